This is an optimization exercise on Yosys and OpenROAD, whose aim is a short achievable clock period and few clock cycles, not a production implementation.
At most, simulation tests tie the RTL to the original design; equivalence was not proved.
The runs stand in the order in which they began. Some may have run side by side, so a run need not build on the results above it, and the first need not be the original design.
The series may have gaps, and a smaller design here may also do less where the tests do not look.
Only the layout flow was run in runs 2, 3, 6 and 7; the RTL was not checked for function there.
Power and IR drop assume default switching activity.

--- flow/run.sh ---
#!/bin/bash
# synth_recipe.tcl (not shown) runs the flow's synth.tcl, then flattens the netlist and writes it again
# the make line also repeats each setting of config.mk as NAME=value (left out here)
make -C /OpenROAD-flow-scripts/flow DESIGN_CONFIG=/design/flow/config.mk WORK_HOME=/design/flow/orfs CLKGATE_MAP_FILE= SYNTH_SCRIPT=/design/flow/synth_recipe.tcl finish
--- flow/config.mk ---
export PLATFORM = sky130hd
export DESIGN_NAME = hc11mon_dl
export DESIGN_NICKNAME = hc11mon_dl
export VERILOG_FILES = /design/flow/design.v
export SDC_FILE = /design/flow/constraint.sdc
export NUM_CORES = 4
export LEC_CHECK = 0
export CAP_MARGIN = 20
export CORE_MARGIN = 2
export CORE_UTILIZATION = 40
export PLACE_DENSITY = 0.6
export SLEW_MARGIN = 20
--- flow/design.v ---
module hc11_decoder (
    input  wire        clk,
    input  wire        rst,
    input  wire        start,
    input  wire [15:0] addr,
    output reg         done,
    output reg         rd_req,
    output reg  [15:0] rd_addr,
    input  wire        rd_ack,
    input  wire [7:0]  rd_data,
    output reg  [2:0]  len,
    output reg  [47:0] raw,
    output reg         valid,
    output reg  [2:0]  fam,
    output reg  [3:0]  sfx,
    output reg  [2:0]  opform,
    output reg  [15:0] operand
);
    localparam FAM_NULL = 3'd0, FAM_LD = 3'd1, FAM_ST = 3'd2, FAM_SUB = 3'd3, FAM_AD = 3'd4;
    localparam SFX_NONE = 4'd0, SFX_DD = 4'd1, SFX_DB = 4'd2, SFX_CA = 4'd3, SFX_CB = 4'd4,
               SFX_DA = 4'd5, SFX_B = 4'd6, SFX_A = 4'd7, SFX_AA = 4'd8, SFX_AB = 4'd9,
               SFX_D = 4'd10, SFX_S = 4'd11, SFX_X = 4'd12, SFX_Y = 4'd13;
    localparam OF_NONE = 3'd0, OF_IMM8 = 3'd1, OF_IMM16 = 3'd2, OF_DIR = 3'd3,
               OF_IDX_X = 3'd4, OF_IDX_Y = 3'd5, OF_EXT = 3'd6;
    localparam S_IDLE = 3'd0, S_PFX_RD = 3'd1, S_PFX_EV = 3'd2, S_ZERO_RD = 3'd3,
               S_OP1_RD = 3'd4, S_OP2_RD = 3'd5, S_RAW_RD = 3'd6, S_DONE = 3'd7;
    reg [2:0]  state;
    reg [15:0] da;        
    reg [1:0]  k;         
    reg [7:0]  pb;        
    reg [7:0]  b;         
    reg [1:0]  mode;      
    reg        is16;
    reg        extra;     
    reg [7:0]  op_hi;
    reg [2:0]  ri;        
    wire [15:0] p = da + {14'd0, k};             
    wire [15:0] q = p + 16'd1 + {15'd0, extra};   
    wire [7:0] m      = b & 8'h85;
    wire [7:0] v      = b & 8'hCF;
    wire       is_ld  = (m == 8'h84);
    wire       is_st  = (m == 8'h85) && (b != 8'hCD);
    wire       is_sub = (m == 8'h80) || ((m == 8'h81) && (v == 8'h83));
    wire       is_ad  = (m == 8'h81) && (v != 8'h83);
    wire       is_esc = (m == 8'h00) || (b == 8'hCD);
    reg [3:0] sfx_n;
    reg       is16_n;
    always @(*) begin
        sfx_n  = SFX_NONE;
        is16_n = 1'b0;
        case (v)
            8'hC3: begin sfx_n = SFX_DD; is16_n = 1'b1; end
            8'hCB: sfx_n = SFX_DB;
            8'h89: sfx_n = SFX_CA;
            8'hC9: sfx_n = SFX_CB;
            8'h8B: sfx_n = SFX_DA;
            8'hC0: sfx_n = SFX_B;
            8'h80: sfx_n = SFX_A;
            8'h86, 8'h87: sfx_n = SFX_AA;
            8'hC6, 8'hC7: sfx_n = SFX_AB;
            8'h83, 8'hCC, 8'hCD: begin sfx_n = SFX_D; is16_n = 1'b1; end
            8'h8E, 8'h8F: begin sfx_n = SFX_S; is16_n = 1'b1; end
            8'hCE, 8'hCF: begin
                if (pb == 8'h00 || pb == 8'hCD) sfx_n = SFX_X;
                else if (pb == 8'h18)           sfx_n = SFX_Y;
                else                            sfx_n = SFX_NONE;
            end
            default: ;
        endcase
    end
    always @(posedge clk) begin
        if (rst) begin
            state  <= S_IDLE;
            done   <= 1'b0;
            rd_req <= 1'b0;
        end else begin
            done <= 1'b0;
            case (state)
                S_IDLE: begin
                    if (start) begin
                        da      <= addr;
                        k       <= 2'd0;
                        pb      <= 8'h00;
                        is16    <= 1'b0;
                        extra   <= 1'b0;
                        fam     <= FAM_NULL;
                        sfx     <= SFX_NONE;
                        opform  <= OF_NONE;
                        operand <= 16'h0000;
                        valid   <= 1'b0;
                        raw     <= 48'd0;
                        rd_req  <= 1'b1;
                        rd_addr <= addr;
                        state   <= S_PFX_RD;
                    end
                end
                S_PFX_RD: begin
                    if (rd_ack) begin
                        rd_req <= 1'b0;
                        b      <= rd_data;
                        state  <= S_PFX_EV;
                    end
                end
                S_PFX_EV: begin
                    if (is_ld || is_st || is_sub || is_ad) begin
                        valid <= 1'b1;
                        fam   <= is_ld ? FAM_LD : is_st ? FAM_ST : is_sub ? FAM_SUB : FAM_AD;
                        sfx   <= sfx_n;
                        is16  <= is16_n;
                        mode  <= b[5:4];
                        rd_req <= 1'b1;
                        rd_addr <= p + 16'd1;
                        if (b[5:4] == 2'b00 && is16_n)
                            state <= S_ZERO_RD;
                        else
                            state <= S_OP1_RD;
                    end else if (is_esc && k != 2'd3) begin
                        pb      <= b;
                        k       <= k + 2'd1;
                        rd_req  <= 1'b1;
                        rd_addr <= p + 16'd1;
                        state   <= S_PFX_RD;
                    end else begin
                        len     <= {1'b0, k} + 3'd1;
                        ri      <= 3'd0;
                        rd_req  <= 1'b1;
                        rd_addr <= da;
                        state   <= S_RAW_RD;
                    end
                end
                S_ZERO_RD: begin
                    if (rd_ack) begin
                        rd_req <= 1'b0;
                        if (rd_data == 8'h00) begin
                            extra <= 1'b1;
                            is16  <= 1'b0;
                        end
                        state <= S_OP1_RD;
                    end
                end
                S_OP1_RD: begin
                    if (!rd_req) begin
                        rd_req  <= 1'b1;
                        rd_addr <= q;
                    end else if (rd_ack) begin
                        rd_req <= 1'b0;
                        op_hi  <= rd_data;
                        if (mode == 2'b11 || (mode == 2'b00 && is16)) begin
                            state <= S_OP2_RD;
                        end else begin
                            operand <= {8'h00, rd_data};
                            case (mode)
                                2'b00: opform <= OF_IMM8;
                                2'b01: opform <= OF_DIR;
                                2'b10: begin
                                    if (pb == 8'h00 || pb == 8'h1A)      opform <= OF_IDX_X;
                                    else if (pb == 8'h18 || pb == 8'hCD) opform <= OF_IDX_Y;
                                    else                                 opform <= OF_DIR;
                                end
                                default: opform <= OF_EXT;
                            endcase
                            len     <= {1'b0, k} + 3'd2 + {2'd0, extra};
                            ri      <= 3'd0;
                            state   <= S_RAW_RD;
                        end
                    end
                end
                S_OP2_RD: begin
                    if (!rd_req) begin
                        rd_req  <= 1'b1;
                        rd_addr <= q + 16'd1;
                    end else if (rd_ack) begin
                        rd_req  <= 1'b0;
                        operand <= {op_hi, rd_data};
                        opform  <= (mode == 2'b11) ? OF_EXT : OF_IMM16;
                        len     <= {1'b0, k} + 3'd3;
                        ri      <= 3'd0;
                        state   <= S_RAW_RD;
                    end
                end
                S_RAW_RD: begin
                    if (!rd_req) begin
                        rd_req  <= 1'b1;
                        rd_addr <= da + {13'd0, ri};
                    end else if (rd_ack) begin
                        rd_req <= 1'b0;
                        raw[ri*8 +: 8] <= rd_data;
                        if (ri == len - 3'd1) begin
                            state <= S_DONE;
                        end else begin
                            ri <= ri + 3'd1;
                        end
                    end
                end
                S_DONE: begin
                    done  <= 1'b1;
                    state <= S_IDLE;
                end
                default: state <= S_IDLE;
            endcase
        end
    end
endmodule
module hc11mon_dl #(
    parameter [15:0] MIN      = 16'h0400,
    parameter [15:0] MAX      = 16'h7DFF,
    parameter [15:0] LF_START = 16'h1000,
    parameter [15:0] LF_MAX   = 16'h7DC0
) (
    input  wire        clk,
    input  wire        rst,
    input  wire        cmd_valid,
    output wire        cmd_ready,
    input  wire [1:0]  cmd_op,
    input  wire [15:0] cmd_start,
    input  wire [15:0] cmd_end,
    input  wire        in_valid,
    output wire        in_ready,
    input  wire [7:0]  in_data,
    input  wire        in_eos,
    output wire        mem_req,
    output wire        mem_we,
    output wire [15:0] mem_addr,
    output wire [7:0]  mem_wdata,
    input  wire        mem_ack,
    input  wire [7:0]  mem_rdata,
    output reg         ev_valid,
    input  wire        ev_ready,
    output reg  [2:0]  ev_type,
    output reg  [15:0] ev_addr,
    output reg  [15:0] ev_data,
    output reg  [15:0] ev_line,
    output reg  [2:0]  ev_kind,
    output reg         ev_flag,
    output reg  [2:0]  ev_len,
    output reg  [47:0] ev_raw,
    output reg  [2:0]  ev_fam,
    output reg  [3:0]  ev_sfx,
    output reg  [2:0]  ev_opform
);
    localparam OP_DECODE = 2'd0, OP_DISASM = 2'd1, OP_LOAD = 2'd2;
    localparam EV_ORG = 3'd1, EV_INSTR = 3'd2, EV_END = 3'd3, EV_PROGRESS = 3'd4,
               EV_SUMMARY = 3'd5, EV_REPORT = 3'd6;
    localparam ERR_BOUNDS = 3'd2, ERR_FORMAT = 3'd3, ERR_CHECKSUM = 3'd4,
               ERR_STREAMEND = 3'd5, ERR_RANGE = 3'd6;
    localparam M_IDLE     = 4'd0,
               M_EVWAIT   = 4'd1,
               M_DIS_LOOP = 4'd2,
               M_DIS_WAIT = 4'd3,
               M_L_FILL   = 4'd4,
               M_L_SCAN   = 4'd5,
               M_L_SHIFT  = 4'd6,
               M_L_HDR    = 4'd7,
               M_L_C1     = 4'd8,
               M_L_C2     = 4'd9,
               M_L_PAIR   = 4'd10,
               M_L_WR     = 4'd11;
    reg [3:0]  state;
    reg [3:0]  ret_state;    
    reg        single;       
    reg [16:0] cur;          
    reg [15:0] dend;
    reg [63:0] win;          
    reg [2:0]  fcnt;
    reg [15:0] line;
    reg [15:0] written;
    reg        first_v;
    reg [15:0] first;
    reg [7:0]  acc;
    reg [15:0] wc;
    reg [7:0]  cnt;
    reg [7:0]  c1, c2;
    reg [7:0]  wdat;
    reg        dec_start;
    wire       dec_done;
    wire       dec_rd_req;
    wire [15:0] dec_rd_addr;
    wire [2:0]  dec_len;
    wire [47:0] dec_raw;
    wire        dec_valid;
    wire [2:0]  dec_fam;
    wire [3:0]  dec_sfx;
    wire [2:0]  dec_opform;
    wire [15:0] dec_operand;
    hc11_decoder u_dec (
        .clk(clk), .rst(rst),
        .start(dec_start), .addr(cur[15:0]), .done(dec_done),
        .rd_req(dec_rd_req), .rd_addr(dec_rd_addr),
        .rd_ack(mem_ack), .rd_data(mem_rdata),
        .len(dec_len), .raw(dec_raw), .valid(dec_valid), .fam(dec_fam),
        .sfx(dec_sfx), .opform(dec_opform), .operand(dec_operand)
    );
    wire loading_wr = (state == M_L_WR);
    assign mem_req   = loading_wr | dec_rd_req;
    assign mem_we    = loading_wr;
    assign mem_addr  = loading_wr ? wc : dec_rd_addr;
    assign mem_wdata = wdat;
    assign cmd_ready = (state == M_IDLE);
    assign in_ready  = (state == M_L_FILL) || (state == M_L_SHIFT) ||
                       (state == M_L_C1) || (state == M_L_C2);
    wire   in_take   = in_valid & in_ready;
    function [4:0] hexval;           
        input [7:0] c;
        begin
            if (c >= 8'h30 && c <= 8'h39)      hexval = {1'b0, c[3:0]};
            else if (c >= 8'h41 && c <= 8'h46) hexval = {1'b0, c[3:0] + 4'd9};
            else                               hexval = 5'h10;
        end
    endfunction
    wire [4:0] h2 = hexval(win[23:16]);
    wire [4:0] h3 = hexval(win[31:24]);
    wire [4:0] h4 = hexval(win[39:32]);
    wire [4:0] h5 = hexval(win[47:40]);
    wire [4:0] h6 = hexval(win[55:48]);
    wire [4:0] h7 = hexval(win[63:56]);
    wire       hdr_bad = h2[4] | h3[4] | h4[4] | h5[4] | h6[4] | h7[4];
    wire [7:0] hdr_n  = {h2[3:0], h3[3:0]};
    wire [7:0] hdr_ah = {h4[3:0], h5[3:0]};
    wire [7:0] hdr_al = {h6[3:0], h7[3:0]};
    wire [15:0] hdr_la = {hdr_ah, hdr_al};
    wire [4:0] hc1 = hexval(c1);
    wire [4:0] hc2 = hexval(c2);
    wire       pair_bad = hc1[4] | hc2[4];
    wire [7:0] pair = {hc1[3:0], hc2[3:0]};
    wire [7:0] acc_n = acc + pair;
    wire [7:0] fsum = ~acc;
    task emit_report;
        input [2:0]  kind;
        input [15:0] a;
        input [15:0] d;
        input [15:0] l;
        begin
            ev_valid  <= 1'b1;
            ev_type   <= EV_REPORT;
            ev_kind   <= kind;
            ev_addr   <= a;
            ev_data   <= d;
            ev_line   <= l;
            ret_state <= M_IDLE;
            state     <= M_EVWAIT;
        end
    endtask
    always @(posedge clk) begin
        if (rst) begin
            state     <= M_IDLE;
            ev_valid  <= 1'b0;
            dec_start <= 1'b0;
        end else begin
            dec_start <= 1'b0;
            case (state)
                M_IDLE: begin
                    if (cmd_valid) begin
                        case (cmd_op)
                            OP_DECODE: begin
                                single    <= 1'b1;
                                cur       <= {1'b0, cmd_start};
                                dec_start <= 1'b1;
                                state     <= M_DIS_WAIT;
                            end
                            OP_DISASM: begin
                                single <= 1'b0;
                                cur    <= {1'b0, cmd_start};
                                dend   <= cmd_end;
                                if (cmd_start > cmd_end)
                                    emit_report(ERR_RANGE, cmd_start, cmd_end, 16'd0);
                                else if (cmd_start < MIN || cmd_start > MAX)
                                    emit_report(ERR_BOUNDS, cmd_start, 16'd0, 16'd0);
                                else if (cmd_end < MIN || cmd_end > MAX)
                                    emit_report(ERR_BOUNDS, cmd_end, 16'd0, 16'd0);
                                else begin
                                    ev_valid  <= 1'b1;
                                    ev_type   <= EV_ORG;
                                    ev_addr   <= cmd_start;
                                    ret_state <= M_DIS_LOOP;
                                    state     <= M_EVWAIT;
                                end
                            end
                            OP_LOAD: begin
                                line    <= 16'd1;
                                written <= 16'd0;
                                first_v <= 1'b0;
                                first   <= 16'd0;
                                fcnt    <= 3'd0;
                                state   <= M_L_FILL;
                            end
                            default: ;   
                        endcase
                    end
                end
                M_EVWAIT: begin
                    if (ev_ready) begin
                        ev_valid <= 1'b0;
                        state    <= ret_state;
                    end
                end
                M_DIS_LOOP: begin
                    if (cur <= {1'b0, dend}) begin
                        dec_start <= 1'b1;
                        state     <= M_DIS_WAIT;
                    end else begin
                        ev_valid  <= 1'b1;
                        ev_type   <= EV_END;
                        ev_addr   <= dend;
                        ret_state <= M_IDLE;
                        state     <= M_EVWAIT;
                    end
                end
                M_DIS_WAIT: begin
                    if (dec_done) begin
                        ev_valid  <= 1'b1;
                        ev_type   <= EV_INSTR;
                        ev_addr   <= cur[15:0];
                        ev_len    <= dec_len;
                        ev_raw    <= dec_raw;
                        ev_flag   <= dec_valid;
                        ev_fam    <= dec_fam;
                        ev_sfx    <= dec_sfx;
                        ev_opform <= dec_opform;
                        ev_data   <= dec_operand;
                        cur       <= cur + {14'd0, dec_len};
                        ret_state <= single ? M_IDLE : M_DIS_LOOP;
                        state     <= M_EVWAIT;
                    end
                end
                M_L_FILL: begin
                    if (in_take) begin
                        if (in_eos)
                            emit_report(ERR_STREAMEND, 16'd0, 16'd0, line);
                        else begin
                            win  <= {in_data, win[63:8]};
                            fcnt <= fcnt + 3'd1;
                            if (fcnt == 3'd7)
                                state <= M_L_SCAN;
                        end
                    end
                end
                M_L_SHIFT: begin
                    if (in_take) begin
                        if (in_eos)
                            emit_report(ERR_STREAMEND, 16'd0, 16'd0, line);
                        else begin
                            win   <= {in_data, win[63:8]};
                            state <= M_L_SCAN;
                        end
                    end
                end
                M_L_SCAN: begin
                    if (win[7:0] == "S" && win[15:8] == "9") begin
                        ev_valid  <= 1'b1;
                        ev_type   <= EV_SUMMARY;
                        ev_flag   <= first_v;
                        ev_addr   <= first;
                        ev_data   <= written;
                        ret_state <= M_IDLE;
                        state     <= M_EVWAIT;
                    end else if (win[7:0] == "S" && win[15:8] == "1") begin
                        state <= M_L_HDR;
                    end else begin
                        state <= M_L_SHIFT;
                    end
                end
                M_L_HDR: begin
                    if (hdr_bad)
                        emit_report(ERR_FORMAT, 16'd0, 16'd0, line);
                    else if (hdr_la < LF_START || hdr_la > LF_MAX)
                        emit_report(ERR_BOUNDS, hdr_la, 16'd0, line);
                    else begin
                        if (!first_v) begin
                            first_v <= 1'b1;
                            first   <= hdr_la;
                        end
                        acc   <= hdr_ah + hdr_al + hdr_n;
                        wc    <= hdr_la;
                        cnt   <= (hdr_n >= 8'd3) ? hdr_n - 8'd3 : 8'd0;
                        state <= M_L_C1;
                    end
                end
                M_L_C1: begin
                    if (in_take) begin
                        if (in_eos)
                            emit_report(ERR_STREAMEND, 16'd0, 16'd0, line);
                        else begin
                            c1    <= in_data;
                            state <= M_L_C2;
                        end
                    end
                end
                M_L_C2: begin
                    if (in_take) begin
                        if (in_eos)
                            emit_report(ERR_STREAMEND, 16'd0, 16'd0, line);
                        else begin
                            c2    <= in_data;
                            state <= M_L_PAIR;
                        end
                    end
                end
                M_L_PAIR: begin
                    if (pair_bad)
                        emit_report(ERR_FORMAT, 16'd0, 16'd0, line);
                    else if (cnt != 8'd0) begin
                        acc <= acc_n;
                        if (wc < MIN || wc > MAX)
                            emit_report(ERR_BOUNDS, wc, 16'd0, line);
                        else begin
                            wdat  <= pair;
                            state <= M_L_WR;
                        end
                    end else begin
                        if (fsum != pair || pair == 8'h00)
                            emit_report(ERR_CHECKSUM, 16'd0, {fsum, pair}, line);
                        else begin
                            ev_valid  <= 1'b1;
                            ev_type   <= EV_PROGRESS;
                            line      <= line + 16'd1;
                            fcnt      <= 3'd0;
                            ret_state <= M_L_FILL;
                            state     <= M_EVWAIT;
                        end
                    end
                end
                M_L_WR: begin
                    if (mem_ack) begin
                        wc      <= wc + 16'd1;
                        written <= written + 16'd1;
                        cnt     <= cnt - 8'd1;
                        state   <= M_L_C1;
                    end
                end
                default: state <= M_IDLE;
            endcase
        end
    end
endmodule
--- flow/constraint.sdc ---
create_clock -name core_clock -period 5.0 [get_ports {clk}]
set_input_delay 1.0000 -clock core_clock [delete_from_list [all_inputs] [get_ports {clk}]]
set_output_delay 1.0000 -clock core_clock [all_outputs]
set_load 0.01 [all_outputs]
==> flow_metrics.env, run 1 <==
export IMPL_clk_pin_slew_ns=0.06
export IMPL_via_count=19797
export IMPL_routed_top_layer="met5"
export IMPL_outcome="complete, no violations"
export IMPL_tns_ns=0
export IMPL_clock_sinks=478
export IMPL_syn_area_per_cell_um2=11.09
export IMPL_holdBufCountCts=0
export IMPL_comb_power_share=0.186
export IMPL_endpoint_kind="flop"
export IMPL_antenna_found_initial=3
export IMPL_setup_violations=0
export IMPL_core_area_um2=63310
export IMPL_clkPwrFrac=0.346
export IMPL_p_per_area_nw_per_um2=367.8
export IMPL_via_per_inst=5.804
export IMPL_grt_first_pass_wirelength_mm=122.2
export IMPL_die_area_um2=66400
export IMPL_routed_wl_mm=81.71
export IMPL_hold_viol=0
export IMPL_fillers=5757
export IMPL_fin_skew_ns=0.04443
export IMPL_synth_cell_types=101
export IMPL_worstMarginPinSlew_ns=1.076
export IMPL_maxCapViolCount=0
export IMPL_grt_max_degree=65
export IMPL_grt_pass1_vias=18925
export IMPL_ys_async_sr_fraction=0
export IMPL_synth_xor_area_frac=0.04545
export IMPL_io_pins=202
export IMPL_drv_slew=0
export IMPL_hold_path_class="reg -> reg"
export IMPL_rsz0062_at_grt="no"
export IMPL_power_switching_mw=3.246
export IMPL_cts_inserted_buffers=53
export IMPL_post_drt_wl_per_cell_um=23.95
export IMPL_multi_input_area_um2=10670
export IMPL_firstDrtPassIters=6
export IMPL_drc_errors=0
export IMPL_rows=92
export IMPL_mappedNetlistArea_um2=25740
export IMPL_cts_resized=0
export IMPL_clock_path_buffers=3
export IMPL_cts_setup_buffers=0
export IMPL_final_common_cell="edfxtp_1"
export IMPL_wl_met3_mm=6.029
export IMPL_yosys_area_share_adder=0.06056
export IMPL_critical_path_peak_fanout=8
export IMPL_synth_comb_area_leader="simple AND/OR/NAND/NOR gates"
export IMPL_dr_wl_met2_mm=38.03
export IMPL_drive_above_1_share=0.07842
export IMPL_internal_power_mw=8.021
export IMPL_layout_common_cells="edfxtp_1, nor2_1, nand2_1"
export IMPL_ys_seq_elements=478
export IMPL_synth_ff_type="edfxtp_1"
export IMPL_place_detailed_hpwl_mm=60.24
export IMPL_max_slew_margin_rel=0.2809
export IMPL_startpoint_type="flop"
export IMPL_port_buffer_count=201
export IMPL_htreeDepth=2
export IMPL_p_seq_frac=0.468
export IMPL_layout_nets=2695
export IMPL_start_util=0.4066
export IMPL_fmax_mhz=220.8
export IMPL_area_growth_pct=19.00
export IMPL_synth_fp_nets=2495
export IMPL_synth_compound_area_share=0.1400
export IMPL_synth_edf_count=467
export IMPL_netSwitchingFraction=0.2881
export IMPL_min_period_ns=4.529
export IMPL_irDropWorstVdd_uv=258.6
export IMPL_gp_congestion=0.9958
export IMPL_seqCellArea_um2=14240
export IMPL_grt_overflow=0
export IMPL_grtUsageTotal=0.2419
export IMPL_leakage_nw=11.00
export IMPL_wl_met1_mm=34.73
export IMPL_ys_warn_count=2
export IMPL_drtIter0Drc=2016
export IMPL_worstPathArrival_ns=4.87
export IMPL_seq_area_frac_synth=0.5533
export IMPL_clk_latency_ns=0.62
export IMPL_synthCells=2322
export IMPL_p_total_mw=11.27
export IMPL_min_period_over_period=0.9058
export IMPL_cts_tree="done"
export IMPL_die_x_um=257.7
export IMPL_synthMuxAreaShare=0.01312
export IMPL_required_ns=5.34
export IMPL_crit_type="reg -> reg"
export IMPL_cts_root_buf="clkbuf_16"
export IMPL_die_h_um=257.7
export IMPL_synth_simple_gate_area_frac=0.1507
export IMPL_ant_nets=0
==> critical path, stage by stage (launching register included) <==
cell	delay, ns
edfxtp_1	0.51
inv_1	0.14
ha_1	0.17
or3b_1	0.36
and4_1	0.31
a21oi_1	0.18
nor2_1	0.05
a31oi_1	0.65
fa_1	0.53
inv_1	0.11
ha_1	0.24
a21o_1	0.15
a21oi_1	0.22
o21bai_1	0.09
a21oi_1	0.19
xnor2_1	0.17
nand2_1	0.10
o21ai_0	0.08
==> power groups by stage <==
stage | logic (mW) | clock network [mW] | registers, mW
2_1_floorplan | 1.07 | 0 | 5.25
3_3_place_gp | 2.05 | 0 | 5.36
3_5_place_dp | 2.07 | 0 | 5.36
4_1_cts | 2.08 | 3.97 | 5.28
5_1_grt | 2.25 | 4.12 | 5.31
6_report | 2.10 | 3.90 | 5.27
==> final cells by class <==
type,instances,share of cell area
diodes,2,0.0001634
clock buffers,68,0.04579
clock inverters,28,0.01033
inverters,129,0.01581
multi-input cells,1601,0.3485
flip-flops and latches,478,0.4650
well taps,846,0.03456
repair buffers,259,0.07990
==> Yosys cell counts (18+ instances only) <==
master,number,area [µm²]
inv_1,125,469.2
xor2_1,56,490.5
nor2b_1,40,250.2
o221ai_1,33,289.0
nor4_1,30,187.7
o21bai_1,18,135.1
a21oi_1,112,560.5
and3_1,37,231.5
and2_1,21,131.4
xnor2_1,72,630.6
edfxtp_1,467,14020
mux2i_1,27,270.3
o21ai_0,101,505.5
a222oi_1,27,270.3
nand3_1,58,290.3
ha_1,103,1289
a22oi_1,70,525.5
nand2_1,224,840.8
nor3_1,36,180.2
clkbuf_1,96,360.4
nor2_1,252,945.9
nand4_1,21,131.4
==> per-layer routing <==
| metal | up-vias | global-route usage |
|---|---|---|
| met5 | - | 0 |
| met1 | 9781 | 0.3402 |
| li1 | 9036 | - |
| met2 | 833 | 0.3865 |
| met4 | 6 | 0.08430 |
| met3 | 141 | 0.03062 |
==> cell families after synthesis <==
kind of cell	Yosys count
AND/OR/NAND/NOR	805
AO/OA/AOI/OAI	516
flip-flops	478
buffers and inverters	243
XOR/XNOR	131
adder cells (fa/ha/maj)	117
multiplexers	32
==> through the flow <==
stage               hold WS (ns)    util  setup slack (ns)  cells  instance area (µm²)
global route              0.4338  0.4838            0.2650   3409                30630
CTS                       0.4237  0.4836            0.4896   3409                30620
finish                    0.4237  0.4838            0.4711   3411                30630
global placement          0.4043  0.4565            0.5376   3313                28900
detailed placement        0.4059  0.4565            0.4663   3313                28900
floorplan                 0.4003       -            0.1392   2322                25760
==> worst paths after layout <==
check,start,endpoint,slack (ns),cells past startpoint
hold / removal,u_dec.sfx[3],ev_sfx[3],0.42,0
setup / recovery,win[56],acc[6],0.47,17
setup reg to reg,win[56],acc[6],0.47,17
hold reg to reg,u_dec.sfx[3],ev_sfx[3],0.42,0
==> registers in the layout, summed over array words and instances, names as in the netlist, 8 cells and up <==
register and count:
win 64, ev_raw 48, u_dec.raw 48, cur 17, dend 16, ev_addr 16
ev_data 16, ev_line 16, first 16, line 16, u_dec.da 16, u_dec.operand 16
u_dec.rd_addr 16, wc 16, written 16, acc 8, c1 8, c2 8
cnt 8, u_dec.b 8, u_dec.op_hi 8, u_dec.pb 8, wdat 8
Testbench counts, summed over its fixed seeds: cycles 121,896.
==> run 2, diff against run 1 <==
==> flow/design.v (replaced) <==
module hc11_decoder (
    input  wire        st_opnd,    
    input  wire [1:0]  k,          
    input  wire [7:0]  pb,         
    input  wire [1:0]  ost,        
    input  wire [2:0]  opf,        
    input  wire [7:0]  hi,         
    input  wire [7:0]  b,
    output reg         n_st_opnd,
    output reg  [1:0]  n_k,
    output reg  [7:0]  n_pb,
    output reg  [1:0]  n_ost,
    output reg  [2:0]  n_opf,
    output reg         ld_fam,     
    output reg  [2:0]  n_fam,
    output reg  [3:0]  n_sfx,
    output reg         ld_hi,
    output reg         ends,
    output reg         e_null,     
    output reg  [2:0]  e_opform,
    output reg  [15:0] e_data
);
    localparam FAM_NULL = 3'd0, FAM_LD = 3'd1, FAM_ST = 3'd2, FAM_SUB = 3'd3, FAM_AD = 3'd4;
    localparam SFX_NONE = 4'd0, SFX_DD = 4'd1, SFX_DB = 4'd2, SFX_CA = 4'd3, SFX_CB = 4'd4,
               SFX_DA = 4'd5, SFX_B = 4'd6, SFX_A = 4'd7, SFX_AA = 4'd8, SFX_AB = 4'd9,
               SFX_D = 4'd10, SFX_S = 4'd11, SFX_X = 4'd12, SFX_Y = 4'd13;
    localparam OF_NONE = 3'd0, OF_IMM8 = 3'd1, OF_IMM16 = 3'd2, OF_DIR = 3'd3,
               OF_IDX_X = 3'd4, OF_IDX_Y = 3'd5, OF_EXT = 3'd6;
    localparam O_IMM16_FIRST = 2'd0, O_LAST8 = 2'd1, O_EXT_HI = 2'd2, O_LAST16 = 2'd3;
    wire [7:0] m      = b & 8'h85;
    wire [7:0] v      = b & 8'hCF;
    wire       is_ld  = (m == 8'h84);
    wire       is_st  = (m == 8'h85) && (b != 8'hCD);
    wire       is_sub = (m == 8'h80) || ((m == 8'h81) && (v == 8'h83));
    wire       is_ad  = (m == 8'h81) && (v != 8'h83);
    wire       is_esc = (m == 8'h00) || (b == 8'hCD);
    reg [3:0] sfx_n;
    reg       is16_n;
    always @(*) begin
        sfx_n  = SFX_NONE;
        is16_n = 1'b0;
        case (v)
            8'hC3: begin sfx_n = SFX_DD; is16_n = 1'b1; end
            8'hCB: sfx_n = SFX_DB;
            8'h89: sfx_n = SFX_CA;
            8'hC9: sfx_n = SFX_CB;
            8'h8B: sfx_n = SFX_DA;
            8'hC0: sfx_n = SFX_B;
            8'h80: sfx_n = SFX_A;
            8'h86, 8'h87: sfx_n = SFX_AA;
            8'hC6, 8'hC7: sfx_n = SFX_AB;
            8'h83, 8'hCC, 8'hCD: begin sfx_n = SFX_D; is16_n = 1'b1; end
            8'h8E, 8'h8F: begin sfx_n = SFX_S; is16_n = 1'b1; end
            8'hCE, 8'hCF: begin
                if (pb == 8'h00 || pb == 8'hCD) sfx_n = SFX_X;
                else if (pb == 8'h18)           sfx_n = SFX_Y;
                else                            sfx_n = SFX_NONE;
            end
            default: ;
        endcase
    end
    always @(*) begin
        n_st_opnd = st_opnd;
        n_k       = k;
        n_pb      = pb;
        n_ost     = ost;
        n_opf     = opf;
        ld_fam    = 1'b0;
        n_fam     = is_ld ? FAM_LD : is_st ? FAM_ST : is_sub ? FAM_SUB : FAM_AD;
        n_sfx     = sfx_n;
        ld_hi     = 1'b0;
        ends      = 1'b0;
        e_null    = 1'b0;
        e_opform  = opf;
        e_data    = {8'h00, b};
        if (!st_opnd) begin
            if (is_ld || is_st || is_sub || is_ad) begin
                ld_fam    = 1'b1;
                n_st_opnd = 1'b1;
                case (b[5:4])
                    2'b00: begin
                        n_ost = is16_n ? O_IMM16_FIRST : O_LAST8;
                        n_opf = is16_n ? OF_IMM16 : OF_IMM8;
                    end
                    2'b01: begin n_ost = O_LAST8; n_opf = OF_DIR; end
                    2'b10: begin
                        n_ost = O_LAST8;
                        if (pb == 8'h00 || pb == 8'h1A)      n_opf = OF_IDX_X;
                        else if (pb == 8'h18 || pb == 8'hCD) n_opf = OF_IDX_Y;
                        else                                 n_opf = OF_DIR;
                    end
                    default: begin n_ost = O_EXT_HI; n_opf = OF_EXT; end
                endcase
            end else if (is_esc && k != 2'd3) begin
                n_pb = b;
                n_k  = k + 2'd1;
            end else begin
                ends     = 1'b1;
                e_null   = 1'b1;
                e_opform = OF_NONE;
                e_data   = 16'h0000;
            end
        end else begin
            case (ost)
                O_IMM16_FIRST: begin
                    if (b == 8'h00) begin
                        n_ost = O_LAST8;
                        n_opf = OF_IMM8;
                    end else begin
                        n_ost = O_LAST16;
                        ld_hi = 1'b1;
                    end
                end
                O_EXT_HI: begin
                    n_ost = O_LAST16;
                    ld_hi = 1'b1;
                end
                O_LAST8: begin
                    ends = 1'b1;
                end
                default: begin
                    ends   = 1'b1;
                    e_data = {hi, b};
                end
            endcase
        end
    end
endmodule
module hc11mon_dl #(
    parameter [15:0] MIN      = 16'h0400,
    parameter [15:0] MAX      = 16'h7DFF,
    parameter [15:0] LF_START = 16'h1000,
    parameter [15:0] LF_MAX   = 16'h7DC0
) (
    input  wire        clk,
    input  wire        rst,
    input  wire        cmd_valid,
    output wire        cmd_ready,
    input  wire [1:0]  cmd_op,
    input  wire [15:0] cmd_start,
    input  wire [15:0] cmd_end,
    input  wire        in_valid,
    output wire        in_ready,
    input  wire [7:0]  in_data,
    input  wire        in_eos,
    output wire        mem_req,
    output wire        mem_we,
    output wire [15:0] mem_addr,
    output wire [7:0]  mem_wdata,
    input  wire        mem_ack,
    input  wire [7:0]  mem_rdata,
    output reg         ev_valid,
    input  wire        ev_ready,
    output reg  [2:0]  ev_type,
    output reg  [15:0] ev_addr,
    output reg  [15:0] ev_data,
    output reg  [15:0] ev_line,
    output reg  [2:0]  ev_kind,
    output reg         ev_flag,
    output reg  [2:0]  ev_len,
    output reg  [47:0] ev_raw,
    output reg  [2:0]  ev_fam,
    output reg  [3:0]  ev_sfx,
    output reg  [2:0]  ev_opform
);
    localparam OP_DECODE = 2'd0, OP_DISASM = 2'd1, OP_LOAD = 2'd2;
    localparam EV_ORG = 3'd1, EV_INSTR = 3'd2, EV_END = 3'd3, EV_PROGRESS = 3'd4,
               EV_SUMMARY = 3'd5, EV_REPORT = 3'd6;
    localparam ERR_BOUNDS = 3'd2, ERR_FORMAT = 3'd3, ERR_CHECKSUM = 3'd4,
               ERR_STREAMEND = 3'd5, ERR_RANGE = 3'd6;
    localparam T_IDLE = 3'd0, T_DCHK = 3'd1, T_DIS = 3'd2, T_DEND = 3'd3,
               T_FIN = 3'd4, T_LOAD = 3'd5;
    localparam L_WIN = 2'd0, L_C1 = 2'd1, L_C2 = 2'd2;
    function hexv;
        input [7:0] c;
        hexv = (c >= 8'h30 && c <= 8'h39) || (c >= 8'h41 && c <= 8'h46);
    endfunction
    function [3:0] hexn;
        input [7:0] c;
        hexn = c[6] ? c[3:0] + 4'd9 : c[3:0];
    endfunction
    function [7:0] hexc;
        input [3:0] v;
        hexc = (v < 4'd10) ? {4'h3, v} : {4'h4, v - 4'd9};
    endfunction
    reg [2:0]  ts;
    reg        cmd_ready_r;
    reg        single;
    reg [15:0] c_start, c_end;
    reg        mreq;
    reg        mwe;
    reg [15:0] ma;
    reg [7:0]  wdat;
    reg        rd_on;
    reg [1:0]  fc;
    reg [7:0]  f0_d, f1_d;
    reg [15:0] f0_ap1, f1_ap1;
    reg        f0_eq, f1_eq;
    reg        st_opnd;
    reg [1:0]  k;
    reg [7:0]  pb;
    reg [1:0]  ost;
    reg [2:0]  opf;
    reg [7:0]  hi;
    reg [2:0]  fam_r;
    reg [3:0]  sfx_r;
    reg [2:0]  pos;
    reg [47:0] raw;
    reg [15:0] ia;
    reg        seen_end;
    reg        t_v;
    reg [2:0]  t_type;
    reg [15:0] t_addr, t_data, t_line;
    reg [2:0]  t_kind;
    reg        t_flag;
    reg [2:0]  t_len;
    reg [47:0] t_raw;
    reg [2:0]  t_fam;
    reg [3:0]  t_sfx;
    reg [2:0]  t_opform;
    reg [1:0]  ls;
    reg [2:0]  wcnt;
    reg        full, s1f, s9f, hvf, rngf, wgo;
    reg [3:0]  wnib [0:7];
    reg [7:0]  whv, wS, w1, w9;
    reg [15:0] line;
    reg [15:0] written;
    reg        first_v;
    reg [15:0] first;
    reg [7:0]  acc;
    reg        add_pend;
    reg [7:0]  cnt;
    reg [7:0]  c1;
    reg        c1_hv;
    reg [3:0]  c1_nib;
    assign cmd_ready = cmd_ready_r;
    assign mem_req   = mreq;
    assign mem_we    = mwe;
    assign mem_addr  = ma;
    assign mem_wdata = wdat;
    wire can_push = !t_v;
    assign in_ready = (ts == T_LOAD) && can_push &&
                      ((ls == L_WIN && wgo) || ls == L_C1 || (ls == L_C2 && !mreq));
    wire in_take = in_valid && in_ready;
    wire [7:0] b = f0_d;
    wire        n_st_opnd;
    wire [1:0]  n_k;
    wire [7:0]  n_pb;
    wire [1:0]  n_ost;
    wire [2:0]  n_opf;
    wire        ld_fam;
    wire [2:0]  n_fam;
    wire [3:0]  n_sfx;
    wire        ld_hi;
    wire        d_ends;
    wire        e_null;
    wire [2:0]  e_opform;
    wire [15:0] e_data;
    hc11_decoder u_dec (
        .st_opnd(st_opnd), .k(k), .pb(pb), .ost(ost), .opf(opf), .hi(hi), .b(b),
        .n_st_opnd(n_st_opnd), .n_k(n_k), .n_pb(n_pb), .n_ost(n_ost), .n_opf(n_opf),
        .ld_fam(ld_fam), .n_fam(n_fam), .n_sfx(n_sfx), .ld_hi(ld_hi),
        .ends(d_ends), .e_null(e_null), .e_opform(e_opform), .e_data(e_data)
    );
    wire dpop = (ts == T_DIS) && (fc != 2'd0) && (!d_ends || can_push);
    wire dlast = d_ends && (single || seen_end || f0_eq);
    reg [47:0] raw_ev;
    always @(*) begin
        raw_ev = raw;
        case (pos)
            3'd0: raw_ev[7:0]   = b;
            3'd1: raw_ev[15:8]  = b;
            3'd2: raw_ev[23:16] = b;
            3'd3: raw_ev[31:24] = b;
            3'd4: raw_ev[39:32] = b;
            default: raw_ev[47:40] = b;
        endcase
    end
    integer i;
    wire [7:0]  hdr_n  = {wnib[2], wnib[3]};
    wire [7:0]  hdr_ah = {wnib[4], wnib[5]};
    wire [7:0]  hdr_al = {wnib[6], wnib[7]};
    wire [15:0] hdr_la = {hdr_ah, hdr_al};
    wire        hdr_go = full && s1f && hvf && rngf;
    wire        in_hv  = hexv(in_data);
    wire [3:0]  in_nib = hexn(in_data);
    wire [15:0] la_n   = {wnib[5], wnib[6], wnib[7], in_nib};
    wire        wc_bad = (ma < MIN) || (ma > MAX);
    wire [7:0]  fsum   = ~acc;
    wire        ck_ok  = (c1 == hexc(fsum[7:4])) && (in_data == hexc(fsum[3:0])) &&
                         (acc != 8'hFF);
    reg        push;
    reg [2:0]  p_type;
    reg [15:0] p_addr, p_data, p_line;
    reg [2:0]  p_kind;
    reg        p_flag;
    reg [2:0]  p_len;
    reg [47:0] p_raw;
    reg [2:0]  p_fam;
    reg [3:0]  p_sfx;
    reg [2:0]  p_opform;
    always @(*) begin
        push     = 1'b0;
        p_type   = EV_REPORT;
        p_addr   = 16'h0000;
        p_data   = 16'h0000;
        p_line   = line;
        p_kind   = ERR_FORMAT;
        p_flag   = 1'b0;
        p_len    = pos + 3'd1;
        p_raw    = raw_ev;
        p_fam    = e_null ? 3'd0 : fam_r;
        p_sfx    = e_null ? 4'd0 : sfx_r;
        p_opform = e_opform;
        case (ts)
            T_DCHK: begin
                push   = can_push;
                p_line = 16'd0;
                if (c_start > c_end) begin
                    p_kind = ERR_RANGE; p_addr = c_start; p_data = c_end;
                end else if (c_start < MIN || c_start > MAX) begin
                    p_kind = ERR_BOUNDS; p_addr = c_start;
                end else if (c_end < MIN || c_end > MAX) begin
                    p_kind = ERR_BOUNDS; p_addr = c_end;
                end else begin
                    p_type = EV_ORG; p_addr = c_start;
                end
            end
            T_DEND: begin
                push   = can_push;
                p_type = EV_END;
                p_addr = c_end;
            end
            T_DIS: begin
                push   = dpop && d_ends;
                p_type = EV_INSTR;
                p_addr = ia;
                p_flag = !e_null;
                p_data = e_data;
            end
            T_LOAD: begin
                if (in_take && in_eos) begin
                    push   = 1'b1;
                    p_kind = ERR_STREAMEND;
                end else begin
                    case (ls)
                        L_WIN: begin
                            if (full && s9f) begin
                                push   = can_push;
                                p_type = EV_SUMMARY;
                                p_flag = first_v;
                                p_addr = first;
                                p_data = written;
                            end else if (full && s1f && !(hvf && rngf)) begin
                                push   = can_push;
                                p_kind = hvf ? ERR_BOUNDS : ERR_FORMAT;
                                p_addr = hdr_la;
                            end
                        end
                        L_C2: begin
                            if (in_take) begin
                                if (!(c1_hv && in_hv)) begin
                                    push = 1'b1;
                                end else if (cnt != 8'd0) begin
                                    if (wc_bad) begin
                                        push   = 1'b1;
                                        p_kind = ERR_BOUNDS;
                                        p_addr = ma;
                                    end
                                end else if (ck_ok) begin
                                    push   = 1'b1;
                                    p_type = EV_PROGRESS;
                                end else begin
                                    push   = 1'b1;
                                    p_kind = ERR_CHECKSUM;
                                    p_data = {fsum, c1_nib, in_nib};
                                end
                            end
                        end
                        default: ;
                    endcase
                end
            end
            default: ;
        endcase
    end
    wire ev_pop = ev_valid && ev_ready;
    wire q_empty_next = (!ev_valid || ev_pop) && !t_v && !push;
    wire       rpush = mreq && mem_ack && !mwe && rd_on;
    wire [1:0] fc_n  = fc + {1'b0, rpush} - {1'b0, dpop};
    always @(posedge clk) begin
        if (rst) begin
            ts          <= T_IDLE;
            cmd_ready_r <= 1'b1;
            mreq        <= 1'b0;
            mwe         <= 1'b0;
            rd_on       <= 1'b0;
            fc          <= 2'd0;
            ev_valid    <= 1'b0;
            t_v         <= 1'b0;
            add_pend    <= 1'b0;
        end else begin
            if (ev_pop) begin
                if (t_v) begin
                    ev_type <= t_type; ev_addr <= t_addr; ev_data <= t_data; ev_line <= t_line;
                    ev_kind <= t_kind; ev_flag <= t_flag; ev_len <= t_len; ev_raw <= t_raw;
                    ev_fam <= t_fam; ev_sfx <= t_sfx; ev_opform <= t_opform;
                    if (push) begin
                        t_type <= p_type; t_addr <= p_addr; t_data <= p_data; t_line <= p_line;
                        t_kind <= p_kind; t_flag <= p_flag; t_len <= p_len; t_raw <= p_raw;
                        t_fam <= p_fam; t_sfx <= p_sfx; t_opform <= p_opform;
                    end else
                        t_v <= 1'b0;
                end else if (push) begin
                    ev_type <= p_type; ev_addr <= p_addr; ev_data <= p_data; ev_line <= p_line;
                    ev_kind <= p_kind; ev_flag <= p_flag; ev_len <= p_len; ev_raw <= p_raw;
                    ev_fam <= p_fam; ev_sfx <= p_sfx; ev_opform <= p_opform;
                end else
                    ev_valid <= 1'b0;
            end else if (push) begin
                if (!ev_valid) begin
                    ev_valid <= 1'b1;
                    ev_type <= p_type; ev_addr <= p_addr; ev_data <= p_data; ev_line <= p_line;
                    ev_kind <= p_kind; ev_flag <= p_flag; ev_len <= p_len; ev_raw <= p_raw;
                    ev_fam <= p_fam; ev_sfx <= p_sfx; ev_opform <= p_opform;
                end else begin
                    t_v <= 1'b1;
                    t_type <= p_type; t_addr <= p_addr; t_data <= p_data; t_line <= p_line;
                    t_kind <= p_kind; t_flag <= p_flag; t_len <= p_len; t_raw <= p_raw;
                    t_fam <= p_fam; t_sfx <= p_sfx; t_opform <= p_opform;
                end
            end
            if (rpush) ma <= ma + 16'd1;
            case ({rpush, dpop})
                2'b10: begin
                    if (fc == 2'd0) begin f0_d <= mem_rdata; f0_ap1 <= ma + 16'd1; f0_eq <= (ma == c_end); end
                    else begin            f1_d <= mem_rdata; f1_ap1 <= ma + 16'd1; f1_eq <= (ma == c_end); end
                end
                2'b01: begin
                    f0_d <= f1_d; f0_ap1 <= f1_ap1; f0_eq <= f1_eq;
                end
                2'b11: begin
                    if (fc == 2'd1) begin f0_d <= mem_rdata; f0_ap1 <= ma + 16'd1; f0_eq <= (ma == c_end); end
                    else begin
                        f0_d <= f1_d; f0_ap1 <= f1_ap1; f0_eq <= f1_eq;
                        f1_d <= mem_rdata; f1_ap1 <= ma + 16'd1; f1_eq <= (ma == c_end);
                    end
                end
                default: ;
            endcase
            fc <= fc_n;
            if (rd_on) mreq <= (fc_n != 2'd2);
            if (dpop) begin
                seen_end <= seen_end | f0_eq;
                raw      <= raw_ev;
                if (d_ends) begin
                    st_opnd <= 1'b0;
                    k       <= 2'd0;
                    pb      <= 8'h00;
                    pos     <= 3'd0;
                    ia      <= f0_ap1;
                    if (dlast) begin
                        rd_on <= 1'b0;
                        mreq  <= 1'b0;
                        fc    <= 2'd0;
                        ts    <= single ? T_FIN : T_DEND;
                    end
                end else begin
                    st_opnd <= n_st_opnd;
                    k       <= n_k;
                    pb      <= n_pb;
                    ost     <= n_ost;
                    opf     <= n_opf;
                    pos     <= pos + 3'd1;
                    if (ld_fam) begin fam_r <= n_fam; sfx_r <= n_sfx; end
                    if (ld_hi) hi <= b;
                end
            end
            if (mwe && mreq && mem_ack) begin
                mreq    <= 1'b0;
                ma      <= ma + 16'd1;
                written <= written + 16'd1;
            end
            if (add_pend) begin
                acc      <= acc + wdat;
                add_pend <= 1'b0;
            end
            case (ts)
                T_IDLE: begin
                    if (cmd_valid) begin
                        c_start  <= cmd_start;
                        c_end    <= cmd_end;
                        st_opnd  <= 1'b0;
                        k        <= 2'd0;
                        pb       <= 8'h00;
                        pos      <= 3'd0;
                        seen_end <= 1'b0;
                        ia       <= cmd_start;
                        fc       <= 2'd0;
                        case (cmd_op)
                            OP_DECODE, OP_DISASM: begin
                                single      <= (cmd_op == OP_DECODE);
                                ma          <= cmd_start;
                                mwe         <= 1'b0;
                                mreq        <= 1'b1;
                                rd_on       <= 1'b1;
                                cmd_ready_r <= 1'b0;
                                ts          <= (cmd_op == OP_DECODE) ? T_DIS : T_DCHK;
                            end
                            OP_LOAD: begin
                                mwe         <= 1'b1;
                                mreq        <= 1'b0;
                                rd_on       <= 1'b0;
                                cmd_ready_r <= 1'b0;
                                ts          <= T_LOAD;
                                ls          <= L_WIN;
                                wcnt        <= 3'd0;
                                full        <= 1'b0;
                                wgo         <= 1'b1;
                                line        <= 16'd1;
                                written     <= 16'd0;
                                first_v     <= 1'b0;
                                first       <= 16'd0;
                            end
                            default: ;
                        endcase
                    end
                end
                T_DCHK: begin
                    if (push) begin
                        if (p_type == EV_ORG)
                            ts <= T_DIS;
                        else begin
                            rd_on <= 1'b0;
                            mreq  <= 1'b0;
                            fc    <= 2'd0;
                            ts    <= T_FIN;
                        end
                    end
                end
                T_DIS: ;   
                T_DEND: begin
                    if (push) ts <= T_FIN;
                end
                T_FIN: begin
                    if (q_empty_next && (!mreq || mem_ack)) begin
                        ts          <= T_IDLE;
                        cmd_ready_r <= 1'b1;
                    end
                end
                T_LOAD: begin
                    if (in_take && in_eos) begin
                        ts <= T_FIN;
                    end else begin
                        case (ls)
                            L_WIN: begin
                                if (hdr_go) begin
                                    if (!first_v) begin
                                        first_v <= 1'b1;
                                        first   <= hdr_la;
                                    end
                                    acc <= hdr_n + hdr_ah + hdr_al;
                                    ma  <= hdr_la;
                                    cnt <= (hdr_n >= 8'd3) ? hdr_n - 8'd3 : 8'd0;
                                    if (in_take) begin
                                        c1     <= in_data;
                                        c1_hv  <= in_hv;
                                        c1_nib <= in_nib;
                                        ls     <= L_C2;
                                    end else
                                        ls <= L_C1;
                                end else if (full && (s9f || s1f)) begin
                                    if (push) ts <= T_FIN;
                                end else if (in_take) begin
                                    for (i = 0; i < 7; i = i + 1) begin
                                        wnib[i] <= wnib[i+1];
                                    end
                                    whv  <= {in_hv, whv[7:1]};
                                    wS   <= {in_data == "S", wS[7:1]};
                                    w1   <= {in_data == "1", w1[7:1]};
                                    w9   <= {in_data == "9", w9[7:1]};
                                    wnib[7] <= in_nib;
                                    if (wcnt == 3'd7) full <= 1'b1;
                                    wcnt <= wcnt + 3'd1;
                                    s1f  <= wS[1] && w1[2];
                                    s9f  <= wS[1] && w9[2];
                                    hvf  <= (&whv[7:3]) && in_hv;
                                    rngf <= (la_n >= LF_START) && (la_n <= LF_MAX);
                                    wgo  <= !(full || wcnt == 3'd7) || !(wS[1] && (w1[2] || w9[2])) ||
                                            (w1[2] && (&whv[7:3]) && in_hv &&
                                             (la_n >= LF_START) && (la_n <= LF_MAX));
                                end
                            end
                            L_C1: begin
                                if (in_take) begin
                                    c1     <= in_data;
                                    c1_hv  <= in_hv;
                                    c1_nib <= in_nib;
                                    ls     <= L_C2;
                                end
                            end
                            L_C2: begin
                                if (in_take) begin
                                    if (!(c1_hv && in_hv)) begin
                                        ts <= T_FIN;
                                    end else if (cnt != 8'd0) begin
                                        if (wc_bad)
                                            ts <= T_FIN;
                                        else begin
                                            mreq     <= 1'b1;
                                            wdat     <= {c1_nib, in_nib};
                                            add_pend <= 1'b1;
                                            cnt      <= cnt - 8'd1;
                                            ls       <= L_C1;
                                        end
                                    end else if (ck_ok) begin
                                        line <= line + 16'd1;
                                        ls   <= L_WIN;
                                        wcnt <= 3'd0;
                                        full <= 1'b0;
                                        wgo  <= 1'b1;
                                    end else
                                        ts <= T_FIN;
                                end
                            end
                            default: ;
                        endcase
                    end
                end
                default: ts <= T_IDLE;
            endcase
        end
    end
endmodule
==> run 2 against run 1 <==
Sequential share of layout area rose by 6.2 points. Power barely moved. Design area rose by 8.4%. Area after synthesis rose by 7.5%. Non-clock buffer count rose by 5. Clock skew fell by 0.018 ns. Register-to-register slack improved by 0.68 ns. Via count fell by 5.8%. Wire length fell by 4.2%. Setup slack improved by 0.55 ns. Cell count fell by 1.6%. Synthesized cell count fell by 6.9%. Critical path type is now in -> reg. Critical endpoint is now ev_addr[14]. Highest routed layer is now met4.
==> flow_metrics.env, run 2 <==
export IMPL_routed_wl_mm=78.31
export IMPL_seq_area_frac_synth=0.6324
export IMPL_leakage_nw=11.43
export IMPL_yosysTopAreaCellShare=0.6238
export IMPL_rsz0062_at_grt="no"
export IMPL_rr_worst_depth=14
export IMPL_r2r_setup_slack_ns=1.15
export IMPL_synth_edf_count=575
export IMPL_area_growth_pct=19.91
export IMPL_cts_tree="done"
export IMPL_antenna_found_initial=0
export IMPL_htreeDepth=3
export IMPL_firstDrtPassIters=5
export IMPL_gp_congestion=0.8864
export IMPL_tns_ns=0
export IMPL_holdBufCountCts=0
export IMPL_r2r_start="f0_d[4]"
export IMPL_layout_common_cells="edfxtp_1, nor2_1, clkdlybuf4s50_1"
export IMPL_critPathSlowestCell="clkdlybuf4s50_1"
export IMPL_synth_ff_type="edfxtp_1"
export IMPL_critical_path_peak_fanout=27
export IMPL_whs_endpoint="wS[4]"
export IMPL_final_common_cell="edfxtp_1"
export IMPL_port_buffer_count=201
export IMPL_hold_viol=0
export IMPL_mappedNetlistArea_um2=27680
export IMPL_cp_top_family="buffers and inverters"
export IMPL_worstMarginPinSlew_ns=1.126
export IMPL_required_ns=5.28
export IMPL_fin_skew_ns=0.02616
export IMPL_p_per_area_nw_per_um2=339.5
export IMPL_synthCells=2162
export IMPL_hp_start="wS[5]"
export IMPL_min_delay_path_depth=0
export IMPL_maxCapViolCount=0
export IMPL_setup_violations=0
export IMPL_stdcell_count=3357
export IMPL_drive_above_1_share=0.1200
export IMPL_ant_nets=0
export IMPL_cts_root_buf="clkbuf_16"
export IMPL_die_x_um=267.1
export IMPL_synth_area_leader_cell="edfxtp_1"
export IMPL_dp_cells=3241
export IMPL_netlist_top_cells_count="edfxtp_1, nor2_1, nand2_1, o21ai_0, clkbuf_1"
export IMPL_drc_errors=0
export IMPL_min_period_ns=3.984
export IMPL_critPathBufInv=6
export IMPL_ys_top_cells_by_area="edfxtp_1, mux2_2, nor2_1, ha_1, xnor2_1"
export IMPL_grt_max_degree=68
export IMPL_drtIter0Drc=1635
export IMPL_fillers=6008
export IMPL_synth_cell_types=88
export IMPL_outcome="complete, no violations"
export IMPL_layout_nets=2512
export IMPL_top_regs="ev_raw x48, raw x48, t_raw x48"
export IMPL_grt_pass1_vias=18220
export IMPL_finish_utilization=0.4839
export IMPL_grt_first_pass_wirelength_mm=116.2
export IMPL_fmax_mhz=251.0
export IMPL_syn_area_per_cell_um2=12.80
export IMPL_ys_async_sr_fraction=0
export IMPL_core_area_um2=68590
export IMPL_die_area_um2=71320
export IMPL_io_pins=202
export IMPL_diodes=0
export IMPL_drv_slew=0
export IMPL_cts_resized=0
export IMPL_via_count=18649
export IMPL_cp_cell_sequence="clkdlybuf4s50_1, inv_12, ha_4, o21ba_4, o211ai_1, buf_4, nand2_4, a31oi_4, or4_4, clkinv_4, ha_4, nor4_4, buf_12, buf_12"
export IMPL_clk_latency_ns=0.62
export IMPL_cts_setup_buffers=0
export IMPL_setup_ws_ns=1.016
export IMPL_via_per_inst=5.555
export IMPL_grt_overflow=0
export IMPL_dp_slack_ns=0.3799
export IMPL_critPathMaxStageDelay_ns=0.75
export IMPL_worstPathArrival_ns=4.27
export IMPL_ys_warn_count=3
export IMPL_post_drt_wl_per_cell_um=23.33
export IMPL_crit_type="in -> reg"
export IMPL_synth_fp_nets=2296
export IMPL_max_slew_margin_rel=0.2493
export IMPL_clock_sinks=587
export IMPL_rr_endpoint="mreq"
export IMPL_endpoint_kind="flop"
export IMPL_rows=96
export IMPL_cts_inserted_buffers=66
export IMPL_irDropWorstVdd_uv=209.7
export IMPL_clock_path_buffers=3
export IMPL_die_h_um=267.1
export IMPL_min_period_over_period=0.7967
export IMPL_clk_pin_slew_ns=0.06
export IMPL_startpoint_type="primary input"
export IMPL_hold_path_class="reg -> reg"
export IMPL_place_detailed_hpwl_mm=55.43
export IMPL_ys_seq_elements=587
export IMPL_grtUsageTotal=0.2181
export IMPL_yosysMostFrequentCell="edfxtp_1"
export IMPL_start_util=0.4036
[run 2: cell types whose count changed after synthesis, moves of 20 or more]
cell      change
edfxtp_1    +108
mux2_2       +92
nand2_1      -76
inv_1        -58
ha_1         -35
a22o_1       +33
a222oi_1     -26
nor2b_1      -25
nor4_1       -22
o221ai_1     -22
nand3_1      -20
[run 2: how the worst max path moves through the flow]
| stage | from | end | slack, ns | cells after the start |
|---|---|---|---|---|
| 3_5_place_dp | in_data[1] | ev_sfx[1] | 0.38 | 14 |
| 6_report | in_data[1] | ev_addr[14] | 1.02 | 14 |
| 3_3_place_gp | in_data[1] | ev_sfx[2] | 0.42 | 14 |
| 2_1_floorplan | in_data[1] | ev_addr[0] | -1.67 | 10 |
| 5_1_grt | f0_d[4] | mreq | 0.91 | 14 |
| 4_1_cts | in_data[1] | ev_addr[15] | 1.03 | 14 |
[run 2: cell type report]
type	count	area (µm²)	area share
Timing Repair Buffer	264	2547	0.07675
Clock buffer	79	1700	0.05123
Tap cell	931	1165	0.03510
Clock inverter	37	450.4	0.01357
Multi-Input combinational cell	1390	9545	0.2876
Sequential cell	587	17510	0.5274
Inverter	69	276.5	0.008331
[run 2: cells by family (layout without fill, tap and decap cells)]
family,count (synthesis),after routing,synth area share
AO/OA/AOI/OAI,428,428,0.1019
XOR/XNOR,111,111,0.03512
adder cells (fa/ha/maj),77,77,0.03724
buffers and inverters,185,449,0.02744
flip-flops,587,587,0.6324
multiplexers,138,138,0.05424
AND/OR/NAND/NOR,636,636,0.1116
[run 2: stage by stage]
step | hold slack (ns) | instance area [µm²] | power, mW
floorplan | 0.4003 | 27760 | 6.172
global placement | 0.4042 | 31040 | 6.497
detailed placement | 0.4045 | 31040 | 6.517
CTS | 0.4196 | 33190 | 11.37
global route | 0.4295 | 33190 | 11.64
finish | 0.4190 | 33190 | 11.27
[run 2: worst reg2reg max path, stage by stage, from the launching register on]
cell,delay (ns)
edfxtp_1,0.58
inv_1,0.32
ha_1,0.37
a311oi_1,0.41
nor2_1,0.10
a211o_1,0.31
inv_1,0.22
ha_1,0.28
ha_1,0.19
xor2_1,0.15
xnor2_1,0.20
nor2_1,0.07
a211oi_1,0.29
a22o_1,0.18
and3_1,0.14
[run 2: metal layers]
metal / routed length, µm / GRT usage / part of all wire
met4: 2470 / 0.07911 / 0.032
met2: 36670 / 0.3510 / 0.47
met5: 0 / 0 / 0
met1: 34000 / 0.3007 / 0.43
met3: 5170 / 0.03236 / 0.066
[run 2: power by group]
part / leakage [nW] / internal [mW] / total [mW] / switching (mW)
Clock: 1.04 / 2.82 / 4.84 / 2.02
Sequential: 5.34 / 5.52 / 5.67 / 0.148
Combinational: 5.05 / 0.327 / 0.759 / 0.432
==> run 3, diff against run 2 <==
--- a/flow/config.mk
+++ b/flow/config.mk
@@ -5,8 +5,10 @@
 export SDC_FILE = /design/flow/constraint.sdc
 export NUM_CORES = 4
 export LEC_CHECK = 0
+export ABC_CLOCK_PERIOD_IN_PS = 2000
 export CAP_MARGIN = 20
 export CORE_MARGIN = 2
 export CORE_UTILIZATION = 40
 export PLACE_DENSITY = 0.6
+export SETUP_SLACK_MARGIN = 2.8
 export SLEW_MARGIN = 20
==> run 3 against run 2 <==
Still clean on timing, DRC and antenna. Clock power is 1% lower. Utilization is 6.9 points higher. Maximum frequency is 22% higher. Critical path depth is 1 lower. Synthesized cell count stayed put. Critical endpoint is now ev_raw[38]. Highest routed layer unchanged.
==> flow_metrics.env, run 3 <==
export IMPL_cts_root_buf="clkbuf_16"
export IMPL_whs_ns=0.4171
export IMPL_layout_nets=2839
export IMPL_design_area_um2=37940
export IMPL_fin_skew_ns=0.03759
export IMPL_rsz0062_at_grt="yes"
export IMPL_grtUsageTotal=0.2498
export IMPL_area_growth_pct=37.05
export IMPL_clock_sinks=587
export IMPL_ys_warn_count=3
export IMPL_ys_async_sr_fraction=0
export IMPL_grt_first_pass_wirelength_mm=131.8
export IMPL_layout_common_cells="edfxtp_1, buf_4, nor2_1"
export IMPL_synth_edf_count=575
export IMPL_yosysMostFrequentCell="edfxtp_1"
export IMPL_hold_viol=0
export IMPL_io_pins=202
export IMPL_drive_above_1_share=0.3509
export IMPL_hold_path_class="reg -> reg"
export IMPL_p_per_area_nw_per_um2=305.1
export IMPL_min_period_ns=3.268
export IMPL_rows=96
export IMPL_holdBufCountCts=0
export IMPL_final_common_cell="edfxtp_1"
export IMPL_multi_input_area_um2=10960
export IMPL_drc_errors=0
export IMPL_tns_ns=0
export IMPL_cts_inserted_buffers=67
export IMPL_drv_slew=0
export IMPL_endpoint_kind="flop"
export IMPL_dp_slack_ns=0.4852
export IMPL_core_area_um2=68590
export IMPL_fmax_mhz=306.0
export IMPL_critical_path_peak_fanout=5
export IMPL_crit_type="in -> reg"
export IMPL_cts_tree="done"
export IMPL_start_util=0.4036
export IMPL_place_area_um2=31260
export IMPL_dp_cells=3243
export IMPL_mappedNetlistArea_um2=27680
export IMPL_worstMarginPinSlew_ns=1.092
export IMPL_ys_top_cells_by_area="edfxtp_1, mux2_2, nor2_1, ha_1, xnor2_1"
export IMPL_startpoint_type="primary input"
export IMPL_firstDrtPassIters=7
export IMPL_syn_area_per_cell_um2=12.80
export IMPL_fillers=5493
export IMPL_worstPathArrival_ns=3.66
export IMPL_place_detailed_hpwl_mm=54.57
export IMPL_routed_wl_mm=92.33
export IMPL_port_buffer_count=201
export IMPL_clk_pin_slew_ns=0.06
export IMPL_grt_overflow=0
export IMPL_synth_area_leader_cell="edfxtp_1"
export IMPL_post_drt_wl_per_cell_um=25.03
export IMPL_ys_seq_elements=587
export IMPL_die_area_um2=71320
export IMPL_maxCapViolCount=0
export IMPL_die_x_um=267.1
export IMPL_grt_pass1_vias=20303
export IMPL_irDropWorstVdd_uv=233.8
export IMPL_setup_violations=0
export IMPL_antenna_found_initial=5
export IMPL_max_slew_margin_rel=0.2625
export IMPL_synthCells=2162
export IMPL_seqCellArea_um2=17530
export IMPL_grt_max_degree=91
export IMPL_p_total_mw=11.58
export IMPL_synth_ff_type="edfxtp_1"
export IMPL_top_regs="ev_raw x48, raw x48, t_raw x48"
export IMPL_netlist_top_cells_count="edfxtp_1, nor2_1, nand2_1, o21ai_0, clkbuf_1"
export IMPL_die_h_um=267.1
export IMPL_leakage_nw=13.91
export IMPL_stdcell_count=3689
export IMPL_htreeDepth=3
export IMPL_via_per_inst=5.717
export IMPL_via_count=21090
export IMPL_ant_nets=0
export IMPL_seq_area_frac_synth=0.6324
export IMPL_clk_latency_ns=0.64
export IMPL_synth_fp_nets=2296
export IMPL_min_period_over_period=0.6535
export IMPL_setup_ws_ns=1.732
export IMPL_finish_utilization=0.5531
export IMPL_outcome="complete, no violations"
export IMPL_clock_path_buffers=3
export IMPL_drtIter0Drc=2451
export IMPL_required_ns=5.39
export IMPL_gp_congestion=0.8838
export IMPL_yosysTopAreaCellShare=0.6238
export IMPL_synth_cell_types=88
[run 3: cell count changes in the layout (fill, tap and decap cells not counted), sizes merged, moves of 4 or more]
cell / change
diode: +5
bufbuf: +7
buf: +462
clkbuf: +6
clkinvlp: +4
clkdlybuf4s50: -158
clkinv: +7
inv: -8
[run 3: layer usage]
layer,up-vias,wire length [µm],global-route usage,part of all wire
met5,-,0,0,0
met4,0,4584,0.1149,0.050
met3,242,7685,0.04018,0.083
met2,1159,43170,0.4005,0.47
met1,10451,36890,0.3341,0.40
li1,9238,-,-,-
[run 3: power breakdown]
part           leakage [nW]  internal, mW  switching [mW]  total [mW]
Sequential             5.34          5.52          0.0931        5.61
Clock                  1.03          2.71            2.08        4.79
Combinational          7.53         0.531           0.639        1.17
Total                  13.9          8.76            2.82        11.6
[run 3: layout make-up]
class                           instances  share of cell area
Multi-Input combinational cell       1394              0.2889
Inverter                               69            0.007915
Clock buffer                           80             0.04548
Tap cell                              931             0.03070
Antenna cell                            5           0.0003298
Clock inverter                         37             0.01082
Sequential cell                       587              0.4620
Timing Repair Buffer                  586              0.1539
[run 3: critical path: stages]
cell      delay [ns]
buf_8           0.09
or4b_4          0.53
or4_4           0.48
nand2_4         0.10
a31oi_4         0.09
or4_4           0.57
clkinv_4        0.08
ha_4            0.14
nor4_4          0.04
buf_6           0.14
buf_12          0.13
buf_16          0.14
buf_6           0.11
[run 3: path summary, 6_finish.rpt]
check                                start          end  slack, ns  cells after the start
worst max register to register   c_end[11]  ev_addr[11]       1.76                     11
worst max-delay path            in_data[5]   ev_raw[38]       1.73                     13
worst min register to register       w9[6]        w9[5]       0.42                      0
worst min-delay path                 w9[6]        w9[5]       0.42                      0
[run 3: repair_timing]
action | in CTS | in global routing
endpoints found under the hold margin | 0 | 0
endpoints found under the setup margin | 951 | 795
resized for setup | 1014 | 110
pin swaps | 101 | 56
cloned | 35 | 6
setup buffers | 235 | 47
[run 3: cell families (layout without fill, tap and decap cells)]
logic type | after synthesis | in the layout | share of synthesized area
adders and majority gates | 77 | 77 | 0.03724
muxes | 138 | 138 | 0.05424
buffers and inverters | 185 | 772 | 0.02744
and+or+nand+nor | 636 | 640 | 0.1116
AOI/OAI and AO/OA | 428 | 428 | 0.1019
other | 0 | 5 | 0
DFF | 587 | 587 | 0.6324
xor gates and xnor gates | 111 | 111 | 0.03512
==> run 4, diff against run 3 <==
==> flow/design.v (replaced) <==
module hc11_decoder (
    input  wire [7:0] b,
    output wire       c_fam,       
    output wire       c_esc,       
    output wire [2:0] c_famc,      
    output wire [3:0] c_sfx,       
    output wire       c_xy,        
    output wire       c_is16,      
    output wire [1:0] c_mode,      
    output wire       c_zero,      
    output wire       c_pbx,       
    output wire       c_pby,       
    output wire       c_pbix,      
    output wire       c_pbiy       
);
    localparam FAM_LD = 3'd1, FAM_ST = 3'd2, FAM_SUB = 3'd3, FAM_AD = 3'd4;
    localparam SFX_NONE = 4'd0, SFX_DD = 4'd1, SFX_DB = 4'd2, SFX_CA = 4'd3, SFX_CB = 4'd4,
               SFX_DA = 4'd5, SFX_B = 4'd6, SFX_A = 4'd7, SFX_AA = 4'd8, SFX_AB = 4'd9,
               SFX_D = 4'd10, SFX_S = 4'd11;
    wire [7:0] m      = b & 8'h85;
    wire [7:0] v      = b & 8'hCF;
    wire       is_ld  = (m == 8'h84);
    wire       is_st  = (m == 8'h85) && (b != 8'hCD);
    wire       is_sub = (m == 8'h80) || ((m == 8'h81) && (v == 8'h83));
    wire       is_ad  = (m == 8'h81) && (v != 8'h83);
    assign c_esc  = (m == 8'h00) || (b == 8'hCD);
    assign c_fam  = is_ld || is_st || is_sub || is_ad;
    assign c_famc = is_ld ? FAM_LD : is_st ? FAM_ST : is_sub ? FAM_SUB : FAM_AD;
    assign c_mode = b[5:4];
    assign c_zero = (b == 8'h00);
    assign c_xy   = (v == 8'hCE) || (v == 8'hCF);
    assign c_pbx  = (b == 8'h00) || (b == 8'hCD);
    assign c_pby  = (b == 8'h18);
    assign c_pbix = (b == 8'h00) || (b == 8'h1A);
    assign c_pbiy = (b == 8'h18) || (b == 8'hCD);
    reg [3:0] sfx_n;
    reg       is16_n;
    always @(*) begin
        sfx_n  = SFX_NONE;
        is16_n = 1'b0;
        case (v)
            8'hC3: begin sfx_n = SFX_DD; is16_n = 1'b1; end
            8'hCB: sfx_n = SFX_DB;
            8'h89: sfx_n = SFX_CA;
            8'hC9: sfx_n = SFX_CB;
            8'h8B: sfx_n = SFX_DA;
            8'hC0: sfx_n = SFX_B;
            8'h80: sfx_n = SFX_A;
            8'h86, 8'h87: sfx_n = SFX_AA;
            8'hC6, 8'hC7: sfx_n = SFX_AB;
            8'h83, 8'hCC, 8'hCD: begin sfx_n = SFX_D; is16_n = 1'b1; end
            8'h8E, 8'h8F: begin sfx_n = SFX_S; is16_n = 1'b1; end
            default: ;
        endcase
    end
    assign c_sfx  = sfx_n;
    assign c_is16 = is16_n;
endmodule
module hc11mon_dl #(
    parameter [15:0] MIN      = 16'h0400,
    parameter [15:0] MAX      = 16'h7DFF,
    parameter [15:0] LF_START = 16'h1000,
    parameter [15:0] LF_MAX   = 16'h7DC0
) (
    input  wire        clk,
    input  wire        rst,
    input  wire        cmd_valid,
    output wire        cmd_ready,
    input  wire [1:0]  cmd_op,
    input  wire [15:0] cmd_start,
    input  wire [15:0] cmd_end,
    input  wire        in_valid,
    output wire        in_ready,
    input  wire [7:0]  in_data,
    input  wire        in_eos,
    output wire        mem_req,
    output wire        mem_we,
    output wire [15:0] mem_addr,
    output wire [7:0]  mem_wdata,
    input  wire        mem_ack,
    input  wire [7:0]  mem_rdata,
    output reg         ev_valid,
    input  wire        ev_ready,
    output reg  [2:0]  ev_type,
    output reg  [15:0] ev_addr,
    output reg  [15:0] ev_data,
    output reg  [15:0] ev_line,
    output reg  [2:0]  ev_kind,
    output reg         ev_flag,
    output reg  [2:0]  ev_len,
    output reg  [47:0] ev_raw,
    output reg  [2:0]  ev_fam,
    output reg  [3:0]  ev_sfx,
    output reg  [2:0]  ev_opform
);
    localparam OP_DECODE = 2'd0, OP_DISASM = 2'd1, OP_LOAD = 2'd2;
    localparam EV_ORG = 3'd1, EV_INSTR = 3'd2, EV_END = 3'd3, EV_PROGRESS = 3'd4,
               EV_SUMMARY = 3'd5, EV_REPORT = 3'd6;
    localparam ERR_BOUNDS = 3'd2, ERR_FORMAT = 3'd3, ERR_CHECKSUM = 3'd4,
               ERR_STREAMEND = 3'd5, ERR_RANGE = 3'd6;
    localparam T_IDLE = 3'd0, T_DCHK = 3'd1, T_DIS = 3'd2, T_DEND = 3'd3,
               T_FIN = 3'd4, T_LOAD = 3'd5;
    localparam L_WIN = 2'd0, L_C1 = 2'd1, L_C2 = 2'd2, L_STOP = 2'd3;
    localparam SFX_NONE = 4'd0, SFX_X = 4'd12, SFX_Y = 4'd13;
    localparam OF_NONE = 3'd0, OF_IMM8 = 3'd1, OF_IMM16 = 3'd2, OF_DIR = 3'd3,
               OF_IDX_X = 3'd4, OF_IDX_Y = 3'd5, OF_EXT = 3'd6;
    localparam O_IMM16_FIRST = 2'd0, O_LAST8 = 2'd1, O_EXT_HI = 2'd2, O_LAST16 = 2'd3;
    function hexv;
        input [7:0] c;
        hexv = (c >= 8'h30 && c <= 8'h39) || (c >= 8'h41 && c <= 8'h46);
    endfunction
    function [3:0] hexn;
        input [7:0] c;
        hexn = c[6] ? c[3:0] + 4'd9 : c[3:0];
    endfunction
    function [7:0] hexc;
        input [3:0] v;
        hexc = (v < 4'd10) ? {4'h3, v} : {4'h4, v - 4'd9};
    endfunction
    reg [2:0]  ts;
    reg        cmd_ready_r;
    reg        in_ready_r;
    reg        single;
    reg [15:0] c_start, c_end;
    reg        r_range, r_sbad, r_ebad;
    reg        mreq;
    reg        mwe;
    reg [15:0] ma;
    reg [7:0]  wdat;
    localparam FW = 8 + 16 + 1 + 23;
    reg        rd_on;
    reg [1:0]  fc;
    reg [FW-1:0] f0, f1;
    reg        st_opnd;
    reg [1:0]  k;
    reg        pbx, pby, pbix, pbiy;
    reg [1:0]  ost;
    reg [2:0]  opf;
    reg [7:0]  hi;
    reg [2:0]  fam_r;
    reg [3:0]  sfx_r;
    reg [5:0]  pos1h;     
    reg [2:0]  pos;
    reg [47:0] raw;
    reg [15:0] ia;
    reg        seen_end;
    reg        t_v;
    reg [2:0]  t_type;
    reg [15:0] t_addr, t_data, t_line;
    reg [2:0]  t_kind;
    reg        t_flag;
    reg [2:0]  t_len;
    reg [47:0] t_raw;
    reg [2:0]  t_fam;
    reg [3:0]  t_sfx;
    reg [2:0]  t_opform;
    reg [1:0]  ls;
    reg [2:0]  wcnt;
    reg        full, s1f, s9f, hvf, rngf, wgo;
    reg [3:0]  wn0, wn1, wn2, wn3, wn4, wn5, wn6, wn7;
    reg [7:0]  whv, wS, w1, w9;
    reg [15:0] line;
    reg [15:0] written;
    reg        first_v;
    reg [15:0] first;
    reg [7:0]  acc;
    reg        add_pend;
    reg        al_pend;
    reg [7:0]  cnt;
    reg [7:0]  c1;
    reg        c1_hv;
    reg [3:0]  c1_nib;
    reg        pe_v;
    reg [2:0]  pe_type;
    reg [2:0]  pe_kind;
    reg [15:0] pe_addr, pe_data;
    assign cmd_ready = cmd_ready_r;
    assign in_ready  = in_ready_r;
    assign mem_req   = mreq;
    assign mem_we    = mwe;
    assign mem_addr  = ma;
    assign mem_wdata = wdat;
    wire can_push = !t_v;
    wire in_take  = in_valid && in_ready_r;
    wire       c_fam, c_esc, c_xy, c_is16, c_zero, c_pbx, c_pby, c_pbix, c_pbiy;
    wire [2:0] c_famc;
    wire [3:0] c_sfx;
    wire [1:0] c_mode;
    hc11_decoder u_cls (
        .b(mem_rdata), .c_fam(c_fam), .c_esc(c_esc), .c_famc(c_famc), .c_sfx(c_sfx),
        .c_xy(c_xy), .c_is16(c_is16), .c_mode(c_mode), .c_zero(c_zero),
        .c_pbx(c_pbx), .c_pby(c_pby), .c_pbix(c_pbix), .c_pbiy(c_pbiy)
    );
    wire [FW-1:0] f_new = {mem_rdata, ma + 16'd1, ma == c_end,
                           c_fam, c_esc, c_famc, c_sfx, c_xy, c_is16, c_mode, c_zero,
                           c_pbx, c_pby, c_pbix, c_pbiy, 5'd0};
    wire [7:0]  b      = f0[FW-1 -: 8];
    wire [15:0] h_ap1  = f0[FW-9 -: 16];
    wire        h_eq   = f0[23];
    wire        h_fam  = f0[22];
    wire        h_esc  = f0[21];
    wire [2:0]  h_famc = f0[20:18];
    wire [3:0]  h_sfx  = f0[17:14];
    wire        h_xy   = f0[13];
    wire        h_is16 = f0[12];
    wire [1:0]  h_mode = f0[11:10];
    wire        h_zero = f0[9];
    wire        h_pbx  = f0[8];
    wire        h_pby  = f0[7];
    wire        h_pbix = f0[6];
    wire        h_pbiy = f0[5];
    wire h_escg  = h_esc && (k != 2'd3);
    wire d_ends  = st_opnd ? ost[0] : !(h_fam || h_escg);
    wire d_null  = !st_opnd;
    wire dpop    = (ts == T_DIS) && (fc != 2'd0) && (!d_ends || can_push);
    wire dlast   = single || seen_end || h_eq;
    wire [47:0] raw_ev = {pos1h[5] ? b : raw[47:40], pos1h[4] ? b : raw[39:32],
                          pos1h[3] ? b : raw[31:24], pos1h[2] ? b : raw[23:16],
                          pos1h[1] ? b : raw[15:8],  pos1h[0] ? b : raw[7:0]};
    wire l_eval = (ts == T_LOAD) && (ls == L_WIN) && full && !pe_v && (s9f || (s1f && !(hvf && rngf)));
    reg        push;
    reg [2:0]  p_type;
    reg [15:0] p_addr, p_data, p_line;
    reg [2:0]  p_kind;
    reg        p_flag;
    reg [2:0]  p_len;
    reg [47:0] p_raw;
    reg [2:0]  p_fam;
    reg [3:0]  p_sfx;
    reg [2:0]  p_opform;
    always @(*) begin
        push     = 1'b0;
        p_type   = EV_REPORT;
        p_addr   = 16'h0000;
        p_data   = 16'h0000;
        p_line   = line;
        p_kind   = ERR_FORMAT;
        p_flag   = 1'b0;
        p_len    = pos + 3'd1;
        p_raw    = raw_ev;
        p_fam    = d_null ? 3'd0 : fam_r;
        p_sfx    = d_null ? 4'd0 : sfx_r;
        p_opform = d_null ? OF_NONE : opf;
        case (ts)
            T_DCHK: begin
                push   = can_push;
                p_line = 16'd0;
                if (r_range) begin
                    p_kind = ERR_RANGE; p_addr = c_start; p_data = c_end;
                end else if (r_sbad) begin
                    p_kind = ERR_BOUNDS; p_addr = c_start;
                end else if (r_ebad) begin
                    p_kind = ERR_BOUNDS; p_addr = c_end;
                end else begin
                    p_type = EV_ORG; p_addr = c_start;
                end
            end
            T_DEND: begin
                push   = can_push;
                p_type = EV_END;
                p_addr = c_end;
            end
            T_DIS: begin
                push   = dpop && d_ends;
                p_type = EV_INSTR;
                p_addr = ia;
                p_flag = !d_null;
                p_data = (st_opnd && ost[1]) ? {hi, b} : {8'h00, d_null ? 8'h00 : b};
            end
            default: begin
                if (pe_v) begin
                    push   = can_push;
                    p_type = pe_type;
                    p_kind = pe_kind;
                    p_addr = pe_addr;
                    p_data = pe_data;
                end else if (l_eval) begin
                    push = can_push;
                    if (s9f) begin
                        p_type = EV_SUMMARY;
                        p_flag = first_v;
                        p_addr = first;
                        p_data = written;
                    end else begin
                        p_kind = hvf ? ERR_BOUNDS : ERR_FORMAT;
                        p_addr = {wn4, wn5, wn6, wn7};
                    end
                end
            end
        endcase
    end
    wire ev_pop    = ev_valid && ev_ready;
    wire head_free = !ev_valid || ev_ready;
    wire ev_valid_n = t_v || push || (ev_valid && !ev_ready);
    wire t_v_n      = head_free ? (t_v && push) : (t_v || push);
    wire        in_hv  = hexv(in_data);
    wire [3:0]  in_nib = hexn(in_data);
    wire        wc_bad = (ma < MIN) || (ma > MAX);
    wire [7:0]  fsum   = ~acc;
    wire        ck_ok  = (c1 == hexc(fsum[7:4])) && (in_data == hexc(fsum[3:0])) &&
                         (acc != 8'hFF);
    wire        hdr_go = full && s1f && hvf && rngf;
    wire [7:0]  hdr_n  = {wn2, wn3};
    wire [15:0] la_n   = {wn5, wn6, wn7, in_nib};
    wire        rng_n  = (la_n >= LF_START) && (la_n <= LF_MAX);
    wire        pe_pushed = pe_v && can_push;
    reg [1:0]  ls_n;
    reg        ts_fin;        
    reg        pe_set;
    reg [2:0]  pe_type_n, pe_kind_n;
    reg [15:0] pe_addr_n, pe_data_n;
    reg        want_n;        
    reg        wr_n;          
    reg        mreq_wr_n;
    always @(*) begin
        ls_n      = ls;
        ts_fin    = 1'b0;
        pe_set    = 1'b0;
        pe_type_n = EV_REPORT;
        pe_kind_n = ERR_FORMAT;
        pe_addr_n = 16'h0000;
        pe_data_n = 16'h0000;
        wr_n      = 1'b0;
        want_n    = 1'b0;
        if (in_take && in_eos) begin
            pe_set    = 1'b1;
            pe_kind_n = ERR_STREAMEND;
            ls_n      = L_STOP;
            ts_fin    = 1'b1;
        end else begin
            case (ls)
                L_WIN: begin
                    if (hdr_go) begin
                        ls_n   = in_take ? L_C2 : L_C1;
                        want_n = 1'b1;
                    end else if (full && (s9f || s1f)) begin
                        if (l_eval && can_push) begin
                            ls_n   = L_STOP;
                            ts_fin = 1'b1;
                        end
                    end else if (in_take) begin
                        want_n = !(full || wcnt == 3'd7) || !(wS[1] && (w1[2] || w9[2])) ||
                                 (w1[2] && (&whv[7:3]) && in_hv && rng_n);
                    end else
                        want_n = wgo;
                end
                L_C1: begin
                    want_n = 1'b1;
                    if (in_take) ls_n = L_C2;
                end
                L_C2: begin
                    want_n = 1'b1;
                    if (in_take) begin
                        if (!(c1_hv && in_hv)) begin
                            pe_set = 1'b1;
                            ls_n   = L_STOP;
                            ts_fin = 1'b1;
                            want_n = 1'b0;
                        end else if (cnt != 8'd0) begin
                            if (wc_bad) begin
                                pe_set    = 1'b1;
                                pe_kind_n = ERR_BOUNDS;
                                pe_addr_n = ma;
                                ls_n      = L_STOP;
                                ts_fin    = 1'b1;
                                want_n    = 1'b0;
                            end else begin
                                wr_n = 1'b1;
                                ls_n = L_C1;
                            end
                        end else if (ck_ok) begin
                            pe_set    = 1'b1;
                            pe_type_n = EV_PROGRESS;
                            ls_n      = L_WIN;
                        end else begin
                            pe_set    = 1'b1;
                            pe_kind_n = ERR_CHECKSUM;
                            pe_data_n = {fsum, c1_nib, in_nib};
                            ls_n      = L_STOP;
                            ts_fin    = 1'b1;
                            want_n    = 1'b0;
                        end
                    end
                end
                default: ;
            endcase
        end
        mreq_wr_n = wr_n || (mreq && !mem_ack);
    end
    wire pe_v_n = pe_set || (pe_v && !can_push);
    wire pe_free_n = !pe_v_n || !t_v_n;
    wire al_wait_n  = (ls == L_WIN) && hdr_go && (hdr_n < 8'd4);
    wire ld_ready_n = want_n && pe_free_n &&
                      !(ls_n == L_C2 && (mreq_wr_n || al_wait_n)) && (ls_n != L_STOP);
    wire       rpush = mreq && mem_ack && !mwe && rd_on;
    wire [1:0] fc_n  = fc + {1'b0, rpush} - {1'b0, dpop};
    integer i;
    always @(posedge clk) begin
        if (rst) begin
            ts          <= T_IDLE;
            cmd_ready_r <= 1'b1;
            in_ready_r  <= 1'b0;
            mreq        <= 1'b0;
            mwe         <= 1'b0;
            rd_on       <= 1'b0;
            fc          <= 2'd0;
            ev_valid    <= 1'b0;
            t_v         <= 1'b0;
            add_pend    <= 1'b0;
            al_pend     <= 1'b0;
            pe_v        <= 1'b0;
        end else begin
            ev_valid <= ev_valid_n;
            t_v      <= t_v_n;
            if (head_free) begin
                if (t_v) begin
                    ev_type <= t_type; ev_addr <= t_addr; ev_data <= t_data; ev_line <= t_line;
                    ev_kind <= t_kind; ev_flag <= t_flag; ev_len <= t_len; ev_raw <= t_raw;
                    ev_fam <= t_fam; ev_sfx <= t_sfx; ev_opform <= t_opform;
                end else begin
                    ev_type <= p_type; ev_addr <= p_addr; ev_data <= p_data; ev_line <= p_line;
                    ev_kind <= p_kind; ev_flag <= p_flag; ev_len <= p_len; ev_raw <= p_raw;
                    ev_fam <= p_fam; ev_sfx <= p_sfx; ev_opform <= p_opform;
                end
            end
            if (t_v ? head_free : !head_free) begin
                t_type <= p_type; t_addr <= p_addr; t_data <= p_data; t_line <= p_line;
                t_kind <= p_kind; t_flag <= p_flag; t_len <= p_len; t_raw <= p_raw;
                t_fam <= p_fam; t_sfx <= p_sfx; t_opform <= p_opform;
            end
            if (rpush) ma <= ma + 16'd1;
            case ({rpush, dpop})
                2'b10: begin
                    if (fc == 2'd0) f0 <= f_new;
                    else            f1 <= f_new;
                end
                2'b01: f0 <= f1;
                2'b11: begin
                    if (fc == 2'd1) f0 <= f_new;
                    else begin f0 <= f1; f1 <= f_new; end
                end
                default: ;
            endcase
            fc <= fc_n;
            if (rd_on) mreq <= (fc_n != 2'd2);
            if (dpop) begin
                seen_end <= seen_end | h_eq;
                raw      <= raw_ev;
                if (d_ends) begin
                    st_opnd <= 1'b0;
                    k       <= 2'd0;
                    pbx <= 1'b1; pby <= 1'b0; pbix <= 1'b1; pbiy <= 1'b0;
                    pos     <= 3'd0;
                    pos1h   <= 6'd1;
                    ia      <= h_ap1;
                    if (dlast) begin
                        rd_on <= 1'b0;
                        mreq  <= 1'b0;
                        fc    <= 2'd0;
                        ts    <= single ? T_FIN : T_DEND;
                    end
                end else begin
                    pos   <= pos + 3'd1;
                    pos1h <= {pos1h[4:0], 1'b0};
                    if (!st_opnd) begin
                        if (h_fam) begin
                            st_opnd <= 1'b1;
                            fam_r   <= h_famc;
                            sfx_r   <= h_xy ? (pbx ? SFX_X : pby ? SFX_Y : SFX_NONE) : h_sfx;
                            case (h_mode)
                                2'b00: begin
                                    ost <= h_is16 ? O_IMM16_FIRST : O_LAST8;
                                    opf <= h_is16 ? OF_IMM16 : OF_IMM8;
                                end
                                2'b01: begin ost <= O_LAST8; opf <= OF_DIR; end
                                2'b10: begin
                                    ost <= O_LAST8;
                                    opf <= pbix ? OF_IDX_X : pbiy ? OF_IDX_Y : OF_DIR;
                                end
                                default: begin ost <= O_EXT_HI; opf <= OF_EXT; end
                            endcase
                        end else begin
                            k    <= k + 2'd1;
                            pbx  <= h_pbx;
                            pby  <= h_pby;
                            pbix <= h_pbix;
                            pbiy <= h_pbiy;
                        end
                    end else begin
                        hi <= b;
                        if (ost == O_IMM16_FIRST && h_zero) begin
                            ost <= O_LAST8;
                            opf <= OF_IMM8;
                        end else
                            ost <= O_LAST16;
                    end
                end
            end
            if (ts == T_LOAD) begin
                ls         <= ls_n;
                in_ready_r <= ld_ready_n;
                if (ts_fin) ts <= T_FIN;
            end
            pe_v <= pe_v_n;
            if (pe_set) begin
                pe_type <= pe_type_n;
                pe_kind <= pe_kind_n;
                pe_addr <= pe_addr_n;
                pe_data <= pe_data_n;
            end
            if (mwe) mreq <= mreq_wr_n;
            if (mwe && mreq && mem_ack) begin
                ma      <= ma + 16'd1;
                written <= written + 16'd1;
            end
            if (wr_n) begin
                wdat     <= {c1_nib, in_nib};
                add_pend <= 1'b1;
                cnt      <= cnt - 8'd1;
            end else
                add_pend <= 1'b0;
            if (add_pend)
                acc <= acc + wdat;
            else if (al_pend)
                acc <= acc + {wn6, wn7};
            al_pend <= 1'b0;
            if ((ts == T_LOAD) && (ls == L_WIN) && hdr_go && !(in_take && in_eos)) begin
                if (!first_v) begin
                    first_v <= 1'b1;
                    first   <= {wn4, wn5, wn6, wn7};
                end
                acc     <= hdr_n + {wn4, wn5};
                al_pend <= 1'b1;
                ma      <= {wn4, wn5, wn6, wn7};
                cnt     <= (hdr_n >= 8'd3) ? hdr_n - 8'd3 : 8'd0;
            end
            if ((ts == T_LOAD) && in_take && !in_eos) begin
                if (ls == L_WIN && !hdr_go) begin
                    wn0 <= wn1; wn1 <= wn2; wn2 <= wn3; wn3 <= wn4;
                    wn4 <= wn5; wn5 <= wn6; wn6 <= wn7; wn7 <= in_nib;
                    whv  <= {in_hv, whv[7:1]};
                    wS   <= {in_data == "S", wS[7:1]};
                    w1   <= {in_data == "1", w1[7:1]};
                    w9   <= {in_data == "9", w9[7:1]};
                    if (wcnt == 3'd7) full <= 1'b1;
                    wcnt <= wcnt + 3'd1;
                    s1f  <= wS[1] && w1[2];
                    s9f  <= wS[1] && w9[2];
                    hvf  <= (&whv[7:3]) && in_hv;
                    rngf <= rng_n;
                    wgo  <= want_n;
                end
                if ((ls == L_WIN && hdr_go) || ls == L_C1) begin
                    c1     <= in_data;
                    c1_hv  <= in_hv;
                    c1_nib <= in_nib;
                end
                if (ls == L_C2 && ls_n == L_WIN) begin
                    line <= line + 16'd1;
                    wcnt <= 3'd0;
                    full <= 1'b0;
                    wgo  <= 1'b1;
                end
            end
            case (ts)
                T_IDLE: begin
                    if (cmd_valid) begin
                        c_start  <= cmd_start;
                        c_end    <= cmd_end;
                        r_range  <= cmd_start > cmd_end;
                        r_sbad   <= (cmd_start < MIN) || (cmd_start > MAX);
                        r_ebad   <= (cmd_end < MIN) || (cmd_end > MAX);
                        st_opnd  <= 1'b0;
                        k        <= 2'd0;
                        pbx <= 1'b1; pby <= 1'b0; pbix <= 1'b1; pbiy <= 1'b0;
                        pos      <= 3'd0;
                        pos1h    <= 6'd1;
                        seen_end <= 1'b0;
                        ia       <= cmd_start;
                        fc       <= 2'd0;
                        case (cmd_op)
                            OP_DECODE, OP_DISASM: begin
                                single      <= (cmd_op == OP_DECODE);
                                ma          <= cmd_start;
                                mwe         <= 1'b0;
                                mreq        <= 1'b1;
                                rd_on       <= 1'b1;
                                cmd_ready_r <= 1'b0;
                                ts          <= (cmd_op == OP_DECODE) ? T_DIS : T_DCHK;
                            end
                            OP_LOAD: begin
                                mwe         <= 1'b1;
                                mreq        <= 1'b0;
                                rd_on       <= 1'b0;
                                cmd_ready_r <= 1'b0;
                                in_ready_r  <= 1'b1;
                                ts          <= T_LOAD;
                                ls          <= L_WIN;
                                wcnt        <= 3'd0;
                                full        <= 1'b0;
                                wgo         <= 1'b1;
                                line        <= 16'd1;
                                written     <= 16'd0;
                                first_v     <= 1'b0;
                                first       <= 16'd0;
                            end
                            default: ;
                        endcase
                    end
                end
                T_DCHK: begin
                    if (push) begin
                        if (!(r_range || r_sbad || r_ebad))
                            ts <= T_DIS;
                        else begin
                            rd_on <= 1'b0;
                            mreq  <= 1'b0;
                            fc    <= 2'd0;
                            ts    <= T_FIN;
                        end
                    end
                end
                T_DIS: ;    
                T_DEND: begin
                    if (push) ts <= T_FIN;
                end
                T_FIN: begin
                    in_ready_r <= 1'b0;
                    if (!ev_valid_n && !t_v_n && !pe_v_n && !(mreq && !mem_ack)) begin
                        ts          <= T_IDLE;
                        cmd_ready_r <= 1'b1;
                    end
                end
                T_LOAD: ;
                default: ts <= T_IDLE;
            endcase
        end
    end
endmodule
==> run 4 against run 3 <==
Sequential power rose by 16%. Power rose by 13%. Wire length rose by 1.1%. Die area rose by 9.4%. Design area rose by 5.8%. Global-route usage fell by 1.9 points. Clock power rose by 14%. Highest routed layer unchanged.
==> flow_metrics.env, run 4 <==
export IMPL_outcome="complete, no violations"
export IMPL_rsz0062_at_grt="yes"
export IMPL_clock_path_buffers=3
export IMPL_irDropWorstVdd_uv=218.9
export IMPL_hold_viol=0
export IMPL_ys_warn_count=2
export IMPL_power_switching_mw=3.094
export IMPL_tns_ns=0
export IMPL_yosysMostFrequentCell="edfxtp_1"
export IMPL_yosysTopAreaCellShare=0.6415
export IMPL_die_x_um=279.4
export IMPL_synthCells=2259
export IMPL_post_drt_wl_per_cell_um=25.07
export IMPL_netlist_top_cells_count="edfxtp_1, nand2_1, mux2_2, nor2_1, clkbuf_1"
export IMPL_firstDrtPassIters=8
export IMPL_whs_ns=0.4176
export IMPL_drtIter0Drc=2304
export IMPL_critPathSlowestCell="or3_4"
export IMPL_rr_worst_depth=12
export IMPL_final_common_cell="edfxtp_1"
export IMPL_grtUsageMet3=0.03578
export IMPL_fin_skew_ns=0.02796
export IMPL_port_buffer_count=201
export IMPL_synth_edf_count=648
export IMPL_grt_max_degree=76
export IMPL_gp_congestion=0.9307
export IMPL_min_period_over_period=0.6175
export IMPL_area_growth_pct=32.34
export IMPL_diodes=0
export IMPL_fillers=6135
export IMPL_min_delay_path_depth=0
export IMPL_clk_latency_ns=0.64
export IMPL_required_ns=5.46
export IMPL_min_period_ns=3.088
export IMPL_worstPathArrival_ns=3.55
export IMPL_layout_common_cells="edfxtp_1, nand2_1, mux2_2"
export IMPL_synth_fp_nets=2378
export IMPL_mappedNetlistArea_um2=30340
export IMPL_use_met2=0.3735
export IMPL_netSwitchingFraction=0.2369
export IMPL_worstMarginPinSlew_ns=0.9605
export IMPL_setup_ws_ns=1.912
export IMPL_place_detailed_hpwl_mm=56.92
export IMPL_ant_nets=0
export IMPL_start_util=0.4054
export IMPL_grt_busiest_layer="met2"
export IMPL_whs_endpoint="w1[4]"
export IMPL_die_h_um=279.4
export IMPL_grt_pass1_vias=20986
export IMPL_cts_root_buf="clkbuf_16"
export IMPL_via_per_inst=5.723
export IMPL_endpoint_kind="flop"
export IMPL_drv_slew=0
export IMPL_setup_violations=0
export IMPL_critPathBufInv=3
export IMPL_startpoint_type="flop"
export IMPL_comb_power_share=0.087
export IMPL_crit_type="reg -> reg"
export IMPL_io_pins=202
export IMPL_via_count=21317
export IMPL_r2r_start="cnt[1]"
export IMPL_max_slew_margin_rel=0.3537
export IMPL_grtUsageTotal=0.2308
export IMPL_ys_seq_elements=663
export IMPL_htreeDepth=3
export IMPL_dp_slack_ns=0.7313
export IMPL_cp_cell_sequence="inv_1, ha_2, or3b_4, or3_4, o21ba_4, o211a_1, and4bb_4, buf_4, buf_6, nand2_2, nor4_2, o21bai_1"
export IMPL_rr_endpoint="line[8]"
export IMPL_r2r_setup_slack_ns=1.91
export IMPL_fmax_mhz=323.9
export IMPL_grt_first_pass_wirelength_mm=134.6
export IMPL_drive_above_1_share=0.3589
export IMPL_synth_cell_types=81
export IMPL_rows=100
export IMPL_maxCapViolCount=0
export IMPL_synth_ff_type="edfxtp_1"
export IMPL_antenna_found_initial=0
export IMPL_die_area_um2=78060
export IMPL_p_seq_frac=0.496
export IMPL_critPathMaxStageDelay_ns=0.46
export IMPL_cp_top_family="simple AND/OR/NAND/NOR gates"
export IMPL_top_regs="ev_raw x48, raw x48, t_raw x48"
export IMPL_ys_top_cells_by_area="edfxtp_1, mux2_2, ha_1, nand2_1, nor2_1"
export IMPL_grtUsageMet1=0.3129
export IMPL_leakage_nw=14.56
export IMPL_cts_inserted_buffers=70
export IMPL_hp_start="w1[5]"
export IMPL_p_per_area_nw_per_um2=325.4
export IMPL_hold_path_class="reg -> reg"
export IMPL_layout_nets=2819
export IMPL_internal_power_mw=9.967
export IMPL_ys_async_sr_fraction=0
export IMPL_core_area_um2=74820
export IMPL_routed_wl_mm=93.38
export IMPL_holdBufCountCts=0
export IMPL_cts_tree="done"
export IMPL_grt_overflow=0
export IMPL_clk_pin_slew_ns=0.06
export IMPL_syn_area_per_cell_um2=13.43
export IMPL_drc_errors=0
export IMPL_clkPwrFrac=0.417
export IMPL_seq_area_frac_synth=0.6514
export IMPL_synth_area_leader_cell="edfxtp_1"
export IMPL_clock_sinks=663
export IMPL_finish_utilization=0.5365
export IMPL_critical_path_peak_fanout=6
export IMPL_p_total_mw=13.06
==> run 4: how the worst max path moves through the flow <==
stage | start | to | slack [ns] | depth (start not counted)
floorplan | in_data[6] | line[13] | 1.56 | 11
global placement | in_data[6] | line[9] | 0.75 | 9
detailed placement | in_data[6] | line[14] | 0.73 | 9
CTS | acc[0] | line[14] | 1.94 | 10
global route | cnt[0] | line[14] | 1.80 | 11
finish | cnt[1] | line[8] | 1.91 | 12
==> run 4: logic make-up (layout without fill, tap and decap cells) <==
| logic type | Yosys count | in the layout | share of synthesized area |
|---|---|---|---|
| buffers and inverters | 188 | 679 | 0.02483 |
| flip-flops | 663 | 663 | 0.6514 |
| XOR/XNOR | 100 | 100 | 0.02887 |
| AO/OA/AOI/OAI | 401 | 401 | 0.08818 |
| AND/OR/NAND/NOR | 630 | 636 | 0.1028 |
| multiplexers | 215 | 215 | 0.07791 |
| adder cells (fa/ha/maj) | 62 | 62 | 0.02607 |
==> run 4: worst reg2reg max path, cell delays in order (launching register included) <==
cell and delay [ns]:
edfxtp_1 0.40, inv_1 0.09, ha_2 0.19, or3b_4 0.40, or3_4 0.46, o21ba_4 0.25, o211a_1 0.16, and4bb_4 0.30
buf_4 0.15, buf_6 0.11, nand2_2 0.07, nor4_2 0.21, o21bai_1 0.15
==> run 4: per-layer routing <==
metal,wire (µm),up-vias
met1,38970,10737
met5,0,-
li1,-,9459
met3,6977,192
met2,43710,929
met4,3717,0
==> run 4: area by class of cell <==
cell class              count  area, µm²  area share
repair buffers            487       5074      0.1264
clock buffers              82       1839     0.04582
clock inverters            46      543.0     0.01353
inverters                  64      276.5    0.006888
multi-input cells        1414      11410      0.2841
well taps                 969       1212     0.03020
flip-flops and latches    663      19790      0.4931
==> run 4: what timing repair did <==
item                                    4_1_cts  5_1_grt
gates cloned                                 33       13
pin swaps                                   100       89
setup buffers                               144       63
gates resized for setup                     986      181
endpoints found under the setup margin      966      717
==> run 4: stage by stage <==
step | area (µm²) | cells
after floorplan | 30780 | 2259
after global placement | 33740 | 3343
after detailed placement | 33760 | 3344
after CTS | 38680 | 3649
after global routing | 40140 | 3725
final | 40140 | 3725
==> run 4: power groups by stage <==
stage / Clock, mW / Combinational [mW] / Sequential [mW]
after global routing: 5.73 / 1.22 / 6.49
after floorplan: 0 / 0.539 / 6.56
after global placement: 0 / 0.946 / 6.63
after detailed placement: 0 / 0.967 / 6.63
final: 5.45 / 1.14 / 6.48
after CTS: 5.54 / 1.06 / 6.47
Testbench counts for the RTL of run 4, summed over its fixed seeds: cycles 43,679.
==> run 5, diff against run 4 <==
==> flow/config.mk (replaced) <==
export PLATFORM = sky130hd
export DESIGN_NAME = hc11mon_dl
export DESIGN_NICKNAME = hc11mon_dl
export VERILOG_FILES = /design/flow/design.v
export SDC_FILE = /design/flow/constraint.sdc
export NUM_CORES = 4
export LEC_CHECK = 0
export ABC_CLOCK_PERIOD_IN_PS = 1500
export CAP_MARGIN = 20
export CORE_MARGIN = 2
export CORE_UTILIZATION = 40
export PLACE_DENSITY = 0.6
export SETUP_SLACK_MARGIN = 3.2
export SLEW_MARGIN = 20
==> run 5 against run 4 <==
Still clean. Clock power fell by 3%. Sequential power barely moved. Wire length rose by 12%. First-iteration DRC count rose by 21%. Clock skew rose by 0.0074 ns. Utilization rose by 4.6 points. Power rose by 2.2%. Combinational power rose by 37%. Non-clock buffer count rose by 156.
==> flow_metrics.env, run 5 <==
export IMPL_rows=100
export IMPL_io_pins=202
export IMPL_min_period_over_period=0.6055
export IMPL_synth_area_leader_cell="edfxtp_1"
export IMPL_layout_common_cells="edfxtp_1, buf_4, buf_6"
export IMPL_synthCells=2259
export IMPL_seqCellArea_um2=19800
export IMPL_post_drt_wl_per_cell_um=26.93
export IMPL_synth_edf_count=648
export IMPL_clock_path_buffers=3
export IMPL_firstDrtPassIters=11
export IMPL_leakage_nw=16.15
export IMPL_netlist_top_cells_count="edfxtp_1, nand2_1, mux2_2, nor2_1, clkbuf_1"
export IMPL_place_detailed_hpwl_mm=56.88
export IMPL_routed_wl_mm=104.8
export IMPL_grtUsageMet3=0.04487
export IMPL_critical_path_peak_fanout=6
export IMPL_cts_inserted_buffers=73
export IMPL_yosysMostFrequentCell="edfxtp_1"
export IMPL_seq_area_frac_synth=0.6514
export IMPL_core_area_um2=74820
export IMPL_synth_cell_types=81
export IMPL_use_met2=0.4052
export IMPL_hold_path_class="reg -> reg"
export IMPL_p_per_area_nw_per_um2=306.0
export IMPL_clk_pin_slew_ns=0.06
export IMPL_yosysTopAreaCellShare=0.6415
export IMPL_via_count=22806
export IMPL_clk_latency_ns=0.65
export IMPL_area_growth_pct=43.75
export IMPL_fmax_mhz=330.3
export IMPL_grtUsageTotal=0.2503
export IMPL_die_x_um=279.4
export IMPL_worstMarginPinSlew_ns=0.6977
export IMPL_required_ns=5.48
export IMPL_max_slew_margin_rel=0.5300
export IMPL_ys_async_sr_fraction=0
export IMPL_setup_violations=0
export IMPL_holdBufCountCts=0
export IMPL_p_total_mw=13.34
export IMPL_fillers=5682
export IMPL_irDropWorstVdd_uv=277.3
export IMPL_cp_cell_sequence="buf_8, or3b_4, a2111oi_4, nand4b_1, or3_4, and4bb_4, nand4_4, or4_4, nand2_2"
export IMPL_synth_fp_nets=2378
export IMPL_worstPathArrival_ns=3.51
export IMPL_fin_skew_ns=0.03539
export IMPL_drc_errors=0
export IMPL_endpoint_kind="flop"
export IMPL_via_per_inst=5.861
export IMPL_drive_above_1_share=0.4617
export IMPL_die_h_um=279.4
export IMPL_layout_nets=2987
export IMPL_diodes=0
export IMPL_final_common_cell="edfxtp_1"
export IMPL_port_buffer_count=201
export IMPL_ant_nets=0
export IMPL_grt_pass1_vias=21995
export IMPL_gp_congestion=0.9197
export IMPL_clock_sinks=663
export IMPL_cp_top_family="simple AND/OR/NAND/NOR gates"
export IMPL_htreeDepth=3
export IMPL_drtIter0Drc=2794
export IMPL_critPathMaxStageDelay_ns=0.44
export IMPL_start_util=0.4054
export IMPL_grt_busiest_layer="met2"
export IMPL_antenna_found_initial=2
export IMPL_grt_overflow=0
export IMPL_hold_viol=0
export IMPL_top_regs="ev_raw x48, raw x48, t_raw x48"
export IMPL_syn_area_per_cell_um2=13.43
export IMPL_ys_warn_count=2
export IMPL_ys_top_cells_by_area="edfxtp_1, mux2_2, ha_1, nand2_1, nor2_1"
export IMPL_cts_tree="done"
export IMPL_grt_max_degree=75
export IMPL_critPathBufInv=1
export IMPL_die_area_um2=78060
export IMPL_grtUsageMet1=0.3306
export IMPL_multi_input_area_um2=12840
export IMPL_cts_root_buf="clkbuf_16"
export IMPL_synth_ff_type="edfxtp_1"
export IMPL_mappedNetlistArea_um2=30340
export IMPL_rsz0062_at_grt="yes"
export IMPL_crit_type="in -> reg"
export IMPL_critPathSlowestCell="or4_4"
export IMPL_grt_first_pass_wirelength_mm=144.6
export IMPL_maxCapViolCount=0
export IMPL_outcome="complete, no violations"
export IMPL_min_period_ns=3.027
export IMPL_tns_ns=0
export IMPL_startpoint_type="primary input"
export IMPL_drv_slew=0
export IMPL_ys_seq_elements=663
run 5: per-layer routing:
| layer | share of wire | vias to the layer above |
|---|---|---|
| li1 | - | 9843 |
| met1 | 0.39 | 11378 |
| met2 | 0.47 | 1278 |
| met3 | 0.090 | 303 |
| met4 | 0.053 | 4 |
| met5 | 0.00061 | - |
run 5: per-stage QoR:
| stage | utilization | setup slack (ns) | std cells | instance area, µm² | hold WS, ns |
|---|---|---|---|---|---|
| after detailed placement | 0.4508 | 0.6989 | 3340 | 33730 | 0.4052 |
| after CTS | 0.5503 | 2.054 | 3791 | 41170 | 0.4176 |
| after global routing | 0.5828 | 1.882 | 3891 | 43610 | 0.4274 |
| final | 0.5828 | 1.973 | 3891 | 43610 | 0.4141 |
| after global placement | 0.4508 | 0.7147 | 3340 | 33730 | 0.4014 |
| after floorplan | - | 1.562 | 2259 | 30790 | 0.4003 |
run 5: path summary, 6_finish.rpt:
path | start | to | slack, ns | cells after the start
worst max-delay path | in_data[4] | line[10] | 1.97 | 9
worst min-delay path | wS[5] | wS[4] | 0.41 | 0
worst max register to register | acc[6] | line[10] | 2.01 | 8
worst min register to register | wS[5] | wS[4] | 0.41 | 0
run 5: power by group:
part           internal [mW]  leakage, nW  switching, mW  total (mW)
logic                  0.711         8.88          0.854        1.56
registers               6.32         6.15          0.163        6.48
clock network           2.99         1.12           2.31        5.30
total                   10.0         16.1           3.32        13.3
run 5: logic make-up (layout without fill, tap and decap cells):
| kind of cell | count (synthesis) | after routing | share of synthesized area |
|---|---|---|---|
| fa+ha+maj | 62 | 62 | 0.02607 |
| buf+inv | 188 | 838 | 0.02483 |
| xor+xnor | 100 | 100 | 0.02887 |
| compound gates | 401 | 402 | 0.08818 |
| simple gates | 630 | 642 | 0.1028 |
| flops | 663 | 663 | 0.6514 |
| mux | 215 | 215 | 0.07791 |
run 5: area by class of cell:
class                   count  share of cell area
multi-input cells        1421              0.2944
inverters                  64            0.006829
repair buffers            643              0.1634
clock inverters            37            0.008723
clock buffers              92             0.04447
well taps                 969             0.02780
repair inverters            2           0.0003730
flip-flops and latches    663              0.4540
run 5: what timing repair did:
| item | in CTS | in global routing |
|---|---|---|
| resized for setup | 1397 | 348 |
| setup buffers | 262 | 81 |
| gates cloned | 60 | 18 |
| pin swaps | 186 | 115 |
| endpoints found under the setup margin | 1200 | 947 |
==> run 6, diff against run 5 <==
--- a/flow/design.v
+++ b/flow/design.v
@@ -129,7 +129,10 @@
     reg [7:0]  wdat;
     localparam FW = 8 + 16 + 1 + 23;
     reg        rd_on;
-    reg [1:0]  fc;
+    reg        f0_v, f1_v;
+    reg        dis_on, ld_on;    
+    reg [7:0]  fx_hi, fx_lo;      
+    reg        acc_ff;            
     reg [FW-1:0] f0, f1;
     reg        st_opnd;
     reg [1:0]  k;
@@ -170,10 +173,8 @@
     reg [7:0]  c1;
     reg        c1_hv;
     reg [3:0]  c1_nib;
-    reg        pe_v;
-    reg [2:0]  pe_type;
-    reg [2:0]  pe_kind;
-    reg [15:0] pe_addr, pe_data;
+    reg        e_v, e_eos, e_fmt, e_dat, e_wcb, e_ck;
+    reg [3:0]  e_c2n;
     assign cmd_ready = cmd_ready_r;
     assign in_ready  = in_ready_r;
     assign mem_req   = mreq;
@@ -212,12 +213,17 @@
     wire h_escg  = h_esc && (k != 2'd3);
     wire d_ends  = st_opnd ? ost[0] : !(h_fam || h_escg);
     wire d_null  = !st_opnd;
-    wire dpop    = (ts == T_DIS) && (fc != 2'd0) && (!d_ends || can_push);
+    wire dpop    = dis_on && f0_v && can_push;
     wire dlast   = single || seen_end || h_eq;
     wire [47:0] raw_ev = {pos1h[5] ? b : raw[47:40], pos1h[4] ? b : raw[39:32],
                           pos1h[3] ? b : raw[31:24], pos1h[2] ? b : raw[23:16],
                           pos1h[1] ? b : raw[15:8],  pos1h[0] ? b : raw[7:0]};
-    wire l_eval = (ts == T_LOAD) && (ls == L_WIN) && full && !pe_v && (s9f || (s1f && !(hvf && rngf)));
+    wire l_eval = ld_on && (ls == L_WIN) && full && !e_v && (s9f || (s1f && !(hvf && rngf)));
+    wire s9_early = ld_on && (ls == L_WIN) && in_take && !in_eos &&
+                    !(full && (s1f || s9f)) && (full || wcnt == 3'd7) && wS[1] && w9[2] &&
+                    !e_v && can_push;
+    wire e_evt  = e_eos || e_fmt || !e_dat || e_wcb;    
+    wire e_prog = !e_eos && !e_fmt && !e_dat && e_ck;   
     reg        push;
     reg [2:0]  p_type;
     reg [15:0] p_addr, p_data, p_line;
@@ -268,15 +274,24 @@
                 p_data = (st_opnd && ost[1]) ? {hi, b} : {8'h00, d_null ? 8'h00 : b};
             end
             default: begin
-                if (pe_v) begin
-                    push   = can_push;
-                    p_type = pe_type;
-                    p_kind = pe_kind;
-                    p_addr = pe_addr;
-                    p_data = pe_data;
-                end else if (l_eval) begin
+                if (e_v) begin
+                    push = e_evt && can_push;
+                    if (e_eos)
+                        p_kind = ERR_STREAMEND;
+                    else if (e_fmt)
+                        p_kind = ERR_FORMAT;
+                    else if (e_dat) begin
+                        p_kind = ERR_BOUNDS;
+                        p_addr = ma;
+                    end else if (e_ck)
+                        p_type = EV_PROGRESS;
+                    else begin
+                        p_kind = ERR_CHECKSUM;
+                        p_data = {fsum, c1_nib, e_c2n};
+                    end
+                end else if (l_eval || s9_early) begin
                     push = can_push;
-                    if (s9f) begin
+                    if (s9f || s9_early) begin
                         p_type = EV_SUMMARY;
                         p_flag = first_v;
                         p_addr = first;
@@ -297,34 +312,25 @@
     wire [3:0]  in_nib = hexn(in_data);
     wire        wc_bad = (ma < MIN) || (ma > MAX);
     wire [7:0]  fsum   = ~acc;
-    wire        ck_ok  = (c1 == hexc(fsum[7:4])) && (in_data == hexc(fsum[3:0])) &&
-                         (acc != 8'hFF);
+    wire        ck_ok  = (c1 == fx_hi) && (in_data == fx_lo) && !acc_ff;
     wire        hdr_go = full && s1f && hvf && rngf;
     wire [7:0]  hdr_n  = {wn2, wn3};
     wire [15:0] la_n   = {wn5, wn6, wn7, in_nib};
     wire        rng_n  = (la_n >= LF_START) && (la_n <= LF_MAX);
-    wire        pe_pushed = pe_v && can_push;
     reg [1:0]  ls_n;
     reg        ts_fin;        
-    reg        pe_set;
-    reg [2:0]  pe_type_n, pe_kind_n;
-    reg [15:0] pe_addr_n, pe_data_n;
+    reg        e_set;
     reg        want_n;        
     reg        wr_n;          
     reg        mreq_wr_n;
     always @(*) begin
         ls_n      = ls;
         ts_fin    = 1'b0;
-        pe_set    = 1'b0;
-        pe_type_n = EV_REPORT;
-        pe_kind_n = ERR_FORMAT;
-        pe_addr_n = 16'h0000;
-        pe_data_n = 16'h0000;
+        e_set     = 1'b0;
         wr_n      = 1'b0;
         want_n    = 1'b0;
         if (in_take && in_eos) begin
-            pe_set    = 1'b1;
-            pe_kind_n = ERR_STREAMEND;
+            e_set     = 1'b1;
             ls_n      = L_STOP;
             ts_fin    = 1'b1;
         end else begin
@@ -338,6 +344,9 @@
                             ls_n   = L_STOP;
                             ts_fin = 1'b1;
                         end
+                    end else if (s9_early) begin
+                        ls_n   = L_STOP;
+                        ts_fin = 1'b1;
                     end else if (in_take) begin
                         want_n = !(full || wcnt == 3'd7) || !(wS[1] && (w1[2] || w9[2])) ||
                                  (w1[2] && (&whv[7:3]) && in_hv && rng_n);
@@ -351,16 +360,13 @@
                 L_C2: begin
                     want_n = 1'b1;
                     if (in_take) begin
+                        e_set = 1'b1;
                         if (!(c1_hv && in_hv)) begin
-                            pe_set = 1'b1;
                             ls_n   = L_STOP;
                             ts_fin = 1'b1;
                             want_n = 1'b0;
                         end else if (cnt != 8'd0) begin
                             if (wc_bad) begin
-                                pe_set    = 1'b1;
-                                pe_kind_n = ERR_BOUNDS;
-                                pe_addr_n = ma;
                                 ls_n      = L_STOP;
                                 ts_fin    = 1'b1;
                                 want_n    = 1'b0;
@@ -369,13 +375,8 @@
                                 ls_n = L_C1;
                             end
                         end else if (ck_ok) begin
-                            pe_set    = 1'b1;
-                            pe_type_n = EV_PROGRESS;
                             ls_n      = L_WIN;
                         end else begin
-                            pe_set    = 1'b1;
-                            pe_kind_n = ERR_CHECKSUM;
-                            pe_data_n = {fsum, c1_nib, in_nib};
                             ls_n      = L_STOP;
                             ts_fin    = 1'b1;
                             want_n    = 1'b0;
@@ -387,13 +388,18 @@
         end
         mreq_wr_n = wr_n || (mreq && !mem_ack);
     end
-    wire pe_v_n = pe_set || (pe_v && !can_push);
-    wire pe_free_n = !pe_v_n || !t_v_n;
+    wire e_v_n = e_set || (e_v && e_evt && !can_push);
+    wire pe_free_n = !e_v_n || !t_v_n;
     wire al_wait_n  = (ls == L_WIN) && hdr_go && (hdr_n < 8'd4);
     wire ld_ready_n = want_n && pe_free_n &&
                       !(ls_n == L_C2 && (mreq_wr_n || al_wait_n)) && (ls_n != L_STOP);
     wire       rpush = mreq && mem_ack && !mwe && rd_on;
-    wire [1:0] fc_n  = fc + {1'b0, rpush} - {1'b0, dpop};
+    wire       ffull_n = !dpop && (f1_v || (f0_v && rpush));
+    wire       hdr_set = ld_on && (ls == L_WIN) && hdr_go;
+    wire [7:0] acc_nx  = hdr_set ? hdr_n + {wn4, wn5} :
+                         add_pend ? acc + wdat :
+                         al_pend ? acc + {wn6, wn7} : acc;
+    wire [7:0] fsum_nx = ~acc_nx;
     integer i;
     always @(posedge clk) begin
         if (rst) begin
@@ -403,12 +409,15 @@
             mreq        <= 1'b0;
             mwe         <= 1'b0;
             rd_on       <= 1'b0;
-            fc          <= 2'd0;
+            f0_v        <= 1'b0;
+            f1_v        <= 1'b0;
+            dis_on      <= 1'b0;
+            ld_on       <= 1'b0;
             ev_valid    <= 1'b0;
             t_v         <= 1'b0;
             add_pend    <= 1'b0;
             al_pend     <= 1'b0;
-            pe_v        <= 1'b0;
+            e_v         <= 1'b0;
         end else begin
             ev_valid <= ev_valid_n;
             t_v      <= t_v_n;
@@ -431,18 +440,21 @@
             if (rpush) ma <= ma + 16'd1;
             case ({rpush, dpop})
                 2'b10: begin
-                    if (fc == 2'd0) f0 <= f_new;
-                    else            f1 <= f_new;
+                    if (!f0_v) begin f0 <= f_new; f0_v <= 1'b1; end
+                    else       begin f1 <= f_new; f1_v <= 1'b1; end
+                end
+                2'b01: begin
+                    f0   <= f1;
+                    f0_v <= f1_v;
+                    f1_v <= 1'b0;
                 end
-                2'b01: f0 <= f1;
                 2'b11: begin
-                    if (fc == 2'd1) f0 <= f_new;
+                    if (!f1_v) f0 <= f_new;
                     else begin f0 <= f1; f1 <= f_new; end
                 end
                 default: ;
             endcase
-            fc <= fc_n;
-            if (rd_on) mreq <= (fc_n != 2'd2);
+            if (rd_on) mreq <= !ffull_n;
             if (dpop) begin
                 seen_end <= seen_end | h_eq;
                 raw      <= raw_ev;
@@ -454,10 +466,12 @@
                     pos1h   <= 6'd1;
                     ia      <= h_ap1;
                     if (dlast) begin
-                        rd_on <= 1'b0;
-                        mreq  <= 1'b0;
-                        fc    <= 2'd0;
-                        ts    <= single ? T_FIN : T_DEND;
+                        rd_on  <= 1'b0;
+                        mreq   <= 1'b0;
+                        f0_v   <= 1'b0;
+                        f1_v   <= 1'b0;
+                        dis_on <= 1'b0;
+                        ts     <= single ? T_FIN : T_DEND;
                     end
                 end else begin
                     pos   <= pos + 3'd1;
@@ -496,45 +510,50 @@
                     end
                 end
             end
-            if (ts == T_LOAD) begin
+            if (ld_on) begin
                 ls         <= ls_n;
                 in_ready_r <= ld_ready_n;
-                if (ts_fin) ts <= T_FIN;
-            end
-            pe_v <= pe_v_n;
-            if (pe_set) begin
-                pe_type <= pe_type_n;
-                pe_kind <= pe_kind_n;
-                pe_addr <= pe_addr_n;
-                pe_data <= pe_data_n;
+                if (ts_fin) begin
+                    ts    <= T_FIN;
+                    ld_on <= 1'b0;
+                end
+            end
+            e_v <= e_v_n;
+            if (e_set) begin
+                e_eos <= in_eos;
+                e_fmt <= !(c1_hv && in_hv);
+                e_dat <= (cnt != 8'd0);
+                e_wcb <= wc_bad;
+                e_ck  <= ck_ok;
+                e_c2n <= in_nib;
             end
+            if (e_v && e_prog && can_push)
+                line <= line + 16'd1;
             if (mwe) mreq <= mreq_wr_n;
             if (mwe && mreq && mem_ack) begin
                 ma      <= ma + 16'd1;
                 written <= written + 16'd1;
             end
-            if (wr_n) begin
-                wdat     <= {c1_nib, in_nib};
-                add_pend <= 1'b1;
-                cnt      <= cnt - 8'd1;
-            end else
-                add_pend <= 1'b0;
+            if (in_take && ls == L_C2)
+                wdat <= {c1_nib, in_nib};
+            add_pend <= wr_n;
             if (add_pend)
-                acc <= acc + wdat;
-            else if (al_pend)
-                acc <= acc + {wn6, wn7};
+                cnt <= cnt - 8'd1;
+            acc    <= acc_nx;
+            fx_hi  <= hexc(fsum_nx[7:4]);
+            fx_lo  <= hexc(fsum_nx[3:0]);
+            acc_ff <= (acc_nx == 8'hFF);
             al_pend <= 1'b0;
-            if ((ts == T_LOAD) && (ls == L_WIN) && hdr_go && !(in_take && in_eos)) begin
+            if (hdr_set) begin
                 if (!first_v) begin
                     first_v <= 1'b1;
                     first   <= {wn4, wn5, wn6, wn7};
                 end
-                acc     <= hdr_n + {wn4, wn5};
                 al_pend <= 1'b1;
                 ma      <= {wn4, wn5, wn6, wn7};
                 cnt     <= (hdr_n >= 8'd3) ? hdr_n - 8'd3 : 8'd0;
             end
-            if ((ts == T_LOAD) && in_take && !in_eos) begin
+            if (ld_on && in_take && !in_eos) begin
                 if (ls == L_WIN && !hdr_go) begin
                     wn0 <= wn1; wn1 <= wn2; wn2 <= wn3; wn3 <= wn4;
                     wn4 <= wn5; wn5 <= wn6; wn6 <= wn7; wn7 <= in_nib;
@@ -556,7 +575,6 @@
                     c1_nib <= in_nib;
                 end
                 if (ls == L_C2 && ls_n == L_WIN) begin
-                    line <= line + 16'd1;
                     wcnt <= 3'd0;
                     full <= 1'b0;
                     wgo  <= 1'b1;
@@ -577,7 +595,8 @@
                         pos1h    <= 6'd1;
                         seen_end <= 1'b0;
                         ia       <= cmd_start;
-                        fc       <= 2'd0;
+                        f0_v     <= 1'b0;
+                        f1_v     <= 1'b0;
                         case (cmd_op)
                             OP_DECODE, OP_DISASM: begin
                                 single      <= (cmd_op == OP_DECODE);
@@ -587,6 +606,7 @@
                                 rd_on       <= 1'b1;
                                 cmd_ready_r <= 1'b0;
                                 ts          <= (cmd_op == OP_DECODE) ? T_DIS : T_DCHK;
+                                dis_on      <= (cmd_op == OP_DECODE);
                             end
                             OP_LOAD: begin
                                 mwe         <= 1'b1;
@@ -595,6 +615,7 @@
                                 cmd_ready_r <= 1'b0;
                                 in_ready_r  <= 1'b1;
                                 ts          <= T_LOAD;
+                                ld_on       <= 1'b1;
                                 ls          <= L_WIN;
                                 wcnt        <= 3'd0;
                                 full        <= 1'b0;
@@ -610,12 +631,14 @@
                 end
                 T_DCHK: begin
                     if (push) begin
-                        if (!(r_range || r_sbad || r_ebad))
-                            ts <= T_DIS;
-                        else begin
+                        if (!(r_range || r_sbad || r_ebad)) begin
+                            ts     <= T_DIS;
+                            dis_on <= 1'b1;
+                        end else begin
                             rd_on <= 1'b0;
                             mreq  <= 1'b0;
-                            fc    <= 2'd0;
+                            f0_v  <= 1'b0;
+                            f1_v  <= 1'b0;
                             ts    <= T_FIN;
                         end
                     end
@@ -626,7 +649,7 @@
                 end
                 T_FIN: begin
                     in_ready_r <= 1'b0;
-                    if (!ev_valid_n && !t_v_n && !pe_v_n && !(mreq && !mem_ack)) begin
+                    if (!t_v && (!ev_valid || ev_ready) && !e_v && !(mreq && !mem_ack)) begin
                         ts          <= T_IDLE;
                         cmd_ready_r <= 1'b1;
                     end
==> run 6 against run 5 <==
Power shrank 0.79%. Sequential power is 2% lower. Still clean. Combinational power down 7%. Design area decreased by 0.49%. Global-route usage is 0.85 points lower.
==> flow_metrics.env, run 6 <==
export IMPL_min_period_over_period=0.5816
export IMPL_setup_violations=0
export IMPL_ys_top_cells_by_area="edfxtp_1, mux2_2, ha_1, mux2i_1, nand2_1"
export IMPL_clk_latency_ns=0.63
export IMPL_design_area_um2=43390
export IMPL_drc_errors=0
export IMPL_p_total_mw=13.24
export IMPL_mappedNetlistArea_um2=30150
export IMPL_maxCapViolCount=0
export IMPL_synth_fp_nets=2390
export IMPL_p_per_area_nw_per_um2=305.1
export IMPL_yosysMostFrequentCell="edfxtp_1"
export IMPL_yosysTopAreaCellShare=0.6315
export IMPL_fmax_mhz=343.9
export IMPL_clock_path_buffers=3
export IMPL_grt_overflow=0
export IMPL_firstDrtPassIters=9
export IMPL_hold_viol=0
export IMPL_port_buffer_count=201
export IMPL_stdcell_count=3907
export IMPL_multi_input_area_um2=12570
export IMPL_layout_nets=3010
export IMPL_post_drt_wl_per_cell_um=25.68
export IMPL_grt_max_degree=128
export IMPL_min_period_ns=2.908
export IMPL_core_area_um2=74570
export IMPL_synth_cell_types=76
export IMPL_tns_ns=0
export IMPL_irDropWorstVdd_uv=234.9
export IMPL_dp_cells=3345
export IMPL_synth_edf_count=634
export IMPL_endpoint_kind="flop"
export IMPL_grtUsageTotal=0.2417
export IMPL_die_h_um=278.5
export IMPL_critical_path_peak_fanout=3
export IMPL_antenna_found_initial=4
export IMPL_drive_above_1_share=0.4436
export IMPL_routed_wl_mm=100.3
export IMPL_netlist_top_cells_count="edfxtp_1, nand2_1, mux2_2, nor2_1, a21oi_1"
export IMPL_synthCells=2264
export IMPL_grt_first_pass_wirelength_mm=140.4
export IMPL_worstPathArrival_ns=3.28
export IMPL_startpoint_type="flop"
export IMPL_outcome="complete, no violations"
export IMPL_seqCellArea_um2=19410
export IMPL_required_ns=5.37
export IMPL_rsz0062_at_grt="yes"
export IMPL_clock_sinks=651
export IMPL_drtIter0Drc=2491
export IMPL_grt_pass1_vias=21885
export IMPL_r2r_setup_slack_ns=2.09
export IMPL_rows=100
export IMPL_via_count=22394
export IMPL_finish_utilization=0.5819
export IMPL_dp_slack_ns=0.7945
export IMPL_ant_nets=0
export IMPL_synth_ff_type="edfxtp_1"
export IMPL_htreeDepth=3
export IMPL_r2r_start="acc[0]"
export IMPL_top_regs="ev_raw x48, raw x48, t_raw x48"
export IMPL_drv_slew=0
export IMPL_ys_warn_count=2
export IMPL_cts_inserted_buffers=70
export IMPL_area_growth_pct=43.93
export IMPL_syn_area_per_cell_um2=13.32
export IMPL_leakage_nw=16.06
export IMPL_final_common_cell="edfxtp_1"
export IMPL_max_slew_margin_rel=0.4358
export IMPL_layout_common_cells="edfxtp_1, buf_4, nand2_1"
export IMPL_hold_path_class="reg -> reg"
export IMPL_via_per_inst=5.732
export IMPL_fillers=5706
export IMPL_place_detailed_hpwl_mm=55.72
export IMPL_start_util=0.4043
export IMPL_ys_async_sr_fraction=0
export IMPL_fin_skew_ns=0.03361
export IMPL_clk_pin_slew_ns=0.06
export IMPL_hp_start="w9[3]"
export IMPL_cts_tree="done"
export IMPL_io_pins=202
export IMPL_worstMarginPinSlew_ns=0.8374
export IMPL_seq_area_frac_synth=0.6428
export IMPL_setup_ws_ns=2.092
export IMPL_synth_area_leader_cell="edfxtp_1"
export IMPL_place_area_um2=33390
export IMPL_die_x_um=278.5
export IMPL_gp_congestion=0.9024
export IMPL_die_area_um2=77580
export IMPL_ys_seq_elements=651
export IMPL_crit_type="reg -> reg"
export IMPL_cts_root_buf="clkbuf_16"
export IMPL_whs_ns=0.4179
export IMPL_crit_start="acc[0]"
-- run 6: cell types whose count changed after synthesis, sizes merged, moves of 16 or more --
cell    previous run  this run
nor2             146       125
o22ai             11        27
o221ai            19         2
xor2              41        57
mux2i             46        81
nand3             29        51
a22oi             33        14
-- run 6: path summary, 6_finish.rpt --
check | end | cells after the start
hold / removal | w9[2] | 0
hold reg to reg | w9[2] | 0
setup / recovery | fx_hi[0] | 11
setup reg to reg | fx_hi[0] | 11
-- run 6: area by class of cell --
| cell class | instances | share of cell area |
|---|---|---|
| multi-input combinational | 1437 | 0.2898 |
| clock inverter | 44 | 0.01298 |
| sequential | 651 | 0.4474 |
| inverter | 57 | 0.006084 |
| antenna | 1 | 0.00005767 |
| timing repair buffer | 666 | 0.1742 |
| timing repair inverter | 1 | 0.0002018 |
| clock buffer | 81 | 0.04132 |
| tap | 969 | 0.02794 |
-- run 6: layer usage --
metal	share of wire	up-vias	global-route usage
li1	-	9803	-
met1	0.41	11315	0.3232
met2	0.48	1054	0.3962
met3	0.075	220	0.03904
met4	0.036	2	0.09305
met5	0.000070	-	0
-- run 6: critical path, stage by stage (launching register included) --
cell	delay, ns
edfxtp_1	0.49
ha_4	0.22
fa_2	0.36
a211oi_2	0.25
nor2_2	0.07
or4_4	0.44
o2111ai_4	0.09
a21oi_2	0.10
a21o_1	0.19
o211ai_1	0.17
buf_4	0.18
xor2_1	0.07
-- run 6: timing repair --
action	CTS	global route
hold buffers	0	0
gates cloned	66	16
endpoints found under the setup margin	1180	986
gates resized for setup	1399	268
endpoints found under the hold margin	0	0
setup buffers	265	89
pin swaps	149	124
-- run 6: power by group --
group,switching [mW],internal (mW),leakage (nW)
logic,0.793,0.658,8.80
clock network,2.24,3.17,1.14
registers,0.162,6.22,6.11
-- run 6: cell families (layout without fill, tap and decap cells) --
| kind of cell | Yosys count | count (layout) | synth area share |
|---|---|---|---|
| xor+xnor | 120 | 120 | 0.03486 |
| mux | 245 | 246 | 0.08815 |
| flops | 651 | 651 | 0.6428 |
| buf+inv | 180 | 849 | 0.02270 |
| fa+ha+maj | 69 | 69 | 0.02938 |
| simple gates | 603 | 606 | 0.09691 |
| other cells | 0 | 1 | 0 |
| compound gates | 396 | 396 | 0.08520 |
==> run 7, diff against run 6 <==
==> flow/config.mk (replaced) <==
export PLATFORM = sky130hd
export DESIGN_NAME = hc11mon_dl
export DESIGN_NICKNAME = hc11mon_dl
export VERILOG_FILES = /design/flow/design.v
export SDC_FILE = /design/flow/constraint.sdc
export NUM_CORES = 4
export LEC_CHECK = 0
export ABC_CLOCK_PERIOD_IN_PS = 1000
export CAP_MARGIN = 20
export CORE_MARGIN = 2
export CORE_UTILIZATION = 50
export PLACE_DENSITY = 0.65
export SETUP_SLACK_MARGIN = 3.0
export SLEW_MARGIN = 20
export TNS_END_PERCENT = 100
==> run 7 against run 6 <==
Still clean on timing, DRC and antenna. Setup slack improved by 0.067 ns. Sequential share of layout area rose by 2.5 points. Area after synthesis did not move. Clock skew rose by 0.0015 ns. Global-route usage rose by 3.6 points. Critical path type unchanged. Highest routed layer is now met4.
==> flow_metrics.env, run 7 <==
export IMPL_outcome="complete, no violations"
export IMPL_startpoint_type="flop"
export IMPL_place_area_um2=33150
export IMPL_cp_cell_sequence="ha_2, fa_2, a211oi_2, nor2_2, or4_4, o2111ai_2, a21oi_2, a21o_1, o211ai_1, buf_4, xor2_1"
export IMPL_cts_tree="done"
export IMPL_setup_violations=0
export IMPL_synth_comb_area_leader="simple AND/OR/NAND/NOR gates"
export IMPL_synth_compound_area_share=0.08520
export IMPL_port_buffer_count=201
export IMPL_clk_pin_slew_ns=0.06
export IMPL_crit_type="reg -> reg"
export IMPL_drv_slew=0
export IMPL_drtIter0Drc=2623
export IMPL_maxCapViolCount=0
export IMPL_required_ns=5.36
export IMPL_post_drt_wl_per_cell_um=25.44
export IMPL_cts_inserted_buffers=71
export IMPL_min_period_ns=2.841
export IMPL_worstPathArrival_ns=3.20
export IMPL_tns_ns=0
export IMPL_io_pins=202
export IMPL_r2r_setup_slack_ns=2.16
export IMPL_via_count=22169
export IMPL_synth_edf_count=634
export IMPL_start_util=0.5023
export IMPL_rsz0062_at_grt="yes"
export IMPL_routed_wl_mm=92.36
export IMPL_drive_above_1_share=0.4012
export IMPL_seq_area_frac_synth=0.6428
export IMPL_syn_area_per_cell_um2=13.32
export IMPL_yosys_area_share_adder=0.02938
export IMPL_irDropWorstVdd_uv=248.0
export IMPL_drc_errors=0
export IMPL_top_regs="ev_raw x48, raw x48, t_raw x48"
export IMPL_rr_worst_depth=11
export IMPL_critical_path_peak_fanout=4
export IMPL_hold_viol=0
export IMPL_ys_async_sr_fraction=0
export IMPL_synth_fp_nets=2390
export IMPL_dp_slack_ns=0.9125
export IMPL_worstMarginPinSlew_ns=0.7926
export IMPL_fmax_mhz=352.0
export IMPL_cp_top_family="compound AO/OA/AOI/OAI gates"
export IMPL_htreeDepth=3
export IMPL_design_area_um2=41070
export IMPL_synthMuxAreaShare=0.08815
export IMPL_min_period_over_period=0.5681
export IMPL_yosysMostFrequentCell="edfxtp_1"
export IMPL_synth_cell_types=76
export IMPL_rows=90
export IMPL_clock_path_buffers=3
export IMPL_critPathSlowestCell="edfxtp_1"
export IMPL_r2r_start="wn7[0]"
export IMPL_ant_nets=0
export IMPL_synthCells=2264
export IMPL_grt_first_pass_wirelength_mm=130.9
export IMPL_critPathBufInv=1
export IMPL_grt_max_degree=128
export IMPL_antenna_found_initial=4
export IMPL_gp_congestion=0.8985
export IMPL_ys_warn_count=2
export IMPL_worstSetupPathDepth=11
export IMPL_cts_root_buf="clkbuf_16"
export IMPL_grtUsageTotal=0.2778
export IMPL_firstDrtPassIters=8
export IMPL_layout_common_cells="edfxtp_1, buf_4, nand2_1"
export IMPL_netlist_top_cells_count="edfxtp_1, nand2_1, mux2_2, nor2_1, a21oi_1"
export IMPL_ys_seq_elements=651
export IMPL_die_h_um=249.6
export IMPL_via_per_inst=6.105
export IMPL_setup_ws_ns=2.159
export IMPL_crit_start="wn7[0]"
export IMPL_synth_ff_type="edfxtp_1"
export IMPL_die_x_um=249.6
export IMPL_endpoint_kind="flop"
export IMPL_layout_nets=2921
export IMPL_diodes=0
export IMPL_die_area_um2=62280
export IMPL_synth_simple_gate_area_frac=0.09691
export IMPL_synth_xor_area_frac=0.03486
export IMPL_worstSetupEndpoint="fx_hi[0]"
export IMPL_ys_top_cells_by_area="edfxtp_1, mux2_2, ha_1, mux2i_1, nand2_1"
export IMPL_critPathMaxStageDelay_ns=0.43
export IMPL_final_common_cell="edfxtp_1"
export IMPL_yosysTopAreaCellShare=0.6315
export IMPL_mappedNetlistArea_um2=30150
export IMPL_hold_path_class="reg -> reg"
export IMPL_place_detailed_hpwl_mm=52.19
export IMPL_clock_sinks=651
export IMPL_area_growth_pct=36.22
export IMPL_max_slew_margin_rel=0.4709
export IMPL_p_per_area_nw_per_um2=311.6
export IMPL_clk_latency_ns=0.63
export IMPL_core_area_um2=60020
export IMPL_rr_endpoint="fx_hi[0]"
export IMPL_synth_area_leader_cell="edfxtp_1"
export IMPL_fin_skew_ns=0.03510
export IMPL_grt_pass1_vias=21109
export IMPL_grt_overflow=0
export IMPL_leakage_nw=15.19
==> run 7: metrics by stage <==
stage                     hold WS (ns)  power [mW]  cells  utilization
after CTS                       0.4173       12.69   3519       0.6480
final                           0.4176       12.80   3631       0.6842
after floorplan                 0.4003       7.051   2264            -
after detailed placement        0.4066       7.531   3157       0.5522
after global routing            0.4159       13.17   3631       0.6842
after global placement          0.4018       7.504   3157       0.5521
==> run 7: final cells by class <==
| type | count | area (µm²) |
|---|---|---|
| Fill cell | 4028 | 18950 |
| Tap cell | 782 | 978.4 |
| Inverter | 57 | 231.5 |
| Sequential cell | 651 | 19410 |
| Multi-Input combinational cell | 1437 | 12290 |
| Clock buffer | 93 | 1902 |
| Clock inverter | 34 | 291.5 |
| Timing Repair Buffer | 577 | 5967 |
==> run 7: power by group <==
part | internal, mW | total (mW) | switching, mW
logic | 0.601 | 1.35 | 0.752
clock network | 2.90 | 5.07 | 2.17
registers | 6.22 | 6.38 | 0.161
==> run 7: timing repair <==
action | CTS | global route
cloned | 30 | 18
endpoints found under the setup margin | 1005 | 695
hold buffers | 0 | 0
resized for setup | 1215 | 239
setup buffers | 205 | 94
pin swaps | 128 | 88
==> run 7: layer usage <==
| layer | share of wire | track usage | vias to the layer above |
|---|---|---|---|
| li1 | - | - | 9611 |
| met1 | 0.40 | 0.3869 | 11024 |
| met2 | 0.47 | 0.4398 | 1258 |
| met3 | 0.093 | 0.04777 | 276 |
| met4 | 0.044 | 0.1036 | 0 |
| met5 | 0 | 0 | - |
==> run 7: kinds of logic after synthesis <==
| family | after synthesis |
|---|---|
| flops | 651 |
| simple gates | 603 |
| compound gates | 396 |
| mux | 245 |
| buf+inv | 180 |
| xor+xnor | 120 |
| fa+ha+maj | 69 |
==> run 7: worst min-delay path by stage <==
stage                 from       end  slack (ns)  cells after the start
floorplan           f0[18]  fam_r[0]        0.40                      0
global placement     w1[7]     w1[6]        0.40                      0
detailed placement   w9[7]     w9[6]        0.41                      0
CTS                  w9[5]     w9[4]        0.42                      0
global route         w9[5]     w9[4]        0.42                      0
finish               wS[6]     wS[5]        0.42                      0
==> run 8, diff against run 7 <==
--- a/flow/design.v
+++ b/flow/design.v
@@ -129,10 +129,7 @@
     reg [7:0]  wdat;
     localparam FW = 8 + 16 + 1 + 23;
     reg        rd_on;
-    reg        f0_v, f1_v;
-    reg        dis_on, ld_on;    
-    reg [7:0]  fx_hi, fx_lo;      
-    reg        acc_ff;            
+    reg [1:0]  fc;
     reg [FW-1:0] f0, f1;
     reg        st_opnd;
     reg [1:0]  k;
@@ -213,15 +210,12 @@
     wire h_escg  = h_esc && (k != 2'd3);
     wire d_ends  = st_opnd ? ost[0] : !(h_fam || h_escg);
     wire d_null  = !st_opnd;
-    wire dpop    = dis_on && f0_v && can_push;
+    wire dpop    = (ts == T_DIS) && (fc != 2'd0) && (!d_ends || can_push);
     wire dlast   = single || seen_end || h_eq;
     wire [47:0] raw_ev = {pos1h[5] ? b : raw[47:40], pos1h[4] ? b : raw[39:32],
                           pos1h[3] ? b : raw[31:24], pos1h[2] ? b : raw[23:16],
                           pos1h[1] ? b : raw[15:8],  pos1h[0] ? b : raw[7:0]};
-    wire l_eval = ld_on && (ls == L_WIN) && full && !e_v && (s9f || (s1f && !(hvf && rngf)));
-    wire s9_early = ld_on && (ls == L_WIN) && in_take && !in_eos &&
-                    !(full && (s1f || s9f)) && (full || wcnt == 3'd7) && wS[1] && w9[2] &&
-                    !e_v && can_push;
+    wire l_eval = (ts == T_LOAD) && (ls == L_WIN) && full && !e_v && (s9f || (s1f && !(hvf && rngf)));
     wire e_evt  = e_eos || e_fmt || !e_dat || e_wcb;    
     wire e_prog = !e_eos && !e_fmt && !e_dat && e_ck;   
     reg        push;
@@ -289,9 +283,9 @@
                         p_kind = ERR_CHECKSUM;
                         p_data = {fsum, c1_nib, e_c2n};
                     end
-                end else if (l_eval || s9_early) begin
+                end else if (l_eval) begin
                     push = can_push;
-                    if (s9f || s9_early) begin
+                    if (s9f) begin
                         p_type = EV_SUMMARY;
                         p_flag = first_v;
                         p_addr = first;
@@ -312,7 +306,8 @@
     wire [3:0]  in_nib = hexn(in_data);
     wire        wc_bad = (ma < MIN) || (ma > MAX);
     wire [7:0]  fsum   = ~acc;
-    wire        ck_ok  = (c1 == fx_hi) && (in_data == fx_lo) && !acc_ff;
+    wire        ck_ok  = (c1 == hexc(fsum[7:4])) && (in_data == hexc(fsum[3:0])) &&
+                         (acc != 8'hFF);
     wire        hdr_go = full && s1f && hvf && rngf;
     wire [7:0]  hdr_n  = {wn2, wn3};
     wire [15:0] la_n   = {wn5, wn6, wn7, in_nib};
@@ -344,9 +339,6 @@
                             ls_n   = L_STOP;
                             ts_fin = 1'b1;
                         end
-                    end else if (s9_early) begin
-                        ls_n   = L_STOP;
-                        ts_fin = 1'b1;
                     end else if (in_take) begin
                         want_n = !(full || wcnt == 3'd7) || !(wS[1] && (w1[2] || w9[2])) ||
                                  (w1[2] && (&whv[7:3]) && in_hv && rng_n);
@@ -394,12 +386,7 @@
     wire ld_ready_n = want_n && pe_free_n &&
                       !(ls_n == L_C2 && (mreq_wr_n || al_wait_n)) && (ls_n != L_STOP);
     wire       rpush = mreq && mem_ack && !mwe && rd_on;
-    wire       ffull_n = !dpop && (f1_v || (f0_v && rpush));
-    wire       hdr_set = ld_on && (ls == L_WIN) && hdr_go;
-    wire [7:0] acc_nx  = hdr_set ? hdr_n + {wn4, wn5} :
-                         add_pend ? acc + wdat :
-                         al_pend ? acc + {wn6, wn7} : acc;
-    wire [7:0] fsum_nx = ~acc_nx;
+    wire [1:0] fc_n  = fc + {1'b0, rpush} - {1'b0, dpop};
     integer i;
     always @(posedge clk) begin
         if (rst) begin
@@ -409,10 +396,7 @@
             mreq        <= 1'b0;
             mwe         <= 1'b0;
             rd_on       <= 1'b0;
-            f0_v        <= 1'b0;
-            f1_v        <= 1'b0;
-            dis_on      <= 1'b0;
-            ld_on       <= 1'b0;
+            fc          <= 2'd0;
             ev_valid    <= 1'b0;
             t_v         <= 1'b0;
             add_pend    <= 1'b0;
@@ -440,21 +424,18 @@
             if (rpush) ma <= ma + 16'd1;
             case ({rpush, dpop})
                 2'b10: begin
-                    if (!f0_v) begin f0 <= f_new; f0_v <= 1'b1; end
-                    else       begin f1 <= f_new; f1_v <= 1'b1; end
-                end
-                2'b01: begin
-                    f0   <= f1;
-                    f0_v <= f1_v;
-                    f1_v <= 1'b0;
+                    if (fc == 2'd0) f0 <= f_new;
+                    else            f1 <= f_new;
                 end
+                2'b01: f0 <= f1;
                 2'b11: begin
-                    if (!f1_v) f0 <= f_new;
+                    if (fc == 2'd1) f0 <= f_new;
                     else begin f0 <= f1; f1 <= f_new; end
                 end
                 default: ;
             endcase
-            if (rd_on) mreq <= !ffull_n;
+            fc <= fc_n;
+            if (rd_on) mreq <= (fc_n != 2'd2);
             if (dpop) begin
                 seen_end <= seen_end | h_eq;
                 raw      <= raw_ev;
@@ -466,12 +447,10 @@
                     pos1h   <= 6'd1;
                     ia      <= h_ap1;
                     if (dlast) begin
-                        rd_on  <= 1'b0;
-                        mreq   <= 1'b0;
-                        f0_v   <= 1'b0;
-                        f1_v   <= 1'b0;
-                        dis_on <= 1'b0;
-                        ts     <= single ? T_FIN : T_DEND;
+                        rd_on <= 1'b0;
+                        mreq  <= 1'b0;
+                        fc    <= 2'd0;
+                        ts    <= single ? T_FIN : T_DEND;
                     end
                 end else begin
                     pos   <= pos + 3'd1;
@@ -510,13 +489,10 @@
                     end
                 end
             end
-            if (ld_on) begin
+            if (ts == T_LOAD) begin
                 ls         <= ls_n;
                 in_ready_r <= ld_ready_n;
-                if (ts_fin) begin
-                    ts    <= T_FIN;
-                    ld_on <= 1'b0;
-                end
+                if (ts_fin) ts <= T_FIN;
             end
             e_v <= e_v_n;
             if (e_set) begin
@@ -534,26 +510,29 @@
                 ma      <= ma + 16'd1;
                 written <= written + 16'd1;
             end
-            if (in_take && ls == L_C2)
-                wdat <= {c1_nib, in_nib};
-            add_pend <= wr_n;
-            if (add_pend)
+            if (wr_n) begin
+                wdat     <= {c1_nib, in_nib};
+                add_pend <= 1'b1;
+            end else
+                add_pend <= 1'b0;
+            if (add_pend) begin
+                acc <= acc + wdat;
                 cnt <= cnt - 8'd1;
-            acc    <= acc_nx;
-            fx_hi  <= hexc(fsum_nx[7:4]);
-            fx_lo  <= hexc(fsum_nx[3:0]);
-            acc_ff <= (acc_nx == 8'hFF);
+            end
+            else if (al_pend)
+                acc <= acc + {wn6, wn7};
             al_pend <= 1'b0;
-            if (hdr_set) begin
+            if ((ts == T_LOAD) && (ls == L_WIN) && hdr_go && !(in_take && in_eos)) begin
                 if (!first_v) begin
                     first_v <= 1'b1;
                     first   <= {wn4, wn5, wn6, wn7};
                 end
+                acc     <= hdr_n + {wn4, wn5};
                 al_pend <= 1'b1;
                 ma      <= {wn4, wn5, wn6, wn7};
                 cnt     <= (hdr_n >= 8'd3) ? hdr_n - 8'd3 : 8'd0;
             end
-            if (ld_on && in_take && !in_eos) begin
+            if ((ts == T_LOAD) && in_take && !in_eos) begin
                 if (ls == L_WIN && !hdr_go) begin
                     wn0 <= wn1; wn1 <= wn2; wn2 <= wn3; wn3 <= wn4;
                     wn4 <= wn5; wn5 <= wn6; wn6 <= wn7; wn7 <= in_nib;
@@ -595,8 +574,7 @@
                         pos1h    <= 6'd1;
                         seen_end <= 1'b0;
                         ia       <= cmd_start;
-                        f0_v     <= 1'b0;
-                        f1_v     <= 1'b0;
+                        fc       <= 2'd0;
                         case (cmd_op)
                             OP_DECODE, OP_DISASM: begin
                                 single      <= (cmd_op == OP_DECODE);
@@ -606,7 +584,6 @@
                                 rd_on       <= 1'b1;
                                 cmd_ready_r <= 1'b0;
                                 ts          <= (cmd_op == OP_DECODE) ? T_DIS : T_DCHK;
-                                dis_on      <= (cmd_op == OP_DECODE);
                             end
                             OP_LOAD: begin
                                 mwe         <= 1'b1;
@@ -615,7 +592,6 @@
                                 cmd_ready_r <= 1'b0;
                                 in_ready_r  <= 1'b1;
                                 ts          <= T_LOAD;
-                                ld_on       <= 1'b1;
                                 ls          <= L_WIN;
                                 wcnt        <= 3'd0;
                                 full        <= 1'b0;
@@ -631,14 +607,12 @@
                 end
                 T_DCHK: begin
                     if (push) begin
-                        if (!(r_range || r_sbad || r_ebad)) begin
-                            ts     <= T_DIS;
-                            dis_on <= 1'b1;
-                        end else begin
+                        if (!(r_range || r_sbad || r_ebad))
+                            ts <= T_DIS;
+                        else begin
                             rd_on <= 1'b0;
                             mreq  <= 1'b0;
-                            f0_v  <= 1'b0;
-                            f1_v  <= 1'b0;
+                            fc    <= 2'd0;
                             ts    <= T_FIN;
                         end
                     end
@@ -649,7 +623,7 @@
                 end
                 T_FIN: begin
                     in_ready_r <= 1'b0;
-                    if (!t_v && (!ev_valid || ev_ready) && !e_v && !(mreq && !mem_ack)) begin
+                    if (!ev_valid_n && !t_v_n && !e_v_n && !(mreq && !mem_ack)) begin
                         ts          <= T_IDLE;
                         cmd_ready_r <= 1'b1;
                     end
==> flow/config.mk (replaced) <==
export PLATFORM = sky130hd
export DESIGN_NAME = hc11mon_dl
export DESIGN_NICKNAME = hc11mon_dl
export VERILOG_FILES = /design/flow/design.v
export SDC_FILE = /design/flow/constraint.sdc
export NUM_CORES = 4
export LEC_CHECK = 0
export ABC_CLOCK_PERIOD_IN_PS = 1500
export CAP_MARGIN = 20
export CORE_MARGIN = 2
export CORE_UTILIZATION = 40
export PLACE_DENSITY = 0.6
export SETUP_SLACK_MARGIN = 3.2
export SLEW_MARGIN = 20
==> run 8 against run 7 <==
Still clean on timing, DRC and antenna. Count of clock-buffer cells in the layout is 10 lower. Sequential share of layout area is 1.8 points lower. Area after synthesis is 3.0% lower. Critical path depth is 2 higher. Combinational power is 13% higher.
==> flow_metrics.env, run 8 <==
export IMPL_synth_compound_area_share=0.09195
export IMPL_fin_skew_ns=0.03942
export IMPL_max_slew_margin_rel=0.4246
export IMPL_hold_path_class="reg -> reg"
export IMPL_cts_inserted_buffers=69
export IMPL_top_regs="ev_raw x48, raw x48, t_raw x48"
export IMPL_setup_violations=0
export IMPL_grt_first_pass_wirelength_mm=135.7
export IMPL_ant_nets=0
export IMPL_tns_ns=0
export IMPL_setup_ws_ns=2.186
export IMPL_io_pins=202
export IMPL_synth_cell_types=82
export IMPL_port_buffer_count=201
export IMPL_yosysTopAreaCellShare=0.6377
export IMPL_leakage_nw=15.46
export IMPL_layout_common_cells="edfxtp_1, buf_4, nand2_1"
export IMPL_drive_above_1_share=0.4545
export IMPL_die_h_um=274.4
export IMPL_syn_area_per_cell_um2=13.25
export IMPL_seqCellArea_um2=18980
export IMPL_rsz0062_at_grt="yes"
export IMPL_holdBufCountCts=0
export IMPL_area_growth_pct=42.77
export IMPL_drv_slew=0
export IMPL_grt_max_degree=58
export IMPL_htreeDepth=3
export IMPL_seq_area_frac_synth=0.6480
export IMPL_routed_wl_mm=96.40
export IMPL_worstMarginPinSlew_ns=0.8541
export IMPL_crit_type="reg -> reg"
export IMPL_r2r_setup_slack_ns=2.19
export IMPL_p_per_area_nw_per_um2=307.4
export IMPL_layout_nets=2922
export IMPL_cts_tree="done"
export IMPL_clk_latency_ns=0.64
export IMPL_diodes=0
export IMPL_whs_endpoint="w1[2]"
export IMPL_startpoint_type="flop"
export IMPL_gp_congestion=0.9205
export IMPL_final_common_cell="edfxtp_1"
export IMPL_antenna_found_initial=1
export IMPL_multi_input_area_um2=12150
export IMPL_dp_slack_ns=0.9202
export IMPL_drtIter0Drc=2605
export IMPL_yosysMostFrequentCell="edfxtp_1"
export IMPL_grt_overflow=0
export IMPL_ys_top_cells_by_area="edfxtp_1, mux2_2, ha_1, nand2_1, o21ai_0"
export IMPL_clock_path_buffers=3
export IMPL_via_count=21977
export IMPL_ys_async_sr_fraction=0
export IMPL_rr_endpoint="f0[32]"
export IMPL_die_x_um=274.4
export IMPL_yosys_area_share_adder=0.02704
export IMPL_start_util=0.4022
export IMPL_ys_seq_elements=636
export IMPL_min_delay_path_depth=0
export IMPL_synth_area_leader_cell="edfxtp_1"
export IMPL_grt_pass1_vias=21049
export IMPL_netlist_top_cells_count="edfxtp_1, nand2_1, mux2_2, nor2_1, o21ai_0"
export IMPL_drc_errors=0
export IMPL_synth_fp_nets=2326
export IMPL_synth_xor_area_frac=0.03384
export IMPL_synthMuxAreaShare=0.07928
export IMPL_die_area_um2=75290
export IMPL_via_per_inst=5.761
export IMPL_synth_edf_count=621
export IMPL_firstDrtPassIters=5
export IMPL_critical_path_peak_fanout=5
export IMPL_core_area_um2=72710
export IMPL_irDropWorstVdd_uv=223.8
export IMPL_worstPathArrival_ns=3.16
export IMPL_fmax_mhz=355.3
export IMPL_outcome="complete, no violations"
export IMPL_hold_viol=0
export IMPL_ys_warn_count=2
export IMPL_clock_sinks=636
export IMPL_fillers=5525
export IMPL_rr_worst_depth=13
export IMPL_grtUsageTotal=0.2434
export IMPL_synth_comb_area_leader="simple AND/OR/NAND/NOR gates"
export IMPL_min_period_over_period=0.5628
export IMPL_required_ns=5.34
export IMPL_synthCells=2207
export IMPL_r2r_start="ts[2]"
export IMPL_hp_start="w1[3]"
export IMPL_place_detailed_hpwl_mm=54.08
export IMPL_rows=99
export IMPL_maxCapViolCount=0
export IMPL_clk_pin_slew_ns=0.06
export IMPL_mappedNetlistArea_um2=29240
export IMPL_endpoint_kind="flop"
export IMPL_post_drt_wl_per_cell_um=25.27
export IMPL_cts_root_buf="clkbuf_16"
export IMPL_min_period_ns=2.814
export IMPL_synth_simple_gate_area_frac=0.09618
export IMPL_synth_ff_type="edfxtp_1"
run 8: changes by cell type after synthesis, moves of 15 or more:
cell / previous run / this run
mux2i_1: 81 / 40
nand3_1: 51 / 26
a22oi_1: 14 / 34
o21ai_0: 90 / 124
o21a_1: 6 / 22
nor2_1: 124 / 164
a31oi_1: 9 / 24
nand2_1: 210 / 193
run 8: repair_timing:
action,4_1_cts,5_1_grt
pin swaps,151,156
setup buffers,251,97
endpoints found under the setup margin,1144,801
resized for setup,1416,290
gates cloned,61,6
run 8: how the worst max path moves through the flow:
stage / startpoint / to / slack, ns / cells past startpoint
after floorplan: ev_ready / t_addr[0] / 1.57 / 3
after global placement: in_data[6] / wcnt[2] / 0.94 / 8
after detailed placement: in_data[6] / wcnt[2] / 0.92 / 8
after CTS: acc[4] / wcnt[1] / 2.26 / 10
after global routing: ts[2] / f0[32] / 2.13 / 13
final: ts[2] / f0[32] / 2.19 / 13
run 8: logic make-up (layout without fill, tap and decap cells):
group | count (synthesis) | in the layout
adder cells (fa/ha/maj) | 62 | 62
buffers and inverters | 176 | 820
AND/OR/NAND/NOR | 582 | 586
XOR/XNOR | 113 | 113
flip-flops | 636 | 636
multiplexers | 210 | 210
AO/OA/AOI/OAI | 428 | 429
run 8: per-layer routing:
layer / global-route usage / share of wire / up-vias / wire [µm]
li1: - / - / 9475 / -
met1: 0.3401 / 0.41 / 11008 / 39690
met2: 0.3803 / 0.46 / 1232 / 44300
met3: 0.04405 / 0.090 / 262 / 8647
met4: 0.08796 / 0.039 / 0 / 3760
met5: 0 / 0 / - / 0
run 8: critical path, cell delays in order (launching register included):
cell,delay [ns]
dfxtp_4,0.36
buf_12,0.14
nor3b_4,0.34
o21ai_4,0.14
a21oi_4,0.26
buf_6,0.15
clkinvlp_4,0.13
ha_4,0.22
o21a_1,0.15
nor3_4,0.14
buf_6,0.15
buf_4,0.11
buf_6,0.11
buf_16,0.12
run 8: power breakdown:
part           internal (mW)  switching, mW  leakage, nW  total, mW
Clock                   2.87           2.18         1.06       5.05
Combinational          0.690          0.836         8.45       1.53
Sequential              6.10          0.163         5.95       6.26
run 8: final cells by class:
class / instances / area share
sequential: 636 / 0.4546
inverter: 57 / 0.006803
multi-input combinational: 1400 / 0.2909
clock inverter: 41 / 0.009350
timing repair inverter: 1 / 0.0003896
tap: 959 / 0.02874
timing repair buffer: 638 / 0.1658
clock buffer: 83 / 0.04336
run 8: per-stage QoR:
stage               power [mW]  instance area [µm²]  instances  hold slack [ns]    util
global route             13.20                41750       3815           0.4291  0.5742
global placement         7.420                32370       3276           0.4017  0.4452
CTS                      12.70                39740       3712           0.4239  0.5466
finish                   12.83                41750       3815           0.4218  0.5742
detailed placement       7.443                32370       3276           0.4045  0.4452
floorplan                6.916                29400       2207           0.4003       -
Testbench counts for the RTL of run 8, summed over its fixed seeds: cycles 43,679.
==> run 9, diff against run 8 <==
--- a/flow/design.v
+++ b/flow/design.v
@@ -129,7 +129,9 @@
     reg [7:0]  wdat;
     localparam FW = 8 + 16 + 1 + 23;
     reg        rd_on;
-    reg [1:0]  fc;
+    reg        f0_v, f1_v;
+    reg        dis_on, ld_on;    
+    reg        chk_on, dend_on;  
     reg [FW-1:0] f0, f1;
     reg        st_opnd;
     reg [1:0]  k;
@@ -210,12 +212,15 @@
     wire h_escg  = h_esc && (k != 2'd3);
     wire d_ends  = st_opnd ? ost[0] : !(h_fam || h_escg);
     wire d_null  = !st_opnd;
-    wire dpop    = (ts == T_DIS) && (fc != 2'd0) && (!d_ends || can_push);
+    wire dpop    = dis_on && f0_v && can_push;
     wire dlast   = single || seen_end || h_eq;
     wire [47:0] raw_ev = {pos1h[5] ? b : raw[47:40], pos1h[4] ? b : raw[39:32],
                           pos1h[3] ? b : raw[31:24], pos1h[2] ? b : raw[23:16],
                           pos1h[1] ? b : raw[15:8],  pos1h[0] ? b : raw[7:0]};
-    wire l_eval = (ts == T_LOAD) && (ls == L_WIN) && full && !e_v && (s9f || (s1f && !(hvf && rngf)));
+    wire l_eval = ld_on && (ls == L_WIN) && full && !e_v && (s9f || (s1f && !(hvf && rngf)));
+    wire s9_early = ld_on && (ls == L_WIN) && in_take && !in_eos &&
+                    !(full && (s1f || s9f)) && (full || wcnt == 3'd7) && wS[1] && w9[2] &&
+                    !e_v && can_push;
     wire e_evt  = e_eos || e_fmt || !e_dat || e_wcb;    
     wire e_prog = !e_eos && !e_fmt && !e_dat && e_ck;   
     reg        push;
@@ -228,8 +233,8 @@
     reg [2:0]  p_fam;
     reg [3:0]  p_sfx;
     reg [2:0]  p_opform;
+    wire sel_sum = s9f || (wS[1] && w9[2]);
     always @(*) begin
-        push     = 1'b0;
         p_type   = EV_REPORT;
         p_addr   = 16'h0000;
         p_data   = 16'h0000;
@@ -241,62 +246,52 @@
         p_fam    = d_null ? 3'd0 : fam_r;
         p_sfx    = d_null ? 4'd0 : sfx_r;
         p_opform = d_null ? OF_NONE : opf;
-        case (ts)
-            T_DCHK: begin
-                push   = can_push;
-                p_line = 16'd0;
-                if (r_range) begin
-                    p_kind = ERR_RANGE; p_addr = c_start; p_data = c_end;
-                end else if (r_sbad) begin
-                    p_kind = ERR_BOUNDS; p_addr = c_start;
-                end else if (r_ebad) begin
-                    p_kind = ERR_BOUNDS; p_addr = c_end;
-                end else begin
-                    p_type = EV_ORG; p_addr = c_start;
-                end
-            end
-            T_DEND: begin
-                push   = can_push;
-                p_type = EV_END;
-                p_addr = c_end;
-            end
-            T_DIS: begin
-                push   = dpop && d_ends;
-                p_type = EV_INSTR;
-                p_addr = ia;
-                p_flag = !d_null;
-                p_data = (st_opnd && ost[1]) ? {hi, b} : {8'h00, d_null ? 8'h00 : b};
-            end
-            default: begin
-                if (e_v) begin
-                    push = e_evt && can_push;
-                    if (e_eos)
-                        p_kind = ERR_STREAMEND;
-                    else if (e_fmt)
-                        p_kind = ERR_FORMAT;
-                    else if (e_dat) begin
-                        p_kind = ERR_BOUNDS;
-                        p_addr = ma;
-                    end else if (e_ck)
-                        p_type = EV_PROGRESS;
-                    else begin
-                        p_kind = ERR_CHECKSUM;
-                        p_data = {fsum, c1_nib, e_c2n};
-                    end
-                end else if (l_eval) begin
-                    push = can_push;
-                    if (s9f) begin
-                        p_type = EV_SUMMARY;
-                        p_flag = first_v;
-                        p_addr = first;
-                        p_data = written;
-                    end else begin
-                        p_kind = hvf ? ERR_BOUNDS : ERR_FORMAT;
-                        p_addr = {wn4, wn5, wn6, wn7};
-                    end
-                end
-            end
-        endcase
+        if (chk_on) begin
+            p_line = 16'd0;
+            if (r_range) begin
+                p_kind = ERR_RANGE; p_addr = c_start; p_data = c_end;
+            end else if (r_sbad) begin
+                p_kind = ERR_BOUNDS; p_addr = c_start;
+            end else if (r_ebad) begin
+                p_kind = ERR_BOUNDS; p_addr = c_end;
+            end else begin
+                p_type = EV_ORG; p_addr = c_start;
+            end
+        end else if (dend_on) begin
+            p_type = EV_END;
+            p_addr = c_end;
+        end else if (dis_on) begin
+            p_type = EV_INSTR;
+            p_addr = ia;
+            p_flag = !d_null;
+            p_data = (st_opnd && ost[1]) ? {hi, b} : {8'h00, d_null ? 8'h00 : b};
+        end else if (e_v) begin
+            if (e_eos)
+                p_kind = ERR_STREAMEND;
+            else if (e_fmt)
+                p_kind = ERR_FORMAT;
+            else if (e_dat) begin
+                p_kind = ERR_BOUNDS;
+                p_addr = ma;
+            end else if (e_ck)
+                p_type = EV_PROGRESS;
+            else begin
+                p_kind = ERR_CHECKSUM;
+                p_data = {fsum, c1_nib, e_c2n};
+            end
+        end else if (sel_sum) begin
+            p_type = EV_SUMMARY;
+            p_flag = first_v;
+            p_addr = first;
+            p_data = written;
+        end else begin
+            p_kind = hvf ? ERR_BOUNDS : ERR_FORMAT;
+            p_addr = {wn4, wn5, wn6, wn7};
+        end
+        push = (chk_on || dend_on) ? can_push :
+               dis_on ? (dpop && d_ends) :
+               e_v ? (e_evt && can_push) :
+               ((l_eval || s9_early) && can_push);
     end
     wire ev_pop    = ev_valid && ev_ready;
     wire head_free = !ev_valid || ev_ready;
@@ -312,81 +307,49 @@
     wire [7:0]  hdr_n  = {wn2, wn3};
     wire [15:0] la_n   = {wn5, wn6, wn7, in_nib};
     wire        rng_n  = (la_n >= LF_START) && (la_n <= LF_MAX);
-    reg [1:0]  ls_n;
-    reg        ts_fin;        
-    reg        e_set;
-    reg        want_n;        
-    reg        wr_n;          
-    reg        mreq_wr_n;
+    wire        teos   = in_take && in_eos;
+    wire        tch    = in_take && !in_eos;
+    wire        cnt_nz = (cnt != 8'd0);
+    wire        c2_go  = c1_hv && in_hv && (cnt_nz ? !wc_bad : ck_ok);
+    wire        w_stop = full && (s9f || (s1f && !(hvf && rngf)));
+    wire        w_more = !(full || wcnt == 3'd7) || !(wS[1] && (w1[2] || w9[2])) ||
+                         (w1[2] && (&whv[7:3]) && in_hv && rng_n);
+    wire l_win = (ls == L_WIN);
+    wire l_c1  = (ls == L_C1);
+    wire l_c2  = (ls == L_C2);
+    wire wr_n      = l_c2 && tch && c1_hv && in_hv && cnt_nz && !wc_bad;
+    wire mreq_wr_n = wr_n || (mreq && !mem_ack);
+    wire e_set     = teos || (l_c2 && tch);
+    wire al_wait_n = hdr_go && (hdr_n < 8'd4);
+    wire ts_fin = teos ||
+                  (l_win && !hdr_go && ((w_stop && l_eval && can_push) || s9_early)) ||
+                  (l_c2 && tch && !c2_go);
+    reg [1:0] ls_n;
     always @(*) begin
-        ls_n      = ls;
-        ts_fin    = 1'b0;
-        e_set     = 1'b0;
-        wr_n      = 1'b0;
-        want_n    = 1'b0;
-        if (in_take && in_eos) begin
-            e_set     = 1'b1;
-            ls_n      = L_STOP;
-            ts_fin    = 1'b1;
-        end else begin
-            case (ls)
-                L_WIN: begin
-                    if (hdr_go) begin
-                        ls_n   = in_take ? L_C2 : L_C1;
-                        want_n = 1'b1;
-                    end else if (full && (s9f || s1f)) begin
-                        if (l_eval && can_push) begin
-                            ls_n   = L_STOP;
-                            ts_fin = 1'b1;
-                        end
-                    end else if (in_take) begin
-                        want_n = !(full || wcnt == 3'd7) || !(wS[1] && (w1[2] || w9[2])) ||
-                                 (w1[2] && (&whv[7:3]) && in_hv && rng_n);
-                    end else
-                        want_n = wgo;
-                end
-                L_C1: begin
-                    want_n = 1'b1;
-                    if (in_take) ls_n = L_C2;
-                end
-                L_C2: begin
-                    want_n = 1'b1;
-                    if (in_take) begin
-                        e_set = 1'b1;
-                        if (!(c1_hv && in_hv)) begin
-                            ls_n   = L_STOP;
-                            ts_fin = 1'b1;
-                            want_n = 1'b0;
-                        end else if (cnt != 8'd0) begin
-                            if (wc_bad) begin
-                                ls_n      = L_STOP;
-                                ts_fin    = 1'b1;
-                                want_n    = 1'b0;
-                            end else begin
-                                wr_n = 1'b1;
-                                ls_n = L_C1;
-                            end
-                        end else if (ck_ok) begin
-                            ls_n      = L_WIN;
-                        end else begin
-                            ls_n      = L_STOP;
-                            ts_fin    = 1'b1;
-                            want_n    = 1'b0;
-                        end
-                    end
-                end
-                default: ;
-            endcase
+        ls_n = ls;
+        if (ts_fin)
+            ls_n = L_STOP;
+        else if (l_win) begin
+            if (hdr_go) ls_n = in_take ? L_C2 : L_C1;
+        end else if (l_c1) begin
+            if (tch) ls_n = L_C2;
+        end else if (l_c2) begin
+            if (tch) ls_n = cnt_nz ? L_C1 : L_WIN;
         end
-        mreq_wr_n = wr_n || (mreq && !mem_ack);
     end
     wire e_v_n = e_set || (e_v && e_evt && !can_push);
     wire pe_free_n = !e_v_n || !t_v_n;
-    wire al_wait_n  = (ls == L_WIN) && hdr_go && (hdr_n < 8'd4);
-    wire ld_ready_n = want_n && pe_free_n &&
-                      !(ls_n == L_C2 && (mreq_wr_n || al_wait_n)) && (ls_n != L_STOP);
+    wire ld_ready_n = !teos && pe_free_n &&
+        ((l_win && hdr_go)  ? !(in_take && (mreq_wr_n || al_wait_n)) :
+         l_win              ? !w_stop && (in_take ? w_more : wgo) && !s9_early :
+         l_c1               ? !(tch && mreq_wr_n) :
+         l_c2               ? (tch ? c2_go : !mreq_wr_n) : 1'b0);
     wire       rpush = mreq && mem_ack && !mwe && rd_on;
-    wire [1:0] fc_n  = fc + {1'b0, rpush} - {1'b0, dpop};
+    wire       ffull_n = !dpop && (f1_v || (f0_v && rpush));
+    wire       hdr_set = ld_on && (ls == L_WIN) && hdr_go;
+    wire [7:0] acc_nx  = hdr_set ? hdr_n + {wn4, wn5} :
+                         add_pend ? acc + wdat :
+                         al_pend ? acc + {wn6, wn7} : acc;
     integer i;
     always @(posedge clk) begin
         if (rst) begin
@@ -396,7 +359,12 @@
             mreq        <= 1'b0;
             mwe         <= 1'b0;
             rd_on       <= 1'b0;
-            fc          <= 2'd0;
+            f0_v        <= 1'b0;
+            f1_v        <= 1'b0;
+            dis_on      <= 1'b0;
+            ld_on       <= 1'b0;
+            chk_on      <= 1'b0;
+            dend_on     <= 1'b0;
             ev_valid    <= 1'b0;
             t_v         <= 1'b0;
             add_pend    <= 1'b0;
@@ -424,18 +392,21 @@
             if (rpush) ma <= ma + 16'd1;
             case ({rpush, dpop})
                 2'b10: begin
-                    if (fc == 2'd0) f0 <= f_new;
-                    else            f1 <= f_new;
+                    if (!f0_v) begin f0 <= f_new; f0_v <= 1'b1; end
+                    else       begin f1 <= f_new; f1_v <= 1'b1; end
+                end
+                2'b01: begin
+                    f0   <= f1;
+                    f0_v <= f1_v;
+                    f1_v <= 1'b0;
                 end
-                2'b01: f0 <= f1;
                 2'b11: begin
-                    if (fc == 2'd1) f0 <= f_new;
+                    if (!f1_v) f0 <= f_new;
                     else begin f0 <= f1; f1 <= f_new; end
                 end
                 default: ;
             endcase
-            fc <= fc_n;
-            if (rd_on) mreq <= (fc_n != 2'd2);
+            if (rd_on) mreq <= !ffull_n;
             if (dpop) begin
                 seen_end <= seen_end | h_eq;
                 raw      <= raw_ev;
@@ -447,10 +418,13 @@
                     pos1h   <= 6'd1;
                     ia      <= h_ap1;
                     if (dlast) begin
-                        rd_on <= 1'b0;
-                        mreq  <= 1'b0;
-                        fc    <= 2'd0;
-                        ts    <= single ? T_FIN : T_DEND;
+                        rd_on  <= 1'b0;
+                        mreq   <= 1'b0;
+                        f0_v   <= 1'b0;
+                        f1_v   <= 1'b0;
+                        dis_on <= 1'b0;
+                        ts     <= single ? T_FIN : T_DEND;
+                        dend_on <= !single;
                     end
                 end else begin
                     pos   <= pos + 3'd1;
@@ -489,10 +463,13 @@
                     end
                 end
             end
-            if (ts == T_LOAD) begin
+            if (ld_on) begin
                 ls         <= ls_n;
-                in_ready_r <= ld_ready_n;
-                if (ts_fin) ts <= T_FIN;
+                in_ready_r <= ld_ready_n && !ts_fin;
+                if (ts_fin) begin
+                    ts    <= T_FIN;
+                    ld_on <= 1'b0;
+                end
             end
             e_v <= e_v_n;
             if (e_set) begin
@@ -510,29 +487,23 @@
                 ma      <= ma + 16'd1;
                 written <= written + 16'd1;
             end
-            if (wr_n) begin
-                wdat     <= {c1_nib, in_nib};
-                add_pend <= 1'b1;
-            end else
-                add_pend <= 1'b0;
-            if (add_pend) begin
-                acc <= acc + wdat;
+            if (in_take && ls == L_C2)
+                wdat <= {c1_nib, in_nib};
+            add_pend <= wr_n;
+            if (add_pend)
                 cnt <= cnt - 8'd1;
-            end
-            else if (al_pend)
-                acc <= acc + {wn6, wn7};
+            acc    <= acc_nx;
             al_pend <= 1'b0;
-            if ((ts == T_LOAD) && (ls == L_WIN) && hdr_go && !(in_take && in_eos)) begin
+            if (hdr_set) begin
                 if (!first_v) begin
                     first_v <= 1'b1;
                     first   <= {wn4, wn5, wn6, wn7};
                 end
-                acc     <= hdr_n + {wn4, wn5};
                 al_pend <= 1'b1;
                 ma      <= {wn4, wn5, wn6, wn7};
                 cnt     <= (hdr_n >= 8'd3) ? hdr_n - 8'd3 : 8'd0;
             end
-            if ((ts == T_LOAD) && in_take && !in_eos) begin
+            if (ld_on && in_take && !in_eos) begin
                 if (ls == L_WIN && !hdr_go) begin
                     wn0 <= wn1; wn1 <= wn2; wn2 <= wn3; wn3 <= wn4;
                     wn4 <= wn5; wn5 <= wn6; wn6 <= wn7; wn7 <= in_nib;
@@ -546,14 +517,14 @@
                     s9f  <= wS[1] && w9[2];
                     hvf  <= (&whv[7:3]) && in_hv;
                     rngf <= rng_n;
-                    wgo  <= want_n;
+                    wgo  <= w_more;
                 end
                 if ((ls == L_WIN && hdr_go) || ls == L_C1) begin
                     c1     <= in_data;
                     c1_hv  <= in_hv;
                     c1_nib <= in_nib;
                 end
-                if (ls == L_C2 && ls_n == L_WIN) begin
+                if (ls == L_C2) begin
                     wcnt <= 3'd0;
                     full <= 1'b0;
                     wgo  <= 1'b1;
@@ -574,7 +545,8 @@
                         pos1h    <= 6'd1;
                         seen_end <= 1'b0;
                         ia       <= cmd_start;
-                        fc       <= 2'd0;
+                        f0_v     <= 1'b0;
+                        f1_v     <= 1'b0;
                         case (cmd_op)
                             OP_DECODE, OP_DISASM: begin
                                 single      <= (cmd_op == OP_DECODE);
@@ -584,6 +556,8 @@
                                 rd_on       <= 1'b1;
                                 cmd_ready_r <= 1'b0;
                                 ts          <= (cmd_op == OP_DECODE) ? T_DIS : T_DCHK;
+                                dis_on      <= (cmd_op == OP_DECODE);
+                                chk_on      <= (cmd_op == OP_DISASM);
                             end
                             OP_LOAD: begin
                                 mwe         <= 1'b1;
@@ -592,6 +566,7 @@
                                 cmd_ready_r <= 1'b0;
                                 in_ready_r  <= 1'b1;
                                 ts          <= T_LOAD;
+                                ld_on       <= 1'b1;
                                 ls          <= L_WIN;
                                 wcnt        <= 3'd0;
                                 full        <= 1'b0;
@@ -607,23 +582,29 @@
                 end
                 T_DCHK: begin
                     if (push) begin
-                        if (!(r_range || r_sbad || r_ebad))
-                            ts <= T_DIS;
-                        else begin
+                        chk_on <= 1'b0;
+                        if (!(r_range || r_sbad || r_ebad)) begin
+                            ts     <= T_DIS;
+                            dis_on <= 1'b1;
+                        end else begin
                             rd_on <= 1'b0;
                             mreq  <= 1'b0;
-                            fc    <= 2'd0;
+                            f0_v  <= 1'b0;
+                            f1_v  <= 1'b0;
                             ts    <= T_FIN;
                         end
                     end
                 end
                 T_DIS: ;    
                 T_DEND: begin
-                    if (push) ts <= T_FIN;
+                    if (push) begin
+                        ts      <= T_FIN;
+                        dend_on <= 1'b0;
+                    end
                 end
                 T_FIN: begin
                     in_ready_r <= 1'b0;
-                    if (!ev_valid_n && !t_v_n && !e_v_n && !(mreq && !mem_ack)) begin
+                    if (!t_v && (!ev_valid || ev_ready) && !e_v && !(mreq && !mem_ack)) begin
                         ts          <= T_IDLE;
                         cmd_ready_r <= 1'b1;
                     end
==> flow/config.mk (replaced) <==
export PLATFORM = sky130hd
export DESIGN_NAME = hc11mon_dl
export DESIGN_NICKNAME = hc11mon_dl
export VERILOG_FILES = /design/flow/design.v
export SDC_FILE = /design/flow/constraint.sdc
export NUM_CORES = 4
export LEC_CHECK = 0
export ABC_CLOCK_PERIOD_IN_PS = 1000
export CAP_MARGIN = 20
export CORE_MARGIN = 2
export CORE_UTILIZATION = 50
export PLACE_DENSITY = 0.65
export SETUP_SLACK_MARGIN = 3.0
export SLEW_MARGIN = 20
export TNS_END_PERCENT = 100
==> run 9 against run 8 <==
Synthesized cell count increased by 1.9%. Register-to-register slack gained 0.26 ns. Setup slack improved by 0.26 ns. Critical endpoint is now in_ready_r. Largest power group unchanged. Highest routed layer unchanged.
==> flow_metrics.env, run 9 <==
export IMPL_io_pins=202
export IMPL_via_count=22419
export IMPL_rows=89
export IMPL_syn_area_per_cell_um2=13.21
export IMPL_grt_max_degree=86
export IMPL_via_per_inst=6.144
export IMPL_synth_edf_count=621
export IMPL_fin_skew_ns=0.03076
export IMPL_cts_root_buf="clkbuf_16"
export IMPL_max_slew_margin_rel=0.2854
export IMPL_min_period_over_period=0.5107
export IMPL_ys_warn_count=2
export IMPL_dp_cells=3124
export IMPL_dp_slack_ns=1.189
export IMPL_synth_ff_type="edfxtp_1"
export IMPL_grt_first_pass_wirelength_mm=134.9
export IMPL_rr_worst_depth=9
export IMPL_hp_start="w1[3]"
export IMPL_whs_endpoint="w1[2]"
export IMPL_drv_slew=0
export IMPL_post_drt_wl_per_cell_um=27.11
export IMPL_holdBufCountCts=0
export IMPL_cts_tree="done"
export IMPL_synth_area_leader_cell="edfxtp_1"
export IMPL_critical_path_peak_fanout=4
export IMPL_required_ns=5.50
export IMPL_core_area_um2=58910
export IMPL_yosysMostFrequentCell="edfxtp_1"
export IMPL_die_h_um=247.7
export IMPL_ant_nets=0
export IMPL_gp_congestion=0.9073
export IMPL_clock_sinks=640
export IMPL_ys_seq_elements=640
export IMPL_whs_ns=0.4138
export IMPL_area_growth_pct=39.30
export IMPL_cp_cell_sequence="buf_12, clkinvlp_4, ha_4, and3b_1, o211ai_1, o41ai_2, buf_4, a31o_4, mux2i_1, nor4_1, o32ai_1, o31ai_1"
export IMPL_r2r_start="wn7[1]"
export IMPL_die_x_um=247.7
export IMPL_ys_async_sr_fraction=0
export IMPL_layout_nets=2944
export IMPL_firstDrtPassIters=6
export IMPL_drive_above_1_share=0.4146
export IMPL_irDropWorstVdd_uv=208.5
export IMPL_critPathMaxStageDelay_ns=0.29
export IMPL_die_area_um2=61370
export IMPL_hold_viol=0
export IMPL_leakage_nw=15.38
export IMPL_clk_pin_slew_ns=0.06
export IMPL_mappedNetlistArea_um2=29700
export IMPL_outcome="complete, no violations"
export IMPL_design_area_um2=41370
export IMPL_tns_ns=0
export IMPL_place_area_um2=32900
export IMPL_p_seq_frac=0.491
export IMPL_p_total_mw=12.79
export IMPL_port_buffer_count=201
export IMPL_start_util=0.5042
export IMPL_drc_errors=0
export IMPL_comb_power_share=0.114
export IMPL_yosysTopAreaCellShare=0.6279
export IMPL_synth_fp_nets=2367
export IMPL_clkPwrFrac=0.395
export IMPL_rr_endpoint="in_ready_r"
export IMPL_netlist_top_cells_count="edfxtp_1, nand2_1, mux2_2, nor2_1, o21ai_0"
export IMPL_internal_power_mw=9.696
export IMPL_htreeDepth=3
export IMPL_finish_utilization=0.7023
export IMPL_worstPathArrival_ns=3.05
export IMPL_setup_violations=0
export IMPL_worstMarginPinSlew_ns=1.058
export IMPL_clk_latency_ns=0.62
export IMPL_min_delay_path_depth=0
export IMPL_routed_wl_mm=98.92
export IMPL_ys_top_cells_by_area="edfxtp_1, mux2_2, mux2i_1, nand2_1, ha_1"
export IMPL_r2r_setup_slack_ns=2.45
export IMPL_synth_cell_types=80
export IMPL_seq_area_frac_synth=0.6407
export IMPL_place_detailed_hpwl_mm=53.14
export IMPL_critPathSlowestCell="nor4_1"
export IMPL_p_per_area_nw_per_um2=309.0
export IMPL_power_switching_mw=3.090
export IMPL_hold_path_class="reg -> reg"
export IMPL_maxCapViolCount=0
export IMPL_grt_overflow=0
export IMPL_stdcell_count=3649
export IMPL_crit_type="in -> reg"
export IMPL_fillers=3726
export IMPL_top_regs="ev_raw x48, raw x48, t_raw x48"
export IMPL_endpoint_kind="flop"
export IMPL_clock_path_buffers=3
export IMPL_antenna_found_initial=2
export IMPL_synthCells=2249
export IMPL_rsz0062_at_grt="yes"
export IMPL_min_period_ns=2.554
export IMPL_setup_ws_ns=2.447
export IMPL_grtUsageTotal=0.2994
export IMPL_startpoint_type="primary input"
export IMPL_fmax_mhz=391.6
export IMPL_drtIter0Drc=2339
export IMPL_cts_inserted_buffers=68
export IMPL_layout_common_cells="edfxtp_1, buf_4, nand2_1"
export IMPL_grt_pass1_vias=20945
export IMPL_netSwitchingFraction=0.2416
export IMPL_final_common_cell="edfxtp_1"
## run 9: cell types whose count changed after synthesis, moves of 9 or more
cell / before / now
a211oi_1: 3 / 14
a21oi_1: 104 / 114
a221oi_1: 1 / 11
a22oi_1: 34 / 1
and2_1: 34 / 22
and3_1: 24 / 15
buf_2: 6 / 17
mux2i_1: 40 / 90
nand2_1: 193 / 225
nor2_1: 164 / 128
nor2b_1: 16 / 35
nor3_1: 27 / 36
o21a_1: 22 / 7
xnor2_1: 60 / 47
## run 9: layout make-up
| class | count | area, µm² | area share |
|---|---|---|---|
| sequential | 640 | 19060 | 0.4608 |
| antenna | 1 | 2.502 | 0.00006049 |
| timing repair inverter | 1 | 5.005 | 0.0001210 |
| inverter | 60 | 257.7 | 0.006230 |
| multi-input combinational | 1428 | 12200 | 0.2949 |
| clock inverter | 36 | 392.9 | 0.009496 |
| clock buffer | 83 | 1779 | 0.04300 |
| timing repair buffer | 627 | 6703 | 0.1620 |
| tap | 773 | 967.2 | 0.02338 |
## run 9: worst max-delay path, delay by kind of cell
family                     cells  cell delay (ns)
muxes                          1             0.06
AOI/OAI and AO/OA              5             0.89
and+or+nand+nor                2             0.49
adders and majority gates      1             0.22
buffers and inverters          3             0.36
## run 9: cell families (layout without fill, tap and decap cells)
logic type / count (synthesis) / after routing / synth area share
other cells: 0 / 1 / 0
simple gates: 603 / 610 / 0.09761
fa+ha+maj: 61 / 61 / 0.02620
compound gates: 397 / 397 / 0.08644
buf+inv: 188 / 807 / 0.02481
mux: 260 / 260 / 0.09478
xor+xnor: 100 / 100 / 0.02949
flops: 640 / 640 / 0.6407
## run 9: timing repair
action	in CTS	in global routing
pin swaps	118	148
setup endpoints to repair	1084	671
cloned	43	18
endpoints found under the hold margin	0	0
setup buffers	220	124
gates resized for setup	1133	300
## run 9: worst max-delay path by stage
stage,start,to,slack [ns]
3_5_place_dp,in_data[1],in_ready_r,1.19
2_1_floorplan,rst,ev_addr[0],0.71
6_report,in_data[1],in_ready_r,2.45
4_1_cts,in_data[1],in_ready_r,2.46
5_1_grt,in_data[1],in_ready_r,2.29
3_3_place_gp,mem_ack,f0[22],1.25
## run 9: per-layer routing
metal,global-route usage,routed length (µm),part of all wire
met1,0.4027,37460,0.38
met4,0.1479,6447,0.065
met2,0.4671,45200,0.46
met3,0.05882,9803,0.099
met5,0,0,0
## run 9: power by group through the flow
stage	clock (mW)	sequential (mW)	combinational (mW)
after global routing	5.32	6.29	1.54
after floorplan	0	6.35	0.601
after global placement	0	6.41	0.996
after detailed placement	0	6.42	1.02
final	5.05	6.28	1.46
after CTS	5.10	6.26	1.27
Testbench counts for the RTL of run 9, summed over its fixed seeds: cycles 43,523.
==> run 10, diff against run 9 <==
--- a/flow/design.v
+++ b/flow/design.v
@@ -159,6 +159,8 @@
     reg [1:0]  ls;
     reg [2:0]  wcnt;
     reg        full, s1f, s9f, hvf, rngf, wgo;
+    reg        w_pre;     
+    reg        wcb_r;     
     reg [3:0]  wn0, wn1, wn2, wn3, wn4, wn5, wn6, wn7;
     reg [7:0]  whv, wS, w1, w9;
     reg [15:0] line;
@@ -299,21 +301,24 @@
     wire t_v_n      = head_free ? (t_v && push) : (t_v || push);
     wire        in_hv  = hexv(in_data);
     wire [3:0]  in_nib = hexn(in_data);
-    wire        wc_bad = (ma < MIN) || (ma > MAX);
+    wire        wc_bad = wcb_r;
+    wire [15:0] ma_p1  = ma + 16'd1;
     wire [7:0]  fsum   = ~acc;
     wire        ck_ok  = (c1 == hexc(fsum[7:4])) && (in_data == hexc(fsum[3:0])) &&
                          (acc != 8'hFF);
     wire        hdr_go = full && s1f && hvf && rngf;
     wire [7:0]  hdr_n  = {wn2, wn3};
-    wire [15:0] la_n   = {wn5, wn6, wn7, in_nib};
-    wire        rng_n  = (la_n >= LF_START) && (la_n <= LF_MAX);
+    wire [11:0] la_hi  = {wn5, wn6, wn7};
+    wire        rng_n  = ((la_hi > LF_START[15:4]) ||
+                          (la_hi == LF_START[15:4] && in_nib >= LF_START[3:0])) &&
+                         ((la_hi < LF_MAX[15:4]) ||
+                          (la_hi == LF_MAX[15:4] && in_nib <= LF_MAX[3:0]));
     wire        teos   = in_take && in_eos;
     wire        tch    = in_take && !in_eos;
     wire        cnt_nz = (cnt != 8'd0);
     wire        c2_go  = c1_hv && in_hv && (cnt_nz ? !wc_bad : ck_ok);
     wire        w_stop = full && (s9f || (s1f && !(hvf && rngf)));
-    wire        w_more = !(full || wcnt == 3'd7) || !(wS[1] && (w1[2] || w9[2])) ||
-                         (w1[2] && (&whv[7:3]) && in_hv && rng_n);
+    wire        w_more = w_pre || (w1[2] && (&whv[7:3]) && in_hv && rng_n);
     wire l_win = (ls == L_WIN);
     wire l_c1  = (ls == L_C1);
     wire l_c2  = (ls == L_C2);
@@ -484,7 +489,8 @@
                 line <= line + 16'd1;
             if (mwe) mreq <= mreq_wr_n;
             if (mwe && mreq && mem_ack) begin
-                ma      <= ma + 16'd1;
+                ma      <= ma_p1;
+                wcb_r   <= (ma_p1 < MIN) || (ma_p1 > MAX);
                 written <= written + 16'd1;
             end
             if (in_take && ls == L_C2)
@@ -501,6 +507,7 @@
                 end
                 al_pend <= 1'b1;
                 ma      <= {wn4, wn5, wn6, wn7};
+                wcb_r   <= ({wn4, wn5, wn6, wn7} < MIN) || ({wn4, wn5, wn6, wn7} > MAX);
                 cnt     <= (hdr_n >= 8'd3) ? hdr_n - 8'd3 : 8'd0;
             end
             if (ld_on && in_take && !in_eos) begin
@@ -518,6 +525,7 @@
                     hvf  <= (&whv[7:3]) && in_hv;
                     rngf <= rng_n;
                     wgo  <= w_more;
+                    w_pre <= !(full || wcnt[2:1] == 2'b11) || !(wS[2] && (w1[3] || w9[3]));
                 end
                 if ((ls == L_WIN && hdr_go) || ls == L_C1) begin
                     c1     <= in_data;
@@ -526,6 +534,7 @@
                 end
                 if (ls == L_C2) begin
                     wcnt <= 3'd0;
+                    w_pre <= 1'b1;
                     full <= 1'b0;
                     wgo  <= 1'b1;
                 end
@@ -571,6 +580,7 @@
                                 wcnt        <= 3'd0;
                                 full        <= 1'b0;
                                 wgo         <= 1'b1;
+                                w_pre       <= 1'b1;
                                 line        <= 16'd1;
                                 written     <= 16'd0;
                                 first_v     <= 1'b0;
==> run 10 against run 9 <==
Synthesized cell count up 0.40%. Sequential share of layout area rose by 2.3 points. Critical path type unchanged. Critical endpoint unchanged. Clock power up 2%.
==> flow_metrics.env, run 10 <==
export IMPL_drc_errors=0
export IMPL_p_per_area_nw_per_um2=330.1
export IMPL_multi_input_area_um2=12180
export IMPL_p_seq_frac=0.488
export IMPL_synth_area_leader_cell="edfxtp_1"
export IMPL_clkPwrFrac=0.393
export IMPL_crit_type="in -> reg"
export IMPL_holdBufCountCts=0
export IMPL_port_buffer_count=201
export IMPL_maxCapViolCount=0
export IMPL_die_h_um=248.4
export IMPL_stdcell_count=3562
export IMPL_fillers=4139
export IMPL_drv_slew=0
export IMPL_syn_area_per_cell_um2=13.23
export IMPL_grtUsageTotal=0.2727
export IMPL_grt_first_pass_wirelength_mm=128.5
export IMPL_cp_cell_sequence="buf_8, inv_6, ha_4, mux2_4, or4_4, o41ai_4, a311oi_2, o311ai_2, o211ai_1, o31ai_2"
export IMPL_die_x_um=248.4
export IMPL_post_drt_wl_per_cell_um=24.95
export IMPL_r2r_setup_slack_ns=2.24
export IMPL_critPathSlowestCell="or4_4"
export IMPL_comb_power_share=0.119
export IMPL_grt_overflow=0
export IMPL_drtIter0Drc=2220
export IMPL_drive_above_1_share=0.3931
export IMPL_core_area_um2=59020
export IMPL_clock_sinks=642
export IMPL_critPathMaxStageDelay_ns=0.43
export IMPL_tns_ns=0
export IMPL_synthCells=2258
export IMPL_netlist_top_cells_count="edfxtp_1, nand2_1, mux2_2, nor2_1, a21oi_1"
export IMPL_synth_edf_count=623
export IMPL_min_period_over_period=0.5557
export IMPL_internal_power_mw=9.909
export IMPL_rr_worst_depth=7
export IMPL_setup_ws_ns=2.221
export IMPL_critical_path_peak_fanout=2
export IMPL_fmax_mhz=359.9
export IMPL_min_period_ns=2.779
export IMPL_gp_congestion=0.9337
export IMPL_ys_warn_count=2
export IMPL_ys_seq_elements=642
export IMPL_leakage_nw=14.54
export IMPL_netSwitchingFraction=0.2412
export IMPL_cts_inserted_buffers=69
export IMPL_synth_fp_nets=2377
export IMPL_rr_endpoint="in_ready_r"
export IMPL_layout_nets=2853
export IMPL_outcome="complete, no violations"
export IMPL_clock_path_buffers=3
export IMPL_top_regs="ev_raw x48, raw x48, t_raw x48"
export IMPL_setup_violations=0
export IMPL_fin_skew_ns=0.02527
export IMPL_ant_nets=0
export IMPL_via_per_inst=6.020
export IMPL_cts_tree="done"
export IMPL_synth_cell_types=93
export IMPL_synth_ff_type="edfxtp_1"
export IMPL_whs_endpoint="w1[4]"
export IMPL_die_area_um2=61700
export IMPL_clk_latency_ns=0.61
export IMPL_seq_area_frac_synth=0.6391
export IMPL_yosysTopAreaCellShare=0.6264
export IMPL_htreeDepth=3
export IMPL_max_slew_margin_rel=0.4434
export IMPL_endpoint_kind="flop"
export IMPL_ys_async_sr_fraction=0
export IMPL_dp_slack_ns=0.9017
export IMPL_routed_wl_mm=88.86
export IMPL_worstMarginPinSlew_ns=0.8286
export IMPL_ys_top_cells_by_area="edfxtp_1, mux2_2, mux2i_1, nand2_1, ha_1"
export IMPL_hold_path_class="reg -> reg"
export IMPL_min_delay_path_depth=0
export IMPL_worstPathArrival_ns=3.29
export IMPL_cts_root_buf="clkbuf_16"
export IMPL_firstDrtPassIters=7
export IMPL_seqCellArea_um2=19120
export IMPL_layout_common_cells="edfxtp_1, buf_4, nand2_1"
export IMPL_antenna_found_initial=0
export IMPL_dp_cells=3145
export IMPL_area_growth_pct=32.44
export IMPL_startpoint_type="primary input"
export IMPL_rows=89
export IMPL_yosysMostFrequentCell="edfxtp_1"
export IMPL_hold_viol=0
export IMPL_rsz0062_at_grt="yes"
export IMPL_place_detailed_hpwl_mm=52.57
export IMPL_final_common_cell="edfxtp_1"
export IMPL_grt_max_degree=71
export IMPL_start_util=0.5060
export IMPL_mappedNetlistArea_um2=29870
export IMPL_irDropWorstVdd_uv=258.6
export IMPL_r2r_start="wn7[1]"
export IMPL_clk_pin_slew_ns=0.06
export IMPL_io_pins=202
export IMPL_power_switching_mw=3.149
export IMPL_via_count=21445
export IMPL_hp_start="w1[5]"
export IMPL_required_ns=5.51
export IMPL_grt_pass1_vias=20739
-- run 10: cell types whose count changed after synthesis, moves of 8 or more --
| cell | previous run | this run |
|---|---|---|
| nand2_1 | 225 | 205 |
| nand2b_1 | 19 | 11 |
| o21ai_1 | 0 | 52 |
| o21ai_0 | 117 | 79 |
| xnor2_1 | 47 | 62 |
| buf_2 | 17 | 3 |
-- run 10: worst max path at each step --
stage                     slack (ns)          to       start
after floorplan                 0.72      raw[0]         rst
after global placement          0.94  in_ready_r  in_data[0]
after detailed placement        0.90  in_ready_r  in_data[0]
after CTS                       2.25    in_ready  in_ready_r
after global routing            2.18  in_ready_r      wn7[1]
final                           2.22  in_ready_r  in_data[1]
-- run 10: routing by layer --
metal	wire length [µm]	GRT usage	vias to the layer above
met5	0	0	-
met4	3912	0.1215	0
met3	7546	0.05454	203
met2	41110	0.4272	1090
met1	36290	0.3700	10707
li1	-	-	9445
-- run 10: power by group through the flow --
stage | sequential (mW) | clock, mW | combinational [mW]
CTS | 6.36 | 5.20 | 1.37
detailed placement | 6.53 | 0 | 1.17
floorplan | 6.44 | 0 | 0.689
global route | 6.39 | 5.41 | 1.65
finish | 6.38 | 5.13 | 1.55
global placement | 6.52 | 0 | 1.14
-- run 10: repair_timing --
| action | CTS | global route |
|---|---|---|
| gates cloned | 17 | 10 |
| pin swaps | 120 | 116 |
| setup buffers | 186 | 78 |
| gates resized for setup | 1092 | 328 |
| setup endpoints to repair | 1080 | 680 |
-- run 10: layout make-up --
class | count | share of cell area
diodes | 1 | 0.00006327
clock buffers | 90 | 0.04751
clock inverters | 35 | 0.009490
inverters | 68 | 0.007149
multi-input cells | 1430 | 0.3079
flip-flops and latches | 642 | 0.4834
well taps | 773 | 0.02445
repair buffers | 520 | 0.1194
repair inverters | 3 | 0.0005694
-- run 10: critical path, delay by kind of cell --
kind            cells  cell delay, ns
compound gates      5            1.24
simple gates        1            0.43
mux                 1            0.27
fa+ha+maj           1            0.19
buf+inv             2            0.15
-- run 10: through the flow --
stage	util	cell area (µm²)	total power, mW	hold slack (ns)
floorplan	-	29970	7.128	0.4003
global placement	0.5552	32770	7.665	0.4005
global route	0.6702	39550	13.46	0.4315
finish	0.6702	39550	13.06	0.4172
detailed placement	0.5552	32770	7.694	0.4061
CTS	0.6379	37650	12.93	0.4189
-- run 10: cells by family (layout without fill, tap and decap cells) --
family	Yosys count	after routing	synth area share
buffers and inverters	188	716	0.02505
other	0	1	0
AND/OR/NAND/NOR	590	591	0.09657
multiplexers	266	267	0.09640
flip-flops	642	642	0.6391
adder cells (fa/ha/maj)	62	62	0.02648
AO/OA/AOI/OAI	402	402	0.08471
XOR/XNOR	108	108	0.03167
Testbench counts for the RTL of run 10, summed over its fixed seeds: cycles 43,523.
==> run 11, diff against run 10 <==
--- a/flow/design.v
+++ b/flow/design.v
@@ -111,7 +111,14 @@
     endfunction
     function [3:0] hexn;
         input [7:0] c;
-        hexn = c[6] ? c[3:0] + 4'd9 : c[3:0];
+        case (c)
+            8'h31: hexn = 4'd1;  8'h32: hexn = 4'd2;  8'h33: hexn = 4'd3;
+            8'h34: hexn = 4'd4;  8'h35: hexn = 4'd5;  8'h36: hexn = 4'd6;
+            8'h37: hexn = 4'd7;  8'h38: hexn = 4'd8;  8'h39: hexn = 4'd9;
+            8'h41: hexn = 4'd10; 8'h42: hexn = 4'd11; 8'h43: hexn = 4'd12;
+            8'h44: hexn = 4'd13; 8'h45: hexn = 4'd14; 8'h46: hexn = 4'd15;
+            default: hexn = 4'd0;
+        endcase
     endfunction
     function [7:0] hexc;
         input [3:0] v;
@@ -126,6 +133,7 @@
     reg        mreq;
     reg        mwe;
     reg [15:0] ma;
+    reg [15:0] ma1;       
     reg [7:0]  wdat;
     localparam FW = 8 + 16 + 1 + 23;
     reg        rd_on;
@@ -159,6 +167,7 @@
     reg [1:0]  ls;
     reg [2:0]  wcnt;
     reg        full, s1f, s9f, hvf, rngf, wgo;
+    reg        sel_r;     
     reg        w_pre;     
     reg        wcb_r;     
     reg [3:0]  wn0, wn1, wn2, wn3, wn4, wn5, wn6, wn7;
@@ -193,7 +202,7 @@
         .c_xy(c_xy), .c_is16(c_is16), .c_mode(c_mode), .c_zero(c_zero),
         .c_pbx(c_pbx), .c_pby(c_pby), .c_pbix(c_pbix), .c_pbiy(c_pbiy)
     );
-    wire [FW-1:0] f_new = {mem_rdata, ma + 16'd1, ma == c_end,
+    wire [FW-1:0] f_new = {mem_rdata, ma1, ma == c_end,
                            c_fam, c_esc, c_famc, c_sfx, c_xy, c_is16, c_mode, c_zero,
                            c_pbx, c_pby, c_pbix, c_pbiy, 5'd0};
     wire [7:0]  b      = f0[FW-1 -: 8];
@@ -235,7 +244,7 @@
     reg [2:0]  p_fam;
     reg [3:0]  p_sfx;
     reg [2:0]  p_opform;
-    wire sel_sum = s9f || (wS[1] && w9[2]);
+    wire sel_sum = sel_r;
     always @(*) begin
         p_type   = EV_REPORT;
         p_addr   = 16'h0000;
@@ -302,7 +311,6 @@
     wire        in_hv  = hexv(in_data);
     wire [3:0]  in_nib = hexn(in_data);
     wire        wc_bad = wcb_r;
-    wire [15:0] ma_p1  = ma + 16'd1;
     wire [7:0]  fsum   = ~acc;
     wire        ck_ok  = (c1 == hexc(fsum[7:4])) && (in_data == hexc(fsum[3:0])) &&
                          (acc != 8'hFF);
@@ -394,7 +402,10 @@
                 t_kind <= p_kind; t_flag <= p_flag; t_len <= p_len; t_raw <= p_raw;
                 t_fam <= p_fam; t_sfx <= p_sfx; t_opform <= p_opform;
             end
-            if (rpush) ma <= ma + 16'd1;
+            if (rpush) begin
+                ma  <= ma1;
+                ma1 <= ma1 + 16'd1;
+            end
             case ({rpush, dpop})
                 2'b10: begin
                     if (!f0_v) begin f0 <= f_new; f0_v <= 1'b1; end
@@ -489,8 +500,9 @@
                 line <= line + 16'd1;
             if (mwe) mreq <= mreq_wr_n;
             if (mwe && mreq && mem_ack) begin
-                ma      <= ma_p1;
-                wcb_r   <= (ma_p1 < MIN) || (ma_p1 > MAX);
+                ma      <= ma1;
+                ma1     <= ma1 + 16'd1;
+                wcb_r   <= (ma1 < MIN) || (ma1 > MAX);
                 written <= written + 16'd1;
             end
             if (in_take && ls == L_C2)
@@ -507,6 +519,7 @@
                 end
                 al_pend <= 1'b1;
                 ma      <= {wn4, wn5, wn6, wn7};
+                ma1     <= {wn4, wn5, wn6, wn7} + 16'd1;
                 wcb_r   <= ({wn4, wn5, wn6, wn7} < MIN) || ({wn4, wn5, wn6, wn7} > MAX);
                 cnt     <= (hdr_n >= 8'd3) ? hdr_n - 8'd3 : 8'd0;
             end
@@ -526,6 +539,7 @@
                     rngf <= rng_n;
                     wgo  <= w_more;
                     w_pre <= !(full || wcnt[2:1] == 2'b11) || !(wS[2] && (w1[3] || w9[3]));
+                    sel_r <= (wS[1] && w9[2]) || (wS[2] && w9[3]);
                 end
                 if ((ls == L_WIN && hdr_go) || ls == L_C1) begin
                     c1     <= in_data;
@@ -560,6 +574,7 @@
                             OP_DECODE, OP_DISASM: begin
                                 single      <= (cmd_op == OP_DECODE);
                                 ma          <= cmd_start;
+                                ma1         <= cmd_start + 16'd1;
                                 mwe         <= 1'b0;
                                 mreq        <= 1'b1;
                                 rd_on       <= 1'b1;
==> run 11 against run 10 <==
Clock power increased by 6.2%. Global-route usage increased by 2.5 points. Non-clock buffer count increased by 45. Power increased by 1.7%. Synthesized cell count increased by 7.8%. Worst hold slack about the same. Clock skew decreased by 0.0046 ns. Register-to-register slack improved by 0.33 ns.
==> flow_metrics.env, run 11 <==
export IMPL_cts_inserted_buffers=71
export IMPL_routed_wl_mm=101.8
export IMPL_post_drt_wl_per_cell_um=26.44
export IMPL_clk_latency_ns=0.62
export IMPL_core_area_um2=61600
export IMPL_cts_tree="done"
export IMPL_grt_overflow=0
export IMPL_worstPathArrival_ns=2.93
export IMPL_ys_warn_count=2
export IMPL_rr_worst_depth=9
export IMPL_port_buffer_count=201
export IMPL_seq_area_frac_synth=0.6305
export IMPL_ys_async_sr_fraction=0
export IMPL_clock_sinks=659
export IMPL_endpoint_kind="flop"
export IMPL_final_common_cell="edfxtp_1"
export IMPL_comb_power_share=0.100
export IMPL_worstMarginPinSlew_ns=0.9489
export IMPL_layout_common_cells="edfxtp_1, buf_4, nand2_1"
export IMPL_clock_path_buffers=3
export IMPL_io_pins=202
export IMPL_maxCapViolCount=0
export IMPL_layout_nets=3068
export IMPL_die_x_um=253.3
export IMPL_grt_max_degree=70
export IMPL_ys_seq_elements=659
export IMPL_drtIter0Drc=2403
export IMPL_synthCells=2434
export IMPL_clkPwrFrac=0.410
export IMPL_setup_violations=0
export IMPL_htreeDepth=3
export IMPL_cts_root_buf="clkbuf_16"
export IMPL_die_area_um2=64180
export IMPL_top_regs="ev_raw x48, raw x48, t_raw x48"
export IMPL_p_total_mw=13.28
export IMPL_tns_ns=0
export IMPL_p_seq_frac=0.489
export IMPL_syn_area_per_cell_um2=12.77
export IMPL_p_per_area_nw_per_um2=313.4
export IMPL_min_period_ns=2.427
export IMPL_netSwitchingFraction=0.2380
export IMPL_via_count=23540
export IMPL_place_detailed_hpwl_mm=56.25
export IMPL_finish_utilization=0.6882
export IMPL_outcome="complete, no violations"
export IMPL_leakage_nw=15.56
export IMPL_power_switching_mw=3.162
export IMPL_drv_slew=0
export IMPL_setup_ws_ns=2.573
export IMPL_firstDrtPassIters=6
export IMPL_drive_above_1_share=0.4172
export IMPL_antenna_found_initial=3
export IMPL_yosysMostFrequentCell="edfxtp_1"
export IMPL_critical_path_peak_fanout=69
export IMPL_ys_top_cells_by_area="edfxtp_1, mux2_2, nand2_1, a21oi_1, ha_1"
export IMPL_synth_cell_types=94
export IMPL_netlist_top_cells_count="edfxtp_1, nand2_1, a21oi_1, mux2_2, nor2_1"
export IMPL_synth_ff_type="edfxtp_1"
export IMPL_mappedNetlistArea_um2=31080
export IMPL_yosysTopAreaCellShare=0.6183
export IMPL_gp_congestion=0.9184
export IMPL_max_slew_margin_rel=0.3594
export IMPL_ant_nets=0
export IMPL_via_per_inst=6.117
export IMPL_min_delay_path_depth=0
export IMPL_die_h_um=253.3
export IMPL_synth_edf_count=640
export IMPL_design_area_um2=42390
export IMPL_synth_fp_nets=2552
export IMPL_start_util=0.5046
export IMPL_synth_area_leader_cell="edfxtp_1"
export IMPL_rsz0062_at_grt="yes"
export IMPL_r2r_setup_slack_ns=2.57
export IMPL_fmax_mhz=412.1
export IMPL_rows=91
export IMPL_place_area_um2=34100
export IMPL_drc_errors=0
export IMPL_required_ns=5.50
export IMPL_clk_pin_slew_ns=0.06
export IMPL_hold_path_class="reg -> reg"
export IMPL_irDropWorstVdd_uv=234.9
export IMPL_fin_skew_ns=0.02070
export IMPL_min_period_over_period=0.4853
export IMPL_area_growth_pct=36.38
export IMPL_crit_type="reg -> reg"
export IMPL_grt_first_pass_wirelength_mm=142.0
export IMPL_dp_slack_ns=1.207
export IMPL_grt_pass1_vias=22417
export IMPL_hold_viol=0
export IMPL_startpoint_type="flop"
export IMPL_grtUsageTotal=0.2981
export IMPL_internal_power_mw=10.12
## run 11: cell count changes after synthesis, moves of 10 or more
| cell | delta |
|---|---|
| nor3_1 | -10 |
| a21oi_1 | +65 |
| edfxtp_1 | +17 |
| clkbuf_1 | +11 |
| a22oi_1 | +16 |
| nor2_1 | +20 |
| a22o_1 | +20 |
| o21ai_0 | +45 |
| nand2_1 | +32 |
| mux2i_1 | -51 |
| o211ai_1 | +16 |
| o21ai_1 | -45 |
| xor2_1 | +11 |
## run 11: repair_timing
action / in CTS / in global routing
resized for setup: 1167 / 400
setup buffers: 208 / 73
hold buffers: 0 / 0
gates cloned: 45 / 23
pin swaps: 151 / 176
setup endpoints to repair: 1117 / 744
## run 11: final cells by class
class / count / area (µm²)
sequential: 659 / 19640
fill: 4179 / 19210
multi-input combinational: 1592 / 13150
timing repair buffer: 565 / 5864
clock buffer: 85 / 1912
tap: 837 / 1047
clock inverter: 46 / 505.5
inverter: 60 / 256.5
timing repair inverter: 1 / 8.758
antenna: 3 / 7.507
## run 11: path summary, 6_finish.rpt
| kind | start | end |
|---|---|---|
| setup / recovery | dis_on | rd_on |
| hold / removal | wS[5] | wS[4] |
| setup reg to reg | dis_on | rd_on |
| hold reg to reg | wS[5] | wS[4] |
## run 11: cells by family after synthesis
kind of cell	Yosys count	share of synthesized area
simple gates	675	0.1072
fa+ha+maj	61	0.02504
xor+xnor	119	0.03353
buf+inv	200	0.02540
compound gates	510	0.1040
flops	659	0.6305
mux	210	0.07427
## run 11: worst max-delay path, cell delays in order (launching register included)
cell       delay (ns)
dfxtp_2          0.33
buf_8            0.25
or2_2            0.34
o32a_1           0.28
o31a_1           0.16
a2111oi_4        0.37
buf_4            0.22
a21oi_4          0.07
a31oi_1          0.18
nor2_1           0.06
## run 11: power groups by stage
stage               clock network (mW)  logic, mW  registers (mW)
global placement                     0       1.01            6.62
floorplan                            0      0.582            6.56
CTS                               5.50       1.18            6.48
global route                      5.71       1.42            6.51
finish                            5.45       1.33            6.50
detailed placement                   0       1.03            6.62
## run 11: metrics by stage
stage	std cells	hold WS [ns]
after floorplan	2434	0.4003
after global placement	3365	0.4011
final	3848	0.4172
after CTS	3749	0.4179
after global routing	3845	0.4225
after detailed placement	3365	0.4056
## run 11: per-layer routing
metal	routed length (µm)	up-vias	GRT usage
met3	10230	334	0.05890
met2	46620	1462	0.4690
met1	39350	11531	0.4008
met5	0	-	0
met4	5551	0	0.1358
li1	-	10213	-
Testbench counts for the RTL of run 11, summed over its fixed seeds: cycles 43,523.
==> run 12, diff against run 11 <==
==> flow/design.v: back to that of run 9 <==
--- a/flow/config.mk
+++ b/flow/config.mk
@@ -8,8 +8,8 @@
 export ABC_CLOCK_PERIOD_IN_PS = 1000
 export CAP_MARGIN = 20
 export CORE_MARGIN = 2
-export CORE_UTILIZATION = 50
-export PLACE_DENSITY = 0.65
-export SETUP_SLACK_MARGIN = 3.0
+export CORE_UTILIZATION = 60
+export PLACE_DENSITY = 0.72
+export SETUP_SLACK_MARGIN = 2.7
 export SLEW_MARGIN = 20
 export TNS_END_PERCENT = 100
==> run 12 against run 11 <==
Cell count fell by 14%. Sequential cell count fell by 19. Sequential power fell by 3.7%. Critical path depth rose by 3. Via count fell by 13%. Non-clock buffer count fell by 179. Clock skew rose by 0.0041 ns. Utilization rose by 6.7 points. Area after synthesis fell by 4.4%. Global-route usage rose by 2.0 points. Power fell by 5.5%. Critical path type is now in -> reg. Largest cell class unchanged.
==> flow_metrics.env, run 12 <==
export IMPL_outcome="complete, no violations"
export IMPL_startpoint_type="primary input"
export IMPL_worstSetupEndpoint="in_ready_r"
export IMPL_ys_async_sr_fraction=0
export IMPL_ys_seq_elements=640
export IMPL_synth_fp_nets=2367
export IMPL_diodes=0
export IMPL_rr_endpoint="in_ready_r"
export IMPL_start_util=0.6068
export IMPL_rsz0062_at_grt="yes"
export IMPL_rows=81
export IMPL_die_area_um2=51300
export IMPL_critPathSlowestCell="o41ai_2"
export IMPL_top_regs="ev_raw x48, raw x48, t_raw x48"
export IMPL_critPathMaxStageDelay_ns=0.39
export IMPL_leakage_nw=13.38
export IMPL_drv_slew=0
export IMPL_cp_common_cell="buf_4"
export IMPL_whs_ns=0.4171
export IMPL_post_drt_wl_per_cell_um=25.23
export IMPL_drtIter0Drc=2730
export IMPL_synth_ff_type="edfxtp_1"
export IMPL_port_buffer_count=201
export IMPL_syn_area_per_cell_um2=13.21
export IMPL_crit_type="in -> reg"
export IMPL_final_common_cell="edfxtp_1"
export IMPL_grtUsageTotal=0.3177
export IMPL_use_met2=0.4837
export IMPL_worstPathArrival_ns=3.11
export IMPL_cp_cell_sequence="buf_12, buf_4, ha_1, nand2_2, xnor2_2, o41ai_2, buf_4, a31o_4, mux2i_2, nor4_2, o32ai_1, o31ai_1"
export IMPL_setup_violations=0
export IMPL_stdcell_count=3296
export IMPL_cts_tree="done"
export IMPL_ys_top_cells_by_area="edfxtp_1, mux2_2, mux2i_1, nand2_1, ha_1"
export IMPL_fillers=3122
export IMPL_grtUsageMet3=0.05831
export IMPL_layout_common_cells="edfxtp_1, nand2_1, mux2_2"
export IMPL_clk_pin_slew_ns=0.06
export IMPL_r2r_start="wn6[2]"
export IMPL_worstMarginPinSlew_ns=0.9959
export IMPL_place_detailed_hpwl_mm=51.65
export IMPL_ant_nets=0
export IMPL_tns_ns=0
export IMPL_crit_start="in_data[1]"
export IMPL_htreeDepth=3
export IMPL_hold_viol=0
export IMPL_p_per_area_nw_per_um2=339.3
export IMPL_netlist_top_cells_count="edfxtp_1, nand2_1, mux2_2, nor2_1, o21ai_0"
export IMPL_fin_skew_ns=0.02479
export IMPL_grt_pass1_vias=19539
export IMPL_die_x_um=226.5
export IMPL_synth_area_leader_cell="edfxtp_1"
export IMPL_ys_warn_count=2
export IMPL_via_per_inst=6.246
export IMPL_grtUsageMet1=0.4610
export IMPL_endpoint_kind="flop"
export IMPL_clock_sinks=640
export IMPL_dp_cells=3016
export IMPL_grt_busiest_layer="met2"
export IMPL_mappedNetlistArea_um2=29700
export IMPL_grt_first_pass_wirelength_mm=120.4
export IMPL_min_period_over_period=0.5204
export IMPL_design_area_um2=36980
export IMPL_core_area_um2=48950
export IMPL_holdBufCountCts=0
export IMPL_cts_root_buf="clkbuf_16"
export IMPL_synth_edf_count=621
export IMPL_hold_path_class="reg -> reg"
export IMPL_firstDrtPassIters=6
export IMPL_min_period_ns=2.602
export IMPL_io_pins=202
export IMPL_grt_overflow=0
export IMPL_area_growth_pct=24.51
export IMPL_irDropWorstVdd_uv=319.4
export IMPL_routed_wl_mm=83.17
export IMPL_yosysMostFrequentCell="edfxtp_1"
export IMPL_via_count=20587
export IMPL_seq_area_frac_synth=0.6407
export IMPL_maxCapViolCount=0
export IMPL_max_slew_margin_rel=0.3299
export IMPL_antenna_found_initial=1
export IMPL_drc_errors=0
export IMPL_rr_worst_depth=9
export IMPL_grt_max_degree=84
export IMPL_r2r_setup_slack_ns=2.42
export IMPL_place_area_um2=32710
export IMPL_clock_path_buffers=3
export IMPL_cts_inserted_buffers=69
export IMPL_die_h_um=226.5
export IMPL_drive_above_1_share=0.2652
export IMPL_fmax_mhz=384.3
export IMPL_clk_latency_ns=0.62
export IMPL_critical_path_peak_fanout=6
export IMPL_required_ns=5.50
export IMPL_layout_nets=2698
export IMPL_synth_cell_types=80
export IMPL_synthCells=2249
export IMPL_gp_congestion=0.8924
export IMPL_yosysTopAreaCellShare=0.6279
export IMPL_p_total_mw=12.55
run 12: changes by cell type after synthesis, sizes merged, moves of 15 or more:
cell    change
edfxtp     -19
xnor2      -15
nor2       -26
a22oi      -19
a21oi      -62
nand3      -16
o211ai     -21
a22o       -15
mux2i      +45
run 12: where the power goes:
group | switching (mW) | internal [mW]
Clock | 2.14 | 2.95
Sequential | 0.143 | 6.12
Combinational | 0.669 | 0.526
Total | 2.95 | 9.60
run 12: critical path, delay by kind of cell:
family / cells / cell delay [ns]
xor gates and xnor gates: 1 / 0.09
AOI/OAI and AO/OA: 4 / 0.90
buffers and inverters: 3 / 0.46
adders and majority gates: 1 / 0.20
muxes: 1 / 0.08
and+or+nand+nor: 2 / 0.38
run 12: metal layers:
metal | routed length, µm | share of wire
met2 | 38240 | 0.46
met3 | 8171 | 0.098
met5 | 0 | 0
met4 | 2884 | 0.035
met1 | 33880 | 0.41
run 12: repair_timing:
| item | in CTS | in global routing |
|---|---|---|
| setup buffers | 88 | 60 |
| pin swaps | 45 | 58 |
| resized for setup | 484 | 174 |
| endpoints found under the setup margin | 886 | 442 |
| cloned | 5 | 4 |
run 12: worst min path at each step:
stage               startpoint       end  slack [ns]  cells past startpoint
global route             w9[3]     w9[2]        0.43                      0
finish                   w1[6]     w1[5]        0.42                      0
global placement         w1[4]     w1[3]        0.40                      0
floorplan               f0[18]  fam_r[0]        0.40                      0
detailed placement       w1[6]     w1[5]        0.40                      0
CTS                      w1[6]     w1[5]        0.42                      0
run 12: cell type report:
cell class	instances	area (µm²)	share of cell area
sequential	640	19060	0.5153
multi-input combinational	1423	10970	0.2967
timing repair buffer	386	3610	0.09761
clock buffer	78	1782	0.04818
tap	664	830.8	0.02247
clock inverter	45	479.2	0.01296
inverter	60	251.5	0.006801
run 12: cell families (layout without fill, tap and decap cells):
kind of cell	count (synthesis)	in the layout	share of synthesized area
DFF	640	640	0.6407
and+or+nand+nor	603	605	0.09761
AOI/OAI and AO/OA	397	397	0.08644
muxes	260	260	0.09478
buffers and inverters	188	569	0.02481
xor gates and xnor gates	100	100	0.02949
adders and majority gates	61	61	0.02620
run 12: metrics by stage:
step	setup slack (ns)	util
after CTS	2.453	0.7363
after floorplan	0.7082	-
final	2.398	0.7555
after global routing	2.317	0.7555
after global placement	1.248	0.6680
after detailed placement	1.116	0.6683
Testbench counts for the RTL of run 12, summed over its fixed seeds: cycles 43,523.
==> run 13, diff against run 12 <==
--- a/flow/design.v
+++ b/flow/design.v
@@ -111,7 +111,14 @@
     endfunction
     function [3:0] hexn;
         input [7:0] c;
-        hexn = c[6] ? c[3:0] + 4'd9 : c[3:0];
+        case (c)
+            8'h31: hexn = 4'd1;  8'h32: hexn = 4'd2;  8'h33: hexn = 4'd3;
+            8'h34: hexn = 4'd4;  8'h35: hexn = 4'd5;  8'h36: hexn = 4'd6;
+            8'h37: hexn = 4'd7;  8'h38: hexn = 4'd8;  8'h39: hexn = 4'd9;
+            8'h41: hexn = 4'd10; 8'h42: hexn = 4'd11; 8'h43: hexn = 4'd12;
+            8'h44: hexn = 4'd13; 8'h45: hexn = 4'd14; 8'h46: hexn = 4'd15;
+            default: hexn = 4'd0;
+        endcase
     endfunction
     function [7:0] hexc;
         input [3:0] v;
@@ -126,6 +133,7 @@
     reg        mreq;
     reg        mwe;
     reg [15:0] ma;
+    reg [15:0] ma1;       
     reg [7:0]  wdat;
     localparam FW = 8 + 16 + 1 + 23;
     reg        rd_on;
@@ -159,6 +167,10 @@
     reg [1:0]  ls;
     reg [2:0]  wcnt;
     reg        full, s1f, s9f, hvf, rngf, wgo;
+    reg        sel_r;     
+    reg [7:0]  x_hi, x_lo;    
+    reg        w_pre;     
+    reg        wcb_r;     
     reg [3:0]  wn0, wn1, wn2, wn3, wn4, wn5, wn6, wn7;
     reg [7:0]  whv, wS, w1, w9;
     reg [15:0] line;
@@ -191,7 +203,7 @@
         .c_xy(c_xy), .c_is16(c_is16), .c_mode(c_mode), .c_zero(c_zero),
         .c_pbx(c_pbx), .c_pby(c_pby), .c_pbix(c_pbix), .c_pbiy(c_pbiy)
     );
-    wire [FW-1:0] f_new = {mem_rdata, ma + 16'd1, ma == c_end,
+    wire [FW-1:0] f_new = {mem_rdata, ma1, ma == c_end,
                            c_fam, c_esc, c_famc, c_sfx, c_xy, c_is16, c_mode, c_zero,
                            c_pbx, c_pby, c_pbix, c_pbiy, 5'd0};
     wire [7:0]  b      = f0[FW-1 -: 8];
@@ -233,7 +245,7 @@
     reg [2:0]  p_fam;
     reg [3:0]  p_sfx;
     reg [2:0]  p_opform;
-    wire sel_sum = s9f || (wS[1] && w9[2]);
+    wire sel_sum = sel_r;
     always @(*) begin
         p_type   = EV_REPORT;
         p_addr   = 16'h0000;
@@ -299,28 +311,30 @@
     wire t_v_n      = head_free ? (t_v && push) : (t_v || push);
     wire        in_hv  = hexv(in_data);
     wire [3:0]  in_nib = hexn(in_data);
-    wire        wc_bad = (ma < MIN) || (ma > MAX);
+    wire        wc_bad = wcb_r;
     wire [7:0]  fsum   = ~acc;
-    wire        ck_ok  = (c1 == hexc(fsum[7:4])) && (in_data == hexc(fsum[3:0])) &&
-                         (acc != 8'hFF);
+    wire        ck_ok  = (c1 == x_hi) && (in_data == x_lo) && (acc != 8'hFF);
+    wire [7:0]  acc_x  = ~(add_pend ? acc + wdat : acc);
     wire        hdr_go = full && s1f && hvf && rngf;
     wire [7:0]  hdr_n  = {wn2, wn3};
-    wire [15:0] la_n   = {wn5, wn6, wn7, in_nib};
-    wire        rng_n  = (la_n >= LF_START) && (la_n <= LF_MAX);
+    wire [11:0] la_hi  = {wn5, wn6, wn7};
+    wire        rng_n  = ((la_hi > LF_START[15:4]) ||
+                          (la_hi == LF_START[15:4] && in_nib >= LF_START[3:0])) &&
+                         ((la_hi < LF_MAX[15:4]) ||
+                          (la_hi == LF_MAX[15:4] && in_nib <= LF_MAX[3:0]));
     wire        teos   = in_take && in_eos;
     wire        tch    = in_take && !in_eos;
     wire        cnt_nz = (cnt != 8'd0);
     wire        c2_go  = c1_hv && in_hv && (cnt_nz ? !wc_bad : ck_ok);
     wire        w_stop = full && (s9f || (s1f && !(hvf && rngf)));
-    wire        w_more = !(full || wcnt == 3'd7) || !(wS[1] && (w1[2] || w9[2])) ||
-                         (w1[2] && (&whv[7:3]) && in_hv && rng_n);
+    wire        w_more = w_pre || (w1[2] && (&whv[7:3]) && in_hv && rng_n);
     wire l_win = (ls == L_WIN);
     wire l_c1  = (ls == L_C1);
     wire l_c2  = (ls == L_C2);
     wire wr_n      = l_c2 && tch && c1_hv && in_hv && cnt_nz && !wc_bad;
     wire mreq_wr_n = wr_n || (mreq && !mem_ack);
     wire e_set     = teos || (l_c2 && tch);
-    wire al_wait_n = hdr_go && (hdr_n < 8'd4);
+    wire al_wait_n = ((l_win && hdr_go) || al_pend) && (hdr_n < 8'd4);
     wire ts_fin = teos ||
                   (l_win && !hdr_go && ((w_stop && l_eval && can_push) || s9_early)) ||
                   (l_c2 && tch && !c2_go);
@@ -341,9 +355,9 @@
     wire pe_free_n = !e_v_n || !t_v_n;
     wire ld_ready_n = !teos && pe_free_n &&
         ((l_win && hdr_go)  ? !(in_take && (mreq_wr_n || al_wait_n)) :
-         l_win              ? !w_stop && (in_take ? w_more : wgo) && !s9_early :
-         l_c1               ? !(tch && mreq_wr_n) :
-         l_c2               ? (tch ? c2_go : !mreq_wr_n) : 1'b0);
+         l_win              ? !w_stop && (in_take ? w_more : wgo) :
+         l_c1               ? !(tch && (mreq_wr_n || al_wait_n)) :
+         l_c2               ? (tch ? c2_go : !(mreq_wr_n || al_wait_n)) : 1'b0);
     wire       rpush = mreq && mem_ack && !mwe && rd_on;
     wire       ffull_n = !dpop && (f1_v || (f0_v && rpush));
     wire       hdr_set = ld_on && (ls == L_WIN) && hdr_go;
@@ -389,7 +403,10 @@
                 t_kind <= p_kind; t_flag <= p_flag; t_len <= p_len; t_raw <= p_raw;
                 t_fam <= p_fam; t_sfx <= p_sfx; t_opform <= p_opform;
             end
-            if (rpush) ma <= ma + 16'd1;
+            if (rpush) begin
+                ma  <= ma1;
+                ma1 <= ma1 + 16'd1;
+            end
             case ({rpush, dpop})
                 2'b10: begin
                     if (!f0_v) begin f0 <= f_new; f0_v <= 1'b1; end
@@ -484,7 +501,9 @@
                 line <= line + 16'd1;
             if (mwe) mreq <= mreq_wr_n;
             if (mwe && mreq && mem_ack) begin
-                ma      <= ma + 16'd1;
+                ma      <= ma1;
+                ma1     <= ma1 + 16'd1;
+                wcb_r   <= (ma1 < MIN) || (ma1 > MAX);
                 written <= written + 16'd1;
             end
             if (in_take && ls == L_C2)
@@ -493,6 +512,8 @@
             if (add_pend)
                 cnt <= cnt - 8'd1;
             acc    <= acc_nx;
+            x_hi   <= hexc(acc_x[7:4]);
+            x_lo   <= hexc(acc_x[3:0]);
             al_pend <= 1'b0;
             if (hdr_set) begin
                 if (!first_v) begin
@@ -501,6 +522,8 @@
                 end
                 al_pend <= 1'b1;
                 ma      <= {wn4, wn5, wn6, wn7};
+                ma1     <= {wn4, wn5, wn6, wn7} + 16'd1;
+                wcb_r   <= ({wn4, wn5, wn6, wn7} < MIN) || ({wn4, wn5, wn6, wn7} > MAX);
                 cnt     <= (hdr_n >= 8'd3) ? hdr_n - 8'd3 : 8'd0;
             end
             if (ld_on && in_take && !in_eos) begin
@@ -518,6 +541,8 @@
                     hvf  <= (&whv[7:3]) && in_hv;
                     rngf <= rng_n;
                     wgo  <= w_more;
+                    w_pre <= !(full || wcnt[2:1] == 2'b11) || !(wS[2] && (w1[3] || w9[3]));
+                    sel_r <= (wS[1] && w9[2]) || (wS[2] && w9[3]);
                 end
                 if ((ls == L_WIN && hdr_go) || ls == L_C1) begin
                     c1     <= in_data;
@@ -526,6 +551,7 @@
                 end
                 if (ls == L_C2) begin
                     wcnt <= 3'd0;
+                    w_pre <= 1'b1;
                     full <= 1'b0;
                     wgo  <= 1'b1;
                 end
@@ -551,6 +577,7 @@
                             OP_DECODE, OP_DISASM: begin
                                 single      <= (cmd_op == OP_DECODE);
                                 ma          <= cmd_start;
+                                ma1         <= cmd_start + 16'd1;
                                 mwe         <= 1'b0;
                                 mreq        <= 1'b1;
                                 rd_on       <= 1'b1;
@@ -571,6 +598,7 @@
                                 wcnt        <= 3'd0;
                                 full        <= 1'b0;
                                 wgo         <= 1'b1;
+                                w_pre       <= 1'b1;
                                 line        <= 16'd1;
                                 written     <= 16'd0;
                                 first_v     <= 1'b0;
--- a/flow/config.mk
+++ b/flow/config.mk
@@ -8,8 +8,8 @@
 export ABC_CLOCK_PERIOD_IN_PS = 1000
 export CAP_MARGIN = 20
 export CORE_MARGIN = 2
-export CORE_UTILIZATION = 60
-export PLACE_DENSITY = 0.72
-export SETUP_SLACK_MARGIN = 2.7
+export CORE_UTILIZATION = 50
+export PLACE_DENSITY = 0.65
+export SETUP_SLACK_MARGIN = 3.0
 export SLEW_MARGIN = 20
 export TNS_END_PERCENT = 100
==> run 13 against run 12 <==
Still clean. Sequential cell count increased by 31. Utilization decreased by 9.1 points. Worst hold slack better by 0.0021 ns. Sequential power up 5.4%. Critical path type is now reg -> reg.
==> flow_metrics.env, run 13 <==
export IMPL_whs_endpoint="w9[5]"
export IMPL_area_growth_pct=31.87
export IMPL_synth_fp_nets=2590
export IMPL_grt_max_degree=79
export IMPL_p_seq_frac=0.497
export IMPL_via_count=23498
export IMPL_min_period_ns=2.687
export IMPL_synth_cell_types=90
export IMPL_final_common_cell="edfxtp_1"
export IMPL_hp_start="w9[6]"
export IMPL_drv_slew=0
export IMPL_layout_common_cells="edfxtp_1, buf_4, nand2_1"
export IMPL_firstDrtPassIters=6
export IMPL_power_switching_mw=3.148
export IMPL_critical_path_peak_fanout=3
export IMPL_dp_slack_ns=1.261
export IMPL_synth_area_leader_cell="edfxtp_1"
export IMPL_gp_congestion=0.8994
export IMPL_hold_path_class="reg -> reg"
export IMPL_required_ns=5.47
export IMPL_top_regs="ev_raw x48, raw x48, t_raw x48"
export IMPL_die_area_um2=65520
export IMPL_ys_seq_elements=671
export IMPL_antenna_found_initial=5
export IMPL_clock_path_buffers=3
export IMPL_routed_wl_mm=100.0
export IMPL_ys_top_cells_by_area="edfxtp_1, mux2_2, ha_1, nand2_1, a21oi_1"
export IMPL_grtUsageTotal=0.2785
export IMPL_worstMarginPinSlew_ns=0.9471
export IMPL_irDropWorstVdd_uv=246.4
export IMPL_cp_cell_sequence="ha_4, a211oi_2, o21bai_2, a311o_1, mux2i_1, a211oi_2, buf_4, mux2_4, a21oi_2"
export IMPL_synth_ff_type="edfxtp_1"
export IMPL_die_h_um=256.0
export IMPL_min_period_over_period=0.5373
export IMPL_rr_endpoint="x_hi[1]"
export IMPL_rsz0062_at_grt="yes"
export IMPL_grt_overflow=0
export IMPL_drc_errors=0
export IMPL_htreeDepth=3
export IMPL_r2r_start="wdat[1]"
export IMPL_yosysMostFrequentCell="edfxtp_1"
export IMPL_rr_worst_depth=9
export IMPL_clkPwrFrac=0.410
export IMPL_port_buffer_count=201
export IMPL_holdBufCountCts=0
export IMPL_grt_first_pass_wirelength_mm=137.9
export IMPL_layout_nets=3084
export IMPL_crit_type="reg -> reg"
export IMPL_hold_viol=0
export IMPL_post_drt_wl_per_cell_um=25.90
export IMPL_outcome="complete, no violations"
export IMPL_worstPathArrival_ns=3.15
export IMPL_startpoint_type="flop"
export IMPL_io_pins=202
export IMPL_via_per_inst=6.084
export IMPL_critPathMaxStageDelay_ns=0.51
export IMPL_ys_warn_count=2
export IMPL_rows=92
export IMPL_ys_async_sr_fraction=0
export IMPL_fin_skew_ns=0.02595
export IMPL_critPathSlowestCell="edfxtp_1"
export IMPL_cts_root_buf="clkbuf_16"
export IMPL_leakage_nw=15.29
export IMPL_fmax_mhz=372.2
export IMPL_setup_ws_ns=2.313
export IMPL_synthCells=2465
export IMPL_clk_latency_ns=0.62
export IMPL_netSwitchingFraction=0.2371
export IMPL_min_delay_path_depth=0
export IMPL_cp_common_cell="a211oi_2"
export IMPL_drtIter0Drc=2716
export IMPL_mappedNetlistArea_um2=31740
export IMPL_ant_nets=0
export IMPL_synth_edf_count=652
export IMPL_die_x_um=256.0
export IMPL_grt_pass1_vias=21769
export IMPL_comb_power_share=0.093
export IMPL_yosysTopAreaCellShare=0.6168
export IMPL_place_detailed_hpwl_mm=57.38
export IMPL_syn_area_per_cell_um2=12.88
export IMPL_seq_area_frac_synth=0.6288
export IMPL_netlist_top_cells_count="edfxtp_1, nand2_1, nor2_1, mux2_2, a21oi_1"
export IMPL_endpoint_kind="flop"
export IMPL_p_per_area_nw_per_um2=317.1
export IMPL_internal_power_mw=10.13
export IMPL_tns_ns=0
export IMPL_clk_pin_slew_ns=0.07
export IMPL_drive_above_1_share=0.3741
export IMPL_cts_inserted_buffers=72
export IMPL_start_util=0.5041
export IMPL_clock_sinks=671
export IMPL_cts_tree="done"
export IMPL_r2r_setup_slack_ns=2.31
export IMPL_finish_utilization=0.6648
export IMPL_core_area_um2=62970
export IMPL_maxCapViolCount=0
export IMPL_max_slew_margin_rel=0.3686
export IMPL_setup_violations=0
run 13: kinds of logic after synthesis:
logic type | count (synthesis) | synth area share
flops | 671 | 0.6288
fa+ha+maj | 68 | 0.02751
xor+xnor | 129 | 0.03559
compound gates | 500 | 0.1022
mux | 231 | 0.07931
simple gates | 661 | 0.1017
buf+inv | 205 | 0.02487
run 13: worst max path at each step:
stage          startpoint          to  slack [ns]  cells past startpoint
2_1_floorplan    ev_ready   t_addr[0]        1.36                      4
3_3_place_gp   in_data[3]  in_ready_r        1.37                      8
3_5_place_dp   in_data[3]  in_ready_r        1.26                      8
4_1_cts            cnt[0]       ls[0]        2.26                      9
5_1_grt            acc[2]     x_hi[1]        2.26                      9
6_report          wdat[1]     x_hi[1]        2.31                      9
run 13: power groups by stage:
stage               Sequential (mW)  Clock [mW]  Combinational, mW
finish                         6.60        5.44               1.23
CTS                            6.60        5.48               1.09
detailed placement             6.74           0               1.03
global placement               6.74           0               1.00
global route                   6.62        5.71               1.31
floorplan                      6.68           0              0.590
run 13: what timing repair did:
| item | in CTS | in global routing |
|---|---|---|
| pin swaps | 75 | 146 |
| endpoints found under the hold margin | 0 | 0 |
| cloned | 15 | 27 |
| setup buffers | 135 | 152 |
| endpoints found under the setup margin | 1096 | 542 |
| resized for setup | 1016 | 308 |
run 13: per-stage QoR:
step                cells  instance area [µm²]  power [mW]  hold slack, ns
floorplan            2465                32490       7.265          0.4003
global placement     3402                35060       7.739          0.4031
detailed placement   3402                35060       7.766          0.4045
CTS                  3682                39130       13.17          0.4202
global route         3861                41860       13.64          0.4340
finish               3862                41860       13.28          0.4192
run 13: worst max-delay path: cells and delay by family (launching register included):
family,cells,cell delay (ns)
fa+ha+maj,1,0.27
flops,1,0.51
compound gates,5,1.11
buf+inv,1,0.18
mux,2,0.46
run 13: final cells by class:
type                    count  area, µm²
fillers                  4493      21110
clock inverters            36      412.9
diodes                      1      2.502
multi-input cells        1600      13080
inverters                  67      330.3
repair inverters            2      17.52
flip-flops and latches    671      19990
well taps                 846       1059
repair buffers            545       4990
clock buffers              94       1978
run 13: routing by layer:
metal,wire (µm),track usage
met1,40460,0.3837
met2,46150,0.4383
met3,9074,0.05318
met4,4311,0.1092
met5,34,0
Testbench counts for the RTL of run 13, summed over its fixed seeds: cycles 43,523.
==> run 14, diff against run 13 <==
--- a/flow/design.v
+++ b/flow/design.v
@@ -143,6 +143,7 @@
     reg [FW-1:0] f0, f1;
     reg        st_opnd;
     reg [1:0]  k;
+    reg        k3;        
     reg        pbx, pby, pbix, pbiy;
     reg [1:0]  ost;
     reg [2:0]  opf;
@@ -205,7 +206,7 @@
     );
     wire [FW-1:0] f_new = {mem_rdata, ma1, ma == c_end,
                            c_fam, c_esc, c_famc, c_sfx, c_xy, c_is16, c_mode, c_zero,
-                           c_pbx, c_pby, c_pbix, c_pbiy, 5'd0};
+                           c_pbx, c_pby, c_pbix, c_pbiy, !(c_fam || c_esc), 4'd0};
     wire [7:0]  b      = f0[FW-1 -: 8];
     wire [15:0] h_ap1  = f0[FW-9 -: 16];
     wire        h_eq   = f0[23];
@@ -221,8 +222,9 @@
     wire        h_pby  = f0[7];
     wire        h_pbix = f0[6];
     wire        h_pbiy = f0[5];
-    wire h_escg  = h_esc && (k != 2'd3);
-    wire d_ends  = st_opnd ? ost[0] : !(h_fam || h_escg);
+    wire        h_pnul = f0[4];    
+    wire h_escg  = h_esc && !k3;
+    wire d_ends  = st_opnd ? ost[0] : (h_pnul || (h_esc && k3));
     wire d_null  = !st_opnd;
     wire dpop    = dis_on && f0_v && can_push;
     wire dlast   = single || seen_end || h_eq;
@@ -430,6 +432,7 @@
                 if (d_ends) begin
                     st_opnd <= 1'b0;
                     k       <= 2'd0;
+                    k3      <= 1'b0;
                     pbx <= 1'b1; pby <= 1'b0; pbix <= 1'b1; pbiy <= 1'b0;
                     pos     <= 3'd0;
                     pos1h   <= 6'd1;
@@ -465,6 +468,7 @@
                             endcase
                         end else begin
                             k    <= k + 2'd1;
+                            k3   <= (k == 2'd2);
                             pbx  <= h_pbx;
                             pby  <= h_pby;
                             pbix <= h_pbix;
@@ -566,6 +570,7 @@
                         r_ebad   <= (cmd_end < MIN) || (cmd_end > MAX);
                         st_opnd  <= 1'b0;
                         k        <= 2'd0;
+                        k3       <= 1'b0;
                         pbx <= 1'b1; pby <= 1'b0; pbix <= 1'b1; pbiy <= 1'b0;
                         pos      <= 3'd0;
                         pos1h    <= 6'd1;
==> run 14 against run 13 <==
Setup slack got worse by 0.037 ns. Register-to-register slack got worse by 0.04 ns. Wire length rose by 3.4%. Still clean. Critical path type unchanged. Utilization rose by 1.0 points. First-iteration DRC count fell by 7.1%. Non-clock buffer count rose by 4. Clock skew rose by 0.0036 ns. Global-route usage rose by 1.1 points.
==> flow_metrics.env, run 14 <==
export IMPL_ys_top_cells_by_area="edfxtp_1, mux2_2, nand2_1, ha_1, a21oi_1"
export IMPL_firstDrtPassIters=6
export IMPL_dp_cells=3435
export IMPL_fin_skew_ns=0.02951
export IMPL_finish_utilization=0.6753
export IMPL_cts_tree="done"
export IMPL_place_detailed_hpwl_mm=57.72
export IMPL_post_drt_wl_per_cell_um=26.51
export IMPL_drc_errors=0
export IMPL_final_common_cell="edfxtp_1"
export IMPL_layout_nets=3127
export IMPL_yosysTopAreaCellShare=0.6176
export IMPL_holdBufCountCts=0
export IMPL_routed_wl_mm=103.4
export IMPL_synth_area_leader_cell="edfxtp_1"
export IMPL_synth_compound_area_share=0.1063
export IMPL_fillers=4416
export IMPL_ant_nets=0
export IMPL_via_count=24371
export IMPL_synth_xor_area_frac=0.03520
export IMPL_htreeDepth=3
export IMPL_diodes=0
export IMPL_synthCells=2494
export IMPL_antenna_found_initial=3
export IMPL_synth_ff_type="edfxtp_1"
export IMPL_required_ns=5.37
export IMPL_clock_sinks=674
export IMPL_rsz0062_at_grt="yes"
export IMPL_worstMarginPinSlew_ns=0.7815
export IMPL_leakage_nw=15.69
export IMPL_endpoint_kind="flop"
export IMPL_min_period_over_period=0.5447
export IMPL_hold_viol=0
export IMPL_grtUsageTotal=0.2895
export IMPL_design_area_um2=42520
export IMPL_drtIter0Drc=2523
export IMPL_layout_common_cells="edfxtp_1, buf_4, nand2_1"
export IMPL_maxCapViolCount=0
export IMPL_synth_comb_area_leader="compound AO/OA/AOI/OAI gates"
export IMPL_syn_area_per_cell_um2=12.77
export IMPL_port_buffer_count=201
export IMPL_drv_slew=0
export IMPL_setup_ws_ns=2.276
export IMPL_place_area_um2=34790
export IMPL_grt_overflow=0
export IMPL_crit_type="reg -> reg"
export IMPL_fmax_mhz=367.2
export IMPL_setup_violations=0
export IMPL_core_area_um2=62970
export IMPL_die_h_um=256.4
export IMPL_clk_latency_ns=0.62
export IMPL_ys_seq_elements=674
export IMPL_dp_slack_ns=1.154
export IMPL_die_area_um2=65730
export IMPL_yosys_area_share_adder=0.02742
export IMPL_cts_root_buf="clkbuf_16"
export IMPL_min_period_ns=2.724
export IMPL_critical_path_peak_fanout=4
export IMPL_synthMuxAreaShare=0.07504
export IMPL_outcome="complete, no violations"
export IMPL_synth_fp_nets=2619
export IMPL_grt_max_degree=72
export IMPL_clk_pin_slew_ns=0.06
export IMPL_grt_pass1_vias=22819
export IMPL_drive_above_1_share=0.3865
export IMPL_clock_path_buffers=3
export IMPL_via_per_inst=6.246
export IMPL_mappedNetlistArea_um2=31850
export IMPL_ys_warn_count=2
export IMPL_cts_inserted_buffers=73
export IMPL_area_growth_pct=33.51
export IMPL_die_x_um=256.4
export IMPL_max_slew_margin_rel=0.4790
export IMPL_seq_area_frac_synth=0.6296
export IMPL_rows=92
export IMPL_synth_simple_gate_area_frac=0.1021
export IMPL_grt_first_pass_wirelength_mm=144.2
export IMPL_gp_congestion=0.9419
export IMPL_hold_path_class="reg -> reg"
export IMPL_synth_edf_count=655
export IMPL_p_per_area_nw_per_um2=307.8
export IMPL_irDropWorstVdd_uv=213.3
export IMPL_start_util=0.5058
export IMPL_netlist_top_cells_count="edfxtp_1, nand2_1, nor2_1, mux2_2, a21oi_1"
export IMPL_startpoint_type="flop"
export IMPL_io_pins=202
export IMPL_worstPathArrival_ns=3.09
export IMPL_yosysMostFrequentCell="edfxtp_1"
export IMPL_synth_cell_types=79
export IMPL_stdcell_count=3902
export IMPL_ys_async_sr_fraction=0
export IMPL_top_regs="ev_raw x48, raw x48, t_raw x48"
export IMPL_tns_ns=0
## run 14: changes by cell type in the layout (fill, tap and decap cells not counted), moves of 12 or more
cell,previous run,this run
nor2_4,14,33
nor2_1,137,125
a21oi_1,123,87
nand2_4,1,28
a21oi_2,24,65
o21ai_0,63,49
buf_4,227,206
mux2i_1,58,45
buf_16,10,22
o21ai_1,34,50
ha_1,35,47
## run 14: where the power goes
group / total [mW] / switching, mW / internal, mW / leakage, nW
Sequential: 6.65 / 0.202 / 6.44 / 6.28
Combinational: 1.29 / 0.726 / 0.567 / 8.31
Clock: 5.15 / 2.25 / 2.90 / 1.11
Total: 13.1 / 3.18 / 9.91 / 15.7
## run 14: final timing paths
kind           start  endpoint  slack (ns)  cells past startpoint
max          wdat[1]   x_hi[0]        2.28                      8
min            w1[7]     w1[6]        0.42                      0
max reg2reg  wdat[1]   x_hi[0]        2.28                      8
min reg2reg    w1[7]     w1[6]        0.42                      0
## run 14: cell type report
type                       instances  area (µm²)  area share
tap                              846        1059     0.02490
multi-input combinational       1632       13380      0.3146
clock inverter                    45       364.1    0.008563
timing repair inverter             1       8.758   0.0002060
timing repair buffer             549        5450      0.1282
sequential                       674       20080      0.4723
clock buffer                      84        1868     0.04393
inverter                          71       309.0    0.007269
## run 14: cells by family (layout without fill, tap and decap cells)
family,count (synthesis),count (layout)
AOI/OAI and AO/OA,525,525
xor gates and xnor gates,128,128
adders and majority gates,68,68
buffers and inverters,206,750
DFF,674,674
muxes,218,218
and+or+nand+nor,675,693
## run 14: routing by layer
metal  wire [µm]  part of all wire  GRT usage  up-vias
met3       10980              0.11    0.05605      355
met5          33           0.00032          0        -
met1       40640              0.39     0.4012    11987
met4        4887             0.047     0.1150        6
met2       46890              0.45     0.4520     1552
li1            -                 -          -    10471
## run 14: critical path, stage by stage, from the launching register on
cell	delay, ns
edfxtp_1	0.49
ha_4	0.31
a211oi_4	0.29
o21bai_4	0.13
a2111oi_4	0.43
nor4_2	0.07
nor3_2	0.31
a21boi_4	0.35
xnor2_2	0.08
## run 14: through the flow
step	power, mW	hold slack, ns
2_1_floorplan	7.275	0.4003
3_3_place_gp	7.769	0.4009
3_5_place_dp	7.795	0.4045
4_1_cts	12.97	0.4184
5_1_grt	13.46	0.4245
6_report	13.09	0.4168
## run 14: repair_timing
action                                  CTS  global route
cloned                                   34            26
setup endpoints to repair              1065           826
endpoints found under the hold margin     0             0
pin swaps                               140           213
gates resized for setup                1161           369
setup buffers                           191            87
Testbench counts for the RTL of run 14, summed over its fixed seeds: cycles 43,523.
==> run 15, diff against run 14 <==
--- a/flow/design.v
+++ b/flow/design.v
@@ -169,7 +169,6 @@
     reg [2:0]  wcnt;
     reg        full, s1f, s9f, hvf, rngf, wgo;
     reg        sel_r;     
-    reg [7:0]  x_hi, x_lo;    
     reg        w_pre;     
     reg        wcb_r;     
     reg [3:0]  wn0, wn1, wn2, wn3, wn4, wn5, wn6, wn7;
@@ -315,8 +314,8 @@
     wire [3:0]  in_nib = hexn(in_data);
     wire        wc_bad = wcb_r;
     wire [7:0]  fsum   = ~acc;
-    wire        ck_ok  = (c1 == x_hi) && (in_data == x_lo) && (acc != 8'hFF);
-    wire [7:0]  acc_x  = ~(add_pend ? acc + wdat : acc);
+    wire        ck_ok  = (c1 == hexc(fsum[7:4])) && (in_data == hexc(fsum[3:0])) &&
+                         (acc != 8'hFF);
     wire        hdr_go = full && s1f && hvf && rngf;
     wire [7:0]  hdr_n  = {wn2, wn3};
     wire [11:0] la_hi  = {wn5, wn6, wn7};
@@ -336,7 +335,7 @@
     wire wr_n      = l_c2 && tch && c1_hv && in_hv && cnt_nz && !wc_bad;
     wire mreq_wr_n = wr_n || (mreq && !mem_ack);
     wire e_set     = teos || (l_c2 && tch);
-    wire al_wait_n = ((l_win && hdr_go) || al_pend) && (hdr_n < 8'd4);
+    wire al_wait_n = hdr_go && (hdr_n < 8'd4);
     wire ts_fin = teos ||
                   (l_win && !hdr_go && ((w_stop && l_eval && can_push) || s9_early)) ||
                   (l_c2 && tch && !c2_go);
@@ -357,9 +356,9 @@
     wire pe_free_n = !e_v_n || !t_v_n;
     wire ld_ready_n = !teos && pe_free_n &&
         ((l_win && hdr_go)  ? !(in_take && (mreq_wr_n || al_wait_n)) :
-         l_win              ? !w_stop && (in_take ? w_more : wgo) :
-         l_c1               ? !(tch && (mreq_wr_n || al_wait_n)) :
-         l_c2               ? (tch ? c2_go : !(mreq_wr_n || al_wait_n)) : 1'b0);
+         l_win              ? !w_stop && (in_take ? w_more : wgo) && !s9_early :
+         l_c1               ? !(tch && mreq_wr_n) :
+         l_c2               ? (tch ? c2_go : !mreq_wr_n) : 1'b0);
     wire       rpush = mreq && mem_ack && !mwe && rd_on;
     wire       ffull_n = !dpop && (f1_v || (f0_v && rpush));
     wire       hdr_set = ld_on && (ls == L_WIN) && hdr_go;
@@ -516,8 +515,6 @@
             if (add_pend)
                 cnt <= cnt - 8'd1;
             acc    <= acc_nx;
-            x_hi   <= hexc(acc_x[7:4]);
-            x_lo   <= hexc(acc_x[3:0]);
             al_pend <= 1'b0;
             if (hdr_set) begin
                 if (!first_v) begin
==> run 15 against run 14 <==
Still clean. Setup slack improved by 0.0040 ns. Sequential power hardly changed. Power increased by 3.7%. Design area grew 0.75%. Clock power up 4.1%. Critical path depth grew 2. Largest cell class unchanged. Largest power group unchanged.
==> flow_metrics.env, run 15 <==
export IMPL_firstDrtPassIters=6
export IMPL_mappedNetlistArea_um2=31070
export IMPL_layout_nets=3153
export IMPL_core_area_um2=61600
export IMPL_worstPathArrival_ns=3.21
export IMPL_required_ns=5.49
export IMPL_cts_inserted_buffers=72
export IMPL_syn_area_per_cell_um2=12.64
export IMPL_final_common_cell="edfxtp_1"
export IMPL_grt_overflow=0
export IMPL_ys_seq_elements=662
export IMPL_p_total_mw=13.57
export IMPL_htreeDepth=3
export IMPL_clk_latency_ns=0.62
export IMPL_port_buffer_count=201
export IMPL_diodes=0
export IMPL_synth_edf_count=643
export IMPL_start_util=0.5045
export IMPL_drive_above_1_share=0.4082
export IMPL_antenna_found_initial=4
export IMPL_outcome="complete, no violations"
export IMPL_critical_path_peak_fanout=5
export IMPL_ys_top_cells_by_area="edfxtp_1, mux2_2, nand2_1, a21oi_1, ha_1"
export IMPL_via_count=24019
export IMPL_rsz0062_at_grt="yes"
export IMPL_crit_type="reg -> reg"
export IMPL_synth_fp_nets=2576
export IMPL_grt_max_degree=128
export IMPL_tns_ns=0
export IMPL_grt_pass1_vias=22319
export IMPL_grtUsageTotal=0.3023
export IMPL_via_per_inst=6.113
export IMPL_yosysTopAreaCellShare=0.6214
export IMPL_hold_path_class="reg -> reg"
export IMPL_cts_tree="done"
export IMPL_top_regs="ev_raw x48, raw x48, t_raw x48"
export IMPL_min_period_ns=2.720
export IMPL_fmax_mhz=367.7
export IMPL_post_drt_wl_per_cell_um=26.34
export IMPL_leakage_nw=15.94
export IMPL_setup_violations=0
export IMPL_r2r_start="acc[3]"
export IMPL_ys_warn_count=2
export IMPL_clk_pin_slew_ns=0.06
export IMPL_min_period_over_period=0.5439
export IMPL_die_area_um2=64160
export IMPL_drc_errors=0
export IMPL_synthCells=2458
export IMPL_area_growth_pct=37.85
export IMPL_routed_wl_mm=103.5
export IMPL_p_per_area_nw_per_um2=316.8
export IMPL_cts_root_buf="clkbuf_16"
export IMPL_finish_utilization=0.6954
export IMPL_synth_ff_type="edfxtp_1"
export IMPL_rows=91
export IMPL_drtIter0Drc=2850
export IMPL_die_h_um=253.3
export IMPL_io_pins=202
export IMPL_worstSetupEndpoint="in_ready_r"
export IMPL_clock_sinks=662
export IMPL_maxCapViolCount=0
export IMPL_die_x_um=253.3
export IMPL_whs_ns=0.4225
export IMPL_irDropWorstVdd_uv=233.5
export IMPL_startpoint_type="flop"
export IMPL_place_area_um2=34080
export IMPL_clock_path_buffers=3
export IMPL_fin_skew_ns=0.02790
export IMPL_synth_cell_types=76
export IMPL_crit_start="acc[3]"
export IMPL_seq_area_frac_synth=0.6336
export IMPL_rr_endpoint="in_ready_r"
export IMPL_layout_common_cells="edfxtp_1, nand2_1, buf_4"
export IMPL_netlist_top_cells_count="edfxtp_1, nand2_1, a21oi_1, mux2_2, nor2_1"
export IMPL_r2r_setup_slack_ns=2.28
export IMPL_hold_viol=0
export IMPL_ant_nets=0
export IMPL_holdBufCountCts=0
export IMPL_endpoint_kind="flop"
export IMPL_synth_area_leader_cell="edfxtp_1"
export IMPL_worstMarginPinSlew_ns=0.9415
export IMPL_design_area_um2=42840
export IMPL_grt_first_pass_wirelength_mm=143.6
export IMPL_max_slew_margin_rel=0.3624
export IMPL_yosysMostFrequentCell="edfxtp_1"
export IMPL_gp_congestion=0.9340
export IMPL_drv_slew=0
export IMPL_place_detailed_hpwl_mm=58.54
export IMPL_ys_async_sr_fraction=0
export IMPL_rr_worst_depth=10
==> run 15: changes by cell type after synthesis, sizes merged, moves of 8 or more <==
| cell | change |
|---|---|
| nor2 | -10 |
| a211oi | -8 |
| edfxtp | -12 |
| xnor2 | -13 |
| and3 | -11 |
| nand2 | +33 |
| a21oi | +21 |
==> run 15: kinds of logic (layout without fill, tap and decap cells) <==
logic type,count (synthesis),after routing,share of synthesized area
and+or+nand+nor,690,704,0.1051
DFF,662,662,0.6336
AOI/OAI and AO/OA,513,514,0.1038
muxes,213,213,0.07525
buffers and inverters,206,825,0.02541
xor gates and xnor gates,113,113,0.03185
adders and majority gates,61,61,0.02504
==> run 15: how the worst min path moves through the flow <==
stage / start / endpoint / slack, ns / cells past startpoint
2_1_floorplan: f0[18] / fam_r[0] / 0.40 / 0
3_3_place_gp: wS[7] / wS[6] / 0.40 / 0
3_5_place_dp: wS[3] / wS[2] / 0.41 / 0
4_1_cts: w9[4] / w9[3] / 0.42 / 0
5_1_grt: w9[7] / w9[6] / 0.42 / 0
6_report: w9[4] / w9[3] / 0.42 / 0
==> run 15: layout make-up <==
cell class	instances	area, µm²
Clock buffer	86	1886
Clock inverter	45	469.2
Fill cell	4215	18760
Inverter	70	276.5
Multi-Input combinational cell	1605	12880
Sequential cell	662	19720
Tap cell	837	1047
Timing Repair Buffer	623	6555
Timing Repair inverter	1	3.754
==> run 15: routing by layer <==
metal | routed length [µm] | vias up | global-route usage | share of wire
li1 | - | 10402 | - | -
met1 | 40910 | 11924 | 0.4193 | 0.40
met5 | 13 | - | 0 | 0.00013
met2 | 47180 | 1386 | 0.4640 | 0.46
met3 | 10400 | 305 | 0.06157 | 0.10
met4 | 4983 | 2 | 0.1292 | 0.048
==> run 15: timing repair <==
action / in CTS / in global routing
endpoints found under the setup margin: 990 / 725
pin swaps: 105 / 182
cloned: 47 / 23
resized for setup: 1134 / 445
endpoints found under the hold margin: 0 / 0
setup buffers: 199 / 131
==> run 15: report_power, final <==
part	total [mW]	switching (mW)	internal [mW]	leakage (nW)
Clock	5.36	2.24	3.13	1.16
Sequential	6.62	0.231	6.39	6.20
Combinational	1.59	0.882	0.704	8.59
Total	13.6	3.35	10.2	15.9
==> run 15: through the flow <==
step | setup WS (ns) | cells
2_1_floorplan | 1.064 | 2458
3_3_place_gp | 1.095 | 3398
3_5_place_dp | 1.046 | 3398
4_1_cts | 2.453 | 3775
5_1_grt | 2.190 | 3929
6_report | 2.280 | 3929
==> run 15: worst max-delay path, stage by stage (launching register included) <==
cell	delay, ns
edfxtp_1	0.48
buf_6	0.19
buf_4	0.15
nor2b_1	0.16
o22ai_2	0.12
xor2_1	0.15
a2111o_1	0.47
buf_4	0.17
o31ai_4	0.30
a21oi_1	0.15
o41ai_2	0.25
Testbench counts for the RTL of run 15, summed over its fixed seeds: cycles 43,523.
==> run 16, diff against run 15 <==
--- a/flow/design.v
+++ b/flow/design.v
@@ -143,7 +143,6 @@
     reg [FW-1:0] f0, f1;
     reg        st_opnd;
     reg [1:0]  k;
-    reg        k3;        
     reg        pbx, pby, pbix, pbiy;
     reg [1:0]  ost;
     reg [2:0]  opf;
@@ -205,7 +204,7 @@
     );
     wire [FW-1:0] f_new = {mem_rdata, ma1, ma == c_end,
                            c_fam, c_esc, c_famc, c_sfx, c_xy, c_is16, c_mode, c_zero,
-                           c_pbx, c_pby, c_pbix, c_pbiy, !(c_fam || c_esc), 4'd0};
+                           c_pbx, c_pby, c_pbix, c_pbiy, 5'd0};
     wire [7:0]  b      = f0[FW-1 -: 8];
     wire [15:0] h_ap1  = f0[FW-9 -: 16];
     wire        h_eq   = f0[23];
@@ -221,9 +220,8 @@
     wire        h_pby  = f0[7];
     wire        h_pbix = f0[6];
     wire        h_pbiy = f0[5];
-    wire        h_pnul = f0[4];    
-    wire h_escg  = h_esc && !k3;
-    wire d_ends  = st_opnd ? ost[0] : (h_pnul || (h_esc && k3));
+    wire h_escg  = h_esc && (k != 2'd3);
+    wire d_ends  = st_opnd ? ost[0] : !(h_fam || h_escg);
     wire d_null  = !st_opnd;
     wire dpop    = dis_on && f0_v && can_push;
     wire dlast   = single || seen_end || h_eq;
@@ -431,7 +429,6 @@
                 if (d_ends) begin
                     st_opnd <= 1'b0;
                     k       <= 2'd0;
-                    k3      <= 1'b0;
                     pbx <= 1'b1; pby <= 1'b0; pbix <= 1'b1; pbiy <= 1'b0;
                     pos     <= 3'd0;
                     pos1h   <= 6'd1;
@@ -467,7 +464,6 @@
                             endcase
                         end else begin
                             k    <= k + 2'd1;
-                            k3   <= (k == 2'd2);
                             pbx  <= h_pbx;
                             pby  <= h_pby;
                             pbix <= h_pbix;
@@ -567,7 +563,6 @@
                         r_ebad   <= (cmd_end < MIN) || (cmd_end > MAX);
                         st_opnd  <= 1'b0;
                         k        <= 2'd0;
-                        k3       <= 1'b0;
                         pbx <= 1'b1; pby <= 1'b0; pbix <= 1'b1; pbiy <= 1'b0;
                         pos      <= 3'd0;
                         pos1h    <= 6'd1;
--- a/flow/config.mk
+++ b/flow/config.mk
@@ -10,6 +10,6 @@
 export CORE_MARGIN = 2
 export CORE_UTILIZATION = 50
 export PLACE_DENSITY = 0.65
-export SETUP_SLACK_MARGIN = 3.0
+export SETUP_SLACK_MARGIN = 3.4
 export SLEW_MARGIN = 20
 export TNS_END_PERCENT = 100
==> run 16 against run 15 <==
Design area increased by 6.7%. Global-route usage increased by 2.6 points. Synthesized cell count decreased by 0.98%. Register-to-register slack improved by 0.25 ns. Maximum frequency increased by 10%. Clock skew decreased by 0.0039 ns. Sequential share of layout area decreased by 3.0 points. Clock power increased by 3%. Utilization increased by 4.7 points. Largest cell class unchanged. Largest power group unchanged. First-iteration DRC count increased by 13%. Highest routed layer is now met4. Setup slack improved by 0.25 ns.
==> flow_metrics.env, run 16 <==
export IMPL_ys_seq_elements=659
export IMPL_via_count=25449
export IMPL_syn_area_per_cell_um2=12.77
export IMPL_ant_nets=0
export IMPL_synthMuxAreaShare=0.07427
export IMPL_area_growth_pct=47.08
export IMPL_synth_xor_area_frac=0.03353
export IMPL_firstDrtPassIters=6
export IMPL_antenna_found_initial=2
export IMPL_synth_cell_types=94
export IMPL_ys_top_cells_by_area="edfxtp_1, mux2_2, nand2_1, a21oi_1, ha_1"
export IMPL_die_area_um2=64180
export IMPL_p_per_area_nw_per_um2=297.7
export IMPL_worstMarginPinSlew_ns=0.9413
export IMPL_top_regs="ev_raw x48, raw x48, t_raw x48"
export IMPL_layout_nets=3245
export IMPL_critPathSlowestCell="dfxtp_4"
export IMPL_critical_path_peak_fanout=5
export IMPL_clk_latency_ns=0.63
export IMPL_grt_first_pass_wirelength_mm=155.4
export IMPL_ys_warn_count=2
export IMPL_dp_slack_ns=1.207
export IMPL_rows=91
export IMPL_cts_tree="done"
export IMPL_start_util=0.5046
export IMPL_synth_simple_gate_area_frac=0.1072
export IMPL_cp_common_cell="buf_12"
export IMPL_whs_ns=0.4207
export IMPL_synthCells=2434
export IMPL_finish_utilization=0.7422
export IMPL_cts_inserted_buffers=71
export IMPL_drtIter0Drc=3232
export IMPL_max_slew_margin_rel=0.3725
export IMPL_via_per_inst=6.321
export IMPL_min_period_over_period=0.4931
export IMPL_fmax_mhz=405.6
export IMPL_setup_ws_ns=2.534
export IMPL_io_pins=202
export IMPL_synth_edf_count=640
export IMPL_endpoint_kind="flop"
export IMPL_synth_ff_type="edfxtp_1"
export IMPL_startpoint_type="flop"
export IMPL_worstPathArrival_ns=2.82
export IMPL_min_period_ns=2.466
export IMPL_clk_pin_slew_ns=0.07
export IMPL_synth_compound_area_share=0.1040
export IMPL_seq_area_frac_synth=0.6305
export IMPL_grt_pass1_vias=23999
export IMPL_stdcell_count=4026
export IMPL_ys_async_sr_fraction=0
export IMPL_routed_wl_mm=115.3
export IMPL_synth_area_leader_cell="edfxtp_1"
export IMPL_htreeDepth=3
export IMPL_holdBufCountCts=0
export IMPL_dp_cells=3365
export IMPL_layout_common_cells="edfxtp_1, buf_4, nand2_1"
export IMPL_rsz0062_at_grt="yes"
export IMPL_die_h_um=253.3
export IMPL_maxCapViolCount=0
export IMPL_fillers=3622
export IMPL_design_area_um2=45720
export IMPL_post_drt_wl_per_cell_um=28.64
export IMPL_clock_path_buffers=3
export IMPL_synth_fp_nets=2552
export IMPL_yosysMostFrequentCell="edfxtp_1"
export IMPL_mappedNetlistArea_um2=31080
export IMPL_drive_above_1_share=0.4716
export IMPL_hold_viol=0
export IMPL_core_area_um2=61600
export IMPL_leakage_nw=17.05
export IMPL_netlist_top_cells_count="edfxtp_1, nand2_1, a21oi_1, mux2_2, nor2_1"
export IMPL_die_x_um=253.3
export IMPL_required_ns=5.35
export IMPL_outcome="complete, no violations"
export IMPL_gp_congestion=0.9184
export IMPL_clock_sinks=659
export IMPL_grtUsageTotal=0.3284
export IMPL_drc_errors=0
export IMPL_setup_violations=0
export IMPL_place_area_um2=34100
export IMPL_crit_type="reg -> reg"
export IMPL_hold_path_class="reg -> reg"
export IMPL_yosys_area_share_adder=0.02504
export IMPL_irDropWorstVdd_uv=227.2
export IMPL_drv_slew=0
export IMPL_place_detailed_hpwl_mm=56.25
export IMPL_cts_root_buf="clkbuf_16"
export IMPL_grt_max_degree=53
export IMPL_port_buffer_count=201
export IMPL_final_common_cell="edfxtp_1"
export IMPL_fin_skew_ns=0.02400
export IMPL_grt_overflow=0
export IMPL_critPathMaxStageDelay_ns=0.43
export IMPL_synth_comb_area_leader="simple AND/OR/NAND/NOR gates"
export IMPL_cp_cell_sequence="buf_12, nand3b_1, inv_2, buf_12, ha_4, nor2b_4, nor3_4, buf_6, buf_12, buf_12, buf_16"
export IMPL_p_total_mw=13.61
export IMPL_tns_ns=0
export IMPL_yosysTopAreaCellShare=0.6183
-- run 16: changes by cell type after synthesis, moves of 7 or more --
cell | before | now
nand2_1 | 254 | 237
nor2_1 | 163 | 152
inv_1 | 68 | 58
o211ai_1 | 14 | 24
nor3_1 | 39 | 31
nand2b_1 | 10 | 17
-- run 16: path summary, 6_finish.rpt --
check / from / to / slack, ns / cells past startpoint
worst min register to register: wS[7] / wS[6] / 0.42 / 0
worst min-delay path: wS[7] / wS[6] / 0.42 / 0
worst max register to register: t_v / f1[28] / 2.53 / 11
worst max-delay path: t_v / f1[28] / 2.53 / 11
-- run 16: layout make-up --
class | count | area [µm²] | area share
clock inverters | 46 | 505.5 | 0.01106
multi-input cells | 1597 | 13680 | 0.2992
repair inverters | 2 | 32.53 | 0.0007116
clock buffers | 85 | 1912 | 0.04182
well taps | 837 | 1047 | 0.02291
inverters | 60 | 265.3 | 0.005802
repair buffers | 736 | 8612 | 0.1884
diodes | 4 | 10.01 | 0.0002190
flip-flops and latches | 659 | 19650 | 0.4299
-- run 16: logic make-up after synthesis --
group / count (synthesis)
flops: 659
buf+inv: 200
compound gates: 510
fa+ha+maj: 61
xor+xnor: 119
mux: 210
simple gates: 675
-- run 16: critical path: cells and delay by family, from the launching register on --
| family | cells | cell delay (ns) |
|---|---|---|
| adder cells (fa/ha/maj) | 1 | 0.17 |
| flip-flops | 1 | 0.43 |
| AND/OR/NAND/NOR | 3 | 0.66 |
| buffers and inverters | 7 | 0.92 |
-- run 16: where the power goes --
group | internal [mW] | switching [mW] | total (mW)
Sequential | 6.30 | 0.191 | 6.49
Clock | 3.22 | 2.30 | 5.52
Combinational | 0.740 | 0.855 | 1.59
-- run 16: repair_timing --
action | CTS | global route
setup buffers | 311 | 100
gates cloned | 89 | 26
endpoints found under the setup margin | 1184 | 1003
gates resized for setup | 1516 | 352
hold endpoints to repair | 0 | 0
pin swaps | 202 | 190
-- run 16: routing by layer --
metal,GRT usage,share of wire
met3,0.06939,0.11
met5,0,0
met4,0.1566,0.060
met2,0.5252,0.46
met1,0.4285,0.36
Testbench counts for the RTL of run 16, summed over its fixed seeds: cycles 43,523.

## what the ideal ports hide
The flow's constraints put no driver on any port. The routed layouts listed below were extracted and timed again, unchanged, in two steps.
Step 1 (the two cells are an assumption about what drives the block):
set clk [get_ports {clk}]
set_driving_cell -lib_cell sky130_fd_sc_hd__clkbuf_16 $clk
set_driving_cell -lib_cell sky130_fd_sc_hd__buf_2 [delete_from_list [all_inputs] $clk]
Step 2, shift: input delay + t, output delay - t, t = (earliest + latest rising clock arrival at the registers) / 2. This alone moves slack from input paths to output paths.
a / b / c = no drivers / after step 1 / after step 2; a / b = the first two.
run	t, ns	slack for setup (ns)	slew at the worst register clock pin (ns)
run 1	0.655	0.471 / 0.443 / 0.377	0.07 / 0.07
run 2	0.663	1.016 / 1.054 / 0.392	0.06 / 0.06
run 3	0.677	1.732 / 1.754 / 1.077	0.06 / 0.06
run 4	0.691	1.912 / 1.912 / 1.290	0.07 / 0.07
run 5	0.693	1.973 / 1.986 / 1.294	0.06 / 0.06
run 6	0.677	2.092 / 2.092 / 1.635	0.07 / 0.07
run 7	0.672	2.159 / 2.159 / 1.621	0.07 / 0.07
run 8	0.694	2.186 / 2.186 / 1.688	0.07 / 0.07
run 9	0.673	2.446 / 2.441 / 1.768	0.07 / 0.07
run 10	0.659	2.221 / 2.205 / 1.587	0.06 / 0.06
run 11	0.669	2.573 / 2.573 / 2.034	0.06 / 0.06
run 12	0.669	2.398 / 2.404 / 1.735	0.07 / 0.07
run 13	0.674	2.313 / 2.313 / 1.810	0.07 / 0.07
run 14	0.673	2.276 / 2.276 / 1.821	0.06 / 0.06
run 15	0.674	2.280 / 2.280 / 1.663	0.07 / 0.07
run 16	0.681	2.534 / 2.534 / 1.953	0.07 / 0.07
After both steps setup and hold are still met in every run listed. The setup slack of run 5, which loses most, moves by +0.013 ns with the drivers and by -0.679 ns with both steps.
